What follows belongs to an exercise in optimizing a design on an open flow for small area, a short achievable clock period and few clock cycles per item; a production flow would make more cautious choices.
RTL that was checked went through simulation tests only; none was proved equivalent to the original.
The runs stand in the order in which they began. Some may have run side by side, so a run need not build on the results above it, and the first need not be the original design.
The series may have gaps, and a smaller design here may also do less where the tests do not look.
The RTL of runs 3 to 8 was laid out without a check of its function.
Power figures rest on the tool's default switching activity, not on a simulated workload.

**config.mk**
```make
export PLATFORM = sky130hd
export DESIGN_NAME = bias_relu
export DESIGN_NICKNAME = bias_relu
export VERILOG_FILES = /design/flow/design.v
export SDC_FILE = /design/flow/constraint.sdc
export NUM_CORES = 4
export LEC_CHECK = 0
export CAP_MARGIN = 20
export CORE_MARGIN = 2
export CORE_UTILIZATION = 40
export SLEW_MARGIN = 20
```
**constraint.sdc**
```tcl
create_clock -name core_clock -period 24.0 [get_ports {clk}]
set_input_delay 4.8000 -clock core_clock [delete_from_list [all_inputs] [get_ports {clk}]]
set_output_delay 4.8000 -clock core_clock [all_outputs]
set_load 0.01 [all_outputs]
```
**design.v**
```verilog
module bias_relu (
    input  wire        clk,
    input  wire        rst,         
    input  wire        in_valid,
    output wire        in_ready,
    input  wire [31:0] in_a,        
    input  wire [31:0] in_b,        
    input  wire        in_add,      
    input  wire        in_relu,     
    output wire        out_valid,
    input  wire        out_ready,
    output wire [31:0] out_data
);
    wire        sa = in_a[31], sb = in_b[31];
    wire [7:0]  ea = in_a[30:23], eb = in_b[30:23];
    wire [22:0] fa = in_a[22:0], fb = in_b[22:0];
    wire a_nan = (ea == 8'hFF) && (fa != 0);
    wire b_nan = (eb == 8'hFF) && (fb != 0);
    wire a_inf = (ea == 8'hFF) && (fa == 0);
    wire b_inf = (eb == 8'hFF) && (fb == 0);
    wire [23:0] ma = {ea != 8'd0, fa};
    wire [23:0] mb = {eb != 8'd0, fb};
    wire [7:0]  xa = (ea == 8'd0) ? 8'd1 : ea;
    wire [7:0]  xb = (eb == 8'd0) ? 8'd1 : eb;
    wire        swap = {xb, mb} > {xa, ma};
    wire        s_big   = swap ? sb : sa;
    wire        s_small = swap ? sa : sb;
    wire [7:0]  x_big   = swap ? xb : xa;
    wire [7:0]  x_small = swap ? xa : xb;
    wire [23:0] m_big   = swap ? mb : ma;
    wire [23:0] m_small = swap ? ma : mb;
    wire [7:0]  d = x_big - x_small;
    wire [49:0] small_wide = {m_small, 26'd0} >> ((d > 8'd26) ? 8'd26 : d);
    wire        far_sticky = (d > 8'd26) && (m_small != 24'd0);
    wire [26:0] m_small_al = {small_wide[49:24], (|small_wide[23:0]) | far_sticky};
    wire [26:0] m_big_al   = {m_big, 3'b000};
    wire        sub = s_big ^ s_small;
    wire [27:0] sum = sub ? {1'b0, m_big_al} - {1'b0, m_small_al}
                          : {1'b0, m_big_al} + {1'b0, m_small_al};
    reg  [4:0]  lz;
    integer k;
    always @(*) begin
        lz = 5'd27;
        for (k = 0; k <= 26; k = k + 1)
            if (sum[k]) lz = 5'd26 - k[4:0];
    end
    reg  [26:0] norm;      
    reg  [9:0]  x_norm;    
    always @(*) begin
        if (sum[27]) begin
            norm   = {sum[27:2], sum[1] | sum[0]};
            x_norm = {2'b00, x_big} + 10'd1;
        end else if ({2'b00, x_big} > {5'd0, lz}) begin
            norm   = sum[26:0] << lz;
            x_norm = {2'b00, x_big} - {5'd0, lz};
        end else begin
            norm   = sum[26:0] << (x_big - 8'd1);
            x_norm = 10'd0;
        end
    end
    wire        guard  = norm[2];
    wire        rbit   = norm[1] | norm[0];
    wire        lsb    = norm[3];
    wire        rnd_up = guard && (rbit || lsb);
    wire [24:0] mant_r = {1'b0, norm[26:3]} + {24'd0, rnd_up};
    wire [9:0]  x_r    = mant_r[24] ? x_norm + 10'd1 :
                         ((x_norm == 10'd0) && mant_r[23]) ? 10'd1 : x_norm;
    wire [22:0] frac_r = mant_r[24] ? mant_r[23:1] : mant_r[22:0];
    reg  [31:0] add_res;
    always @(*) begin
        if (a_nan || b_nan || (a_inf && b_inf && (sa != sb)))
            add_res = 32'h7FC00000;
        else if (a_inf)
            add_res = {sa, 8'hFF, 23'd0};
        else if (b_inf)
            add_res = {sb, 8'hFF, 23'd0};
        else if (sum == 28'd0)
            add_res = {sa & sb, 31'd0};
        else if (x_r >= 10'd255)
            add_res = {s_big, 8'hFF, 23'd0};
        else
            add_res = {s_big, x_r[7:0], frac_r};
    end
    wire [31:0] s_val   = in_add ? add_res : in_a;
    wire        s_pos   = !s_val[31] && (s_val[30:0] != 31'd0) &&
                          !((s_val[30:23] == 8'hFF) && (s_val[22:0] != 23'd0));
    wire [31:0] result  = (in_relu && !s_pos) ? 32'd0 : s_val;
    reg         full;
    reg  [31:0] data_q;
    assign in_ready  = !full || out_ready;
    assign out_valid = full;
    assign out_data  = data_q;
    always @(posedge clk) begin
        if (rst) begin
            full <= 1'b0;
        end else begin
            if (in_valid && in_ready) begin
                full   <= 1'b1;
                data_q <= result;
            end else if (out_ready) begin
                full   <= 1'b0;
            end
        end
    end
endmodule
```
**run.sh**
```bash
#!/bin/bash
# synth_recipe.tcl (not shown) runs the flow's synth.tcl, then flattens the netlist and writes it again
# the make line also repeats each setting of config.mk as NAME=value (left out here)
make -C /OpenROAD-flow-scripts/flow DESIGN_CONFIG=/design/flow/config.mk WORK_HOME=/design/flow/orfs CLKGATE_MAP_FILE= SYNTH_SCRIPT=/design/flow/synth_recipe.tcl finish
```
==> results of run 1 <==
-- worst register-to-register path, cell delays in order (launching register included) --
cell	delay, ns
dfxtp_1	0.30
nor2b_1	0.15
nor3b_2	0.16
buf_4	0.38
-- synth_stat cells (22+ instances only) --
library cell | number | area share [%]
or3_1 | 22 | 0.97
a31oi_1 | 34 | 1.5
xnor2_1 | 37 | 2.3
o211ai_1 | 43 | 2.3
edfxtp_1 | 32 | 6.8
nand2b_1 | 22 | 0.97
o21ai_0 | 137 | 4.8
nor4_1 | 36 | 1.6
nor3_1 | 87 | 3.1
clkbuf_1 | 87 | 2.3
a21o_1 | 32 | 1.7
nand2_1 | 215 | 5.7
and2_1 | 27 | 1.2
nand3_1 | 83 | 2.9
nand4_1 | 40 | 1.8
buf_2 | 27 | 0.95
nor2_1 | 199 | 5.3
a211oi_1 | 25 | 1.3
o31ai_1 | 27 | 1.4
o22ai_1 | 26 | 1.1
ha_1 | 93 | 8.2
inv_1 | 114 | 3.0
nor2b_1 | 23 | 1.0
a21oi_1 | 216 | 7.6
mux2i_1 | 48 | 3.4
-- what timing repair did --
item / CTS / global route
gates resized for setup: 0 / 4
endpoints found under the hold margin: 0 / 0
endpoints found under the setup margin: 0 / 31
setup buffers: 0 / 8
-- area by class of cell --
type | count | share of cell area (%)
sequential | 33 | 6.175
antenna | 2 | 0.03150
timing repair buffer | 176 | 9.955
inverter | 116 | 2.741
clock inverter | 3 | 0.1103
tap | 455 | 3.584
multi-input combinational | 1861 | 76.62
clock buffer | 5 | 0.7876
-- power by group through the flow --
stage          combinational, mW  clock (mW)  sequential (mW)
2_1_floorplan              0.698           0           0.0794
3_3_place_gp                1.07           0           0.0765
3_5_place_dp                1.06           0           0.0764
4_1_cts                     1.06      0.0600           0.0753
5_1_grt                     1.18      0.0624           0.0757
6_report                    1.11      0.0596           0.0752
-- registers in the layout, summed over array words and instances, names as in the netlist --
name    flops
data_q     32
full        1
-- per-layer routing --
layer  share of wire, %  GRT usage, %  wire, um
met1                 41         48.66     29030
met2                 44         58.69     31140
met3                8.6         5.019      6008
met4                5.6         16.94      3937
met5                  0             0         0
-- cell families after synthesis --
family | Yosys count
mux | 73
compound gates | 770
buf+inv | 254
simple gates | 865
flops | 33
fa+ha+maj | 95
xor+xnor | 57
-- worst max-delay path by stage --
stage	from	to	cells after the start
after floorplan	in_b[27]	data_q[28]	82
after global placement	in_a[24]	data_q[26]	67
after detailed placement	in_a[24]	data_q[26]	70
after CTS	in_a[24]	data_q[27]	70
after global routing	in_b[27]	data_q[27]	76
final	in_b[27]	data_q[26]	70
==> summary.txt, run 1 <==
Cells and area
  • Cell area after layout: ~16000 um^2
  • Layout cell share with drive strength beyond 1: 8.523%
  • Most common library cell in the layout ignoring fill and taps: a21oi_1
  • Area used by multi-input combinational logic: ~12000 um^2
  • Net count of the finished layout: about 2400
  • Leading cell types in the layout, fill and taps excluded: a21oi_1, nand2_1, nor2_1, o21ai_0, inv_1
  • Filler cell count in the final layout: 3697
  • Core Util, Final: about 46%
  • Seq. cell area: a little under 1000 um^2
  • Synth-to-layout area growth: 11.94%
  • Final std cells w/o fill: between 2000 and 3000

Logic synthesis
  • Sequential element share of the synthesized area: roughly 7%
  • Main flop type after synthesis: edfxtp_1
  • Yosys reg bits: 33
  • Count of warnings emitted by yosys: 1
  • Main combinational cell family by area after synthesis: compound AO/OA/AOI/OAI gates
  • Proportion of synthesized area in mux cells: 5.607%
  • Xor/xnor cell area share of the yosys netlist: 3.570%
  • Post-synth EDFFs: 32
  • Distinct cell type count of the synthesized netlist: around 120
  • Total standard cell area after synthesis: roughly 14000 um^2
  • Post-synthesis share of cell area spent on full adders, half adders and majority gates: 8.481%
  • Post-synthesis net count: 2312
  • Post-synthesis compound-gate area fraction: about 37%
  • Proportion of synthesized flip-flops having asynchronous set or reset: 0%
  • Basic-gate share of the synthesized area counting and, or, nand and nor cells: 30.98%
  • Synth Area per Inst: around 6.6 um^2
  • Count of mapped cells out of synthesis: 2147

CTS
  • CTS tree: built
  • Clock-pin transition on the worst setup and hold timing paths: 0.05 ns
  • Root buffer cell: clkbuf_16
  • TritonCTS Buffers: 5
  • Number of clock sinks: 33
  • Clock tree buffer depth: 2
  • Insertion delay to the later sink of the worst-skew pair: approximately 0.27 ns
  • Number of hold-repair buffers added at the cts stage: 0
  • Deepest level of the CTS H-tree: 2

Power and ir drop
  • Leakage component of the power: about 6.3 nW
  • Cell-internal power: between 0.4 and 0.5 mW
  • Switching share of power: between 60% and 70%
  • Total net switching power: about 0.77 mW
  • Total power consumption of the routed design: 1.247 mW
  • Power share of the sequential group: under 10%
  • Maximum vdd drop: between 50 and 60 uV
  • Total power per unit cell area: around 80 nW/um^2
  • Portion of total power attributed to combinational logic: between 80% and 90%
  • Proportion of power drawn by the clock network: 4.8%

Routing
  • Number of iterations in the first detailed-routing pass: 8
  • DRT antenna net count: 0
  • Via count: 18100
  • DRC viols: 0
  • Number of design-rule violations left by the first detailed-router iteration: ~2300
  • WL per Instance: ~26 um
  • Final wirelength: 70110 um
  • Number of vias per cell after detailed routing: between 6 and 7

Floorplanning
  • Number of top-level design ports: approximately 100
  • Cell row count: 68
  • Initial Util: 40.88%
  • Die Span Y: 192.4 um
  • Die ar.: 37000 um^2
  • Die width: ~190 um
  • Floorplan Core Area: ~35000 um^2

Timing
  • Final hold violation count: 0
  • Final min period: between 20 and 25 ns
  • Period utilization: a little over nine tenths
  • Unrepaired setup endpoints after global routing: false
  • Setup-violating endpoint count in the final report: 0
  • Minimum setup slack in the final design: approximately 1.1 ns
  • Number of slew-limit violations in the final report: 0
  • Rel. slew slack: between 10% and 20%
  • Accumulated negative setup slack: 0 ns
  • Actual transition at the worst max-transition pin: roughly 1.2 ns
  • Worst clock skew: 0.004755 ns
  • Achievable frequency: approximately 0.044 GHz
  • Final worst hold slack: between 0.6 and 0.7 ns

Global routing
  • Global-route wire length before repair: roughly 100000 um
  • Number of global-route vias before repair: between 15000 and 20000
  • Pin count of the biggest net entering global routing: 57
  • Global-route usage over all layers: 36.66%
  • Total grt overflow: 0
  • Antenna violations before repair: 2

Hold path
  • Path class of the lowest-slack min-delay path: reg -> reg
  • Endpoint, Worst Hold: full
  • Hold path start: full
  • Hold Path Cell Cnt: 3

Critical path
  • Slowest cell on the critical path: or4b_4
  • Number of buffer and inverter instances along the worst setup path: 4
  • Origin of the critical flop-to-flop path: full
  • Cell mode on critical path: a21oi_1
  • Setup CP Type: in -> reg
  • Number of cells traversed by the worst register-to-register path: 3
  • Critical Path Start Type: input port
  • Required time reported for the critical path endpoint: 24.01 ns
  • Worst path arrival time: ~23 ns
  • Largest delay contributor family on the critical path: compound AO/OA/AOI/OAI gates
  • Type of element capturing the critical path: register
  • RR Endpoint: data_q[12]
  • FF-to-FF setup slack: roughly 23 ns
  • Maximum fanout count along the critical path: 30
  • Critical Path Max Stage Delay: ~0.63 ns

Outcome
  • Outcome: no timing/DRC/antenna violations

Place
  • Final Wtd Congestion: a little over 1
  • Port bufs: between 100 and 150
  • HPWL after detailed placement: 56270 um
  • Dpl cell area: around 16000 um^2
  • Pre-CTS setup slack: between 0.9 and 1 ns
  • Number of cells after detailed placement: 2632

Run
  • Count of maximum capacitance violations: 0
Testbench counts, summed over its fixed seeds: cycles 16,008, items 16,000.
==> run 2, diff against run 1 <==
==> design.v (replaced) <==
module bias_relu (
    input  wire        clk,
    input  wire        rst,         
    input  wire        in_valid,
    output wire        in_ready,
    input  wire [31:0] in_a,        
    input  wire [31:0] in_b,        
    input  wire        in_add,      
    input  wire        in_relu,     
    output wire        out_valid,
    input  wire        out_ready,
    output wire [31:0] out_data
);
    integer i;
    reg v1, v2, hv, tv;
    wire r1_en = ~(v1 & v2 & tv);       
    wire r2_en = ~(v2 & tv);            
    wire wr    = v2 & ~tv;              
    wire rd    = hv & out_ready;        
    assign in_ready  = ir;
    assign out_valid = hv;
    reg  [31:0] a, b_in;
    reg         add, relu;
    always @(posedge clk)
        if (r1_en) begin
            a <= in_a; b_in <= in_b; add <= in_add; relu <= in_relu;
        end
    wire [31:0] b = add ? b_in : {a[31], 31'd0};
    wire        sa = a[31], sb = b[31];
    wire [7:0]  ea = a[30:23], eb = b[30:23];
    wire        ea_z = (ea == 8'd0), eb_z = (eb == 8'd0);
    wire        ea_m = (ea == 8'hFF), eb_m = (eb == 8'hFF);
    wire        fa_z = (a[22:0] == 23'd0), fb_z = (b[22:0] == 23'd0);
    wire        a_nan = ea_m & ~fa_z, b_nan = eb_m & ~fb_z;
    wire        a_inf = ea_m & fa_z,  b_inf = eb_m & fb_z;
    wire        sub  = sa ^ sb;
    wire        swap = b[30:0] > a[30:0];
    wire        eqm  = b[30:0] == a[30:0];
    wire        a_zero = ea_z & fa_z;
    wire [7:0]  xa = {ea[7:1], ea[0] | ea_z};
    wire [7:0]  xb = {eb[7:1], eb[0] | eb_z};
    wire [7:0]  dab = xa - xb;
    wire [7:0]  dba = xb - xa;
    wire [7:0]  d   = swap ? dba : dab;
    wire        s_big  = swap ? sb : sa;
    wire [7:0]  x_big  = swap ? xb : xa;
    wire [23:0] m_big  = swap ? {~eb_z, b[22:0]} : {~ea_z, a[22:0]};
    wire [23:0] m_small= swap ? {~ea_z, a[22:0]} : {~eb_z, b[22:0]};
    wire        dbig = |d[7:5];
    wire [25:0] sh   = dbig ? 26'd0 : ({m_small, 2'b00} >> d[4:0]);
    reg  [23:0] smask;
    always @(*) for (i = 0; i < 24; i = i + 1) smask[i] = (d > i + 2);
    wire        sticky = |(m_small & smask);
    wire [26:0] m_small_al = {sh, sticky};
    wire [26:0] m_big_al   = {m_big, 3'b000};
    wire [27:0] sum = {1'b0, m_big_al} + {1'b0, m_small_al ^ {27{sub}}} + {27'd0, sub};
    wire        nan_res  = a_nan | b_nan | (a_inf & b_inf & sub);
    wire        inf_res  = a_inf | b_inf;
    wire        zero_res = eqm & (sub | a_zero);
    wire        s_res    = zero_res ? (sa & sb) : s_big;
    wire        kill     = relu & (nan_res | zero_res | s_res);
    reg  [26:0] s27;
    reg         cout;
    reg  [7:0]  xq;
    reg         sq;
    reg         z_q;       
    reg         zs_q;
    reg         qnan_q;    
    reg         inf_q;     
    reg         pnan_q;    
    always @(posedge clk)
        if (r2_en) begin
            s27    <= sum[26:0];
            cout   <= sum[27] & ~sub;
            xq     <= x_big;
            sq     <= s_big;
            z_q    <= kill | (zero_res & ~nan_res);
            zs_q   <= ~kill & s_res;
            qnan_q <= add & nan_res;
            inf_q  <= inf_res & ~nan_res;
            pnan_q <= nan_res;
        end
    reg  [26:0] lim;
    always @(*) for (i = 0; i < 27; i = i + 1) lim[i] = (xq == 8'd27 - i);
    wire [26:0] s_l = s27 | lim;
    reg  [4:0]  lz;
    always @(*) begin
        lz = 5'd0;
        for (i = 0; i < 27; i = i + 1)
            if (s_l[i]) lz = 5'd26 - i;
    end
    wire [26:0] nl = s27 << lz;
    reg g, st, l;
    always @(*) begin
        if (cout) begin
            l = s27[4]; g = s27[3]; st = s27[2] | s27[1] | s27[0];
        end else if (lz == 5'd0) begin
            l = s27[3]; g = s27[2]; st = s27[1] | s27[0];
        end else if (lz == 5'd1) begin
            l = s27[2]; g = s27[1]; st = s27[0];
        end else begin
            l = 1'b0; g = 1'b0; st = 1'b0;
        end
    end
    wire        rnd = g & (st | l);
    wire [23:0] m   = cout ? {1'b1, s27[26:4]} : nl[26:3];
    wire [8:0]  xm1 = cout ? {1'b0, xq} : ({1'b0, xq} - {4'd0, lz} - 9'd1);
    wire [31:0] pk  = {xm1, 23'd0} + {8'd0, m} + {31'd0, rnd};
    wire        ovf = pk[31] | (pk[30:23] == 8'hFF);
    reg  [31:0] result;
    always @(*) begin
        if (z_q)
            result = {zs_q, 31'd0};
        else if (qnan_q)
            result = 32'h7FC00000;
        else if (inf_q | (ovf & ~pnan_q))
            result = {sq, 8'hFF, 23'd0};
        else
            result = {sq, pk[30:0]};
    end
    reg  [31:0] h, t;
    always @(posedge clk) begin
        if (~hv | out_ready)
            h <= tv ? t : result;
        if (~tv)
            t <= result;
    end
    assign out_data = h;
    wire v1_n = r1_en ? in_valid : v1;
    wire v2_n = r2_en ? v1 : v2;
    wire hv_n = wr | (hv & ~rd) | tv;
    wire tv_n = (tv & ~rd) | (wr & hv & ~rd);
    reg  ir;
    always @(posedge clk) begin
        if (rst) begin
            v1 <= 1'b0; v2 <= 1'b0; hv <= 1'b0; tv <= 1'b0; ir <= 1'b1;
        end else begin
            v1 <= v1_n; v2 <= v2_n; hv <= hv_n; tv <= tv_n;
            ir <= ~(v1_n & v2_n & tv_n);
        end
    end
endmodule
--- a/config.mk
+++ b/config.mk
@@ -5,6 +5,7 @@
 export SDC_FILE = /design/flow/constraint.sdc
 export NUM_CORES = 4
 export LEC_CHECK = 0
+export ABC_AREA = 1
 export CAP_MARGIN = 20
 export CORE_MARGIN = 2
 export CORE_UTILIZATION = 40
==> summary.txt, run 2 <==
Place
  • Number of cells after detailed placement: approximately 2600
  • Final Wtd Congestion: 0.9895
  • Dpl cell area: 16110 um^2
  • HPWL after detailed placement: roughly 38000 um
  • Port bufs: between 100 and 150

Cells and area
  • Layout cell share with drive strength beyond 1: a little over 5%
  • Filler cell count in the final layout: 3742
  • Antenna Diode Count: 0
  • Area used by multi-input combinational logic: 8564 um^2
  • Seq. cell area: around 4900 um^2
  • Cell area after layout: between 15000 and 20000 um^2
  • Net count of the finished layout: around 2300
  • Synth-to-layout area growth: 13.71%
  • Core Util, Final: 45.94%
  • Leading cell types in the layout, fill and taps excluded: nand2_1, nand3_1, inv_1, nor2_1, o21ai_0
  • Most common library cell in the layout ignoring fill and taps: nand2_1
  • Final std cells w/o fill: between 2000 and 3000

CTS
  • Insertion delay to the later sink of the worst-skew pair: between 0.4 and 0.5 ns
  • CTS tree: built
  • Number of resized instances in the post-cts repair step: 0
  • Root buffer cell: clkbuf_16
  • Number of hold-repair buffers added at the cts stage: 0
  • Number of clock sinks: roughly 180
  • Deepest level of the CTS H-tree: 4
  • Number of buffers inserted to repair setup after CTS: 0
  • Clock tree buffer depth: 2
  • Clock-pin transition on the worst setup and hold timing paths: roughly 0.080 ns
  • TritonCTS Buffers: 17

Logic synthesis
  • Yosys reg bits: 177
  • Library cell occupying the most area in the post-synthesis netlist: edfxtp_1
  • Total standard cell area after synthesis: ~15000 um^2
  • Sequential element share of the synthesized area: roughly 34%
  • Top cells by instance count after synthesis: nand2_1, nand3_1, inv_1
  • Post-synth EDFFs: 140
  • Post-synthesis compound-gate area fraction: approximately 13%
  • Proportion of synthesized area in mux cells: 0.3408%
  • Post-synthesis net count: 2279
  • Fraction of synthesized cell area taken by the top area cell type: between 20% and 30%
  • Most area-consuming cells after synthesis: edfxtp_1, nand2_1, nand3_1
  • Most common cell in the synthesized netlist: nand2_1
  • Proportion of synthesized flip-flops having asynchronous set or reset: 0%
  • Distinct cell type count of the synthesized netlist: 59
  • Count of mapped cells out of synthesis: roughly 2100
  • Main flop type after synthesis: edfxtp_1
  • Synth Area per Inst: between 6 and 7 um^2
  • Main combinational cell family by area after synthesis: simple AND/OR/NAND/NOR gates
  • Basic-gate share of the synthesized area counting and, or, nand and nor cells: about 33%
  • Post-synthesis share of cell area spent on full adders, half adders and majority gates: under 10%
  • Xor/xnor cell area share of the yosys netlist: between 4 and 5%
  • Count of warnings emitted by yosys: 1

Critical path
  • Critical Path Max Stage Delay: roughly 0.80 ns
  • Critical Path Start Type: register
  • Maximum fanout count along the critical path: 125
  • Slowest cell on the critical path: nand2_4
  • Type of element capturing the critical path: register
  • Required time reported for the critical path endpoint: about 24 ns
  • Setup CP Type: reg -> reg
  • Worst path arrival time: a little over 8 ns

Routing
  • DRC viols: 0
  • Final wirelength: around 47000 um
  • Number of vias per cell after detailed routing: ~5.4
  • DRT antenna net count: 0
  • Via count: 14330
  • WL per Instance: 17.57 um
  • Number of design-rule violations left by the first detailed-router iteration: between 1000 and 1500
  • Number of iterations in the first detailed-routing pass: 6

Floorplanning
  • Number of top-level design ports: between 100 and 150
  • Die width: 195.6 um
  • Floorplan Core Area: 36350 um^2
  • Cell row count: 70
  • Die ar.: roughly 38000 um^2
  • Die Span Y: 195.6 um
  • Initial Util: roughly 40%

Timing
  • Number of slew-limit violations in the final report: 0
  • Rel. slew slack: roughly a third
  • Setup-violating endpoint count in the final report: 0
  • Accumulated negative setup slack: 0 ns
  • Period utilization: between 30% and 40%
  • Final hold violation count: 0
  • Actual transition at the worst max-transition pin: just over 1 ns
  • Worst clock skew: around 0.024 ns
  • Final min period: 7.992 ns
  • Unrepaired setup endpoints after global routing: false
  • Achievable frequency: about 0.13 GHz

Power and ir drop
  • Total net switching power: approximately 0.98 mW
  • Leakage component of the power: 7.800 nW
  • Total power per unit cell area: 116.2 nW/um^2
  • Power share of the sequential group: a little over a quarter
  • Cell-internal power: 0.9630 mW
  • Portion of total power attributed to combinational logic: roughly 59%
  • Total power consumption of the routed design: 1.940 mW
  • Proportion of power drawn by the clock network: between 10 and 15%
  • Switching share of power: between 50 and 60%
  • Maximum vdd drop: about 55 uV

Global routing
  • Antenna violations before repair: 0
  • Number of global-route vias before repair: about 14000
  • Global-route wire length before repair: about 74000 um
  • Total grt overflow: 0
  • Global-route usage over all layers: 24.87%
  • Pin count of the biggest net entering global routing: 126

Outcome
  • Outcome: no timing/DRC/antenna violations

Run
  • Count of maximum capacitance violations: 0

Hold path
  • Path class of the lowest-slack min-delay path: reg -> reg
[run 2: per-layer routing]
layer	vias to the layer above	track usage, %	wire (um)
li1	7236	-	-
met1	6567	31.79	21000
met2	426	41.72	21790
met3	105	3.161	2080
met4	0	11.96	2133
met5	-	0	0
[run 2: final cells by class]
cell class | count | area share (%)
Multi-Input combinational cell | 1652 | 51.28
Sequential cell | 177 | 29.61
Timing Repair Buffer | 121 | 6.983
Inverter | 225 | 5.057
Tap cell | 468 | 3.506
Clock buffer | 19 | 2.720
Clock inverter | 13 | 0.8391
[run 2: path summary, 6_finish.rpt]
kind	startpoint	endpoint	slack, ns	depth (start not counted)
worst max-delay path	add	s27[26]	16.01	32
worst min-delay path	t[24]	t[24]	0.45	2
worst max register to register	add	s27[26]	16.01	32
worst min register to register	t[24]	t[24]	0.45	2
[run 2: cell families after synthesis]
| logic type | after synthesis |
|---|---|
| compound gates | 345 |
| xor+xnor | 78 |
| fa+ha+maj | 77 |
| buf+inv | 303 |
| flops | 177 |
| mux | 5 |
| simple gates | 1147 |
[run 2: through the flow]
step,setup WS (ns),hold WS (ns)
2_1_floorplan,17.98,0.4143
3_3_place_gp,16.12,0.4335
3_5_place_dp,16.09,0.4364
4_1_cts,16.06,0.4579
5_1_grt,15.00,0.4772
6_report,16.01,0.4523
[run 2: worst max-delay path: cells and delay by family, from the launching register on]
family | cells | cell delay, ns
xor+xnor | 2 | 0.31
simple gates | 12 | 3.34
fa+ha+maj | 3 | 0.68
compound gates | 10 | 2.12
buf+inv | 5 | 0.93
flops | 1 | 0.36
[run 2: power by group through the flow]
stage / sequential (mW) / clock, mW / combinational [mW]
5_1_grt: 0.514 / 0.300 / 1.29
3_5_place_dp: 0.512 / 0 / 1.14
4_1_cts: 0.505 / 0.290 / 1.14
6_report: 0.506 / 0.282 / 1.15
2_1_floorplan: 0.494 / 0 / 0.813
3_3_place_gp: 0.512 / 0 / 1.14
Testbench counts for the RTL of run 2, summed over its fixed seeds: cycles 16,024, items 16,000.
==> run 3, diff against run 2 <==
--- a/design.v
+++ b/design.v
@@ -34,7 +34,8 @@
     wire        a_nan = ea_m & ~fa_z, b_nan = eb_m & ~fb_z;
     wire        a_inf = ea_m & fa_z,  b_inf = eb_m & fb_z;
     wire        sub  = sa ^ sb;
-    wire        swap = b[30:0] > a[30:0];
+    wire        swap;
+    pfx_add #(31) u_cmp (.x(b[30:0]), .y(~a[30:0]), .cin(1'b0), .sum(), .cout(swap));
     wire        eqm  = b[30:0] == a[30:0];
     wire        a_zero = ea_z & fa_z;
     wire [7:0]  xa = {ea[7:1], ea[0] | ea_z};
@@ -47,13 +48,21 @@
     wire [23:0] m_big  = swap ? {~eb_z, b[22:0]} : {~ea_z, a[22:0]};
     wire [23:0] m_small= swap ? {~ea_z, a[22:0]} : {~eb_z, b[22:0]};
     wire        dbig = |d[7:5];
-    wire [25:0] sh   = dbig ? 26'd0 : ({m_small, 2'b00} >> d[4:0]);
-    reg  [23:0] smask;
-    always @(*) for (i = 0; i < 24; i = i + 1) smask[i] = (d > i + 2);
-    wire        sticky = |(m_small & smask);
+    wire [25:0] v0 = {m_small, 2'b00};
+    wire [25:0] v1s = d[0] ? {1'b0,  v0[25:1]}  : v0;
+    wire [25:0] v2s = d[1] ? {2'b0,  v1s[25:2]} : v1s;
+    wire [25:0] v3s = d[2] ? {4'b0,  v2s[25:4]} : v2s;
+    wire [25:0] v4s = d[3] ? {8'b0,  v3s[25:8]} : v3s;
+    wire [25:0] v5s = d[4] ? {16'b0, v4s[25:16]} : v4s;
+    wire        sticky = dbig ? (m_small != 24'd0) :
+                         ((d[0] & v0[0]) | (d[1] & |v1s[1:0]) | (d[2] & |v2s[3:0]) |
+                          (d[3] & |v3s[7:0]) | (d[4] & |v4s[15:0]));
+    wire [25:0] sh = dbig ? 26'd0 : v5s;
     wire [26:0] m_small_al = {sh, sticky};
     wire [26:0] m_big_al   = {m_big, 3'b000};
-    wire [27:0] sum = {1'b0, m_big_al} + {1'b0, m_small_al ^ {27{sub}}} + {27'd0, sub};
+    wire [27:0] sum;
+    pfx_add #(27) u_add (.x(m_big_al), .y(m_small_al ^ {27{sub}}), .cin(sub),
+                         .sum(sum[26:0]), .cout(sum[27]));
     wire        nan_res  = a_nan | b_nan | (a_inf & b_inf & sub);
     wire        inf_res  = a_inf | b_inf;
     wire        zero_res = eqm & (sub | a_zero);
@@ -80,33 +89,32 @@
             inf_q  <= inf_res & ~nan_res;
             pnan_q <= nan_res;
         end
-    reg  [26:0] lim;
-    always @(*) for (i = 0; i < 27; i = i + 1) lim[i] = (xq == 8'd27 - i);
-    wire [26:0] s_l = s27 | lim;
-    reg  [4:0]  lz;
-    always @(*) begin
-        lz = 5'd0;
-        for (i = 0; i < 27; i = i + 1)
-            if (s_l[i]) lz = 5'd26 - i;
-    end
-    wire [26:0] nl = s27 << lz;
+    wire [27:0] s28 = {cout, s27};
+    reg  [27:0] lim;
+    always @(*) for (i = 0; i < 28; i = i + 1) lim[i] = (xq == 8'd27 - i);
+    wire [27:0] s_l = s28 | lim;
+    wire [4:0]  lz;
+    lzc32 u_lzc (.x({s_l, 4'b0000}), .n(lz));
+    wire [27:0] n4 = lz[4] ? {s28[11:0], 16'd0} : s28;
+    wire [27:0] n3 = lz[3] ? {n4[19:0], 8'd0}  : n4;
+    wire [27:0] n2 = lz[2] ? {n3[23:0], 4'd0}  : n3;
+    wire [27:0] n1 = lz[1] ? {n2[25:0], 2'd0}  : n2;
+    wire [27:0] nl = lz[0] ? {n1[26:0], 1'd0}  : n1;
     reg g, st, l;
     always @(*) begin
-        if (cout) begin
-            l = s27[4]; g = s27[3]; st = s27[2] | s27[1] | s27[0];
-        end else if (lz == 5'd0) begin
-            l = s27[3]; g = s27[2]; st = s27[1] | s27[0];
-        end else if (lz == 5'd1) begin
-            l = s27[2]; g = s27[1]; st = s27[0];
-        end else begin
-            l = 1'b0; g = 1'b0; st = 1'b0;
-        end
+        case (lz)
+            5'd0:    begin l = s28[4]; g = s28[3]; st = |s28[2:0]; end
+            5'd1:    begin l = s28[3]; g = s28[2]; st = |s28[1:0]; end
+            5'd2:    begin l = s28[2]; g = s28[1]; st = s28[0];    end
+            default: begin l = 1'b0;   g = 1'b0;   st = 1'b0;      end
+        endcase
     end
     wire        rnd = g & (st | l);
-    wire [23:0] m   = cout ? {1'b1, s27[26:4]} : nl[26:3];
-    wire [8:0]  xm1 = cout ? {1'b0, xq} : ({1'b0, xq} - {4'd0, lz} - 9'd1);
-    wire [31:0] pk  = {xm1, 23'd0} + {8'd0, m} + {31'd0, rnd};
-    wire        ovf = pk[31] | (pk[30:23] == 8'hFF);
+    wire [23:0] m   = nl[27:4];
+    wire [23:0] mr  = {1'b0, m[22:0]} + {23'd0, rnd};     
+    wire [8:0]  ex  = {1'b0, xq} - {4'd0, lz} + {7'd0, m[23]} + {7'd0, mr[23]};
+    wire [31:0] pk  = {ex, mr[22:0]};
+    wire        ovf = ex[8] | (ex[7:0] == 8'hFF);
     reg  [31:0] result;
     always @(*) begin
         if (z_q)
@@ -140,3 +148,62 @@
         end
     end
 endmodule
+module lzc32 (
+    input  wire [31:0] x,
+    output wire [4:0]  n
+);
+    wire [15:0] v1;  wire [15:0] c1;
+    wire [7:0]  v2;  wire [15:0] c2;
+    wire [3:0]  v3;  wire [11:0] c3;
+    wire [1:0]  v4;  wire [7:0]  c4;
+    genvar i;
+    generate
+        for (i = 0; i < 16; i = i + 1) begin : l1
+            assign v1[i] = x[2*i+1] | x[2*i];
+            assign c1[i] = ~x[2*i+1];
+        end
+        for (i = 0; i < 8; i = i + 1) begin : l2
+            assign v2[i] = v1[2*i+1] | v1[2*i];
+            assign c2[2*i+1:2*i] = v1[2*i+1] ? {1'b0, c1[2*i+1]} : {1'b1, c1[2*i]};
+        end
+        for (i = 0; i < 4; i = i + 1) begin : l3
+            assign v3[i] = v2[2*i+1] | v2[2*i];
+            assign c3[3*i+2:3*i] = v2[2*i+1] ? {1'b0, c2[4*i+3:4*i+2]} : {1'b1, c2[4*i+1:4*i]};
+        end
+        for (i = 0; i < 2; i = i + 1) begin : l4
+            assign v4[i] = v3[2*i+1] | v3[2*i];
+            assign c4[4*i+3:4*i] = v3[2*i+1] ? {1'b0, c3[6*i+5:6*i+3]} : {1'b1, c3[6*i+2:6*i]};
+        end
+    endgenerate
+    assign n = v4[1] ? {1'b0, c4[7:4]} : {1'b1, c4[3:0]};
+endmodule
+module pfx_add #(parameter N = 8) (
+    input  wire [N-1:0] x,
+    input  wire [N-1:0] y,
+    input  wire         cin,
+    output wire [N-1:0] sum,
+    output wire         cout
+);
+    localparam L = $clog2(N + 1);
+    wire [N:0] g [0:L];
+    wire [N:0] p [0:L];
+    assign g[0] = {x & y, cin};
+    assign p[0] = {x ^ y, 1'b0};
+    genvar l, i;
+    generate
+        for (l = 0; l < L; l = l + 1) begin : lv
+            for (i = 0; i <= N; i = i + 1) begin : b
+                if (((i >> l) & 1) == 1) begin : c
+                    localparam integer J = ((i >> l) << l) - 1;
+                    assign g[l+1][i] = g[l][i] | (p[l][i] & g[l][J]);
+                    assign p[l+1][i] = p[l][i] & p[l][J];
+                end else begin : n
+                    assign g[l+1][i] = g[l][i];
+                    assign p[l+1][i] = p[l][i];
+                end
+            end
+        end
+    endgenerate
+    assign sum  = p[0][N:1] ^ g[L][N-1:0];
+    assign cout = g[L][N];
+endmodule
==> flow/run.sh (new file) <==
#!/bin/bash
# Standard synthesis, then the standard layout steps with repair_timing
# aiming for a setup margin of 18 ns on the design's clock.
set -e
bash standard.sh synth > synth.log 2>&1
bash standard.sh SETUP_SLACK_MARGIN=18 finish > layout.log 2>&1
==> standard.sh (new file) <==
#!/bin/bash
# synth_recipe.tcl (not shown) runs the flow's synth.tcl, then flattens the netlist and writes it again
# the make line also repeats each setting of config.mk as NAME=value (left out here)
make -C /OpenROAD-flow-scripts/flow DESIGN_CONFIG=/design/flow/config.mk WORK_HOME=/design/flow/orfs CLKGATE_MAP_FILE= SYNTH_SCRIPT=/design/flow/synth_recipe.tcl "${@:-finish}"
removed: run.sh
==> summary.txt, run 3 <==
Cells and area
  • Most common library cell in the layout ignoring fill and taps: nand2_1
  • Filler cell count in the final layout: 3355
  • Leading cell types in the layout, fill and taps excluded: nand2_1, nand3_1, inv_1, buf_4, edfxtp_1
  • Layout cell share with drive strength beyond 1: approximately 25%
  • Synth-to-layout area growth: 34.57%
  • Cell area after layout: 19510 um^2
  • Net count of the finished layout: 2411
  • Antenna Diode Count: 0

Global routing
  • Global-route wire length before repair: ~77000 um
  • Global-route usage over all layers: around a quarter
  • Total grt overflow: 0
  • Pin count of the biggest net entering global routing: a little under 70
  • Number of global-route vias before repair: approximately 14000
  • Antenna violations before repair: 0

CTS
  • Number of clock sinks: about 180
  • Number of hold-repair buffers added at the cts stage: 0
  • Clock-pin transition on the worst setup and hold timing paths: roughly 0.07 ns
  • Root buffer cell: clkbuf_16
  • CTS tree: built
  • Insertion delay to the later sink of the worst-skew pair: roughly 0.46 ns
  • TritonCTS Buffers: 17
  • Clock tree buffer depth: 2
  • Deepest level of the CTS H-tree: 4

Logic synthesis
  • Yosys reg bits: 177
  • Distinct cell type count of the synthesized netlist: 64
  • Most common cell in the synthesized netlist: nand2_1
  • Main flop type after synthesis: edfxtp_1
  • Fraction of synthesized cell area taken by the top area cell type: 29.00%
  • Sequential element share of the synthesized area: approximately a third
  • Proportion of synthesized flip-flops having asynchronous set or reset: 0%
  • Total standard cell area after synthesis: about 14000 um^2
  • Synth Area per Inst: 7.271 um^2
  • Count of mapped cells out of synthesis: between 1500 and 2000
  • Top cells by instance count after synthesis: nand2_1, nand3_1, inv_1
  • Post-synthesis net count: 2164
  • Library cell occupying the most area in the post-synthesis netlist: edfxtp_1
  • Most area-consuming cells after synthesis: edfxtp_1, nand2_1, nand3_1
  • Count of warnings emitted by yosys: 3
  • Post-synth EDFFs: between 100 and 150

Timing
  • Unrepaired setup endpoints after global routing: true
  • Accumulated negative setup slack: 0 ns
  • Final worst hold slack: between 0.4 and 0.5 ns
  • Actual transition at the worst max-transition pin: between 1 and 1.5 ns
  • Period utilization: roughly a quarter
  • Final hold violation count: 0
  • Rel. slew slack: 30.92%
  • Number of slew-limit violations in the final report: 0
  • Final min period: 6.332 ns
  • Achievable frequency: approximately 0.16 GHz
  • Worst clock skew: around 0.015 ns
  • Minimum setup slack in the final design: about 18 ns
  • Setup-violating endpoint count in the final report: 0

Critical path
  • Critical Path Start Type: register
  • FF-to-FF setup slack: roughly 18 ns
  • Critical Path Max Stage Delay: about 0.50 ns
  • Largest delay contributor family on the critical path: buffers and inverters
  • Required time reported for the critical path endpoint: approximately 24 ns
  • Number of buffer and inverter instances along the worst setup path: 29
  • Cell mode on critical path: buf_4
  • Slowest cell on the critical path: edfxtp_1
  • Type of element capturing the critical path: register
  • Worst path arrival time: 6.55 ns
  • Maximum fanout count along the critical path: 6
  • First element of the critical path: xq[6]
  • Setup CP Type: reg -> reg
  • Number of logic stages on the critical path including buffering: 49
  • RR Endpoint: h[15]
  • Origin of the critical flop-to-flop path: xq[6]
  • Number of cells traversed by the worst register-to-register path: 49

Routing
  • Final wirelength: 50570 um
  • DRC viols: 0
  • DRT antenna net count: 0
  • Number of iterations in the first detailed-routing pass: 17
  • Via count: 14790
  • Number of vias per cell after detailed routing: 5.447
  • Number of design-rule violations left by the first detailed-router iteration: 1076
  • WL per Instance: around 19 um

Place
  • Port bufs: between 100 and 150
  • Dpl cell area: roughly 16000 um^2
  • Final Wtd Congestion: slightly below 1
  • HPWL after detailed placement: 35350 um
  • Pre-CTS setup slack: between 15 and 20 ns

Floorplanning
  • Floorplan Core Area: about 36000 um^2
  • Die ar.: ~38000 um^2
  • Cell row count: 69
  • Die width: just under 200 um
  • Initial Util: between 40% and 50%
  • Number of top-level design ports: about 100
  • Die Span Y: 194.4 um

Hold path
  • Hold Path Cell Cnt: 2
  • Hold path start: t[22]
  • Endpoint, Worst Hold: t[22]
  • Path class of the lowest-slack min-delay path: reg -> reg

Power and ir drop
  • Total power per unit cell area: 99.23 nW/um^2
  • Leakage component of the power: slightly above 9 nW
  • Maximum vdd drop: between 50 and 60 uV

Outcome
  • Outcome: no timing/DRC/antenna violations

Run
  • Count of maximum capacitance violations: 0
-- run 3: how the worst max path moves through the flow --
| stage | to | slack, ns |
|---|---|---|
| final | h[15] | 17.67 |
| after global routing | h[15] | 17.39 |
| after floorplan | s27[26] | 18.02 |
| after CTS | h[5] | 17.78 |
| after detailed placement | s27[26] | 15.73 |
| after global placement | s27[26] | 15.91 |
-- run 3: cells by family after synthesis --
family / share of synthesized area, %
simple gates: 33.89
buf+inv: 9.528
compound gates: 10.39
flops: 34.11
fa+ha+maj: 8.993
xor+xnor: 3.021
mux: 0.06905
-- run 3: layout make-up --
cell class	count	area, um^2	area share (%)
clock buffers	17	425.4	2.180
clock inverters	15	142.6	0.7311
inverters	261	1054	5.400
multi-input cells	1507	9806	50.26
flip-flops and latches	177	4945	25.34
well taps	461	576.8	2.956
repair buffers	276	2556	13.10
repair inverters	1	5.005	0.02565
-- run 3: report_power, final --
part / total (mW) / switching [mW] / internal (mW)
registers: 0.464 / 0.0417 / 0.422
clock network: 0.272 / 0.135 / 0.137
logic: 1.20 / 0.750 / 0.450
-- run 3: repair_timing --
item                                    4_1_cts  5_1_grt
resized for setup                           204      223
pin swaps                                    88      100
setup buffers                               102       57
cloned                                       17        7
endpoints found under the setup margin      124       84
-- run 3: worst min-delay path, cell delays in order (launching register included) --
cell,delay (ns)
dfxtp_1,0.31
nand2_1,0.05
nand2_1,0.06
-- run 3: layer usage --
layer / vias up / routed length [um] / track usage, % / part of all wire (%)
li1: 7175 / - / - / -
met1: 6978 / 21100 / 32.56 / 42
met2: 505 / 24270 / 43.63 / 48
met3: 131 / 2636 / 3.870 / 5.2
met4: 0 / 2565 / 12.99 / 5.1
met5: - / 0 / 0 / 0
-- run 3: metrics by stage --
step           total power, mW  util, %  std cells
3_5_place_dp             1.367    44.28       2500
3_3_place_gp             1.360    44.28       2500
2_1_floorplan            1.117        -       1994
6_report                 1.936    54.72       2715
4_1_cts                  1.810    50.54       2651
5_1_grt                  2.076    54.72       2715
==> run 4, diff against run 3 <==
--- a/design.v
+++ b/design.v
@@ -35,7 +35,7 @@
     wire        a_inf = ea_m & fa_z,  b_inf = eb_m & fb_z;
     wire        sub  = sa ^ sb;
     wire        swap;
-    pfx_add #(31) u_cmp (.x(b[30:0]), .y(~a[30:0]), .cin(1'b0), .sum(), .cout(swap));
+    bk_add #(31) u_cmp (.x(b[30:0]), .y(~a[30:0]), .cin(1'b0), .sum(), .cout(swap));
     wire        eqm  = b[30:0] == a[30:0];
     wire        a_zero = ea_z & fa_z;
     wire [7:0]  xa = {ea[7:1], ea[0] | ea_z};
@@ -61,7 +61,7 @@
     wire [26:0] m_small_al = {sh, sticky};
     wire [26:0] m_big_al   = {m_big, 3'b000};
     wire [27:0] sum;
-    pfx_add #(27) u_add (.x(m_big_al), .y(m_small_al ^ {27{sub}}), .cin(sub),
+    bk_add #(27) u_add (.x(m_big_al), .y(m_small_al ^ {27{sub}}), .cin(sub),
                          .sum(sum[26:0]), .cout(sum[27]));
     wire        nan_res  = a_nan | b_nan | (a_inf & b_inf & sub);
     wire        inf_res  = a_inf | b_inf;
@@ -207,3 +207,45 @@
     assign sum  = p[0][N:1] ^ g[L][N-1:0];
     assign cout = g[L][N];
 endmodule
+module bk_add #(parameter N = 8) (
+    input  wire [N-1:0] x,
+    input  wire [N-1:0] y,
+    input  wire         cin,
+    output wire [N-1:0] sum,
+    output wire         cout
+);
+    localparam M = N + 1;                
+    localparam L = $clog2(M);
+    wire [M-1:0] g0 = {x & y, cin};
+    wire [M-1:0] p0 = {x ^ y, 1'b0};
+    wire [M-1:0] gu [0:L];
+    wire [M-1:0] pu [0:L];
+    assign gu[0] = g0; assign pu[0] = p0;
+    genvar l, i;
+    generate
+        for (l = 0; l < L; l = l + 1) begin : up
+            for (i = 0; i < M; i = i + 1) begin : b
+                if ((i % (2 << l)) == (2 << l) - 1) begin : c
+                    assign gu[l+1][i] = gu[l][i] | (pu[l][i] & gu[l][i - (1 << l)]);
+                    assign pu[l+1][i] = pu[l][i] & pu[l][i - (1 << l)];
+                end else begin : n
+                    assign gu[l+1][i] = gu[l][i];
+                    assign pu[l+1][i] = pu[l][i];
+                end
+            end
+        end
+        wire [M-1:0] gd [0:L];
+        assign gd[L] = gu[L];
+        for (l = L - 1; l >= 1; l = l - 1) begin : dn
+            for (i = 0; i < M; i = i + 1) begin : b
+                if ((i % (1 << l)) == (1 << (l - 1)) - 1 && i >= (1 << l)) begin : c
+                    assign gd[l][i] = gd[l+1][i] | (pu[l-1][i] & gd[l+1][i - (1 << (l - 1))]);
+                end else begin : n
+                    assign gd[l][i] = gd[l+1][i];
+                end
+            end
+        end
+        assign sum  = p0[M-1:1] ^ gd[1][M-2:0];
+        assign cout = gd[1][M-1];
+    endgenerate
+endmodule
==> flow/run.sh (replaced) <==
#!/bin/bash
# Standard synthesis, then the standard layout steps with repair_timing
# aiming for a setup margin of 18 ns on the design's clock. SETUP_MOVE_SEQUENCE=unbuffer,sizeup,swap,clone,split
set -e
bash standard.sh synth > synth.log 2>&1
bash standard.sh SETUP_SLACK_MARGIN=18 SETUP_MOVE_SEQUENCE=unbuffer,sizeup,swap,clone,split finish > layout.log 2>&1
==> summary.txt, run 4 <==
Floorplanning
  • Floorplan Core Area: roughly 35000 um^2
  • Initial Util: ~41%
  • Die ar.: 36770 um^2
  • Die Span Y: about 190 um
  • Cell row count: 68
  • Number of top-level design ports: 104
  • Die width: ~190 um

Logic synthesis
  • Library cell occupying the most area in the post-synthesis netlist: edfxtp_1
  • Count of warnings emitted by yosys: 3
  • Most common cell in the synthesized netlist: nand2_1
  • Post-synthesis net count: around 2000
  • Post-synth EDFFs: 140
  • Post-synthesis compound-gate area fraction: 12.09%
  • Fraction of synthesized cell area taken by the top area cell type: slightly below 30%
  • Count of mapped cells out of synthesis: between 1500 and 2000
  • Total standard cell area after synthesis: between 10000 and 15000 um^2
  • Most area-consuming cells after synthesis: edfxtp_1, nand2_1, nand3_1
  • Main combinational cell family by area after synthesis: simple AND/OR/NAND/NOR gates
  • Distinct cell type count of the synthesized netlist: 66
  • Synth Area per Inst: around 7.6 um^2
  • Post-synthesis share of cell area spent on full adders, half adders and majority gates: 10.17%
  • Sequential element share of the synthesized area: a little over a third
  • Proportion of synthesized area in mux cells: less than 1%
  • Xor/xnor cell area share of the yosys netlist: 3.416%
  • Yosys reg bits: roughly 180
  • Proportion of synthesized flip-flops having asynchronous set or reset: 0%
  • Main flop type after synthesis: edfxtp_1
  • Basic-gate share of the synthesized area counting and, or, nand and nor cells: slightly above 30%
  • Top cells by instance count after synthesis: nand2_1, nand3_1, inv_1

CTS
  • TritonCTS Buffers: 17
  • Clock-pin transition on the worst setup and hold timing paths: approximately 0.080 ns
  • Insertion delay to the later sink of the worst-skew pair: between 0.4 and 0.5 ns
  • Clock tree buffer depth: 2
  • CTS tree: built
  • Deepest level of the CTS H-tree: 4
  • Root buffer cell: clkbuf_16
  • Number of buffers inserted to repair setup after CTS: 0
  • Number of clock sinks: 177

Run
  • Count of maximum capacitance violations: 0

Routing
  • Via count: 13710
  • Number of design-rule violations left by the first detailed-router iteration: 1077
  • Number of iterations in the first detailed-routing pass: 8
  • WL per Instance: slightly below 20 um
  • Number of vias per cell after detailed routing: between 5 and 6
  • Final wirelength: between 40000 and 50000 um
  • DRC viols: 0
  • DRT antenna net count: 0

Timing
  • Worst clock skew: between 0.01 and 0.015 ns
  • Unrepaired setup endpoints after global routing: true
  • Setup-violating endpoint count in the final report: 0
  • Rel. slew slack: between 30% and 40%
  • Accumulated negative setup slack: 0 ns
  • Final min period: between 6 and 7 ns
  • Final hold violation count: 0
  • Actual transition at the worst max-transition pin: slightly above 1 ns
  • Achievable frequency: 0.1620 GHz
  • Period utilization: between 20 and 30%
  • Number of slew-limit violations in the final report: 0

Hold path
  • Path class of the lowest-slack min-delay path: reg -> reg

Critical path
  • Slowest cell on the critical path: fa_2
  • Maximum fanout count along the critical path: 9
  • Number of buffer and inverter instances along the worst setup path: 5
  • Critical Path Max Stage Delay: between 0.3 and 0.4 ns
  • Type of element capturing the critical path: register
  • Worst path arrival time: around 6.5 ns
  • Required time reported for the critical path endpoint: 24.33 ns
  • Setup CP Type: reg -> reg
  • Critical Path Start Type: register
  • Largest delay contributor family on the critical path: simple AND/OR/NAND/NOR gates

Place
  • Number of cells after detailed placement: ~2400
  • Port bufs: a little over 100
  • Final Wtd Congestion: between 1 and 1.5
  • Dpl cell area: around 15000 um^2
  • HPWL after detailed placement: roughly 34000 um

Cells and area
  • Net count of the finished layout: 2157
  • Leading cell types in the layout, fill and taps excluded: nand2_1, nand3_1, inv_1, edfxtp_1, nor2_1
  • Filler cell count in the final layout: around 3300
  • Cell area after layout: approximately 18000 um^2
  • Final std cells w/o fill: roughly 2500
  • Antenna Diode Count: 0
  • Layout cell share with drive strength beyond 1: about 20%
  • Most common library cell in the layout ignoring fill and taps: nand2_1
  • Synth-to-layout area growth: 27.54%

Global routing
  • Total grt overflow: 0
  • Antenna violations before repair: 0
  • Global-route usage over all layers: between 20% and 30%
  • Pin count of the biggest net entering global routing: between 60 and 70
  • Number of global-route vias before repair: between 10000 and 15000
  • Global-route wire length before repair: 71400 um

Power and ir drop
  • Total power per unit cell area: a little over 100 nW/um^2
  • Leakage component of the power: 7.918 nW
  • Maximum vdd drop: roughly 61 uV

Outcome
  • Outcome: no timing/DRC/antenna violations
## run 4: worst reg2reg max path, delay by kind of cell, from the launching register on
family                     cells  cell delay, ns
AOI/OAI and AO/OA             10            1.25
xor gates and xnor gates       1            0.13
adders and majority gates      4            1.13
buffers and inverters          5            0.43
DFF                            1            0.37
and+or+nand+nor               20            2.68
## run 4: final cells by class
class	count	area, um^2	share of cell area [%]
clock inverters	13	156.4	0.8697
multi-input cells	1421	9498	52.81
repair inverters	10	93.84	0.5218
well taps	455	569.3	3.166
clock buffers	19	464.2	2.581
repair buffers	119	1265	7.034
flip-flops and latches	177	4945	27.50
inverters	236	992.2	5.517
## run 4: final timing paths
check,startpoint,to,slack (ns),depth (start not counted)
max,xq[6],h[15],17.83,40
min,t[9],t[9],0.45,2
max reg2reg,xq[6],h[15],17.83,40
min reg2reg,t[9],t[9],0.45,2
## run 4: cells by family after synthesis
| kind of cell | count (synthesis) |
|---|---|
| buf+inv | 300 |
| compound gates | 286 |
| flops | 177 |
| fa+ha+maj | 105 |
| xor+xnor | 55 |
| mux | 2 |
| simple gates | 942 |
## run 4: timing repair
action | CTS | global route
pin swaps | 37 | 73
setup endpoints to repair | 124 | 84
cloned | 32 | 18
gates resized for setup | 170 | 249
hold buffers | 0 | 0
## run 4: per-layer routing
metal | share of wire (%) | wire (um) | vias up | track usage (%)
met5 | 0 | 0 | - | 0
met4 | 7.2 | 3488 | 0 | 13.76
met3 | 5.4 | 2614 | 191 | 3.654
met2 | 50 | 23980 | 580 | 45.40
met1 | 38 | 18230 | 6345 | 28.86
li1 | - | - | 6590 | -
## run 4: through the flow
step           setup slack, ns  hold WS, ns  total power, mW  utilization, %
4_1_cts                  17.79       0.4510            1.716           48.50
6_report                 17.83       0.4478            1.810           51.93
5_1_grt                  17.37       0.4758            1.945           51.93
3_5_place_dp             16.10       0.4365            1.345           44.53
3_3_place_gp             16.28       0.4313            1.343           44.53
2_1_floorplan            18.02       0.4143            1.104               -
## run 4: power by group
part           internal (mW)  total, mW  switching (mW)  leakage [nW]
Sequential             0.425      0.468          0.0435          1.82
Clock                  0.158      0.300           0.142         0.307
Combinational          0.359       1.04           0.683          5.79
Total                  0.941       1.81           0.869          7.92
==> run 5, diff against run 4 <==
==> flow/run.sh (replaced) <==
#!/bin/bash
# Standard synthesis, then the standard layout steps with repair_timing
# aiming for a setup margin of 17 ns on the design's clock. 
set -e
bash standard.sh synth > synth.log 2>&1
bash standard.sh SETUP_SLACK_MARGIN=17  finish > layout.log 2>&1
==> summary.txt, run 5 <==
Outcome
  • Outcome: no timing/DRC/antenna violations

Logic synthesis
  • Distinct cell type count of the synthesized netlist: 66
  • Top cells by instance count after synthesis: nand2_1, nand3_1, inv_1
  • Total standard cell area after synthesis: approximately 14000 um^2
  • Proportion of synthesized flip-flops having asynchronous set or reset: 0%
  • Most area-consuming cells after synthesis: edfxtp_1, nand2_1, nand3_1
  • Main flop type after synthesis: edfxtp_1
  • Synth Area per Inst: between 7 and 8 um^2
  • Sequential element share of the synthesized area: 35.07%
  • Count of mapped cells out of synthesis: around 1900
  • Most common cell in the synthesized netlist: nand2_1
  • Yosys reg bits: between 150 and 200
  • Post-synthesis net count: between 2000 and 2500
  • Count of warnings emitted by yosys: 3
  • Library cell occupying the most area in the post-synthesis netlist: edfxtp_1
  • Fraction of synthesized cell area taken by the top area cell type: between 20 and 30%
  • Post-synth EDFFs: 140

Timing
  • Achievable frequency: around 0.16 GHz
  • Rel. slew slack: 36.71%
  • Unrepaired setup endpoints after global routing: false
  • Final worst hold slack: 0.4526 ns
  • Worst clock skew: around 0.013 ns
  • Number of slew-limit violations in the final report: 0
  • Accumulated negative setup slack: 0 ns
  • Final hold violation count: 0
  • Period utilization: between 20 and 30%
  • Final min period: roughly 6.4 ns
  • Actual transition at the worst max-transition pin: 0.9460 ns
  • Setup-violating endpoint count in the final report: 0
  • Minimum setup slack in the final design: between 15 and 20 ns

Place
  • HPWL after detailed placement: ~33000 um
  • Final Wtd Congestion: around 1
  • Port bufs: roughly 100
  • Number of cells after detailed placement: 2368
  • Pre-CTS setup slack: approximately 16 ns
  • Dpl cell area: 15420 um^2

Global routing
  • Global-route usage over all layers: between 20% and 30%
  • Number of global-route vias before repair: 12280
  • Antenna violations before repair: 0
  • Global-route wire length before repair: ~65000 um
  • Pin count of the biggest net entering global routing: just under 70
  • Total grt overflow: 0

Cells and area
  • Core Util, Final: 47.08%
  • Seq. cell area: between 4000 and 5000 um^2
  • Leading cell types in the layout, fill and taps excluded: nand2_1, nand3_1, inv_1, edfxtp_1, o21ai_0
  • Antenna Diode Count: 0
  • Layout cell share with drive strength beyond 1: between 8 and 9%
  • Most common library cell in the layout ignoring fill and taps: nand2_1
  • Net count of the finished layout: roughly 2100
  • Filler cell count in the final layout: between 3000 and 4000
  • Final std cells w/o fill: around 2400
  • Synth-to-layout area growth: 15.62%
  • Cell area after layout: between 15000 and 20000 um^2
  • Area used by multi-input combinational logic: approximately 8100 um^2

CTS
  • TritonCTS Buffers: 17
  • Number of clock sinks: between 150 and 200
  • Clock-pin transition on the worst setup and hold timing paths: 0.08 ns
  • Deepest level of the CTS H-tree: 4
  • Clock tree buffer depth: 2
  • Number of hold-repair buffers added at the cts stage: 0
  • Insertion delay to the later sink of the worst-skew pair: approximately 0.46 ns
  • Root buffer cell: clkbuf_16
  • CTS tree: built

Hold path
  • Hold path start: t[21]
  • Path class of the lowest-slack min-delay path: reg -> reg
  • Hold Path Cell Cnt: 2

Floorplanning
  • Die ar.: between 30000 and 40000 um^2
  • Floorplan Core Area: approximately 35000 um^2
  • Cell row count: a little under 70
  • Die Span Y: 191.8 um
  • Number of top-level design ports: ~100
  • Die width: ~190 um
  • Initial Util: between 40% and 50%

Run
  • Count of maximum capacitance violations: 0

Critical path
  • Type of element capturing the critical path: register
  • Critical Path Max Stage Delay: 0.44 ns
  • First element of the critical path: add
  • Origin of the critical flop-to-flop path: add
  • Maximum fanout count along the critical path: 34
  • Worst path arrival time: 6.64 ns
  • Required time reported for the critical path endpoint: 24.21 ns
  • Critical Path Start Type: register
  • Number of cells traversed by the worst register-to-register path: 30
  • Cell mode on critical path: nand2_1
  • Slowest cell on the critical path: ha_1
  • Setup CP Type: reg -> reg

Routing
  • Number of vias per cell after detailed routing: between 5 and 6
  • Number of iterations in the first detailed-routing pass: 8
  • DRC viols: 0
  • Via count: 12920
  • DRT antenna net count: 0
  • Number of design-rule violations left by the first detailed-router iteration: between 900 and 1000
  • Final wirelength: about 42000 um
  • WL per Instance: ~17 um

Power and ir drop
  • Cell-internal power: about 0.87 mW
  • Switching share of power: between 40% and 50%
  • Maximum vdd drop: 58.41 uV
  • Leakage component of the power: between 7 and 8 nW
  • Total power per unit cell area: approximately 100 nW/um^2
  • Power share of the sequential group: about 28%
  • Proportion of power drawn by the clock network: between 10% and 20%
  • Total power consumption of the routed design: 1.639 mW
  • Portion of total power attributed to combinational logic: 55.2%
  • Total net switching power: around 0.77 mW
==> run 5: cell counts after synthesis <==
Identical to the previous run, type by type.
==> run 5: worst paths after layout <==
path	endpoint	slack, ns
worst min-delay path	t[21]	0.45
worst max register to register	s27[22]	17.57
worst min register to register	t[21]	0.45
worst max-delay path	s27[22]	17.57
==> run 5: final cells by class <==
class	instances	share of cell area [%]
Timing Repair inverter	2	0.09210
Sequential cell	177	30.33
Clock inverter	14	0.7598
Inverter	236	5.634
Multi-Input combinational cell	1397	49.81
Timing Repair Buffer	123	7.245
Clock buffer	18	2.633
Tap cell	455	3.492
==> run 5: logic make-up after synthesis <==
group,after synthesis,share of synthesized area [%]
adders and majority gates,105,10.17
AOI/OAI and AO/OA,286,12.09
and+or+nand+nor,942,30.37
DFF,177,35.07
muxes,2,0.1420
buffers and inverters,300,8.750
xor gates and xnor gates,55,3.416
==> run 5: worst max-delay path: cells and delay by family, from the launching register on <==
| kind | cells | cell delay [ns] |
|---|---|---|
| xor gates and xnor gates | 2 | 0.46 |
| and+or+nand+nor | 19 | 2.77 |
| adders and majority gates | 3 | 1.10 |
| DFF | 1 | 0.32 |
| AOI/OAI and AO/OA | 3 | 0.86 |
| buffers and inverters | 3 | 0.62 |
==> run 5: power by group through the flow <==
stage / Sequential [mW] / Clock (mW) / Combinational (mW)
floorplan: 0.463 / 0 / 0.640
global route: 0.470 / 0.290 / 1.02
finish: 0.462 / 0.272 / 0.905
global placement: 0.470 / 0 / 0.867
CTS: 0.464 / 0.279 / 0.885
detailed placement: 0.471 / 0 / 0.872
==> run 5: routing by layer <==
metal  vias up  track usage (%)  share of wire, %
met3        86            3.563               3.8
li1       6475                -                 -
met4         0            10.00               4.1
met1      6016            27.41                42
met2       342            39.86                50
met5         -                0                 0
==> run 5: what timing repair did <==
item	CTS	global route
cloned	2	7
setup endpoints to repair	77	84
pin swaps	3	8
endpoints found under the hold margin	0	0
setup buffers	5	8
gates resized for setup	15	31
==> run 6, diff against run 5 <==
--- a/design.v
+++ b/design.v
@@ -25,17 +25,18 @@
         if (r1_en) begin
             a <= in_a; b_in <= in_b; add <= in_add; relu <= in_relu;
         end
-    wire [31:0] b = add ? b_in : {a[31], 31'd0};
+    wire [31:0] b = b_in;
     wire        sa = a[31], sb = b[31];
     wire [7:0]  ea = a[30:23], eb = b[30:23];
     wire        ea_z = (ea == 8'd0), eb_z = (eb == 8'd0);
     wire        ea_m = (ea == 8'hFF), eb_m = (eb == 8'hFF);
     wire        fa_z = (a[22:0] == 23'd0), fb_z = (b[22:0] == 23'd0);
-    wire        a_nan = ea_m & ~fa_z, b_nan = eb_m & ~fb_z;
-    wire        a_inf = ea_m & fa_z,  b_inf = eb_m & fb_z;
-    wire        sub  = sa ^ sb;
-    wire        swap;
-    bk_add #(31) u_cmp (.x(b[30:0]), .y(~a[30:0]), .cin(1'b0), .sum(), .cout(swap));
+    wire        a_nan = ea_m & ~fa_z, b_nan = add & eb_m & ~fb_z;
+    wire        a_inf = ea_m & fa_z,  b_inf = add & eb_m & fb_z;
+    wire        sub  = add & (sa ^ sb);
+    wire        gt;
+    bk_add #(31) u_cmp (.x(b[30:0]), .y(~a[30:0]), .cin(1'b0), .sum(), .cout(gt));
+    wire        swap = add & gt;
     wire        eqm  = b[30:0] == a[30:0];
     wire        a_zero = ea_z & fa_z;
     wire [7:0]  xa = {ea[7:1], ea[0] | ea_z};
@@ -46,7 +47,7 @@
     wire        s_big  = swap ? sb : sa;
     wire [7:0]  x_big  = swap ? xb : xa;
     wire [23:0] m_big  = swap ? {~eb_z, b[22:0]} : {~ea_z, a[22:0]};
-    wire [23:0] m_small= swap ? {~ea_z, a[22:0]} : {~eb_z, b[22:0]};
+    wire [23:0] m_small= swap ? {~ea_z, a[22:0]} : ({~eb_z, b[22:0]} & {24{add}});
     wire        dbig = |d[7:5];
     wire [25:0] v0 = {m_small, 2'b00};
     wire [25:0] v1s = d[0] ? {1'b0,  v0[25:1]}  : v0;
@@ -65,8 +66,8 @@
                          .sum(sum[26:0]), .cout(sum[27]));
     wire        nan_res  = a_nan | b_nan | (a_inf & b_inf & sub);
     wire        inf_res  = a_inf | b_inf;
-    wire        zero_res = eqm & (sub | a_zero);
-    wire        s_res    = zero_res ? (sa & sb) : s_big;
+    wire        zero_res = add ? eqm & (sub | a_zero) : a_zero;
+    wire        s_res    = zero_res ? (sa & (sb | ~add)) : s_big;
     wire        kill     = relu & (nan_res | zero_res | s_res);
     reg  [26:0] s27;
     reg         cout;
@@ -76,7 +77,7 @@
     reg         zs_q;
     reg         qnan_q;    
     reg         inf_q;     
-    reg         pnan_q;    
+    reg         x254_q;    
     always @(posedge clk)
         if (r2_en) begin
             s27    <= sum[26:0];
@@ -87,7 +88,7 @@
             zs_q   <= ~kill & s_res;
             qnan_q <= add & nan_res;
             inf_q  <= inf_res & ~nan_res;
-            pnan_q <= nan_res;
+            x254_q <= (x_big == 8'd254);
         end
     wire [27:0] s28 = {cout, s27};
     reg  [27:0] lim;
@@ -114,14 +115,14 @@
     wire [23:0] mr  = {1'b0, m[22:0]} + {23'd0, rnd};     
     wire [8:0]  ex  = {1'b0, xq} - {4'd0, lz} + {7'd0, m[23]} + {7'd0, mr[23]};
     wire [31:0] pk  = {ex, mr[22:0]};
-    wire        ovf = ex[8] | (ex[7:0] == 8'hFF);
+    wire        ovf = x254_q & ((lz == 5'd0) | ((lz == 5'd1) & mr[23]));
     reg  [31:0] result;
     always @(*) begin
         if (z_q)
             result = {zs_q, 31'd0};
         else if (qnan_q)
             result = 32'h7FC00000;
-        else if (inf_q | (ovf & ~pnan_q))
+        else if (inf_q | ovf)
             result = {sq, 8'hFF, 23'd0};
         else
             result = {sq, pk[30:0]};
==> summary.txt, run 6 <==
Logic synthesis
  • Count of warnings emitted by yosys: 3
  • Sequential element share of the synthesized area: between 30% and 40%
  • Total standard cell area after synthesis: around 14000 um^2
  • Post-synth EDFFs: 140
  • Main flop type after synthesis: edfxtp_1
  • Fraction of synthesized cell area taken by the top area cell type: approximately 30%
  • Count of mapped cells out of synthesis: around 1900
  • Library cell occupying the most area in the post-synthesis netlist: edfxtp_1
  • Proportion of synthesized flip-flops having asynchronous set or reset: 0%
  • Distinct cell type count of the synthesized netlist: 59
  • Most area-consuming cells after synthesis: edfxtp_1, nand2_1, nand3_1
  • Most common cell in the synthesized netlist: nand2_1
  • Top cells by instance count after synthesis: nand2_1, nand3_1, inv_1
  • Post-synthesis net count: about 2100
  • Synth Area per Inst: around 7.4 um^2
  • Yosys reg bits: around 180

Power and ir drop
  • Maximum vdd drop: approximately 94 uV
  • Total power consumption of the routed design: roughly 1.6 mW
  • Leakage component of the power: around 7.4 nW
  • Total power per unit cell area: 95.93 nW/um^2

Floorplanning
  • Initial Util: 40.74%
  • Die Span Y: around 190 um
  • Die width: 191.8 um
  • Cell row count: 68
  • Floorplan Core Area: ~35000 um^2
  • Die ar.: approximately 37000 um^2
  • Number of top-level design ports: roughly 100

Timing
  • Minimum setup slack in the final design: about 18 ns
  • Rel. slew slack: a little under a third
  • Period utilization: roughly a quarter
  • Unrepaired setup endpoints after global routing: false
  • Accumulated negative setup slack: 0 ns
  • Number of slew-limit violations in the final report: 0
  • Worst clock skew: around 0.017 ns
  • Final hold violation count: 0
  • Setup-violating endpoint count in the final report: 0
  • Final min period: 6.391 ns
  • Actual transition at the worst max-transition pin: between 1 and 1.5 ns
  • Achievable frequency: between 0.15 and 0.2 GHz

Cells and area
  • Net count of the finished layout: 2157
  • Antenna Diode Count: 0
  • Layout cell share with drive strength beyond 1: just under 7%
  • Cell area after layout: 16290 um^2
  • Synth-to-layout area growth: 15.48%
  • Leading cell types in the layout, fill and taps excluded: nand2_1, nand3_1, inv_1, edfxtp_1, nor2_1
  • Final std cells w/o fill: around 2500
  • Most common library cell in the layout ignoring fill and taps: nand2_1

Routing
  • DRC viols: 0
  • Number of iterations in the first detailed-routing pass: 5
  • Number of vias per cell after detailed routing: between 5 and 6
  • WL per Instance: about 17 um
  • Via count: around 13000
  • Final wirelength: about 43000 um
  • DRT antenna net count: 0
  • Number of design-rule violations left by the first detailed-router iteration: 1153

Place
  • Pre-CTS setup slack: 16.31 ns
  • Number of cells after detailed placement: approximately 2400
  • HPWL after detailed placement: ~34000 um
  • Final Wtd Congestion: about 0.93
  • Port bufs: 103
  • Dpl cell area: between 15000 and 20000 um^2

Global routing
  • Antenna violations before repair: 0
  • Total grt overflow: 0
  • Global-route usage over all layers: a little under a quarter
  • Global-route wire length before repair: 67950 um
  • Number of global-route vias before repair: between 10000 and 15000
  • Pin count of the biggest net entering global routing: between 60 and 70

Critical path
  • Critical Path Start Type: register
  • Type of element capturing the critical path: register
  • Setup CP Type: reg -> reg
  • Critical Path Max Stage Delay: between 0.5 and 0.6 ns
  • Required time reported for the critical path endpoint: 24.21 ns
  • Slowest cell on the critical path: fa_1
  • Maximum fanout count along the critical path: 59
  • Cell mode on critical path: nand2_1
  • Worst path arrival time: 6.60 ns

CTS
  • Number of clock sinks: between 150 and 200
  • Insertion delay to the later sink of the worst-skew pair: between 0.4 and 0.5 ns
  • Root buffer cell: clkbuf_16
  • Number of hold-repair buffers added at the cts stage: 0
  • Clock tree buffer depth: 2
  • Deepest level of the CTS H-tree: 4
  • TritonCTS Buffers: 17
  • Clock-pin transition on the worst setup and hold timing paths: 0.08 ns
  • CTS tree: built

Outcome
  • Outcome: no timing/DRC/antenna violations

Hold path
  • Path class of the lowest-slack min-delay path: reg -> reg

Run
  • Count of maximum capacitance violations: 0
[run 6: changes by cell type after synthesis, moves of 7 or more]
cell,delta
inv_1,-22
nor4_1,+7
o21ai_1,-11
nand3_1,+46
nand2_1,+38
nand4_1,-7
xnor2_1,+7
ha_1,-10
o211ai_1,-8
o21ai_2,+8
nor2_1,+28
[run 6: area by class of cell]
cell class / count / area (um^2)
Tap cell: 455 / 569.3
Timing Repair inverter: 4 / 25.02
Timing Repair Buffer: 118 / 1156
Multi-Input combinational cell: 1470 / 8180
Clock buffer: 17 / 425.4
Sequential cell: 177 / 4945
Inverter: 204 / 779.5
Clock inverter: 15 / 210.2
Fill cell: 3467 / 18340
[run 6: routing by layer]
metal / global-route usage [%] / vias up / wire, um
met1: 29.55 / 6143 / 18410
met5: 0 / - / 0
met4: 8.698 / 0 / 1226
met3: 3.435 / 66 / 1950
li1: - / 6606 / -
met2: 42.00 / 408 / 21290
[run 6: what timing repair did]
item,in CTS,in global routing
setup endpoints to repair,18,29
resized for setup,8,25
setup buffers,0,7
pin swaps,1,2
cloned,1,3
endpoints found under the hold margin,0,0
[run 6: cells by family (layout without fill, tap and decap cells)]
family	after synthesis	after routing	synth area share, %
AO/OA/AOI/OAI	259	259	10.73
XOR/XNOR	65	65	4.035
adder cells (fa/ha/maj)	95	95	9.277
buffers and inverters	271	358	7.840
flip-flops	177	177	35.05
multiplexers	2	2	0.1419
AND/OR/NAND/NOR	1049	1049	32.92
[run 6: worst paths after layout]
| kind | start | to | slack, ns | depth (start not counted) |
|---|---|---|---|---|
| worst max-delay path | b_in[27] | s27[25] | 17.61 | 33 |
| worst min-delay path | t[17] | t[17] | 0.45 | 2 |
| worst min register to register | t[17] | t[17] | 0.45 | 2 |
| worst max register to register | b_in[27] | s27[25] | 17.61 | 33 |
[run 6: critical path: cells and delay by family, from the launching register on]
kind / cells / cell delay, ns
simple gates: 20 / 2.91
fa+ha+maj: 3 / 1.38
buf+inv: 8 / 1.05
flops: 1 / 0.49
xor+xnor: 1 / 0.18
compound gates: 1 / 0.13
[run 6: per-stage QoR]
stage | utilization (%) | hold WS [ns]
2_1_floorplan | - | 0.4143
3_3_place_gp | 44.57 | 0.4286
3_5_place_dp | 44.57 | 0.4329
4_1_cts | 46.52 | 0.4538
5_1_grt | 47.04 | 0.4713
6_report | 47.04 | 0.4497
[run 6: power breakdown]
group / internal [mW] / switching (mW)
registers: 0.428 / 0.0487
logic: 0.282 / 0.521
clock network: 0.143 / 0.140
total: 0.853 / 0.710
==> run 7, diff against run 6 <==
==> flow/run.sh (replaced) <==
#!/bin/bash
# Standard synthesis, then the standard layout steps with repair_timing
# aiming for a setup margin of 18 ns on the design's clock. 
set -e
bash standard.sh synth > synth.log 2>&1
bash standard.sh SETUP_SLACK_MARGIN=18  finish > layout.log 2>&1
==> summary.txt, run 7 <==
Outcome
  • Outcome: no timing/DRC/antenna violations

CTS
  • CTS tree: built
  • Number of hold-repair buffers added at the cts stage: 0
  • Deepest level of the CTS H-tree: 4
  • Clock-pin transition on the worst setup and hold timing paths: roughly 0.090 ns
  • Number of clock sinks: 177
  • TritonCTS Buffers: 17
  • Clock tree buffer depth: 2
  • Root buffer cell: clkbuf_16
  • Insertion delay to the later sink of the worst-skew pair: about 0.46 ns

Hold path
  • Hold path start: t[17]
  • Path class of the lowest-slack min-delay path: reg -> reg
  • Hold Path Cell Cnt: 2
  • Endpoint, Worst Hold: t[17]

Timing
  • Number of slew-limit violations in the final report: 0
  • Final hold violation count: 0
  • Final worst hold slack: 0.4497 ns
  • Worst clock skew: roughly 0.018 ns
  • Period utilization: 24.76%
  • Accumulated negative setup slack: 0 ns
  • Setup-violating endpoint count in the final report: 0
  • Actual transition at the worst max-transition pin: between 1 and 1.5 ns
  • Achievable frequency: between 0.15 and 0.2 GHz
  • Final min period: about 5.9 ns
  • Unrepaired setup endpoints after global routing: true
  • Rel. slew slack: a little under a third
  • Minimum setup slack in the final design: 18.06 ns

Logic synthesis
  • Post-synthesis compound-gate area fraction: a little over a tenth
  • Count of warnings emitted by yosys: 3
  • Sequential element share of the synthesized area: around a third
  • Post-synthesis net count: around 2100
  • Basic-gate share of the synthesized area counting and, or, nand and nor cells: roughly a third
  • Main combinational cell family by area after synthesis: simple AND/OR/NAND/NOR gates
  • Top cells by instance count after synthesis: nand2_1, nand3_1, inv_1
  • Post-synthesis share of cell area spent on full adders, half adders and majority gates: under 10%
  • Most area-consuming cells after synthesis: edfxtp_1, nand2_1, nand3_1
  • Count of mapped cells out of synthesis: ~1900
  • Distinct cell type count of the synthesized netlist: 59
  • Main flop type after synthesis: edfxtp_1
  • Post-synth EDFFs: 140
  • Total standard cell area after synthesis: between 10000 and 15000 um^2
  • Library cell occupying the most area in the post-synthesis netlist: edfxtp_1
  • Yosys reg bits: 177
  • Most common cell in the synthesized netlist: nand2_1
  • Fraction of synthesized cell area taken by the top area cell type: 29.80%
  • Xor/xnor cell area share of the yosys netlist: 4.035%
  • Proportion of synthesized flip-flops having asynchronous set or reset: 0%
  • Proportion of synthesized area in mux cells: less than 1%
  • Synth Area per Inst: around 7.4 um^2

Floorplanning
  • Number of top-level design ports: approximately 100
  • Cell row count: between 60 and 70
  • Die width: ~190 um
  • Floorplan Core Area: 34630 um^2
  • Die Span Y: approximately 190 um
  • Die ar.: around 37000 um^2
  • Initial Util: 40.74%

Critical path
  • Critical Path Max Stage Delay: 0.39 ns
  • Setup CP Type: reg -> out
  • Critical Path Start Type: register
  • Largest delay contributor family on the critical path: flip-flops
  • Slowest cell on the critical path: edfxtp_1
  • Number of buffer and inverter instances along the worst setup path: 1
  • Required time reported for the critical path endpoint: 19.20 ns
  • Cell-by-cell listing of the critical path: dlygate4sd2_1
  • Type of element capturing the critical path: output pin
  • Number of cells traversed by the worst register-to-register path: 26
  • Origin of the critical flop-to-flop path: b_in[29]
  • RR Endpoint: s27[16]
  • Worst path arrival time: approximately 1.1 ns
  • FF-to-FF setup slack: 18.22 ns
  • Maximum fanout count along the critical path: 1

Cells and area
  • Net count of the finished layout: about 2200
  • Layout cell share with drive strength beyond 1: between 10% and 20%
  • Antenna Diode Count: 0
  • Synth-to-layout area growth: 22.54%
  • Most common library cell in the layout ignoring fill and taps: nand2_1
  • Leading cell types in the layout, fill and taps excluded: nand2_1, nand3_1, inv_1, edfxtp_1, nor2_1
  • Final std cells w/o fill: about 2500
  • Core Util, Final: approximately 50%

Global routing
  • Global-route usage over all layers: 24.55%
  • Global-route wire length before repair: approximately 70000 um
  • Antenna violations before repair: 0
  • Number of global-route vias before repair: between 10000 and 15000
  • Total grt overflow: 0
  • Pin count of the biggest net entering global routing: 69

Place
  • Port bufs: ~100
  • HPWL after detailed placement: approximately 34000 um
  • Pre-CTS setup slack: 16.31 ns
  • Number of cells after detailed placement: approximately 2400
  • Final Wtd Congestion: between 0.9 and 1

Routing
  • Final wirelength: around 46000 um
  • Number of iterations in the first detailed-routing pass: 6
  • DRT antenna net count: 0
  • WL per Instance: 18.08 um
  • Via count: around 14000
  • Number of design-rule violations left by the first detailed-router iteration: 1221
  • Number of vias per cell after detailed routing: ~5.5
  • DRC viols: 0

Run
  • Count of maximum capacitance violations: 0

Power and ir drop
  • Maximum vdd drop: 94.85 uV
  • Total power per unit cell area: between 90 and 100 nW/um^2
  • Leakage component of the power: 7.869 nW
-- run 7: worst min-delay path, cell delays in order, from the launching register on --
cell and delay [ns]:
dfxtp_1 0.31, nand2_1 0.05, o21ai_2 0.05
-- run 7: final cells by class --
type,count,area [um^2]
repair inverters,5,37.54
inverters,204,790.8
well taps,455,569.3
flip-flops and latches,177,4945
clock inverters,15,210.2
multi-input cells,1479,8726
repair buffers,168,1583
clock buffers,17,425.4
fillers,3390,17340
-- run 7: worst max path at each step --
| stage | startpoint | endpoint | slack, ns | cells after the start |
|---|---|---|---|---|
| 2_1_floorplan | out_ready | h[0] | 18.08 | 2 |
| 3_3_place_gp | b_in[27] | s27[25] | 16.43 | 33 |
| 3_5_place_dp | a[27] | s27[25] | 16.31 | 33 |
| 4_1_cts | b_in[27] | s27[25] | 17.98 | 33 |
| 5_1_grt | b_in[29] | s27[21] | 17.89 | 28 |
| 6_report | h[1] | out_data[1] | 18.06 | 1 |
-- run 7: stage by stage --
step | power [mW] | area [um^2]
after floorplan | 1.019 | 14110
after global placement | 1.265 | 15430
after detailed placement | 1.267 | 15430
after CTS | 1.565 | 16510
after global routing | 1.743 | 17290
final | 1.619 | 17290
-- run 7: power by group --
part	switching (mW)	internal (mW)	leakage (nW)	total, mW
sequential	0.0480	0.428	1.82	0.476
clock	0.140	0.143	0.299	0.283
combinational	0.558	0.303	5.75	0.861
-- run 7: cell families after synthesis --
kind of cell             after synthesis
AO/OA/AOI/OAI                        259
AND/OR/NAND/NOR                     1049
XOR/XNOR                              65
flip-flops                           177
buffers and inverters                271
multiplexers                           2
adder cells (fa/ha/maj)               95
-- run 7: layer usage --
metal	vias to the layer above	wire, um	GRT usage (%)
met5	-	0	0
met4	0	2029	10.92
met3	130	2101	3.472
met2	471	22320	42.71
met1	6484	19120	30.13
li1	6752	-	-
-- run 7: what timing repair did --
item,4_1_cts,5_1_grt
gates cloned,8,8
pin swaps,8,28
resized for setup,102,92
endpoints found under the setup margin,79,34
setup buffers,16,39
==> run 8, diff against run 7 <==
--- a/design.v
+++ b/design.v
@@ -34,10 +34,9 @@
     wire        a_nan = ea_m & ~fa_z, b_nan = add & eb_m & ~fb_z;
     wire        a_inf = ea_m & fa_z,  b_inf = add & eb_m & fb_z;
     wire        sub  = add & (sa ^ sb);
-    wire        gt;
-    bk_add #(31) u_cmp (.x(b[30:0]), .y(~a[30:0]), .cin(1'b0), .sum(), .cout(gt));
+    wire        gt, eqm;
+    mag_cmp32 u_cmp (.x({1'b0, b[30:0]}), .y({1'b0, a[30:0]}), .gt(gt), .eq(eqm));
     wire        swap = add & gt;
-    wire        eqm  = b[30:0] == a[30:0];
     wire        a_zero = ea_z & fa_z;
     wire [7:0]  xa = {ea[7:1], ea[0] | ea_z};
     wire [7:0]  xb = {eb[7:1], eb[0] | eb_z};
@@ -149,6 +148,40 @@
         end
     end
 endmodule
+module mag_cmp32 (
+    input  wire [31:0] x,
+    input  wire [31:0] y,
+    output wire        gt,
+    output wire        eq
+);
+    wire [31:0] g0 = x & ~y;
+    wire [31:0] e0 = ~(x ^ y);
+    wire [15:0] g1, e1;
+    wire [7:0]  g2, e2;
+    wire [3:0]  g3, e3;
+    wire [1:0]  g4, e4;
+    genvar i;
+    generate
+        for (i = 0; i < 16; i = i + 1) begin : l1
+            assign g1[i] = g0[2*i+1] | (e0[2*i+1] & g0[2*i]);
+            assign e1[i] = e0[2*i+1] & e0[2*i];
+        end
+        for (i = 0; i < 8; i = i + 1) begin : l2
+            assign g2[i] = g1[2*i+1] | (e1[2*i+1] & g1[2*i]);
+            assign e2[i] = e1[2*i+1] & e1[2*i];
+        end
+        for (i = 0; i < 4; i = i + 1) begin : l3
+            assign g3[i] = g2[2*i+1] | (e2[2*i+1] & g2[2*i]);
+            assign e3[i] = e2[2*i+1] & e2[2*i];
+        end
+        for (i = 0; i < 2; i = i + 1) begin : l4
+            assign g4[i] = g3[2*i+1] | (e3[2*i+1] & g3[2*i]);
+            assign e4[i] = e3[2*i+1] & e3[2*i];
+        end
+    endgenerate
+    assign gt = g4[1] | (e4[1] & g4[0]);
+    assign eq = e4[1] & e4[0];
+endmodule
 module lzc32 (
     input  wire [31:0] x,
     output wire [4:0]  n
--- a/config.mk
+++ b/config.mk
@@ -8,5 +8,5 @@
 export ABC_AREA = 1
 export CAP_MARGIN = 20
 export CORE_MARGIN = 2
-export CORE_UTILIZATION = 40
+export CORE_UTILIZATION = 70
 export SLEW_MARGIN = 20
==> summary.txt, run 8 <==
Power and ir drop
  • Total net switching power: around 0.74 mW
  • Portion of total power attributed to combinational logic: ~51%
  • Proportion of power drawn by the clock network: 18.8%
  • Cell-internal power: 0.8510 mW
  • Switching share of power: 46.48%
  • Maximum vdd drop: 62.24 uV
  • Leakage component of the power: approximately 7.6 nW
  • Total power per unit cell area: roughly 97 nW/um^2
  • Power share of the sequential group: 30.0%

Logic synthesis
  • Yosys reg bits: 177
  • Sequential element share of the synthesized area: 36.00%
  • Main flop type after synthesis: edfxtp_1
  • Distinct cell type count of the synthesized netlist: 60
  • Library cell occupying the most area in the post-synthesis netlist: edfxtp_1
  • Total standard cell area after synthesis: ~14000 um^2
  • Post-synthesis net count: 1989
  • Count of warnings emitted by yosys: 2
  • Synth Area per Inst: between 7 and 8 um^2
  • Proportion of synthesized flip-flops having asynchronous set or reset: 0%
  • Most common cell in the synthesized netlist: nand2_1
  • Count of mapped cells out of synthesis: 1824
  • Post-synth EDFFs: between 100 and 150
  • Most area-consuming cells after synthesis: edfxtp_1, nand2_1, nand3_1
  • Top cells by instance count after synthesis: nand2_1, nand3_1, inv_1
  • Fraction of synthesized cell area taken by the top area cell type: 30.61%

Place
  • Final Wtd Congestion: about 1.0
  • Port bufs: slightly above 100
  • HPWL after detailed placement: approximately 31000 um

Global routing
  • Number of global-route vias before repair: ~14000
  • Global routing usage on met2: between 70% and 80%
  • Antenna violations before repair: 0
  • Global-route wire length before repair: slightly below 70000 um
  • Met1 track demand over resource: roughly 47%
  • Global route hottest layer: met2
  • Total grt overflow: 0
  • Pin count of the biggest net entering global routing: between 60 and 70
  • Grt met3 use: a little under 9%
  • Global-route usage over all layers: 42.03%

Critical path
  • Required time reported for the critical path endpoint: between 20 and 25 ns
  • Slowest cell on the critical path: edfxtp_1
  • Cell mode on critical path: nand2_1
  • Worst path arrival time: roughly 6.3 ns
  • Critical Path Start Type: register
  • Type of element capturing the critical path: register
  • First element of the critical path: b_in[22]
  • Critical Path Max Stage Delay: approximately 0.5 ns
  • Setup CP Type: reg -> reg
  • Origin of the critical flop-to-flop path: b_in[22]
  • Maximum fanout count along the critical path: 14
  • RR Endpoint: s27[22]
  • FF-to-FF setup slack: roughly 18 ns
  • Number of cells traversed by the worst register-to-register path: 32

Hold path
  • Endpoint, Worst Hold: t[8]
  • Hold path start: t[8]
  • Hold Path Cell Cnt: 2
  • Path class of the lowest-slack min-delay path: reg -> reg

CTS
  • CTS tree: built
  • Number of clock sinks: 177
  • Clock-pin transition on the worst setup and hold timing paths: approximately 0.08 ns
  • Root buffer cell: clkbuf_16
  • Clock tree buffer depth: 2
  • Deepest level of the CTS H-tree: 4
  • TritonCTS Buffers: 17
  • Number of hold-repair buffers added at the cts stage: 0
  • Insertion delay to the later sink of the worst-skew pair: 0.46 ns

Cells and area
  • Most common library cell in the layout ignoring fill and taps: nand2_1
  • Synth-to-layout area growth: 19.65%
  • Core Util, Final: between 80% and 90%
  • Layout cell share with drive strength beyond 1: 12.56%
  • Leading cell types in the layout, fill and taps excluded: nand2_1, nand3_1, inv_1, edfxtp_1, nor2_1
  • Filler cell count in the final layout: 1120
  • Antenna Diode Count: 0
  • Net count of the finished layout: 2126

Timing
  • Final min period: between 6 and 7 ns
  • Actual transition at the worst max-transition pin: 0.9995 ns
  • Accumulated negative setup slack: 0 ns
  • Number of slew-limit violations in the final report: 0
  • Final worst hold slack: approximately 0.46 ns
  • Rel. slew slack: between 30% and 40%
  • Unrepaired setup endpoints after global routing: false
  • Period utilization: about a quarter
  • Achievable frequency: between 0.15 and 0.2 GHz
  • Worst clock skew: approximately 0.012 ns
  • Final hold violation count: 0
  • Setup-violating endpoint count in the final report: 0

Floorplanning
  • Cell row count: 51
  • Die ar.: around 21000 um^2
  • Floorplan Core Area: 19330 um^2
  • Number of top-level design ports: approximately 100
  • Initial Util: a little under three quarters
  • Die Span Y: 144.1 um
  • Die width: around 140 um

Routing
  • Number of vias per cell after detailed routing: 6.707
  • WL per Instance: between 20 and 25 um
  • Via count: 15020
  • DRC viols: 0
  • Number of iterations in the first detailed-routing pass: 14
  • Number of design-rule violations left by the first detailed-router iteration: between 2000 and 2500
  • Final wirelength: 47930 um
  • DRT antenna net count: 0

Outcome
  • Outcome: no timing/DRC/antenna violations

Run
  • Count of maximum capacitance violations: 0
-- run 8: logic make-up (layout without fill, tap and decap cells) --
kind of cell	count (synthesis)	in the layout	share of synthesized area, %
buffers and inverters	261	403	7.807
multiplexers	3	3	0.2186
adder cells (fa/ha/maj)	95	95	9.529
flip-flops	177	177	36.00
AO/OA/AOI/OAI	241	242	9.803
XOR/XNOR	61	61	3.890
AND/OR/NAND/NOR	986	993	32.75
-- run 8: cell type report --
class / count / area (um^2) / area share, %
repair inverters: 2 / 12.51 / 0.07614
well taps: 265 / 331.6 / 2.018
multi-input cells: 1394 / 8135 / 49.50
inverters: 197 / 749.5 / 4.561
clock inverters: 15 / 211.5 / 1.287
flip-flops and latches: 177 / 4945 / 30.09
clock buffers: 17 / 425.4 / 2.589
repair buffers: 172 / 1623 / 9.875
-- run 8: what timing repair did --
item,CTS,global route
pin swaps,6,23
setup buffers,12,41
resized for setup,74,67
cloned,5,9
setup endpoints to repair,62,30
endpoints found under the hold margin,0,0
-- run 8: power groups by stage --
stage	logic (mW)	clock network, mW	registers [mW]
final	0.815	0.298	0.476
after global routing	0.886	0.306	0.483
after CTS	0.731	0.296	0.473
after detailed placement	0.724	0	0.480
after global placement	0.700	0	0.475
after floorplan	0.506	0	0.473
-- run 8: how the worst max path moves through the flow --
stage          endpoint  slack (ns)  depth (start not counted)
6_report        s27[22]       17.91                         32
5_1_grt         s27[25]       17.70                         32
4_1_cts         s27[26]       17.96                         32
3_5_place_dp    s27[26]       16.23                         33
3_3_place_gp    s27[26]       16.70                         34
2_1_floorplan      h[0]       18.08                          2
-- run 8: worst max-delay path, delay by kind of cell (launching register included) --
| kind | cells | cell delay [ns] |
|---|---|---|
| AO/OA/AOI/OAI | 4 | 0.75 |
| adder cells (fa/ha/maj) | 3 | 1.03 |
| AND/OR/NAND/NOR | 18 | 2.25 |
| flip-flops | 1 | 0.50 |
| buffers and inverters | 5 | 0.81 |
| XOR/XNOR | 2 | 0.45 |
-- run 8: routing by layer --
layer / part of all wire, % / vias up / wire length, um
met2: 46 / 1366 / 22050
met5: 0 / - / 0
met3: 11 / 494 / 5350
li1: - / 6500 / -
met4: 10 / 0 / 4877
met1: 33 / 6656 / 15650
-- run 8: metrics by stage --
stage / instance area [um^2] / setup slack, ns / power [mW] / instances
floorplan: 13730 / 18.08 / 0.9791 / 1824
global placement: 14860 / 16.70 / 1.175 / 2140
detailed placement: 14860 / 16.23 / 1.204 / 2140
CTS: 15770 / 17.96 / 1.500 / 2189
global route: 16430 / 17.70 / 1.675 / 2239
finish: 16430 / 17.91 / 1.590 / 2239
==> run 9, diff against run 8 <==
--- a/design.v
+++ b/design.v
@@ -34,9 +34,10 @@
     wire        a_nan = ea_m & ~fa_z, b_nan = add & eb_m & ~fb_z;
     wire        a_inf = ea_m & fa_z,  b_inf = add & eb_m & fb_z;
     wire        sub  = add & (sa ^ sb);
-    wire        gt, eqm;
-    mag_cmp32 u_cmp (.x({1'b0, b[30:0]}), .y({1'b0, a[30:0]}), .gt(gt), .eq(eqm));
+    wire        gt;
+    bk_add #(31) u_cmp (.x(b[30:0]), .y(~a[30:0]), .cin(1'b0), .sum(), .cout(gt));
     wire        swap = add & gt;
+    wire        eqm  = b[30:0] == a[30:0];
     wire        a_zero = ea_z & fa_z;
     wire [7:0]  xa = {ea[7:1], ea[0] | ea_z};
     wire [7:0]  xb = {eb[7:1], eb[0] | eb_z};
@@ -148,40 +149,6 @@
         end
     end
 endmodule
-module mag_cmp32 (
-    input  wire [31:0] x,
-    input  wire [31:0] y,
-    output wire        gt,
-    output wire        eq
-);
-    wire [31:0] g0 = x & ~y;
-    wire [31:0] e0 = ~(x ^ y);
-    wire [15:0] g1, e1;
-    wire [7:0]  g2, e2;
-    wire [3:0]  g3, e3;
-    wire [1:0]  g4, e4;
-    genvar i;
-    generate
-        for (i = 0; i < 16; i = i + 1) begin : l1
-            assign g1[i] = g0[2*i+1] | (e0[2*i+1] & g0[2*i]);
-            assign e1[i] = e0[2*i+1] & e0[2*i];
-        end
-        for (i = 0; i < 8; i = i + 1) begin : l2
-            assign g2[i] = g1[2*i+1] | (e1[2*i+1] & g1[2*i]);
-            assign e2[i] = e1[2*i+1] & e1[2*i];
-        end
-        for (i = 0; i < 4; i = i + 1) begin : l3
-            assign g3[i] = g2[2*i+1] | (e2[2*i+1] & g2[2*i]);
-            assign e3[i] = e2[2*i+1] & e2[2*i];
-        end
-        for (i = 0; i < 2; i = i + 1) begin : l4
-            assign g4[i] = g3[2*i+1] | (e3[2*i+1] & g3[2*i]);
-            assign e4[i] = e3[2*i+1] & e3[2*i];
-        end
-    endgenerate
-    assign gt = g4[1] | (e4[1] & g4[0]);
-    assign eq = e4[1] & e4[0];
-endmodule
 module lzc32 (
     input  wire [31:0] x,
     output wire [4:0]  n
@@ -211,36 +178,6 @@
     endgenerate
     assign n = v4[1] ? {1'b0, c4[7:4]} : {1'b1, c4[3:0]};
 endmodule
-module pfx_add #(parameter N = 8) (
-    input  wire [N-1:0] x,
-    input  wire [N-1:0] y,
-    input  wire         cin,
-    output wire [N-1:0] sum,
-    output wire         cout
-);
-    localparam L = $clog2(N + 1);
-    wire [N:0] g [0:L];
-    wire [N:0] p [0:L];
-    assign g[0] = {x & y, cin};
-    assign p[0] = {x ^ y, 1'b0};
-    genvar l, i;
-    generate
-        for (l = 0; l < L; l = l + 1) begin : lv
-            for (i = 0; i <= N; i = i + 1) begin : b
-                if (((i >> l) & 1) == 1) begin : c
-                    localparam integer J = ((i >> l) << l) - 1;
-                    assign g[l+1][i] = g[l][i] | (p[l][i] & g[l][J]);
-                    assign p[l+1][i] = p[l][i] & p[l][J];
-                end else begin : n
-                    assign g[l+1][i] = g[l][i];
-                    assign p[l+1][i] = p[l][i];
-                end
-            end
-        end
-    endgenerate
-    assign sum  = p[0][N:1] ^ g[L][N-1:0];
-    assign cout = g[L][N];
-endmodule
 module bk_add #(parameter N = 8) (
     input  wire [N-1:0] x,
     input  wire [N-1:0] y,
@@ -249,7 +186,15 @@
     output wire         cout
 );
     localparam M = N + 1;                
-    localparam L = $clog2(M);
+    function integer lg2;            
+        input integer v;
+        integer k;
+        begin
+            lg2 = 0;
+            for (k = 1; k < v; k = k * 2) lg2 = lg2 + 1;
+        end
+    endfunction
+    localparam L = lg2(M);
     wire [M-1:0] g0 = {x & y, cin};
     wire [M-1:0] p0 = {x ^ y, 1'b0};
     wire [M-1:0] gu [0:L];
--- a/config.mk
+++ b/config.mk
@@ -8,5 +8,5 @@
 export ABC_AREA = 1
 export CAP_MARGIN = 20
 export CORE_MARGIN = 2
-export CORE_UTILIZATION = 70
+export CORE_UTILIZATION = 40
 export SLEW_MARGIN = 20
==> summary.txt, run 9 <==
Outcome
  • Outcome: no timing/DRC/antenna violations

Routing
  • Number of design-rule violations left by the first detailed-router iteration: approximately 1400
  • Number of vias per cell after detailed routing: about 5.5
  • Final wirelength: about 46000 um
  • DRT antenna net count: 0
  • DRC viols: 0
  • Via count: roughly 14000
  • Number of iterations in the first detailed-routing pass: 8
  • WL per Instance: approximately 18 um

CTS
  • Root buffer cell: clkbuf_16
  • Number of clock sinks: 177
  • CTS tree: built
  • Insertion delay to the later sink of the worst-skew pair: approximately 0.45 ns
  • Number of hold-repair buffers added at the cts stage: 0
  • Clock-pin transition on the worst setup and hold timing paths: approximately 0.080 ns
  • Clock tree buffer depth: 2
  • Deepest level of the CTS H-tree: 4
  • TritonCTS Buffers: 17

Cells and area
  • Antenna Diode Count: 0
  • Most common library cell in the layout ignoring fill and taps: nand2_1
  • Seq. cell area: approximately 4900 um^2
  • Leading cell types in the layout, fill and taps excluded: nand2_1, nand3_1, inv_1, edfxtp_1, nor2_1
  • Synth-to-layout area growth: 21.44%
  • Layout cell share with drive strength beyond 1: a little under an eighth
  • Filler cell count in the final layout: 3609
  • Final std cells w/o fill: approximately 2600
  • Net count of the finished layout: about 2300
  • Cell area after layout: around 17000 um^2
  • Area used by multi-input combinational logic: 8745 um^2

Critical path
  • Critical Path Max Stage Delay: ~0.39 ns
  • Maximum fanout count along the critical path: 1
  • Slowest cell on the critical path: edfxtp_1
  • Worst path arrival time: between 1 and 1.5 ns
  • Required time reported for the critical path endpoint: 19.20 ns
  • Cell-by-cell listing of the critical path: dlygate4sd2_1
  • Type of element capturing the critical path: output pin
  • Largest delay contributor family on the critical path: flip-flops
  • Number of buffer and inverter instances along the worst setup path: 1
  • Critical Path Start Type: register
  • FF-to-FF setup slack: ~18 ns
  • Setup CP Type: reg -> out

Logic synthesis
  • Top cells by instance count after synthesis: nand2_1, nand3_1, inv_1
  • Proportion of synthesized flip-flops having asynchronous set or reset: 0%
  • Post-synthesis net count: about 2100
  • Most common cell in the synthesized netlist: nand2_1
  • Count of mapped cells out of synthesis: just under 2000
  • Sequential element share of the synthesized area: approximately 35%
  • Fraction of synthesized cell area taken by the top area cell type: 29.38%
  • Most area-consuming cells after synthesis: edfxtp_1, nand2_1, nand3_1
  • Post-synth EDFFs: 140
  • Total standard cell area after synthesis: about 14000 um^2
  • Main flop type after synthesis: edfxtp_1
  • Distinct cell type count of the synthesized netlist: 60
  • Yosys reg bits: approximately 180
  • Synth Area per Inst: 7.272 um^2
  • Count of warnings emitted by yosys: 3
  • Library cell occupying the most area in the post-synthesis netlist: edfxtp_1

Place
  • Number of cells after detailed placement: roughly 2500
  • Final Wtd Congestion: about 1.0
  • Port bufs: between 100 and 150
  • HPWL after detailed placement: about 35000 um
  • Dpl cell area: between 15000 and 20000 um^2

Global routing
  • Met1 track demand over resource: 29.29%
  • Grt met3 use: 3.367%
  • Number of global-route vias before repair: 13360
  • Global routing usage on met2: 42.31%
  • Global-route usage over all layers: around a quarter
  • Total grt overflow: 0
  • Global-route wire length before repair: ~70000 um
  • Global route hottest layer: met2
  • Pin count of the biggest net entering global routing: 67
  • Antenna violations before repair: 0

Floorplanning
  • Number of top-level design ports: approximately 100
  • Die ar.: about 37000 um^2
  • Die width: roughly 190 um
  • Cell row count: 69
  • Floorplan Core Area: about 35000 um^2
  • Initial Util: around 40%
  • Die Span Y: between 150 and 200 um

Timing
  • Worst clock skew: between 0.01 and 0.015 ns
  • Achievable frequency: ~0.17 GHz
  • Setup-violating endpoint count in the final report: 0
  • Period utilization: between 20% and 30%
  • Unrepaired setup endpoints after global routing: true
  • Number of slew-limit violations in the final report: 0
  • Accumulated negative setup slack: 0 ns
  • Final min period: 5.924 ns
  • Actual transition at the worst max-transition pin: just under 1 ns
  • Rel. slew slack: a little over a third
  • Final hold violation count: 0

Power and ir drop
  • Maximum vdd drop: approximately 79 uV
  • Leakage component of the power: 8.021 nW
  • Total power consumption of the routed design: about 1.6 mW
  • Total power per unit cell area: ~94 nW/um^2

Hold path
  • Path class of the lowest-slack min-delay path: reg -> reg

Run
  • Count of maximum capacitance violations: 0
## run 9: cell types whose count changed after synthesis, moves of 6 or more
cell,change
o21ai_0,+25
o21bai_1,+6
nand4_1,-23
o21ai_2,+9
inv_2,-13
a21oi_1,-12
nand3_1,+47
buf_4,+10
inv_1,+33
nor2_1,+14
o21ai_1,-27
nand2_1,+96
nand3b_1,-7
## run 9: repair_timing
action / in CTS / in global routing
gates cloned: 6 / 11
setup endpoints to repair: 76 / 31
hold endpoints to repair: 0 / 0
gates resized for setup: 88 / 86
pin swaps: 6 / 20
setup buffers: 14 / 44
## run 9: logic make-up (layout without fill, tap and decap cells)
logic type,count (synthesis),after routing,share of synthesized area (%)
AOI/OAI and AO/OA,252,252,10.27
xor gates and xnor gates,67,67,4.100
adders and majority gates,95,95,9.145
buffers and inverters,285,425,8.341
DFF,177,177,34.55
muxes,1,1,0.06995
and+or+nand+nor,1091,1099,33.52
## run 9: final timing paths
check / cells past startpoint / to / from
max: 1 / out_data[16] / h[16]
max reg2reg: 30 / s27[25] / b_in[27]
min: 2 / t[15] / t[15]
min reg2reg: 2 / t[15] / t[15]
## run 9: power breakdown
part           internal, mW  switching (mW)  total (mW)
logic                 0.300           0.565       0.865
clock network         0.155           0.142       0.296
registers             0.428          0.0526       0.480
total                 0.883           0.759        1.64
## run 9: per-layer routing
| layer | part of all wire (%) | vias to the layer above | wire length (um) |
|---|---|---|---|
| li1 | - | 6892 | - |
| met1 | 40 | 6580 | 18380 |
| met2 | 49 | 563 | 22640 |
| met3 | 5.3 | 134 | 2427 |
| met4 | 5.8 | 0 | 2657 |
| met5 | 0 | - | 0 |
## run 9: area by class of cell
| class | count | area share [%] |
|---|---|---|
| clock buffers | 17 | 2.448 |
| repair buffers | 172 | 9.014 |
| inverters | 215 | 4.867 |
| multi-input cells | 1514 | 50.32 |
| well taps | 461 | 3.319 |
| flip-flops and latches | 177 | 28.45 |
| clock inverters | 15 | 1.368 |
| repair inverters | 6 | 0.2160 |
## run 9: through the flow
stage                     hold slack [ns]  util [%]  setup slack, ns
after detailed placement           0.4375     44.09            16.52
after CTS                          0.4551     46.95            17.98
after floorplan                    0.4143         -            18.08
after global placement             0.4293     44.09            16.60
final                              0.4518     49.10            18.08
after global routing               0.4758     49.10            17.85
Testbench counts for the RTL of run 9, summed over its fixed seeds: cycles 16,024, items 16,000.
==> run 10, diff against run 9 <==
--- a/design.v
+++ b/design.v
@@ -34,10 +34,9 @@
     wire        a_nan = ea_m & ~fa_z, b_nan = add & eb_m & ~fb_z;
     wire        a_inf = ea_m & fa_z,  b_inf = add & eb_m & fb_z;
     wire        sub  = add & (sa ^ sb);
-    wire        gt;
-    bk_add #(31) u_cmp (.x(b[30:0]), .y(~a[30:0]), .cin(1'b0), .sum(), .cout(gt));
+    wire        gt, eqm;
+    mag_cmp32 u_cmp (.x({1'b0, b[30:0]}), .y({1'b0, a[30:0]}), .gt(gt), .eq(eqm));
     wire        swap = add & gt;
-    wire        eqm  = b[30:0] == a[30:0];
     wire        a_zero = ea_z & fa_z;
     wire [7:0]  xa = {ea[7:1], ea[0] | ea_z};
     wire [7:0]  xb = {eb[7:1], eb[0] | eb_z};
@@ -149,6 +148,40 @@
         end
     end
 endmodule
+module mag_cmp32 (
+    input  wire [31:0] x,
+    input  wire [31:0] y,
+    output wire        gt,
+    output wire        eq
+);
+    wire [31:0] g0 = x & ~y;
+    wire [31:0] e0 = ~(x ^ y);
+    wire [15:0] g1, e1;
+    wire [7:0]  g2, e2;
+    wire [3:0]  g3, e3;
+    wire [1:0]  g4, e4;
+    genvar i;
+    generate
+        for (i = 0; i < 16; i = i + 1) begin : l1
+            assign g1[i] = g0[2*i+1] | (e0[2*i+1] & g0[2*i]);
+            assign e1[i] = e0[2*i+1] & e0[2*i];
+        end
+        for (i = 0; i < 8; i = i + 1) begin : l2
+            assign g2[i] = g1[2*i+1] | (e1[2*i+1] & g1[2*i]);
+            assign e2[i] = e1[2*i+1] & e1[2*i];
+        end
+        for (i = 0; i < 4; i = i + 1) begin : l3
+            assign g3[i] = g2[2*i+1] | (e2[2*i+1] & g2[2*i]);
+            assign e3[i] = e2[2*i+1] & e2[2*i];
+        end
+        for (i = 0; i < 2; i = i + 1) begin : l4
+            assign g4[i] = g3[2*i+1] | (e3[2*i+1] & g3[2*i]);
+            assign e4[i] = e3[2*i+1] & e3[2*i];
+        end
+    endgenerate
+    assign gt = g4[1] | (e4[1] & g4[0]);
+    assign eq = e4[1] & e4[0];
+endmodule
 module lzc32 (
     input  wire [31:0] x,
     output wire [4:0]  n
==> flow/run.sh (replaced) <==
#!/bin/bash
# Standard synthesis, then the standard layout steps with repair_timing
# aiming for a setup margin of 18.3 ns on the design's clock. MATCH_CELL_FOOTPRINT=0
set -e
bash standard.sh synth > synth.log 2>&1
bash standard.sh SETUP_SLACK_MARGIN=18.3 MATCH_CELL_FOOTPRINT=0 finish > layout.log 2>&1
==> summary.txt, run 10 <==
Outcome
  • Outcome: no timing/DRC/antenna violations

Logic synthesis
  • Top cells by instance count after synthesis: nand2_1, nand3_1, inv_1
  • Most area-consuming cells after synthesis: edfxtp_1, nand2_1, nand3_1
  • Post-synth EDFFs: 140
  • Count of warnings emitted by yosys: 2
  • Yosys reg bits: between 150 and 200
  • Distinct cell type count of the synthesized netlist: 60
  • Count of mapped cells out of synthesis: 1824
  • Total standard cell area after synthesis: about 14000 um^2
  • Post-synthesis net count: roughly 2000
  • Synth Area per Inst: about 7.5 um^2
  • Sequential element share of the synthesized area: between 30% and 40%
  • Most common cell in the synthesized netlist: nand2_1
  • Main flop type after synthesis: edfxtp_1
  • Proportion of synthesized flip-flops having asynchronous set or reset: 0%
  • Fraction of synthesized cell area taken by the top area cell type: 30.61%
  • Library cell occupying the most area in the post-synthesis netlist: edfxtp_1

Floorplanning
  • Floorplan Core Area: 33700 um^2
  • Die Span Y: ~190 um
  • Cell row count: 67
  • Initial Util: between 40% and 50%
  • Die width: 189.3 um
  • Number of top-level design ports: ~100
  • Die ar.: 35830 um^2

Critical path
  • Critical Path Start Type: register
  • Largest delay contributor family on the critical path: flip-flops
  • Slowest cell on the critical path: edfxtp_1
  • Critical Path Max Stage Delay: 0.40 ns
  • Type of element capturing the critical path: output pin
  • Worst path arrival time: around 1 ns
  • Maximum fanout count along the critical path: 1
  • Cell-by-cell listing of the critical path: clkbuf_2
  • Number of buffer and inverter instances along the worst setup path: 1
  • Setup CP Type: reg -> out
  • Required time reported for the critical path endpoint: 19.20 ns

Routing
  • Number of design-rule violations left by the first detailed-router iteration: 1127
  • Via count: about 13000
  • Final wirelength: 43300 um
  • DRT antenna net count: 0
  • DRC viols: 0
  • Number of vias per cell after detailed routing: around 5.4
  • Number of iterations in the first detailed-routing pass: 6
  • WL per Instance: around 18 um

Cells and area
  • Synth-to-layout area growth: 20.60%
  • Core Util, Final: 49.15%
  • Filler cell count in the final layout: 3403
  • Net count of the finished layout: about 2100
  • Most common library cell in the layout ignoring fill and taps: nand2_1
  • Cell area after layout: approximately 17000 um^2
  • Antenna Diode Count: 0
  • Leading cell types in the layout, fill and taps excluded: nand2_1, nand3_1, inv_1, edfxtp_1, nor2_1
  • Layout cell share with drive strength beyond 1: about 15%

Power and ir drop
  • Maximum vdd drop: about 60 uV
  • Proportion of power drawn by the clock network: 17.1%
  • Portion of total power attributed to combinational logic: approximately half
  • Cell-internal power: roughly 0.83 mW
  • Power share of the sequential group: approximately a third
  • Leakage component of the power: between 7 and 8 nW
  • Total net switching power: 0.6704 mW
  • Switching share of power: between 40% and 50%
  • Total power per unit cell area: 90.82 nW/um^2

Timing
  • Achievable frequency: roughly 0.17 GHz
  • Accumulated negative setup slack: 0 ns
  • Setup-violating endpoint count in the final report: 0
  • Actual transition at the worst max-transition pin: between 1 and 1.5 ns
  • Worst clock skew: 0.01160 ns
  • Final hold violation count: 0
  • Unrepaired setup endpoints after global routing: true
  • Final min period: between 5 and 6 ns
  • Rel. slew slack: between 30% and 40%
  • Period utilization: 24.14%
  • Number of slew-limit violations in the final report: 0

Global routing
  • Global-route wire length before repair: ~66000 um
  • Number of global-route vias before repair: about 13000
  • Pin count of the biggest net entering global routing: 67
  • Antenna violations before repair: 0
  • Total grt overflow: 0
  • Global-route usage over all layers: 23.61%

Place
  • Final Wtd Congestion: ~0.96
  • Dpl cell area: approximately 15000 um^2
  • HPWL after detailed placement: 32370 um
  • Port bufs: 103

CTS
  • Clock-pin transition on the worst setup and hold timing paths: approximately 0.070 ns
  • Insertion delay to the later sink of the worst-skew pair: 0.45 ns
  • Clock tree buffer depth: 2
  • Number of clock sinks: between 150 and 200
  • TritonCTS Buffers: 17
  • Root buffer cell: clkbuf_16
  • Deepest level of the CTS H-tree: 4
  • CTS tree: built

Run
  • Count of maximum capacitance violations: 0

Hold path
  • Path class of the lowest-slack min-delay path: reg -> reg
## run 10: cell families after synthesis
logic type	after synthesis	synth area share [%]
XOR/XNOR	61	3.890
adder cells (fa/ha/maj)	95	9.529
multiplexers	3	0.2186
AO/OA/AOI/OAI	241	9.803
AND/OR/NAND/NOR	986	32.75
buffers and inverters	261	7.807
flip-flops	177	36.00
## run 10: through the flow
stage               hold WS, ns  cells  worst slack, ns  total power, mW
global route             0.4681   2434            18.15            1.625
global placement         0.4308   2319            16.64            1.200
finish                   0.4466   2434            18.21            1.504
detailed placement       0.4364   2319            16.40            1.203
floorplan                0.4143   1824            18.38           0.9791
CTS                      0.4527   2380            18.16            1.466
## run 10: per-layer routing
layer | GRT usage [%] | vias to the layer above | part of all wire, %
li1 | - | 6508 | -
met1 | 29.56 | 6193 | 42
met2 | 41.19 | 426 | 49
met3 | 3.874 | 94 | 4.9
met4 | 8.080 | 0 | 3.8
met5 | 0 | - | 0
## run 10: final timing paths
kind / from / to / slack [ns] / depth (start not counted)
hold / removal: t[30] / t[30] / 0.45 / 2
setup reg to reg: a[27] / s27[22] / 18.54 / 31
hold reg to reg: t[30] / t[30] / 0.45 / 2
setup / recovery: h[26] / out_data[26] / 18.21 / 1
## run 10: power by group through the flow
stage               registers, mW  logic (mW)  clock network [mW]
finish                      0.475       0.772               0.257
floorplan                   0.473       0.506                   0
global placement            0.479       0.721                   0
global route                0.481       0.866               0.278
CTS                         0.474       0.727               0.265
detailed placement          0.481       0.722                   0
## run 10: cell type report
type | instances | area [um^2] | share of cell area [%]
Inverter | 197 | 762.0 | 4.600
Sequential cell | 177 | 4946 | 29.86
Timing Repair inverter | 4 | 27.53 | 0.1662
Timing Repair Buffer | 180 | 1500 | 9.057
Tap cell | 448 | 560.5 | 3.384
Clock inverter | 11 | 81.33 | 0.4910
Clock buffer | 21 | 450.4 | 2.719
Multi-Input combinational cell | 1396 | 8235 | 49.72
## run 10: timing repair
action	4_1_cts	5_1_grt
cloned	9	7
setup endpoints to repair	97	67
hold buffers	0	0
pin swaps	11	24
setup buffers	20	47
gates resized for setup	133	77
Testbench counts for the RTL of run 10, summed over its fixed seeds: cycles 16,024, items 16,000.
==> run 11, diff against run 10 <==
==> flow/run.sh (replaced) <==
#!/bin/bash
# Standard synthesis, then the standard layout steps with repair_timing
# aiming for a setup margin of 18.2 ns on the design's clock. MATCH_CELL_FOOTPRINT=0
set -e
bash standard.sh synth > synth.log 2>&1
bash standard.sh SETUP_SLACK_MARGIN=18.2 MATCH_CELL_FOOTPRINT=0 finish > layout.log 2>&1
--- a/config.mk
+++ b/config.mk
@@ -8,5 +8,5 @@
 export ABC_AREA = 1
 export CAP_MARGIN = 20
 export CORE_MARGIN = 2
-export CORE_UTILIZATION = 40
+export CORE_UTILIZATION = 52
 export SLEW_MARGIN = 20
==> summary.txt, run 11 <==
Outcome
  • Outcome: no timing/DRC/antenna violations

Critical path
  • Cell-by-cell listing of the critical path: clkbuf_2
  • Slowest cell on the critical path: edfxtp_1
  • Setup CP Type: reg -> out
  • Required time reported for the critical path endpoint: about 19 ns
  • Critical Path Max Stage Delay: about 0.40 ns
  • Worst path arrival time: 1.00 ns
  • Critical Path Start Type: register
  • Type of element capturing the critical path: output pin
  • Largest delay contributor family on the critical path: flip-flops
  • Maximum fanout count along the critical path: 1
  • Number of buffer and inverter instances along the worst setup path: 1

Cells and area
  • Net count of the finished layout: 2131
  • Layout cell share with drive strength beyond 1: 15.31%
  • Antenna Diode Count: 0
  • Leading cell types in the layout, fill and taps excluded: nand2_1, nand3_1, inv_1, edfxtp_1, nor2_1
  • Seq. cell area: between 4000 and 5000 um^2
  • Synth-to-layout area growth: 20.58%
  • Filler cell count in the final layout: between 2000 and 2500
  • Area used by multi-input combinational logic: 8270 um^2
  • Most common library cell in the layout ignoring fill and taps: nand2_1

Timing
  • Period utilization: 24.15%
  • Accumulated negative setup slack: 0 ns
  • Actual transition at the worst max-transition pin: 0.8543 ns
  • Achievable frequency: between 0.15 and 0.2 GHz
  • Worst clock skew: 0.02454 ns
  • Minimum setup slack in the final design: roughly 18 ns
  • Setup-violating endpoint count in the final report: 0
  • Number of slew-limit violations in the final report: 0
  • Final min period: 5.796 ns
  • Rel. slew slack: about 42%
  • Unrepaired setup endpoints after global routing: true
  • Final hold violation count: 0
  • Final worst hold slack: 0.4560 ns

Power and ir drop
  • Leakage component of the power: 7.568 nW
  • Maximum vdd drop: between 70 and 80 uV
  • Total power per unit cell area: between 90 and 100 nW/um^2

Global routing
  • Global-route usage over all layers: approximately 29%
  • Antenna violations before repair: 0
  • Number of global-route vias before repair: around 12000
  • Global-route wire length before repair: between 60000 and 70000 um
  • Total grt overflow: 0
  • Pin count of the biggest net entering global routing: 69

Run
  • Count of maximum capacitance violations: 0

CTS
  • Number of clock sinks: 177
  • Number of hold-repair buffers added at the cts stage: 0
  • TritonCTS Buffers: 17
  • Deepest level of the CTS H-tree: 4
  • Root buffer cell: clkbuf_16
  • Insertion delay to the later sink of the worst-skew pair: 0.45 ns
  • CTS tree: built
  • Clock tree buffer depth: 2
  • Clock-pin transition on the worst setup and hold timing paths: about 0.10 ns

Logic synthesis
  • Sequential element share of the synthesized area: between 30% and 40%
  • Post-synth EDFFs: 140
  • Most area-consuming cells after synthesis: edfxtp_1, nand2_1, nand3_1
  • Library cell occupying the most area in the post-synthesis netlist: edfxtp_1
  • Total standard cell area after synthesis: 13730 um^2
  • Most common cell in the synthesized netlist: nand2_1
  • Count of mapped cells out of synthesis: ~1800
  • Synth Area per Inst: around 7.5 um^2
  • Main flop type after synthesis: edfxtp_1
  • Fraction of synthesized cell area taken by the top area cell type: ~31%
  • Post-synthesis net count: 1989
  • Proportion of synthesized flip-flops having asynchronous set or reset: 0%
  • Distinct cell type count of the synthesized netlist: 60
  • Count of warnings emitted by yosys: 2
  • Yosys reg bits: between 150 and 200
  • Top cells by instance count after synthesis: nand2_1, nand3_1, inv_1

Floorplanning
  • Floorplan Core Area: around 26000 um^2
  • Number of top-level design ports: about 100
  • Die Span Y: between 150 and 200 um
  • Die ar.: roughly 28000 um^2
  • Die width: between 150 and 200 um
  • Initial Util: between 50% and 60%
  • Cell row count: 59

Hold path
  • Path class of the lowest-slack min-delay path: reg -> reg

Routing
  • DRT antenna net count: 0
  • DRC viols: 0
  • Number of vias per cell after detailed routing: ~5.9
  • Via count: about 14000
  • WL per Instance: between 15 and 20 um
  • Number of design-rule violations left by the first detailed-router iteration: 1291
  • Number of iterations in the first detailed-routing pass: 7
  • Final wirelength: about 43000 um

Place
  • Pre-CTS setup slack: ~16 ns
  • Port bufs: just over 100
  • HPWL after detailed placement: about 32000 um
  • Final Wtd Congestion: roughly 1.0
run 11: cell counts after synthesis:
Identical to the previous run, type by type.
run 11: power breakdown:
group	switching (mW)	total, mW	internal, mW
Sequential	0.0442	0.473	0.428
Clock	0.152	0.299	0.146
Combinational	0.516	0.789	0.273
Total	0.713	1.56	0.848
run 11: cell type report:
type | instances | share of cell area, %
flip-flops and latches | 177 | 29.87
clock inverters | 15 | 1.247
repair buffers | 173 | 9.142
clock buffers | 17 | 2.569
multi-input cells | 1396 | 49.94
inverters | 197 | 4.541
well taps | 335 | 2.531
repair inverters | 4 | 0.1662
run 11: final timing paths:
| path | slack, ns | endpoint | depth (start not counted) | startpoint |
|---|---|---|---|---|
| hold / removal | 0.46 | t[3] | 2 | t[3] |
| setup reg to reg | 18.27 | s27[21] | 34 | b_in[23] |
| hold reg to reg | 0.46 | t[3] | 2 | t[3] |
| setup / recovery | 18.20 | out_data[20] | 1 | h[20] |
run 11: kinds of logic after synthesis:
| kind of cell | after synthesis | share of synthesized area [%] |
|---|---|---|
| xor gates and xnor gates | 61 | 3.890 |
| and+or+nand+nor | 986 | 32.75 |
| AOI/OAI and AO/OA | 241 | 9.803 |
| DFF | 177 | 36.00 |
| adders and majority gates | 95 | 9.529 |
| muxes | 3 | 0.2186 |
| buffers and inverters | 261 | 7.807 |
run 11: timing repair:
item	in CTS	in global routing
pin swaps	4	42
gates cloned	6	12
gates resized for setup	100	110
setup buffers	8	46
endpoints found under the setup margin	94	55
run 11: per-stage QoR:
stage | total power [mW] | instances | cell area (um^2) | util, %
after floorplan | 0.9791 | 1824 | 13740 | -
after global placement | 1.203 | 2210 | 14950 | 57.52
after detailed placement | 1.211 | 2210 | 14950 | 57.52
after CTS | 1.507 | 2256 | 15740 | 60.56
after global routing | 1.674 | 2314 | 16560 | 63.73
final | 1.560 | 2314 | 16560 | 63.73
run 11: worst reg2reg max path: cells and delay by family, from the launching register on:
family / cells / cell delay (ns)
AO/OA/AOI/OAI: 2 / 0.49
adder cells (fa/ha/maj): 4 / 1.20
buffers and inverters: 8 / 0.92
flip-flops: 1 / 0.47
AND/OR/NAND/NOR: 20 / 2.40
run 11: metal layers:
| metal | wire length [um] | GRT usage (%) | share of wire [%] | up-vias |
|---|---|---|---|---|
| met5 | 0 | 0 | 0 | - |
| met4 | 2481 | 11.47 | 5.7 | 0 |
| met3 | 2609 | 3.493 | 6.0 | 165 |
| met2 | 21180 | 52.19 | 49 | 576 |
| met1 | 16960 | 36.65 | 39 | 6280 |
| li1 | - | - | - | 6519 |
==> run 12, diff against run 11 <==
==> flow/run.sh (replaced) <==
#!/bin/bash
# Standard synthesis, then the standard layout steps with:
#  - repair_timing aiming for a setup margin of 18.2 ns on the design's clock,
#  - resizing not limited to the same cell footprint,
#  - port buffers of the smallest plain buffer (repair upsizes the critical ones).
set -e
bash standard.sh synth > synth.log 2>&1
bash standard.sh SETUP_SLACK_MARGIN=18.2 MATCH_CELL_FOOTPRINT=0 \
    "BUFFER_PORTS_ARGS=-buffer_cell sky130_fd_sc_hd__buf_1" finish > layout.log 2>&1
--- a/config.mk
+++ b/config.mk
@@ -8,5 +8,6 @@
 export ABC_AREA = 1
 export CAP_MARGIN = 20
 export CORE_MARGIN = 2
-export CORE_UTILIZATION = 52
+export CORE_UTILIZATION = 40
+export CTS_BUF_LIST = sky130_fd_sc_hd__clkbuf_8
 export SLEW_MARGIN = 20
==> summary.txt, run 12 <==
CTS
  • Number of hold-repair buffers added at the cts stage: 0
  • Number of clock sinks: around 180
  • CTS tree: built
  • Clock-pin transition on the worst setup and hold timing paths: about 0.11 ns
  • Deepest level of the CTS H-tree: 4
  • TritonCTS Buffers: 17
  • Root buffer cell: clkbuf_8
  • Clock tree buffer depth: 2
  • Insertion delay to the later sink of the worst-skew pair: roughly 0.50 ns

Timing
  • Accumulated negative setup slack: 0 ns
  • Final worst hold slack: between 0.4 and 0.5 ns
  • Final hold violation count: 0
  • Setup-violating endpoint count in the final report: 0
  • Worst clock skew: approximately 0.023 ns
  • Achievable frequency: between 0.15 and 0.2 GHz
  • Actual transition at the worst max-transition pin: approximately 1 ns
  • Final min period: between 5 and 6 ns
  • Period utilization: approximately 24%
  • Unrepaired setup endpoints after global routing: true
  • Number of slew-limit violations in the final report: 0
  • Rel. slew slack: roughly 34%

Logic synthesis
  • Top cells by instance count after synthesis: nand2_1, nand3_1, inv_1
  • Proportion of synthesized flip-flops having asynchronous set or reset: 0%
  • Sequential element share of the synthesized area: between 30% and 40%
  • Distinct cell type count of the synthesized netlist: 60
  • Most common cell in the synthesized netlist: nand2_1
  • Post-synthesis net count: 1989
  • Count of warnings emitted by yosys: 2
  • Main flop type after synthesis: edfxtp_1
  • Count of mapped cells out of synthesis: between 1500 and 2000
  • Fraction of synthesized cell area taken by the top area cell type: 30.61%
  • Total standard cell area after synthesis: between 10000 and 15000 um^2
  • Library cell occupying the most area in the post-synthesis netlist: edfxtp_1
  • Synth Area per Inst: 7.530 um^2
  • Most area-consuming cells after synthesis: edfxtp_1, nand2_1, nand3_1
  • Post-synth EDFFs: 140
  • Yosys reg bits: approximately 180

Critical path
  • Slowest cell on the critical path: edfxtp_1
  • FF-to-FF setup slack: 18.46 ns
  • Origin of the critical flop-to-flop path: b_in[29]
  • Type of element capturing the critical path: output pin
  • Number of cells traversed by the worst register-to-register path: 31
  • RR Endpoint: s27[26]
  • Critical Path Max Stage Delay: slightly below 0.4 ns
  • Number of buffer and inverter instances along the worst setup path: 1
  • Critical Path Start Type: register
  • Number of logic stages on the critical path including buffering: 1
  • Worst path arrival time: 1.03 ns
  • Setup CP Type: reg -> out
  • Cell-by-cell listing of the critical path: clkbuf_2
  • Maximum fanout count along the critical path: 1
  • Worst setup endpoint: out_data[21]
  • Required time reported for the critical path endpoint: ~19 ns
  • First element of the critical path: h[21]
  • Largest delay contributor family on the critical path: flip-flops

Routing
  • Number of iterations in the first detailed-routing pass: 6
  • Number of design-rule violations left by the first detailed-router iteration: approximately 1100
  • Number of vias per cell after detailed routing: 5.400
  • WL per Instance: around 17 um
  • Final wirelength: about 42000 um
  • DRT antenna net count: 0
  • Via count: 13090
  • DRC viols: 0

Floorplanning
  • Die Span Y: between 150 and 200 um
  • Floorplan Core Area: 33700 um^2
  • Cell row count: 67
  • Die width: around 190 um
  • Number of top-level design ports: roughly 100
  • Initial Util: approximately two fifths
  • Die ar.: between 30000 and 40000 um^2

Global routing
  • Global-route usage over all layers: a little under a quarter
  • Number of global-route vias before repair: 12320
  • Antenna violations before repair: 0
  • Global-route wire length before repair: 64500 um
  • Pin count of the biggest net entering global routing: 67
  • Total grt overflow: 0

Cells and area
  • Leading cell types in the layout, fill and taps excluded: nand2_1, nand3_1, inv_1, edfxtp_1, nor2_1
  • Layout cell share with drive strength beyond 1: between 10% and 20%
  • Most common library cell in the layout ignoring fill and taps: nand2_1
  • Net count of the finished layout: about 2100
  • Antenna Diode Count: 0
  • Synth-to-layout area growth: 15.48%
  • Core Util, Final: between 40% and 50%
  • Cell area after layout: ~16000 um^2
  • Filler cell count in the final layout: approximately 3400

Place
  • Dpl cell area: ~14000 um^2
  • Port bufs: just over 100
  • Final Wtd Congestion: around 0.99
  • HPWL after detailed placement: around 32000 um

Power and ir drop
  • Leakage component of the power: 7.211 nW
  • Total power per unit cell area: 89.87 nW/um^2
  • Maximum vdd drop: 40.68 uV

Hold path
  • Path class of the lowest-slack min-delay path: reg -> reg

Outcome
  • Outcome: no timing/DRC/antenna violations

Run
  • Count of maximum capacitance violations: 0
## run 12: cell type report
cell class / count / area, um^2 / share of cell area, %
Clock inverter: 15 / 140.1 / 0.8836
Inverter: 197 / 758.2 / 4.781
Tap cell: 448 / 560.5 / 3.534
Multi-Input combinational cell: 1396 / 8183 / 51.59
Sequential cell: 177 / 4946 / 31.18
Timing Repair Buffer: 171 / 1021 / 6.437
Timing Repair inverter: 3 / 17.52 / 0.1104
Clock buffer: 17 / 234.0 / 1.475
## run 12: worst register-to-register path, delay by kind of cell, from the launching register on
| family | cells | cell delay [ns] |
|---|---|---|
| flip-flops | 1 | 0.40 |
| XOR/XNOR | 2 | 0.32 |
| AND/OR/NAND/NOR | 16 | 2.01 |
| adder cells (fa/ha/maj) | 3 | 1.04 |
| AO/OA/AOI/OAI | 6 | 0.89 |
| buffers and inverters | 4 | 0.64 |
## run 12: cell families after synthesis
family                   after synthesis  synth area share (%)
AO/OA/AOI/OAI                        241                 9.803
XOR/XNOR                              61                 3.890
adder cells (fa/ha/maj)               95                 9.529
buffers and inverters                261                 7.807
flip-flops                           177                 36.00
multiplexers                           3                0.2186
AND/OR/NAND/NOR                      986                 32.75
## run 12: where the power goes
part	internal, mW	switching [mW]	total (mW)
Clock	0.0769	0.122	0.198
Sequential	0.428	0.0445	0.472
Combinational	0.262	0.492	0.755
Total	0.767	0.658	1.43
## run 12: stage by stage
step	total power [mW]	setup slack (ns)	std cells
3_3_place_gp	1.156	15.96	2318
6_report	1.425	18.17	2424
3_5_place_dp	1.160	15.88	2318
2_1_floorplan	0.9791	18.38	1824
5_1_grt	1.549	18.09	2424
4_1_cts	1.382	18.13	2373
## run 12: worst min path at each step
stage	from	to	slack, ns	cells after the start
after detailed placement	t[1]	t[1]	0.44	2
after global placement	t[6]	t[6]	0.43	2
after CTS	t[1]	t[1]	0.46	2
after floorplan	t[30]	t[30]	0.41	2
after global routing	t[2]	t[2]	0.48	2
final	t[11]	t[11]	0.46	2
## run 12: per-layer routing
layer	part of all wire, %	global-route usage [%]	vias to the layer above
met1	43	28.99	6128
met3	4.6	3.392	71
met2	49	39.63	387
met4	3.9	8.945	0
met5	0	0	-
li1	-	-	6503
## run 12: timing repair
item / CTS / global route
cloned: 7 / 7
gates resized for setup: 64 / 77
endpoints found under the setup margin: 62 / 68
pin swaps: 7 / 19
setup buffers: 16 / 44
==> run 13, diff against run 12 <==
--- a/config.mk
+++ b/config.mk
@@ -9,5 +9,4 @@
 export CAP_MARGIN = 20
 export CORE_MARGIN = 2
 export CORE_UTILIZATION = 40
-export CTS_BUF_LIST = sky130_fd_sc_hd__clkbuf_8
 export SLEW_MARGIN = 20
==> summary.txt, run 13 <==
Outcome
  • Outcome: no timing/DRC/antenna violations

Power and ir drop
  • Leakage component of the power: ~7.2 nW
  • Cell-internal power: just over 0.8 mW
  • Portion of total power attributed to combinational logic: between 50% and 60%
  • Power share of the sequential group: about a third
  • Switching share of power: between 40% and 50%
  • Total power per unit cell area: roughly 94 nW/um^2
  • Proportion of power drawn by the clock network: 18.0%
  • Total net switching power: 0.6687 mW
  • Maximum vdd drop: around 58 uV

CTS
  • Number of clock sinks: approximately 180
  • Insertion delay to the later sink of the worst-skew pair: approximately 0.46 ns
  • CTS tree: built
  • TritonCTS Buffers: 17
  • Clock-pin transition on the worst setup and hold timing paths: approximately 0.080 ns
  • Deepest level of the CTS H-tree: 4
  • Clock tree buffer depth: 2
  • Root buffer cell: clkbuf_16

Routing
  • WL per Instance: roughly 17 um
  • Number of design-rule violations left by the first detailed-router iteration: between 1000 and 1500
  • Via count: 13020
  • Final wirelength: approximately 42000 um
  • DRC viols: 0
  • DRT antenna net count: 0
  • Number of vias per cell after detailed routing: roughly 5.4
  • Number of iterations in the first detailed-routing pass: 7

Logic synthesis
  • Count of warnings emitted by yosys: 2
  • Most common cell in the synthesized netlist: nand2_1
  • Synth Area per Inst: 7.530 um^2
  • Most area-consuming cells after synthesis: edfxtp_1, nand2_1, nand3_1
  • Top cells by instance count after synthesis: nand2_1, nand3_1, inv_1
  • Yosys reg bits: 177
  • Total standard cell area after synthesis: ~14000 um^2
  • Library cell occupying the most area in the post-synthesis netlist: edfxtp_1
  • Proportion of synthesized flip-flops having asynchronous set or reset: 0%
  • Distinct cell type count of the synthesized netlist: 60
  • Main flop type after synthesis: edfxtp_1
  • Sequential element share of the synthesized area: 36.00%
  • Post-synth EDFFs: 140
  • Fraction of synthesized cell area taken by the top area cell type: ~31%
  • Post-synthesis net count: roughly 2000
  • Count of mapped cells out of synthesis: roughly 1800

Critical path
  • Critical Path Max Stage Delay: 0.38 ns
  • Largest delay contributor family on the critical path: flip-flops
  • Slowest cell on the critical path: edfxtp_1
  • Maximum fanout count along the critical path: 1
  • Critical Path Start Type: register
  • Type of element capturing the critical path: output pin
  • Worst path arrival time: 0.98 ns
  • Number of buffer and inverter instances along the worst setup path: 1
  • Cell-by-cell listing of the critical path: clkbuf_2
  • Setup CP Type: reg -> out
  • Required time reported for the critical path endpoint: approximately 19 ns

Floorplanning
  • Cell row count: 67
  • Die Span Y: approximately 190 um
  • Number of top-level design ports: 104
  • Floorplan Core Area: between 30000 and 40000 um^2
  • Die ar.: roughly 36000 um^2
  • Initial Util: between 40% and 50%
  • Die width: 189.3 um

Cells and area
  • Antenna Diode Count: 0
  • Cell area after layout: ~16000 um^2
  • Area used by multi-input combinational logic: ~8200 um^2
  • Synth-to-layout area growth: 15.82%
  • Filler cell count in the final layout: around 3400
  • Net count of the finished layout: around 2100
  • Leading cell types in the layout, fill and taps excluded: nand2_1, nand3_1, inv_1, edfxtp_1, nor2_1
  • Layout cell share with drive strength beyond 1: about 13%
  • Seq. cell area: just under 5000 um^2
  • Most common library cell in the layout ignoring fill and taps: nand2_1
  • Final std cells w/o fill: between 2000 and 2500

Timing
  • Accumulated negative setup slack: 0 ns
  • Rel. slew slack: between 30 and 40%
  • Final hold violation count: 0
  • Actual transition at the worst max-transition pin: approximately 1 ns
  • Unrepaired setup endpoints after global routing: true
  • Final min period: a little under 6 ns
  • Worst clock skew: between 0.02 and 0.025 ns
  • Number of slew-limit violations in the final report: 0
  • Achievable frequency: roughly 0.17 GHz
  • Setup-violating endpoint count in the final report: 0
  • Period utilization: 24.06%

Place
  • HPWL after detailed placement: 32050 um
  • Number of cells after detailed placement: approximately 2300
  • Final Wtd Congestion: between 0.9 and 1
  • Port bufs: approximately 100
  • Dpl cell area: about 14000 um^2

Global routing
  • Pin count of the biggest net entering global routing: 67
  • Antenna violations before repair: 0
  • Total grt overflow: 0
  • Global-route wire length before repair: approximately 65000 um
  • Global-route usage over all layers: between 20% and 30%
  • Number of global-route vias before repair: roughly 12000

Hold path
  • Path class of the lowest-slack min-delay path: reg -> reg

Run
  • Count of maximum capacitance violations: 0
run 13: cell counts after synthesis:
No cell type changed its count.
run 13: path summary, 6_finish.rpt:
kind         start      endpoint  slack, ns  depth (start not counted)
max          h[25]  out_data[25]      18.22                          1
min          t[11]         t[11]       0.45                          2
max reg2reg  a[29]       s27[21]      18.36                         31
min reg2reg  t[11]         t[11]       0.45                          2
run 13: worst register-to-register path: cells and delay by family, from the launching register on:
family / cells / cell delay [ns]
AO/OA/AOI/OAI: 1 / 0.27
adder cells (fa/ha/maj): 4 / 1.34
buffers and inverters: 4 / 0.41
flip-flops: 1 / 0.42
AND/OR/NAND/NOR: 22 / 2.93
run 13: power groups by stage:
stage,Sequential [mW],Combinational (mW),Clock [mW]
after floorplan,0.473,0.506,0
after global placement,0.478,0.677,0
after detailed placement,0.479,0.681,0
after CTS,0.473,0.700,0.276
after global routing,0.479,0.845,0.289
final,0.473,0.749,0.269
run 13: logic make-up after synthesis:
| family | share of synthesized area [%] |
|---|---|
| and+or+nand+nor | 32.75 |
| buffers and inverters | 7.807 |
| AOI/OAI and AO/OA | 9.803 |
| DFF | 36.00 |
| adders and majority gates | 9.529 |
| xor gates and xnor gates | 3.890 |
| muxes | 0.2186 |
run 13: final cells by class:
cell class,count,share of cell area (%)
Multi-Input combinational cell,1397,51.47
Sequential cell,177,31.11
Timing Repair Buffer,159,5.451
Inverter,197,4.782
Tap cell,448,3.524
Clock buffer,18,2.698
Clock inverter,14,0.8573
Timing Repair inverter,3,0.1101
run 13: layer usage:
layer | wire (um) | global-route usage, % | up-vias
met5 | 0 | 0 | -
met4 | 1516 | 8.318 | 0
met3 | 1791 | 3.133 | 75
met2 | 20430 | 39.83 | 391
met1 | 18370 | 29.40 | 6055
li1 | - | - | 6496
run 13: per-stage QoR:
| step | utilization (%) | setup slack [ns] | hold WS, ns | total power [mW] |
|---|---|---|---|---|
| global placement | 42.76 | 15.96 | 0.4314 | 1.156 |
| floorplan | - | 18.38 | 0.4143 | 0.9791 |
| finish | 47.20 | 18.22 | 0.4528 | 1.491 |
| detailed placement | 42.76 | 15.88 | 0.4351 | 1.160 |
| global route | 47.20 | 18.10 | 0.4752 | 1.614 |
| CTS | 45.48 | 18.19 | 0.4540 | 1.449 |
run 13: timing repair:
item | CTS | global route
setup buffers | 15 | 34
setup endpoints to repair | 29 | 50
gates cloned | 6 | 8
resized for setup | 44 | 78
hold buffers | 0 | 0
pin swaps | 7 | 25
==> run 14, diff against run 13 <==
--- a/config.mk
+++ b/config.mk
@@ -9,4 +9,5 @@
 export CAP_MARGIN = 20
 export CORE_MARGIN = 2
 export CORE_UTILIZATION = 40
+export GPL_TIMING_DRIVEN = 1
 export SLEW_MARGIN = 20
==> summary.txt, run 14 <==
Outcome
  • Outcome: no timing/DRC/antenna violations

Power and ir drop
  • Switching share of power: about 45%
  • Maximum vdd drop: approximately 58 uV
  • Power share of the sequential group: 31.7%
  • Leakage component of the power: around 7.2 nW
  • Proportion of power drawn by the clock network: 18.0%
  • Total net switching power: 0.6687 mW
  • Cell-internal power: between 0.8 and 0.9 mW
  • Total power per unit cell area: between 90 and 100 nW/um^2
  • Portion of total power attributed to combinational logic: 50.2%

Critical path
  • Required time reported for the critical path endpoint: roughly 19 ns
  • Largest delay contributor family on the critical path: flip-flops
  • Worst path arrival time: ~1 ns
  • Type of element capturing the critical path: output pin
  • Slowest cell on the critical path: edfxtp_1
  • Cell-by-cell listing of the critical path: clkbuf_2
  • Critical Path Start Type: register
  • Number of buffer and inverter instances along the worst setup path: 1
  • Critical Path Max Stage Delay: approximately 0.38 ns
  • Setup CP Type: reg -> out
  • Maximum fanout count along the critical path: 1

Logic synthesis
  • Count of warnings emitted by yosys: 2
  • Synth Area per Inst: 7.530 um^2
  • Post-synth EDFFs: 140
  • Total standard cell area after synthesis: ~14000 um^2
  • Post-synthesis net count: about 2000
  • Most area-consuming cells after synthesis: edfxtp_1, nand2_1, nand3_1
  • Fraction of synthesized cell area taken by the top area cell type: slightly above 30%
  • Most common cell in the synthesized netlist: nand2_1
  • Count of mapped cells out of synthesis: 1824
  • Sequential element share of the synthesized area: around 36%
  • Top cells by instance count after synthesis: nand2_1, nand3_1, inv_1
  • Distinct cell type count of the synthesized netlist: 60
  • Main flop type after synthesis: edfxtp_1
  • Yosys reg bits: between 150 and 200
  • Proportion of synthesized flip-flops having asynchronous set or reset: 0%
  • Library cell occupying the most area in the post-synthesis netlist: edfxtp_1

Timing
  • Rel. slew slack: between 30% and 40%
  • Accumulated negative setup slack: 0 ns
  • Number of slew-limit violations in the final report: 0
  • Unrepaired setup endpoints after global routing: true
  • Final min period: between 5 and 6 ns
  • Final hold violation count: 0
  • Worst clock skew: ~0.021 ns
  • Period utilization: about 24%
  • Achievable frequency: ~0.17 GHz
  • Actual transition at the worst max-transition pin: 0.9859 ns
  • Setup-violating endpoint count in the final report: 0

Global routing
  • Antenna violations before repair: 0
  • Global-route wire length before repair: 64630 um
  • Pin count of the biggest net entering global routing: between 60 and 70
  • Global-route usage over all layers: 23.04%
  • Number of global-route vias before repair: around 12000
  • Total grt overflow: 0

Cells and area
  • Layout cell share with drive strength beyond 1: between 10% and 20%
  • Core Util, Final: a little under half
  • Most common library cell in the layout ignoring fill and taps: nand2_1
  • Filler cell count in the final layout: about 3400
  • Antenna Diode Count: 0
  • Net count of the finished layout: around 2100
  • Leading cell types in the layout, fill and taps excluded: nand2_1, nand3_1, inv_1, edfxtp_1, nor2_1
  • Final std cells w/o fill: 2413
  • Synth-to-layout area growth: 15.82%
  • Cell area after layout: about 16000 um^2

Routing
  • Number of vias per cell after detailed routing: 5.395
  • WL per Instance: 17.45 um
  • Via count: ~13000
  • Final wirelength: 42100 um
  • DRC viols: 0
  • Number of iterations in the first detailed-routing pass: 7
  • DRT antenna net count: 0
  • Number of design-rule violations left by the first detailed-router iteration: 1135

Place
  • HPWL after detailed placement: between 30000 and 40000 um
  • Port bufs: 103
  • Number of cells after detailed placement: 2318
  • Dpl cell area: 14410 um^2
  • Final Wtd Congestion: 0.9859

CTS
  • Clock-pin transition on the worst setup and hold timing paths: roughly 0.08 ns
  • TritonCTS Buffers: 17
  • CTS tree: built
  • Insertion delay to the later sink of the worst-skew pair: 0.46 ns
  • Deepest level of the CTS H-tree: 4
  • Number of hold-repair buffers added at the cts stage: 0
  • Root buffer cell: clkbuf_16
  • Clock tree buffer depth: 2
  • Number of clock sinks: between 150 and 200

Floorplanning
  • Number of top-level design ports: between 100 and 150
  • Cell row count: 67
  • Die width: 189.3 um
  • Die Span Y: between 150 and 200 um
  • Initial Util: roughly 41%
  • Floorplan Core Area: roughly 34000 um^2
  • Die ar.: ~36000 um^2

Run
  • Count of maximum capacitance violations: 0

Hold path
  • Path class of the lowest-slack min-delay path: reg -> reg
## run 14: cell counts after synthesis
No cell type changed its count.
## run 14: metrics by stage
step	worst slack, ns	hold slack, ns	total power [mW]
floorplan	18.38	0.4143	0.9791
global placement	15.96	0.4314	1.156
detailed placement	15.88	0.4351	1.160
CTS	18.19	0.4540	1.449
global route	18.10	0.4752	1.614
finish	18.22	0.4528	1.491
## run 14: layout make-up
| class | instances | area (um^2) | share of cell area (%) |
|---|---|---|---|
| Multi-Input combinational cell | 1397 | 8188 | 51.47 |
| Timing Repair Buffer | 159 | 867.1 | 5.451 |
| Timing Repair inverter | 3 | 17.52 | 0.1101 |
| Inverter | 197 | 760.7 | 4.782 |
| Tap cell | 448 | 560.5 | 3.524 |
| Sequential cell | 177 | 4949 | 31.11 |
| Clock buffer | 18 | 429.2 | 2.698 |
| Clock inverter | 14 | 136.4 | 0.8573 |
## run 14: metal layers
metal | vias to the layer above | wire length (um) | track usage (%)
met5 | - | 0 | 0
met4 | 0 | 1516 | 8.318
met3 | 75 | 1791 | 3.133
met2 | 391 | 20430 | 39.83
met1 | 6055 | 18370 | 29.40
li1 | 6496 | - | -
## run 14: repair_timing
item | 4_1_cts | 5_1_grt
cloned | 6 | 8
endpoints found under the hold margin | 0 | 0
gates resized for setup | 44 | 78
pin swaps | 7 | 25
setup buffers | 15 | 34
setup endpoints to repair | 29 | 50
## run 14: final timing paths
path / from / to / slack [ns] / cells past startpoint
setup / recovery: h[25] / out_data[25] / 18.22 / 1
hold / removal: t[11] / t[11] / 0.45 / 2
setup reg to reg: a[29] / s27[21] / 18.36 / 31
hold reg to reg: t[11] / t[11] / 0.45 / 2
## run 14: power by group through the flow
| stage | logic, mW | registers [mW] | clock network [mW] |
|---|---|---|---|
| finish | 0.749 | 0.473 | 0.269 |
| detailed placement | 0.681 | 0.479 | 0 |
| global route | 0.845 | 0.479 | 0.289 |
| CTS | 0.700 | 0.473 | 0.276 |
| floorplan | 0.506 | 0.473 | 0 |
| global placement | 0.677 | 0.478 | 0 |
## run 14: logic make-up after synthesis
family / synth area share, %
AOI/OAI and AO/OA: 9.803
xor gates and xnor gates: 3.890
adders and majority gates: 9.529
buffers and inverters: 7.807
DFF: 36.00
muxes: 0.2186
and+or+nand+nor: 32.75
==> run 15, diff against run 14 <==
--- a/config.mk
+++ b/config.mk
@@ -6,8 +6,7 @@
 export NUM_CORES = 4
 export LEC_CHECK = 0
 export ABC_AREA = 1
-export CAP_MARGIN = 20
+export CAP_MARGIN = 10
 export CORE_MARGIN = 2
 export CORE_UTILIZATION = 40
-export GPL_TIMING_DRIVEN = 1
-export SLEW_MARGIN = 20
+export SLEW_MARGIN = 10
==> summary.txt, run 15 <==
Hold path
  • Path class of the lowest-slack min-delay path: reg -> reg
  • Hold path start: t[11]
  • Endpoint, Worst Hold: t[11]
  • Hold Path Cell Cnt: 2

Critical path
  • Worst path arrival time: about 0.98 ns
  • Number of cells traversed by the worst register-to-register path: 31
  • Slowest cell on the critical path: edfxtp_1
  • RR Endpoint: s27[21]
  • Origin of the critical flop-to-flop path: a[29]
  • Critical Path Start Type: register
  • FF-to-FF setup slack: around 18 ns
  • Maximum fanout count along the critical path: 1
  • Setup CP Type: reg -> out
  • Critical Path Max Stage Delay: 0.38 ns
  • Cell-by-cell listing of the critical path: clkbuf_2
  • Type of element capturing the critical path: output pin
  • Largest delay contributor family on the critical path: flip-flops
  • Number of buffer and inverter instances along the worst setup path: 1
  • Required time reported for the critical path endpoint: 19.20 ns

Routing
  • Final wirelength: 42100 um
  • Number of design-rule violations left by the first detailed-router iteration: 1135
  • Number of vias per cell after detailed routing: roughly 5.4
  • Number of iterations in the first detailed-routing pass: 7
  • DRT antenna net count: 0
  • WL per Instance: approximately 17 um
  • DRC viols: 0
  • Via count: approximately 13000

Cells and area
  • Leading cell types in the layout, fill and taps excluded: nand2_1, nand3_1, inv_1, edfxtp_1, nor2_1
  • Final std cells w/o fill: approximately 2400
  • Net count of the finished layout: roughly 2100
  • Synth-to-layout area growth: 15.82%
  • Cell area after layout: between 15000 and 20000 um^2
  • Filler cell count in the final layout: approximately 3400
  • Layout cell share with drive strength beyond 1: roughly 13%
  • Antenna Diode Count: 0
  • Most common library cell in the layout ignoring fill and taps: nand2_1
  • Core Util, Final: a little under half

CTS
  • Deepest level of the CTS H-tree: 4
  • Clock-pin transition on the worst setup and hold timing paths: 0.08 ns
  • Number of clock sinks: between 150 and 200
  • Number of hold-repair buffers added at the cts stage: 0
  • Root buffer cell: clkbuf_16
  • Insertion delay to the later sink of the worst-skew pair: about 0.46 ns
  • Clock tree buffer depth: 2
  • CTS tree: built
  • TritonCTS Buffers: 17

Global routing
  • Number of global-route vias before repair: 12230
  • Global-route usage over all layers: approximately 23%
  • Global-route wire length before repair: 64630 um
  • Pin count of the biggest net entering global routing: 67
  • Antenna violations before repair: 0
  • Total grt overflow: 0

Logic synthesis
  • Total standard cell area after synthesis: 13730 um^2
  • Sequential element share of the synthesized area: 36.00%
  • Count of warnings emitted by yosys: 2
  • Synth Area per Inst: ~7.5 um^2
  • Yosys reg bits: around 180
  • Library cell occupying the most area in the post-synthesis netlist: edfxtp_1
  • Proportion of synthesized flip-flops having asynchronous set or reset: 0%
  • Fraction of synthesized cell area taken by the top area cell type: 30.61%
  • Most common cell in the synthesized netlist: nand2_1
  • Top cells by instance count after synthesis: nand2_1, nand3_1, inv_1
  • Post-synth EDFFs: between 100 and 150
  • Main flop type after synthesis: edfxtp_1
  • Most area-consuming cells after synthesis: edfxtp_1, nand2_1, nand3_1
  • Count of mapped cells out of synthesis: 1824
  • Distinct cell type count of the synthesized netlist: 60
  • Post-synthesis net count: between 1500 and 2000

Outcome
  • Outcome: no timing/DRC/antenna violations

Timing
  • Accumulated negative setup slack: 0 ns
  • Period utilization: about a quarter
  • Final hold violation count: 0
  • Final worst hold slack: about 0.45 ns
  • Worst clock skew: 0.02059 ns
  • Number of slew-limit violations in the final report: 0
  • Setup-violating endpoint count in the final report: 0
  • Unrepaired setup endpoints after global routing: true
  • Rel. slew slack: 34.04%
  • Achievable frequency: 0.1732 GHz
  • Actual transition at the worst max-transition pin: between 0.9 and 1 ns
  • Final min period: between 5 and 6 ns

Place
  • HPWL after detailed placement: between 30000 and 40000 um
  • Port bufs: approximately 100
  • Final Wtd Congestion: ~0.99
  • Number of cells after detailed placement: around 2300
  • Dpl cell area: 14410 um^2

Floorplanning
  • Floorplan Core Area: about 34000 um^2
  • Die ar.: ~36000 um^2
  • Die Span Y: ~190 um
  • Cell row count: 67
  • Initial Util: 40.76%
  • Die width: around 190 um
  • Number of top-level design ports: 104

Power and ir drop
  • Maximum vdd drop: between 50 and 60 uV
  • Total power per unit cell area: 93.73 nW/um^2
  • Leakage component of the power: between 7 and 8 nW

Run
  • Count of maximum capacitance violations: 0
-- run 15: cell counts after synthesis --
Identical to the previous run, type by type.
-- run 15: timing repair --
action,in CTS,in global routing
gates resized for setup,44,78
setup buffers,15,34
gates cloned,6,8
pin swaps,7,25
endpoints found under the setup margin,29,50
-- run 15: final cells by class --
class	instances	area [um^2]	area share, %
clock buffers	18	429.2	2.698
clock inverters	14	136.4	0.8573
inverters	197	760.7	4.782
multi-input cells	1397	8188	51.47
flip-flops and latches	177	4949	31.11
well taps	448	560.5	3.524
repair buffers	159	867.1	5.451
repair inverters	3	17.52	0.1101
-- run 15: worst max-delay path by stage --
stage / start / end / cells after the start
after floorplan: out_ready / h[0] / 2
after global placement: b_in[27] / s27[26] / 31
after detailed placement: b_in[27] / s27[26] / 32
after CTS: b_in[26] / s27[26] / 30
after global routing: a[27] / s27[22] / 31
final: h[25] / out_data[25] / 1
-- run 15: through the flow --
step / power [mW] / setup WS, ns
2_1_floorplan: 0.9791 / 18.38
3_3_place_gp: 1.156 / 15.96
3_5_place_dp: 1.160 / 15.88
4_1_cts: 1.449 / 18.19
5_1_grt: 1.614 / 18.10
6_report: 1.491 / 18.22
-- run 15: cell families (layout without fill, tap and decap cells) --
kind of cell / Yosys count / count (layout) / synth area share (%)
compound gates: 241 / 242 / 9.803
xor+xnor: 61 / 61 / 3.890
fa+ha+maj: 95 / 95 / 9.529
buf+inv: 261 / 391 / 7.807
flops: 177 / 177 / 36.00
mux: 3 / 3 / 0.2186
simple gates: 986 / 996 / 32.75
-- run 15: report_power, final --
group,internal [mW],switching [mW]
combinational,0.256,0.493
clock,0.138,0.131
sequential,0.428,0.0448
total,0.822,0.669
-- run 15: layer usage --
layer	vias to the layer above	part of all wire (%)	GRT usage, %
met4	0	3.6	8.318
li1	6496	-	-
met1	6055	44	29.40
met3	75	4.3	3.133
met2	391	49	39.83
met5	-	0	0
==> run 16, diff against run 15 <==
--- a/config.mk
+++ b/config.mk
@@ -5,8 +5,8 @@
 export SDC_FILE = /design/flow/constraint.sdc
 export NUM_CORES = 4
 export LEC_CHECK = 0
-export ABC_AREA = 1
-export CAP_MARGIN = 10
+export ABC_AREA = 0
+export CAP_MARGIN = 20
 export CORE_MARGIN = 2
 export CORE_UTILIZATION = 40
-export SLEW_MARGIN = 10
+export SLEW_MARGIN = 20
==> summary.txt, run 16 <==
Critical path
  • RR Endpoint: s27[24]
  • Cell mode on critical path: a21o_1
  • Critical Path Max Stage Delay: 0.44 ns
  • FF-to-FF setup slack: 17.61 ns
  • Origin of the critical flop-to-flop path: b_in[27]
  • Largest delay contributor family on the critical path: compound AO/OA/AOI/OAI gates
  • Number of buffer and inverter instances along the worst setup path: 1
  • Slowest cell on the critical path: a221o_2
  • Number of cells traversed by the worst register-to-register path: 30
  • Critical Path Start Type: register
  • Worst path arrival time: ~6.6 ns
  • Type of element capturing the critical path: register
  • Maximum fanout count along the critical path: 11
  • Required time reported for the critical path endpoint: between 20 and 25 ns
  • Setup CP Type: reg -> reg

Cells and area
  • Most common library cell in the layout ignoring fill and taps: nand2_1
  • Synth-to-layout area growth: 25.52%
  • Net count of the finished layout: roughly 1900
  • Leading cell types in the layout, fill and taps excluded: nand2_1, edfxtp_1, buf_4, nor2_1, mux2i_1
  • Final std cells w/o fill: 2207
  • Antenna Diode Count: 0
  • Layout cell share with drive strength beyond 1: about a quarter

Global routing
  • Global-route wire length before repair: about 70000 um
  • Pin count of the biggest net entering global routing: 68
  • Number of global-route vias before repair: 12740
  • Global-route usage over all layers: about 25%
  • Total grt overflow: 0
  • Antenna violations before repair: 0

Logic synthesis
  • Count of mapped cells out of synthesis: 1528
  • Proportion of synthesized flip-flops having asynchronous set or reset: 0%
  • Post-synth EDFFs: 140
  • Top cells by instance count after synthesis: nand2_1, edfxtp_1, nor2_1
  • Sequential element share of the synthesized area: 34.81%
  • Yosys reg bits: around 180
  • Total standard cell area after synthesis: approximately 14000 um^2
  • Post-synthesis net count: 1693
  • Most area-consuming cells after synthesis: edfxtp_1, ha_1, mux2i_1
  • Synth Area per Inst: around 9.3 um^2
  • Library cell occupying the most area in the post-synthesis netlist: edfxtp_1
  • Main flop type after synthesis: edfxtp_1
  • Count of warnings emitted by yosys: 2
  • Distinct cell type count of the synthesized netlist: between 90 and 100
  • Fraction of synthesized cell area taken by the top area cell type: 29.60%
  • Most common cell in the synthesized netlist: nand2_1

Place
  • Number of cells after detailed placement: between 2000 and 2500
  • Port bufs: between 100 and 150
  • Final Wtd Congestion: approximately 0.95
  • HPWL after detailed placement: 32990 um

Hold path
  • Endpoint, Worst Hold: t[29]
  • Path class of the lowest-slack min-delay path: reg -> reg
  • Hold path start: t[29]
  • Hold Path Cell Cnt: 2

Floorplanning
  • Die width: 192.4 um
  • Number of top-level design ports: between 100 and 150
  • Initial Util: between 40% and 50%
  • Cell row count: between 60 and 70
  • Die Span Y: between 150 and 200 um
  • Floorplan Core Area: 35310 um^2
  • Die ar.: around 37000 um^2

Timing
  • Number of slew-limit violations in the final report: 0
  • Actual transition at the worst max-transition pin: between 0.8 and 0.9 ns
  • Rel. slew slack: 44.58%
  • Achievable frequency: 0.1566 GHz
  • Final min period: 6.386 ns
  • Accumulated negative setup slack: 0 ns
  • Period utilization: a little over a quarter
  • Unrepaired setup endpoints after global routing: true
  • Final hold violation count: 0
  • Setup-violating endpoint count in the final report: 0
  • Worst clock skew: 0.01246 ns

CTS
  • TritonCTS Buffers: 17
  • CTS tree: built
  • Number of hold-repair buffers added at the cts stage: 0
  • Deepest level of the CTS H-tree: 4
  • Number of clock sinks: ~180
  • Clock tree buffer depth: 2
  • Insertion delay to the later sink of the worst-skew pair: roughly 0.46 ns
  • Clock-pin transition on the worst setup and hold timing paths: ~0.080 ns
  • Root buffer cell: clkbuf_16

Routing
  • Metal1 wirelength: 18760 um
  • Total length of routed met2 wires: between 20000 and 25000 um
  • Final wirelength: roughly 47000 um
  • WL per Instance: ~21 um
  • Highest Signal Layer: met4
  • Number of vias per cell after detailed routing: 5.928
  • Number of iterations in the first detailed-routing pass: 6
  • Number of design-rule violations left by the first detailed-router iteration: 1104
  • DRT antenna net count: 0
  • Total met3 wirelength after detailed routing: 2426 um
  • DRC viols: 0
  • Via count: roughly 13000

Power and ir drop
  • Leakage component of the power: 7.256 nW
  • Total net switching power: roughly 0.64 mW
  • Total power per unit cell area: 87.39 nW/um^2
  • Switching share of power: 41.21%
  • Cell-internal power: between 0.9 and 1 mW
  • Maximum vdd drop: around 74 uV
  • Portion of total power attributed to combinational logic: 49.8%
  • Proportion of power drawn by the clock network: 18.6%
  • Power share of the sequential group: between 30% and 40%

Run
  • Count of maximum capacitance violations: 0

Outcome
  • Outcome: no timing/DRC/antenna violations
run 16: cell count changes in the layout (fill, tap and decap cells not counted), moves of 22 or more:
cell	previous run	this run
mux2_2	0	32
nand3_1	244	32
xnor2_1	13	45
o211ai_1	3	25
inv_1	164	77
mux2i_1	3	82
buf_4	51	136
nand2_1	459	143
nand4_1	58	22
xor2_1	46	20
run 16: how the worst max path moves through the flow:
stage,slack (ns),cells after the start,to,start
4_1_cts,17.61,33,s27[24],a[29]
3_3_place_gp,16.59,24,s27[23],a[14]
6_report,17.61,30,s27[24],b_in[27]
2_1_floorplan,18.09,35,s27[24],b_in[27]
5_1_grt,17.29,31,s27[24],b_in[14]
3_5_place_dp,16.62,23,s27[23],b_in[13]
run 16: layout make-up:
class | count | area, um^2
clock buffer | 20 | 467.9
tap | 461 | 576.8
timing repair buffer | 258 | 1804
inverter | 91 | 356.6
multi-input combinational | 1188 | 9538
fill | 3288 | 17480
clock inverter | 12 | 136.4
sequential | 177 | 4949
run 16: routing by layer:
metal	global-route usage [%]	vias up
met5	0	-
met4	11.69	0
met3	4.037	174
met2	43.65	561
met1	29.65	6192
li1	-	6155
run 16: kinds of logic after synthesis:
family	share of synthesized area [%]
adder cells (fa/ha/maj)	9.214
buffers and inverters	4.880
AO/OA/AOI/OAI	21.51
AND/OR/NAND/NOR	15.55
flip-flops	34.81
XOR/XNOR	4.255
multiplexers	9.778
run 16: per-stage QoR:
stage               area (um^2)  hold slack, ns  worst slack, ns  util [%]  power, mW
global route              17830          0.4884            17.29     50.49      1.659
global placement          15150          0.4496            16.59     42.90      1.131
finish                    17830          0.4646            17.61     50.49      1.558
floorplan                 14550          0.4225            18.09         -     0.9757
detailed placement        15150          0.4561            16.62     42.90      1.139
CTS                       17080          0.4740            17.61     48.37      1.500
run 16: power groups by stage:
stage | combinational, mW | sequential, mW | clock [mW]
5_1_grt | 0.850 | 0.499 | 0.310
3_3_place_gp | 0.633 | 0.498 | 0
4_1_cts | 0.709 | 0.492 | 0.298
3_5_place_dp | 0.641 | 0.498 | 0
2_1_floorplan | 0.498 | 0.477 | 0
6_report | 0.776 | 0.492 | 0.290
run 16: worst register-to-register path, delay by kind of cell, from the launching register on:
kind / cells / cell delay, ns
adders and majority gates: 3 / 1.06
and+or+nand+nor: 9 / 1.46
AOI/OAI and AO/OA: 15 / 2.75
buffers and inverters: 1 / 0.17
xor gates and xnor gates: 2 / 0.30
DFF: 1 / 0.41
run 16: what timing repair did:
item | in CTS | in global routing
pin swaps | 61 | 65
gates resized for setup | 132 | 91
setup endpoints to repair | 96 | 81
cloned | 7 | 4
setup buffers | 86 | 48
==> run 17, diff against run 16 <==
==> flow/run.sh (replaced) <==
#!/bin/bash
# Standard synthesis, then the standard layout steps with:
#  - repair_timing aiming for a setup margin of 18.4 ns on the design's clock,
#  - resizing not limited to the same cell footprint,
#  - port buffers of the smallest plain buffer (repair upsizes the critical ones).
set -e
bash standard.sh synth > synth.log 2>&1
bash standard.sh SETUP_SLACK_MARGIN=18.4 MATCH_CELL_FOOTPRINT=0 \
    "BUFFER_PORTS_ARGS=-buffer_cell sky130_fd_sc_hd__buf_1" finish > layout.log 2>&1
--- a/config.mk
+++ b/config.mk
@@ -5,7 +5,7 @@
 export SDC_FILE = /design/flow/constraint.sdc
 export NUM_CORES = 4
 export LEC_CHECK = 0
-export ABC_AREA = 0
+export ABC_AREA = 1
 export CAP_MARGIN = 20
 export CORE_MARGIN = 2
 export CORE_UTILIZATION = 40
==> summary.txt, run 17 <==
CTS
  • Clock-pin transition on the worst setup and hold timing paths: 0.08 ns
  • Insertion delay to the later sink of the worst-skew pair: 0.46 ns
  • CTS tree: built
  • Number of clock sinks: 177
  • Deepest level of the CTS H-tree: 4
  • TritonCTS Buffers: 17
  • Clock tree buffer depth: 2
  • Root buffer cell: clkbuf_16

Routing
  • WL per Instance: between 15 and 20 um
  • Number of design-rule violations left by the first detailed-router iteration: 1000
  • DRT antenna net count: 0
  • Total length of routed met2 wires: a little over 20000 um
  • Via count: 13280
  • Highest Signal Layer: met4
  • Final wirelength: approximately 43000 um
  • Number of iterations in the first detailed-routing pass: 7
  • Number of vias per cell after detailed routing: 5.401
  • Metal1 wirelength: 18130 um
  • DRC viols: 0
  • Total met3 wirelength after detailed routing: roughly 2200 um

Critical path
  • Required time reported for the critical path endpoint: 19.20 ns
  • Cell-by-cell listing of the critical path: clkbuf_2
  • Type of element capturing the critical path: output pin
  • Worst path arrival time: ~0.98 ns
  • Number of buffer and inverter instances along the worst setup path: 1
  • Critical Path Start Type: register
  • Setup CP Type: reg -> out
  • Maximum fanout count along the critical path: 1
  • Critical Path Max Stage Delay: about 0.39 ns
  • Slowest cell on the critical path: edfxtp_1
  • Largest delay contributor family on the critical path: flip-flops

Timing
  • Accumulated negative setup slack: 0 ns
  • Period utilization: 24.07%
  • Achievable frequency: 0.1731 GHz
  • Worst clock skew: 0.01801 ns
  • Number of slew-limit violations in the final report: 0
  • Rel. slew slack: between 30% and 40%
  • Final min period: slightly below 6 ns
  • Final hold violation count: 0
  • Actual transition at the worst max-transition pin: between 0.9 and 1 ns
  • Setup-violating endpoint count in the final report: 0
  • Unrepaired setup endpoints after global routing: true

Logic synthesis
  • Post-synth EDFFs: 140
  • Yosys reg bits: between 150 and 200
  • Distinct cell type count of the synthesized netlist: 60
  • Sequential element share of the synthesized area: between 30 and 40%
  • Most area-consuming cells after synthesis: edfxtp_1, nand2_1, nand3_1
  • Proportion of synthesized flip-flops having asynchronous set or reset: 0%
  • Most common cell in the synthesized netlist: nand2_1
  • Fraction of synthesized cell area taken by the top area cell type: a little under a third
  • Main flop type after synthesis: edfxtp_1
  • Library cell occupying the most area in the post-synthesis netlist: edfxtp_1
  • Post-synthesis net count: a little under 2000
  • Synth Area per Inst: around 7.5 um^2
  • Total standard cell area after synthesis: around 14000 um^2
  • Count of warnings emitted by yosys: 2
  • Top cells by instance count after synthesis: nand2_1, nand3_1, inv_1
  • Count of mapped cells out of synthesis: approximately 1800

Floorplanning
  • Die ar.: approximately 36000 um^2
  • Number of top-level design ports: roughly 100
  • Floorplan Core Area: around 34000 um^2
  • Cell row count: 67
  • Die width: ~190 um
  • Die Span Y: between 150 and 200 um
  • Initial Util: approximately 40%

Cells and area
  • Leading cell types in the layout, fill and taps excluded: nand2_1, nand3_1, inv_1, edfxtp_1, nor2_1
  • Most common library cell in the layout ignoring fill and taps: nand2_1
  • Antenna Diode Count: 0
  • Core Util, Final: between 40% and 50%
  • Synth-to-layout area growth: 20.61%
  • Layout cell share with drive strength beyond 1: 17.80%
  • Net count of the finished layout: between 2000 and 2500

Place
  • HPWL after detailed placement: around 31000 um
  • Port bufs: a little over 100
  • Final Wtd Congestion: 0.9631

Power and ir drop
  • Leakage component of the power: 7.497 nW
  • Total power per unit cell area: roughly 93 nW/um^2
  • Maximum vdd drop: around 95 uV

Hold path
  • Path class of the lowest-slack min-delay path: reg -> reg

Global routing
  • Antenna violations before repair: 0
  • Global-route wire length before repair: between 60000 and 70000 um
  • Total grt overflow: 0
  • Pin count of the biggest net entering global routing: 67
  • Number of global-route vias before repair: around 12000
  • Global-route usage over all layers: a little under a quarter

Run
  • Count of maximum capacitance violations: 0

Outcome
  • Outcome: no timing/DRC/antenna violations
run 17: cell types whose count changed after synthesis, sizes merged, moves of 34 or more:
cell / change
xnor2: -34
nand4: +36
mux2i: -84
mux2: -36
o21ai: +36
inv: +104
nand3: +217
nand2: +345
run 17: what timing repair did:
| item | in CTS | in global routing |
|---|---|---|
| hold buffers | 0 | 0 |
| setup buffers | 37 | 54 |
| gates resized for setup | 88 | 122 |
| pin swaps | 14 | 38 |
| cloned | 12 | 6 |
| setup endpoints to repair | 67 | 68 |
run 17: per-stage QoR:
step / hold WS [ns] / instance area, um^2 / instances / total power [mW] / setup slack [ns]
finish: 0.4536 / 16560 / 2459 / 1.541 / 18.22
detailed placement: 0.4352 / 14410 / 2318 / 1.160 / 15.84
CTS: 0.4572 / 15710 / 2399 / 1.483 / 18.18
global route: 0.4813 / 16560 / 2459 / 1.662 / 18.11
global placement: 0.4306 / 14410 / 2318 / 1.157 / 15.96
floorplan: 0.4143 / 13740 / 1824 / 0.9792 / 18.56
run 17: tightest hold or removal path, stage by stage (launching register included):
cell and delay, ns:
dfxtp_1 0.31, nand2_1 0.05, nand2_1 0.07
run 17: final timing paths:
path	cells after the start	slack [ns]	startpoint	end
max reg2reg	28	18.37	a[30]	s27[26]
min	2	0.45	t[1]	t[1]
max	1	18.22	h[22]	out_data[22]
min reg2reg	2	0.45	t[1]	t[1]
run 17: cells by family after synthesis:
| logic type | Yosys count | share of synthesized area, % |
|---|---|---|
| simple gates | 986 | 32.75 |
| buf+inv | 261 | 7.807 |
| compound gates | 241 | 9.803 |
| flops | 177 | 36.00 |
| fa+ha+maj | 95 | 9.529 |
| xor+xnor | 61 | 3.890 |
| mux | 3 | 0.2186 |
run 17: area by class of cell:
type / instances / area [um^2]
Fill cell: 3359 / 17140
Multi-Input combinational cell: 1398 / 8423
Sequential cell: 177 / 4949
Timing Repair Buffer: 202 / 1230
Inverter: 197 / 760.7
Tap cell: 448 / 560.5
Clock buffer: 17 / 425.4
Clock inverter: 15 / 183.9
Timing Repair inverter: 5 / 32.53
run 17: report_power, final:
part	total [mW]	switching, mW	internal (mW)
Combinational	0.788	0.511	0.277
Clock	0.281	0.140	0.141
Sequential	0.472	0.0440	0.428
Total	1.54	0.695	0.846
run 17: per-layer routing:
| layer | up-vias | GRT usage (%) |
|---|---|---|
| met5 | - | 0 |
| met4 | 0 | 10.49 |
| met3 | 114 | 3.540 |
| met2 | 435 | 39.90 |
| met1 | 6155 | 29.39 |
| li1 | 6578 | - |
==> run 18, diff against run 17 <==
==> flow/run.sh (replaced) <==
#!/bin/bash
# Standard synthesis, then the standard layout steps with:
#  - repair_timing aiming for a setup margin of 18.0 ns on the design's clock,
#  - resizing not limited to the same cell footprint,
#  - port buffers of the smallest plain buffer (repair upsizes the critical ones).
set -e
bash standard.sh synth > synth.log 2>&1
bash standard.sh SETUP_SLACK_MARGIN=18.0 MATCH_CELL_FOOTPRINT=0 \
    "BUFFER_PORTS_ARGS=-buffer_cell sky130_fd_sc_hd__buf_1" finish > layout.log 2>&1
==> summary.txt, run 18 <==
CTS
  • CTS tree: built
  • Deepest level of the CTS H-tree: 4
  • Clock tree buffer depth: 2
  • Root buffer cell: clkbuf_16
  • TritonCTS Buffers: 17
  • Number of hold-repair buffers added at the cts stage: 0
  • Insertion delay to the later sink of the worst-skew pair: 0.46 ns
  • Clock-pin transition on the worst setup and hold timing paths: ~0.07 ns
  • Number of clock sinks: roughly 180

Place
  • HPWL after detailed placement: roughly 32000 um
  • Number of cells after detailed placement: between 2000 and 2500
  • Port bufs: 103
  • Final Wtd Congestion: ~0.95
  • Dpl cell area: roughly 14000 um^2

Routing
  • DRT antenna net count: 0
  • Via count: 12910
  • DRC viols: 0
  • Number of vias per cell after detailed routing: roughly 5.4
  • Number of design-rule violations left by the first detailed-router iteration: roughly 940
  • Final wirelength: around 42000 um
  • Number of iterations in the first detailed-routing pass: 7
  • WL per Instance: approximately 17 um

Critical path
  • Critical Path Max Stage Delay: around 0.38 ns
  • Largest delay contributor family on the critical path: flip-flops
  • Type of element capturing the critical path: output pin
  • Slowest cell on the critical path: dfxtp_1
  • Setup CP Type: reg -> out
  • Worst path arrival time: 1.00 ns
  • Number of cells traversed by the worst register-to-register path: 31
  • Number of logic stages on the critical path including buffering: 1
  • Worst setup endpoint: out_valid
  • First element of the critical path: hv
  • Critical Path Start Type: register
  • Number of buffer and inverter instances along the worst setup path: 1
  • Required time reported for the critical path endpoint: 19.20 ns
  • Cell-by-cell listing of the critical path: buf_1
  • RR Endpoint: s27[26]
  • Origin of the critical flop-to-flop path: b_in[29]
  • FF-to-FF setup slack: 18.30 ns
  • Maximum fanout count along the critical path: 4

Hold path
  • Path class of the lowest-slack min-delay path: reg -> reg
  • Hold path start: t[7]

Logic synthesis
  • Proportion of synthesized flip-flops having asynchronous set or reset: 0%
  • Most common cell in the synthesized netlist: nand2_1
  • Library cell occupying the most area in the post-synthesis netlist: edfxtp_1
  • Yosys reg bits: between 150 and 200
  • Distinct cell type count of the synthesized netlist: 60
  • Count of warnings emitted by yosys: 2
  • Top cells by instance count after synthesis: nand2_1, nand3_1, inv_1
  • Post-synthesis net count: 1989
  • Sequential element share of the synthesized area: 36.00%
  • Post-synth EDFFs: between 100 and 150
  • Most area-consuming cells after synthesis: edfxtp_1, nand2_1, nand3_1
  • Fraction of synthesized cell area taken by the top area cell type: approximately 31%
  • Total standard cell area after synthesis: roughly 14000 um^2
  • Synth Area per Inst: 7.530 um^2
  • Main flop type after synthesis: edfxtp_1
  • Count of mapped cells out of synthesis: between 1500 and 2000

Floorplanning
  • Die Span Y: 189.3 um
  • Die width: roughly 190 um
  • Number of top-level design ports: 104
  • Cell row count: 67
  • Die ar.: about 36000 um^2
  • Initial Util: between 40% and 50%
  • Floorplan Core Area: around 34000 um^2

Power and ir drop
  • Maximum vdd drop: about 60 uV
  • Total power consumption of the routed design: between 1 and 1.5 mW
  • Leakage component of the power: roughly 7 nW
  • Total power per unit cell area: ~94 nW/um^2

Global routing
  • Number of global-route vias before repair: 12390
  • Total grt overflow: 0
  • Global route hottest layer: met2
  • Grt met3 use: 3.003%
  • Antenna violations before repair: 0
  • Global-route wire length before repair: between 60000 and 70000 um
  • Global-route usage over all layers: between 20% and 30%
  • Global routing usage on met2: between 30% and 40%
  • Met1 track demand over resource: between 20 and 30%
  • Pin count of the biggest net entering global routing: between 60 and 70

Timing
  • Number of slew-limit violations in the final report: 0
  • Accumulated negative setup slack: 0 ns
  • Worst clock skew: 0.01652 ns
  • Final min period: between 5 and 6 ns
  • Unrepaired setup endpoints after global routing: false
  • Period utilization: around a quarter
  • Achievable frequency: ~0.17 GHz
  • Setup-violating endpoint count in the final report: 0
  • Actual transition at the worst max-transition pin: ~0.98 ns
  • Final hold violation count: 0
  • Rel. slew slack: approximately a third

Cells and area
  • Antenna Diode Count: 0
  • Core Util, Final: between 40% and 50%
  • Synth-to-layout area growth: 14.72%
  • Net count of the finished layout: 2107
  • Leading cell types in the layout, fill and taps excluded: nand2_1, nand3_1, inv_1, edfxtp_1, buf_1
  • Layout cell share with drive strength beyond 1: between 10% and 20%
  • Cell area after layout: 15760 um^2
  • Most common library cell in the layout ignoring fill and taps: nand2_1
  • Final std cells w/o fill: between 2000 and 2500
  • Filler cell count in the final layout: between 3000 and 4000

Run
  • Count of maximum capacitance violations: 0

Outcome
  • Outcome: no timing/DRC/antenna violations
## run 18: per-layer routing
metal | part of all wire (%) | wire length [um]
met3 | 4.2 | 1763
met2 | 48 | 20100
met1 | 44 | 18310
met5 | 0 | 0
met4 | 3.2 | 1345
## run 18: stage by stage
stage	hold slack [ns]	worst slack, ns
2_1_floorplan	0.4143	18.08
3_3_place_gp	0.4321	15.99
3_5_place_dp	0.4354	15.79
4_1_cts	0.4558	18.03
5_1_grt	0.4707	17.90
6_report	0.4521	18.20
## run 18: area by class of cell
cell class | count | area (um^2) | share of cell area [%]
Sequential cell | 177 | 4945 | 31.38
Multi-Input combinational cell | 1394 | 8090 | 51.35
Tap cell | 448 | 560.5 | 3.558
Clock buffer | 17 | 425.4 | 2.700
Clock inverter | 15 | 193.9 | 1.231
Timing Repair inverter | 4 | 22.52 | 0.1429
Timing Repair Buffer | 151 | 763.2 | 4.844
Inverter | 197 | 755.7 | 4.796
## run 18: worst min path at each step
stage,end,slack [ns],cells after the start
CTS,t[7],0.46,2
detailed placement,t[7],0.44,2
floorplan,t[30],0.41,2
global placement,t[6],0.43,2
global route,t[22],0.47,2
finish,t[7],0.45,2
## run 18: power by group
part	leakage, nW	switching, mW	internal [mW]	total, mW
sequential	1.82	0.0444	0.428	0.473
clock	0.298	0.132	0.159	0.291
combinational	4.96	0.485	0.240	0.725
total	7.07	0.661	0.828	1.49
## run 18: timing repair
item                       in CTS  in global routing
cloned                          7                  5
gates resized for setup        29                 54
setup buffers                   6                 34
setup endpoints to repair      28                 33
pin swaps                       4                 15
## run 18: cell families after synthesis
logic type | share of synthesized area (%)
DFF | 36.00
adders and majority gates | 9.529
buffers and inverters | 7.807
muxes | 0.2186
and+or+nand+nor | 32.75
xor gates and xnor gates | 3.890
AOI/OAI and AO/OA | 9.803
==> run 19, diff against run 18 <==
==> flow/run.sh (replaced) <==
#!/bin/bash
# Standard synthesis, then the standard layout steps with:
#  - repair_timing aiming for a setup margin of 17.8 ns on the design's clock,
#  - resizing not limited to the same cell footprint,
#  - port buffers of the smallest plain buffer (repair upsizes the critical ones).
set -e
bash standard.sh synth > synth.log 2>&1
bash standard.sh SETUP_SLACK_MARGIN=17.8 MATCH_CELL_FOOTPRINT=0 \
    "BUFFER_PORTS_ARGS=-buffer_cell sky130_fd_sc_hd__buf_1" finish > layout.log 2>&1
==> summary.txt, run 19 <==
Timing
  • Period utilization: 24.16%
  • Number of slew-limit violations in the final report: 0
  • Rel. slew slack: approximately a third
  • Final worst hold slack: 0.4524 ns
  • Achievable frequency: 0.1724 GHz
  • Accumulated negative setup slack: 0 ns
  • Setup-violating endpoint count in the final report: 0
  • Actual transition at the worst max-transition pin: roughly 0.99 ns
  • Final hold violation count: 0
  • Final min period: roughly 5.8 ns
  • Worst clock skew: ~0.016 ns
  • Unrepaired setup endpoints after global routing: false

CTS
  • Insertion delay to the later sink of the worst-skew pair: between 0.4 and 0.5 ns
  • TritonCTS Buffers: 17
  • CTS tree: built
  • Clock-pin transition on the worst setup and hold timing paths: ~0.070 ns
  • Deepest level of the CTS H-tree: 4
  • Number of clock sinks: about 180
  • Clock tree buffer depth: 2
  • Root buffer cell: clkbuf_16
  • Number of hold-repair buffers added at the cts stage: 0

Floorplanning
  • Number of top-level design ports: ~100
  • Initial Util: around two fifths
  • Die Span Y: between 150 and 200 um
  • Cell row count: 67
  • Die width: between 150 and 200 um
  • Floorplan Core Area: 33700 um^2
  • Die ar.: roughly 36000 um^2

Logic synthesis
  • Count of warnings emitted by yosys: 2
  • Distinct cell type count of the synthesized netlist: 60
  • Yosys reg bits: between 150 and 200
  • Fraction of synthesized cell area taken by the top area cell type: between 30 and 40%
  • Most area-consuming cells after synthesis: edfxtp_1, nand2_1, nand3_1
  • Library cell occupying the most area in the post-synthesis netlist: edfxtp_1
  • Sequential element share of the synthesized area: 36.00%
  • Proportion of synthesized flip-flops having asynchronous set or reset: 0%
  • Top cells by instance count after synthesis: nand2_1, nand3_1, inv_1
  • Most common cell in the synthesized netlist: nand2_1
  • Post-synthesis net count: a little under 2000
  • Total standard cell area after synthesis: about 14000 um^2
  • Post-synth EDFFs: 140
  • Main flop type after synthesis: edfxtp_1
  • Count of mapped cells out of synthesis: approximately 1800
  • Synth Area per Inst: about 7.5 um^2

Global routing
  • Antenna violations before repair: 0
  • Total grt overflow: 0
  • Number of global-route vias before repair: between 10000 and 15000
  • Pin count of the biggest net entering global routing: 67
  • Global-route usage over all layers: between 20% and 30%
  • Global-route wire length before repair: 64180 um

Power and ir drop
  • Switching share of power: around 44%
  • Portion of total power attributed to combinational logic: approximately half
  • Total power per unit cell area: ~94 nW/um^2
  • Cell-internal power: ~0.82 mW
  • Proportion of power drawn by the clock network: between 10% and 20%
  • Leakage component of the power: about 7 nW
  • Power share of the sequential group: between 30% and 40%
  • Maximum vdd drop: about 59 uV
  • Total net switching power: 0.6506 mW

Cells and area
  • Seq. cell area: between 4000 and 5000 um^2
  • Synth-to-layout area growth: 13.60%
  • Leading cell types in the layout, fill and taps excluded: nand2_1, nand3_1, inv_1, edfxtp_1
  • Layout cell share with drive strength beyond 1: between 10% and 20%
  • Cell area after layout: between 15000 and 20000 um^2
  • Most common library cell in the layout ignoring fill and taps: nand2_1
  • Net count of the finished layout: between 2000 and 2500
  • Antenna Diode Count: 0
  • Area used by multi-input combinational logic: roughly 8000 um^2
  • Filler cell count in the final layout: 3478

Routing
  • Number of vias per cell after detailed routing: 5.321
  • Number of design-rule violations left by the first detailed-router iteration: roughly 950
  • Number of iterations in the first detailed-routing pass: 5
  • WL per Instance: 16.91 um
  • Final wirelength: 40390 um
  • Via count: between 10000 and 15000
  • DRC viols: 0
  • DRT antenna net count: 0

Critical path
  • Worst path arrival time: 1.00 ns
  • Required time reported for the critical path endpoint: around 19 ns
  • Critical Path Max Stage Delay: 0.38 ns
  • Slowest cell on the critical path: dfxtp_1
  • Maximum fanout count along the critical path: 4
  • Setup CP Type: reg -> out
  • Cell-by-cell listing of the critical path: buf_1
  • Number of buffer and inverter instances along the worst setup path: 1
  • Number of logic stages on the critical path including buffering: 1
  • Largest delay contributor family on the critical path: flip-flops
  • Critical Path Start Type: register
  • Number of cells traversed by the worst register-to-register path: 33
  • Type of element capturing the critical path: output pin

Place
  • HPWL after detailed placement: 32120 um
  • Final Wtd Congestion: 0.9535
  • Dpl cell area: ~14000 um^2
  • Port bufs: 103

Outcome
  • Outcome: no timing/DRC/antenna violations

Hold path
  • Path class of the lowest-slack min-delay path: reg -> reg
  • Hold Path Cell Cnt: 2

Run
  • Count of maximum capacitance violations: 0
==> run 19: cell counts after synthesis <==
No cell type changed its count.
==> run 19: through the flow <==
stage / power [mW] / utilization, % / setup slack (ns) / std cells
floorplan: 0.9791 / - / 18.08 / 1824
detailed placement: 1.159 / 42.77 / 15.79 / 2319
global route: 1.595 / 46.30 / 17.76 / 2388
global placement: 1.156 / 42.77 / 15.99 / 2319
CTS: 1.462 / 45.07 / 17.81 / 2361
finish: 1.473 / 46.30 / 18.20 / 2388
==> run 19: cell families (layout without fill, tap and decap cells) <==
family | count (synthesis) | after routing | synth area share, %
mux | 3 | 3 | 0.2186
fa+ha+maj | 95 | 95 | 9.529
simple gates | 986 | 989 | 32.75
flops | 177 | 177 | 36.00
buf+inv | 261 | 374 | 7.807
xor+xnor | 61 | 61 | 3.890
compound gates | 241 | 241 | 9.803
==> run 19: cell type report <==
cell class / count / area share, %
clock buffer: 17 / 2.727
clock inverter: 15 / 1.243
inverter: 197 / 4.828
multi-input combinational: 1389 / 51.42
sequential: 177 / 31.69
tap: 448 / 3.593
timing repair buffer: 141 / 4.354
timing repair inverter: 4 / 0.1443
==> run 19: per-layer routing <==
metal	part of all wire, %	up-vias	global-route usage [%]	wire, um
li1	-	6415	-	-
met1	45	5947	29.17	18120
met2	49	291	39.53	19650
met3	3.6	54	2.780	1473
met4	2.8	0	7.543	1137
met5	0	-	0	0
==> run 19: power groups by stage <==
stage          sequential, mW  clock, mW  combinational, mW
3_5_place_dp            0.479          0              0.681
3_3_place_gp            0.478          0              0.678
4_1_cts                 0.472      0.298              0.692
2_1_floorplan           0.473          0              0.506
5_1_grt                 0.479      0.309              0.806
6_report                0.473      0.291              0.710
==> run 19: path summary, 6_finish.rpt <==
kind              slack [ns]     start        end
setup / recovery       18.20        hv  out_valid
hold / removal          0.45      t[1]       t[1]
setup reg to reg       18.21  b_in[28]    s27[26]
hold reg to reg         0.45      t[1]       t[1]
==> run 19: repair_timing <==
action                                 in CTS  in global routing
cloned                                      4                  3
setup buffers                               6                 24
endpoints found under the hold margin       0                  0
pin swaps                                   1                  6
setup endpoints to repair                  28                 29
gates resized for setup                    21                 47
==> run 20, diff against run 19 <==
==> flow/run.sh (replaced) <==
#!/bin/bash
# Standard synthesis, then the standard layout steps with:
#  - repair_timing aiming for a setup margin of 18.2 ns on the design's clock,
#  - resizing not limited to the same cell footprint,
#  - port buffers of the smallest plain buffer (repair upsizes the critical ones).
set -e
bash standard.sh synth > synth.log 2>&1
bash standard.sh SETUP_SLACK_MARGIN=18.2 MATCH_CELL_FOOTPRINT=0 \
    "BUFFER_PORTS_ARGS=-buffer_cell sky130_fd_sc_hd__buf_1" finish > layout.log 2>&1
--- a/config.mk
+++ b/config.mk
@@ -9,4 +9,6 @@
 export CAP_MARGIN = 20
 export CORE_MARGIN = 2
 export CORE_UTILIZATION = 40
+export CTS_CLUSTER_DIAMETER = 80
+export CTS_CLUSTER_SIZE = 30
 export SLEW_MARGIN = 20
==> summary.txt, run 20 <==
Outcome
  • Outcome: no timing/DRC/antenna violations

Floorplanning
  • Die ar.: 35830 um^2
  • Number of top-level design ports: 104
  • Floorplan Core Area: ~34000 um^2
  • Cell row count: 67
  • Initial Util: 40.76%
  • Die Span Y: around 190 um
  • Die width: 189.3 um

Timing
  • Unrepaired setup endpoints after global routing: true
  • Achievable frequency: around 0.17 GHz
  • Rel. slew slack: roughly 34%
  • Period utilization: between 20% and 30%
  • Final min period: 5.775 ns
  • Number of slew-limit violations in the final report: 0
  • Accumulated negative setup slack: 0 ns
  • Worst clock skew: around 0.02 ns
  • Actual transition at the worst max-transition pin: between 0.9 and 1 ns
  • Setup-violating endpoint count in the final report: 0
  • Minimum setup slack in the final design: between 15 and 20 ns
  • Final hold violation count: 0

Logic synthesis
  • Sequential element share of the synthesized area: between 30% and 40%
  • Most area-consuming cells after synthesis: edfxtp_1, nand2_1, nand3_1
  • Post-synthesis compound-gate area fraction: 9.802%
  • Top cells by instance count after synthesis: nand2_1, nand3_1, inv_1
  • Post-synth EDFFs: 140
  • Most common cell in the synthesized netlist: nand2_1
  • Proportion of synthesized flip-flops having asynchronous set or reset: 0%
  • Post-synthesis share of cell area spent on full adders, half adders and majority gates: approximately a tenth
  • Yosys reg bits: roughly 180
  • Basic-gate share of the synthesized area counting and, or, nand and nor cells: around 33%
  • Xor/xnor cell area share of the yosys netlist: under 10%
  • Main flop type after synthesis: edfxtp_1
  • Proportion of synthesized area in mux cells: 0.2186%
  • Count of warnings emitted by yosys: 2
  • Fraction of synthesized cell area taken by the top area cell type: between 30 and 40%
  • Synth Area per Inst: 7.530 um^2
  • Library cell occupying the most area in the post-synthesis netlist: edfxtp_1
  • Total standard cell area after synthesis: 13730 um^2
  • Post-synthesis net count: roughly 2000
  • Main combinational cell family by area after synthesis: simple AND/OR/NAND/NOR gates
  • Distinct cell type count of the synthesized netlist: 60
  • Count of mapped cells out of synthesis: roughly 1800

CTS
  • Insertion delay to the later sink of the worst-skew pair: approximately 0.46 ns
  • Root buffer cell: clkbuf_16
  • Deepest level of the CTS H-tree: 4
  • Clock tree buffer depth: 2
  • TritonCTS Buffers: 17
  • CTS tree: built
  • Number of clock sinks: between 150 and 200
  • Clock-pin transition on the worst setup and hold timing paths: around 0.08 ns

Place
  • HPWL after detailed placement: 32050 um
  • Final Wtd Congestion: between 0.9 and 1
  • Port bufs: between 100 and 150
  • Number of cells after detailed placement: 2318
  • Pre-CTS setup slack: between 15 and 20 ns

Global routing
  • Global-route wire length before repair: 64630 um
  • Pin count of the biggest net entering global routing: 67
  • Total grt overflow: 0
  • Antenna violations before repair: 0
  • Number of global-route vias before repair: ~12000
  • Global-route usage over all layers: a little under a quarter

Run
  • Count of maximum capacitance violations: 0

Power and ir drop
  • Total power per unit cell area: 93.73 nW/um^2
  • Leakage component of the power: roughly 7.2 nW
  • Cell-internal power: 0.8223 mW
  • Total net switching power: about 0.67 mW
  • Maximum vdd drop: 57.92 uV
  • Switching share of power: about 45%
  • Proportion of power drawn by the clock network: about 18%
  • Power share of the sequential group: 31.7%
  • Portion of total power attributed to combinational logic: between 50% and 60%

Critical path
  • Slowest cell on the critical path: edfxtp_1
  • Critical Path Max Stage Delay: about 0.38 ns
  • Setup CP Type: reg -> out
  • Largest delay contributor family on the critical path: flip-flops
  • Critical Path Start Type: register
  • Maximum fanout count along the critical path: 1
  • Required time reported for the critical path endpoint: 19.20 ns
  • Cell-by-cell listing of the critical path: clkbuf_2
  • Worst path arrival time: ~0.98 ns
  • Type of element capturing the critical path: output pin
  • Number of buffer and inverter instances along the worst setup path: 1

Cells and area
  • Leading cell types in the layout, fill and taps excluded: nand2_1, nand3_1, inv_1, edfxtp_1, nor2_1
  • Net count of the finished layout: ~2100
  • Synth-to-layout area growth: 15.82%
  • Antenna Diode Count: 0
  • Final std cells w/o fill: roughly 2400
  • Layout cell share with drive strength beyond 1: roughly an eighth
  • Most common library cell in the layout ignoring fill and taps: nand2_1

Routing
  • Number of iterations in the first detailed-routing pass: 7
  • Metal1 wirelength: around 18000 um
  • Via count: roughly 13000
  • Number of design-rule violations left by the first detailed-router iteration: ~1100
  • Highest Signal Layer: met4
  • WL per Instance: roughly 17 um
  • Final wirelength: around 42000 um
  • DRT antenna net count: 0
  • Total length of routed met2 wires: 20430 um
  • Number of vias per cell after detailed routing: 5.395
  • DRC viols: 0
  • Total met3 wirelength after detailed routing: around 1800 um

Hold path
  • Path class of the lowest-slack min-delay path: reg -> reg
## run 20: cell counts after synthesis
No cell type changed its count.
## run 20: layout make-up
type | instances | area, um^2
clock inverter | 14 | 136.4
clock buffer | 18 | 429.2
multi-input combinational | 1397 | 8188
fill | 3359 | 17790
inverter | 197 | 760.7
timing repair inverter | 3 | 17.52
tap | 448 | 560.5
timing repair buffer | 159 | 867.1
sequential | 177 | 4949
## run 20: final timing paths
check / from / to / slack [ns] / cells after the start
worst max-delay path: h[25] / out_data[25] / 18.22 / 1
worst min-delay path: t[11] / t[11] / 0.45 / 2
worst max register to register: a[29] / s27[21] / 18.36 / 31
worst min register to register: t[11] / t[11] / 0.45 / 2
## run 20: what timing repair did
action	CTS	global route
cloned	6	8
setup buffers	15	34
hold buffers	0	0
resized for setup	44	78
setup endpoints to repair	29	50
pin swaps	7	25
## run 20: per-layer routing
metal	GRT usage (%)	vias up
met2	39.83	391
met1	29.40	6055
met3	3.133	75
li1	-	6496
met5	0	-
met4	8.318	0
## run 20: cell families (layout without fill, tap and decap cells)
kind of cell / Yosys count / after routing
fa+ha+maj: 95 / 95
xor+xnor: 61 / 61
simple gates: 986 / 996
flops: 177 / 177
buf+inv: 261 / 391
compound gates: 241 / 242
mux: 3 / 3
## run 20: power groups by stage
stage	clock, mW	combinational [mW]	sequential (mW)
global placement	0	0.677	0.478
finish	0.269	0.749	0.473
floorplan	0	0.506	0.473
CTS	0.276	0.700	0.473
detailed placement	0	0.681	0.479
global route	0.289	0.845	0.479
## run 20: through the flow
stage | area, um^2 | util (%) | total power, mW | hold WS [ns]
after floorplan | 13740 | - | 0.9791 | 0.4143
after global placement | 14410 | 42.76 | 1.156 | 0.4314
after detailed placement | 14410 | 42.76 | 1.160 | 0.4351
after CTS | 15330 | 45.48 | 1.449 | 0.4540
after global routing | 15910 | 47.20 | 1.614 | 0.4752
final | 15910 | 47.20 | 1.491 | 0.4528
==> run 21, diff against run 20 <==
--- a/config.mk
+++ b/config.mk
@@ -9,6 +9,6 @@
 export CAP_MARGIN = 20
 export CORE_MARGIN = 2
 export CORE_UTILIZATION = 40
-export CTS_CLUSTER_DIAMETER = 80
-export CTS_CLUSTER_SIZE = 30
+export CTS_CLUSTER_DIAMETER = 150
+export CTS_CLUSTER_SIZE = 60
 export SLEW_MARGIN = 20
==> summary.txt, run 21 <==
CTS
  • Insertion delay to the later sink of the worst-skew pair: 0.46 ns
  • CTS tree: built
  • Number of clock sinks: between 150 and 200
  • Deepest level of the CTS H-tree: 4
  • TritonCTS Buffers: 17
  • Clock-pin transition on the worst setup and hold timing paths: roughly 0.08 ns
  • Number of hold-repair buffers added at the cts stage: 0
  • Root buffer cell: clkbuf_16
  • Clock tree buffer depth: 2

Global routing
  • Global-route wire length before repair: around 65000 um
  • Pin count of the biggest net entering global routing: 67
  • Global-route usage over all layers: between 20 and 25%
  • Number of global-route vias before repair: ~12000
  • Total grt overflow: 0
  • Antenna violations before repair: 0

Logic synthesis
  • Proportion of synthesized area in mux cells: less than 1%
  • Post-synthesis compound-gate area fraction: about a tenth
  • Top cells by instance count after synthesis: nand2_1, nand3_1, inv_1
  • Most area-consuming cells after synthesis: edfxtp_1, nand2_1, nand3_1
  • Library cell occupying the most area in the post-synthesis netlist: edfxtp_1
  • Basic-gate share of the synthesized area counting and, or, nand and nor cells: between 30% and 40%
  • Count of warnings emitted by yosys: 2
  • Xor/xnor cell area share of the yosys netlist: under 10%
  • Count of mapped cells out of synthesis: roughly 1800
  • Post-synth EDFFs: 140
  • Synth Area per Inst: between 7 and 8 um^2
  • Post-synthesis share of cell area spent on full adders, half adders and majority gates: under 10%
  • Proportion of synthesized flip-flops having asynchronous set or reset: 0%
  • Main flop type after synthesis: edfxtp_1
  • Fraction of synthesized cell area taken by the top area cell type: between 30% and 40%
  • Most common cell in the synthesized netlist: nand2_1
  • Main combinational cell family by area after synthesis: simple AND/OR/NAND/NOR gates
  • Total standard cell area after synthesis: 13730 um^2
  • Sequential element share of the synthesized area: a little over a third
  • Distinct cell type count of the synthesized netlist: 60
  • Post-synthesis net count: slightly below 2000
  • Yosys reg bits: ~180

Critical path
  • Slowest cell on the critical path: edfxtp_1
  • Largest delay contributor family on the critical path: flip-flops
  • Number of buffer and inverter instances along the worst setup path: 1
  • Type of element capturing the critical path: output pin
  • Critical Path Max Stage Delay: 0.38 ns
  • Worst path arrival time: between 0.9 and 1 ns
  • Maximum fanout count along the critical path: 1
  • Cell-by-cell listing of the critical path: clkbuf_2
  • Required time reported for the critical path endpoint: about 19 ns
  • Critical Path Start Type: register
  • Setup CP Type: reg -> out

Power and ir drop
  • Power share of the sequential group: between 30% and 40%
  • Proportion of power drawn by the clock network: roughly 18%
  • Total power per unit cell area: around 94 nW/um^2
  • Total net switching power: approximately 0.67 mW
  • Leakage component of the power: around 7 nW
  • Cell-internal power: approximately 0.82 mW
  • Maximum vdd drop: roughly 58 uV
  • Switching share of power: approximately 45%
  • Portion of total power attributed to combinational logic: between 50 and 60%

Timing
  • Setup-violating endpoint count in the final report: 0
  • Rel. slew slack: roughly 34%
  • Period utilization: about a quarter
  • Unrepaired setup endpoints after global routing: true
  • Worst clock skew: a little over 0.02 ns
  • Final min period: between 5 and 6 ns
  • Final hold violation count: 0
  • Accumulated negative setup slack: 0 ns
  • Actual transition at the worst max-transition pin: 0.9859 ns
  • Number of slew-limit violations in the final report: 0
  • Minimum setup slack in the final design: 18.22 ns
  • Achievable frequency: 0.1732 GHz

Floorplanning
  • Cell row count: 67
  • Initial Util: between 40% and 50%
  • Number of top-level design ports: 104
  • Die Span Y: between 150 and 200 um
  • Die ar.: about 36000 um^2
  • Die width: approximately 190 um
  • Floorplan Core Area: between 30000 and 40000 um^2

Cells and area
  • Antenna Diode Count: 0
  • Most common library cell in the layout ignoring fill and taps: nand2_1
  • Core Util, Final: a little under half
  • Leading cell types in the layout, fill and taps excluded: nand2_1, nand3_1, inv_1, edfxtp_1, nor2_1
  • Final std cells w/o fill: roughly 2400
  • Layout cell share with drive strength beyond 1: 12.93%
  • Filler cell count in the final layout: approximately 3400
  • Net count of the finished layout: 2117
  • Synth-to-layout area growth: 15.82%

Hold path
  • Path class of the lowest-slack min-delay path: reg -> reg

Routing
  • Number of iterations in the first detailed-routing pass: 7
  • Via count: 13020
  • WL per Instance: roughly 17 um
  • DRT antenna net count: 0
  • DRC viols: 0
  • Final wirelength: about 42000 um
  • Number of design-rule violations left by the first detailed-router iteration: between 1000 and 1500
  • Number of vias per cell after detailed routing: approximately 5.4

Place
  • HPWL after detailed placement: between 30000 and 40000 um
  • Port bufs: between 100 and 150
  • Final Wtd Congestion: approximately 0.99
  • Number of cells after detailed placement: approximately 2300
  • Pre-CTS setup slack: roughly 16 ns

Outcome
  • Outcome: no timing/DRC/antenna violations

Run
  • Count of maximum capacitance violations: 0
==> run 21: cell counts after synthesis <==
No cell type changed its count.
==> run 21: logic make-up after synthesis <==
kind of cell | after synthesis
adders and majority gates | 95
DFF | 177
AOI/OAI and AO/OA | 241
muxes | 3
xor gates and xnor gates | 61
buffers and inverters | 261
and+or+nand+nor | 986
==> run 21: final timing paths <==
check                       to  depth (start not counted)  slack, ns  startpoint
hold reg to reg          t[11]                          2       0.45       t[11]
hold / removal           t[11]                          2       0.45       t[11]
setup reg to reg       s27[21]                         31      18.36       a[29]
setup / recovery  out_data[25]                          1      18.22       h[25]
==> run 21: cell type report <==
cell class | instances | area [um^2] | share of cell area (%)
inverters | 197 | 760.7 | 4.782
clock buffers | 18 | 429.2 | 2.698
multi-input cells | 1397 | 8188 | 51.47
flip-flops and latches | 177 | 4949 | 31.11
repair inverters | 3 | 17.52 | 0.1101
clock inverters | 14 | 136.4 | 0.8573
well taps | 448 | 560.5 | 3.524
repair buffers | 159 | 867.1 | 5.451
==> run 21: stage by stage <==
step                      power [mW]  hold slack (ns)  instance area [um^2]
final                          1.491           0.4528                 15910
after global routing           1.614           0.4752                 15910
after CTS                      1.449           0.4540                 15330
after floorplan               0.9791           0.4143                 13740
after detailed placement       1.160           0.4351                 14410
after global placement         1.156           0.4314                 14410
==> run 21: layer usage <==
metal | global-route usage [%] | wire (um)
met1 | 29.40 | 18370
met5 | 0 | 0
met3 | 3.133 | 1791
met2 | 39.83 | 20430
met4 | 8.318 | 1516
==> run 21: what timing repair did <==
action / 4_1_cts / 5_1_grt
pin swaps: 7 / 25
gates resized for setup: 44 / 78
setup endpoints to repair: 29 / 50
setup buffers: 15 / 34
cloned: 6 / 8
==> run 21: power by group through the flow <==
stage / Combinational [mW] / Clock (mW) / Sequential (mW)
6_report: 0.749 / 0.269 / 0.473
5_1_grt: 0.845 / 0.289 / 0.479
4_1_cts: 0.700 / 0.276 / 0.473
3_5_place_dp: 0.681 / 0 / 0.479
3_3_place_gp: 0.677 / 0 / 0.478
2_1_floorplan: 0.506 / 0 / 0.473
==> run 22, diff against run 21 <==
--- a/config.mk
+++ b/config.mk
@@ -9,6 +9,5 @@
 export CAP_MARGIN = 20
 export CORE_MARGIN = 2
 export CORE_UTILIZATION = 40
-export CTS_CLUSTER_DIAMETER = 150
-export CTS_CLUSTER_SIZE = 60
+export PLACE_DENSITY = 0.45
 export SLEW_MARGIN = 20
==> summary.txt, run 22 <==
Critical path
  • Required time reported for the critical path endpoint: around 19 ns
  • Number of buffer and inverter instances along the worst setup path: 1
  • Maximum fanout count along the critical path: 1
  • FF-to-FF setup slack: around 19 ns
  • Cell-by-cell listing of the critical path: clkbuf_2
  • Type of element capturing the critical path: output pin
  • Number of cells traversed by the worst register-to-register path: 33
  • Worst path arrival time: just under 1 ns
  • Largest delay contributor family on the critical path: flip-flops
  • Critical Path Start Type: register
  • Setup CP Type: reg -> out
  • RR Endpoint: s27[26]
  • Critical Path Max Stage Delay: between 0.3 and 0.4 ns
  • Origin of the critical flop-to-flop path: b_in[26]
  • Slowest cell on the critical path: edfxtp_1

Hold path
  • Hold path start: t[14]
  • Hold Path Cell Cnt: 2
  • Endpoint, Worst Hold: t[14]
  • Path class of the lowest-slack min-delay path: reg -> reg

Timing
  • Unrepaired setup endpoints after global routing: true
  • Actual transition at the worst max-transition pin: between 1 and 1.5 ns
  • Setup-violating endpoint count in the final report: 0
  • Final min period: 5.780 ns
  • Period utilization: 24.08%
  • Number of slew-limit violations in the final report: 0
  • Worst clock skew: 0.01161 ns
  • Accumulated negative setup slack: 0 ns
  • Achievable frequency: 0.1730 GHz
  • Final hold violation count: 0
  • Rel. slew slack: between 30% and 40%

CTS
  • Root buffer cell: clkbuf_16
  • Deepest level of the CTS H-tree: 4
  • Insertion delay to the later sink of the worst-skew pair: ~0.45 ns
  • Clock-pin transition on the worst setup and hold timing paths: roughly 0.080 ns
  • TritonCTS Buffers: 17
  • CTS tree: built
  • Clock tree buffer depth: 2
  • Number of clock sinks: between 150 and 200

Routing
  • DRT antenna net count: 0
  • Final wirelength: ~45000 um
  • WL per Instance: around 18 um
  • Number of vias per cell after detailed routing: 5.385
  • Via count: roughly 13000
  • Number of iterations in the first detailed-routing pass: 6
  • DRC viols: 0
  • Number of design-rule violations left by the first detailed-router iteration: 1038

Global routing
  • Number of global-route vias before repair: 12330
  • Global-route usage over all layers: 24.31%
  • Global-route wire length before repair: 67360 um
  • Pin count of the biggest net entering global routing: approximately 70
  • Antenna violations before repair: 0
  • Total grt overflow: 0

Place
  • Final Wtd Congestion: just over 0.9
  • HPWL after detailed placement: approximately 34000 um
  • Port bufs: between 100 and 150
  • Number of cells after detailed placement: approximately 2300

Logic synthesis
  • Most area-consuming cells after synthesis: edfxtp_1, nand2_1, nand3_1
  • Count of mapped cells out of synthesis: ~1800
  • Most common cell in the synthesized netlist: nand2_1
  • Yosys reg bits: about 180
  • Sequential element share of the synthesized area: 36.00%
  • Total standard cell area after synthesis: between 10000 and 15000 um^2
  • Fraction of synthesized cell area taken by the top area cell type: approximately 31%
  • Post-synth EDFFs: between 100 and 150
  • Post-synthesis net count: roughly 2000
  • Synth Area per Inst: about 7.5 um^2
  • Distinct cell type count of the synthesized netlist: 60
  • Top cells by instance count after synthesis: nand2_1, nand3_1, inv_1
  • Count of warnings emitted by yosys: 2
  • Library cell occupying the most area in the post-synthesis netlist: edfxtp_1
  • Proportion of synthesized flip-flops having asynchronous set or reset: 0%
  • Main flop type after synthesis: edfxtp_1

Power and ir drop
  • Leakage component of the power: 7.325 nW
  • Maximum vdd drop: approximately 55 uV
  • Total power per unit cell area: ~95 nW/um^2

Cells and area
  • Synth-to-layout area growth: 17.21%
  • Antenna Diode Count: 0
  • Layout cell share with drive strength beyond 1: 14.01%
  • Net count of the finished layout: 2136
  • Final std cells w/o fill: 2432
  • Leading cell types in the layout, fill and taps excluded: nand2_1, nand3_1, inv_1, edfxtp_1, nor2_1
  • Most common library cell in the layout ignoring fill and taps: nand2_1

Floorplanning
  • Die width: 189.3 um
  • Number of top-level design ports: around 100
  • Floorplan Core Area: 33700 um^2
  • Die ar.: about 36000 um^2
  • Initial Util: a little over 40%
  • Cell row count: 67
  • Die Span Y: between 150 and 200 um

Run
  • Count of maximum capacitance violations: 0

Outcome
  • Outcome: no timing/DRC/antenna violations
## run 22: cell counts after synthesis
No cell type changed its count.
## run 22: worst max-delay path by stage
stage                         start     endpoint  slack [ns]  depth (start not counted)
after floorplan           out_ready         h[0]       18.38                          2
after global placement     b_in[29]      s27[26]       16.02                         31
after detailed placement   b_in[27]      s27[26]       15.90                         31
after CTS                  b_in[29]      s27[26]       18.17                         32
after global routing          a[28]      s27[26]       18.09                         35
final                          h[8]  out_data[8]       18.22                          1
## run 22: area by class of cell
class	instances	area, um^2
clock buffer	17	425.4
clock inverter	15	183.9
fill	3469	17600
inverter	197	753.2
multi-input combinational	1398	8174
sequential	177	4946
tap	448	560.5
timing repair buffer	177	1035
timing repair inverter	3	20.02
## run 22: metal layers
layer	routed length, um	GRT usage (%)	share of wire [%]	vias to the layer above
met3	1684	2.873	3.8	82
met5	0	0	0	-
met4	1596	8.199	3.6	0
li1	-	-	-	6518
met1	18960	30.24	42	6121
met2	22580	43.58	50	375
## run 22: kinds of logic after synthesis
family | after synthesis | synth area share (%)
and+or+nand+nor | 986 | 32.75
buffers and inverters | 261 | 7.807
AOI/OAI and AO/OA | 241 | 9.803
DFF | 177 | 36.00
adders and majority gates | 95 | 9.529
xor gates and xnor gates | 61 | 3.890
muxes | 3 | 0.2186
## run 22: power by group
part | switching (mW) | internal (mW) | total (mW)
combinational | 0.517 | 0.260 | 0.777
sequential | 0.0459 | 0.428 | 0.474
clock | 0.140 | 0.142 | 0.282
total | 0.703 | 0.830 | 1.53
## run 22: timing repair
| action | CTS | global route |
|---|---|---|
| setup buffers | 13 | 50 |
| hold buffers | 0 | 0 |
| setup endpoints to repair | 38 | 55 |
| cloned | 6 | 10 |
| pin swaps | 6 | 26 |
| resized for setup | 39 | 94 |
## run 22: metrics by stage
step                      instance area [um^2]  setup slack, ns  hold WS (ns)  power [mW]  utilization [%]
final                                    16100            18.22        0.4519       1.533            47.77
after global placement                   14430            16.02        0.4317       1.194            42.82
after CTS                                15320            18.17        0.4561       1.495            45.47
after detailed placement                 14430            15.90        0.4366       1.196            42.82
after global routing                     16100            18.09        0.4758       1.654            47.77
after floorplan                          13740            18.38        0.4143      0.9791                -
==> run 23, diff against run 22 <==
--- a/config.mk
+++ b/config.mk
@@ -9,5 +9,5 @@
 export CAP_MARGIN = 20
 export CORE_MARGIN = 2
 export CORE_UTILIZATION = 40
-export PLACE_DENSITY = 0.45
+export PLACE_DENSITY = 0.75
 export SLEW_MARGIN = 20
==> summary.txt, run 23 <==
Outcome
  • Outcome: no timing/DRC/antenna violations

Global routing
  • Antenna violations before repair: 0
  • Total grt overflow: 0
  • Pin count of the biggest net entering global routing: 67
  • Global-route wire length before repair: between 60000 and 70000 um
  • Global-route usage over all layers: 22.13%
  • Number of global-route vias before repair: 12710

CTS
  • Clock-pin transition on the worst setup and hold timing paths: approximately 0.070 ns
  • Deepest level of the CTS H-tree: 4
  • Clock tree buffer depth: 2
  • TritonCTS Buffers: 17
  • Number of clock sinks: about 180
  • CTS tree: built
  • Insertion delay to the later sink of the worst-skew pair: approximately 0.46 ns
  • Root buffer cell: clkbuf_16

Timing
  • Worst clock skew: around 0.016 ns
  • Accumulated negative setup slack: 0 ns
  • Setup-violating endpoint count in the final report: 0
  • Final min period: between 5 and 6 ns
  • Unrepaired setup endpoints after global routing: true
  • Achievable frequency: between 0.15 and 0.2 GHz
  • Rel. slew slack: between 30% and 40%
  • Number of slew-limit violations in the final report: 0
  • Final hold violation count: 0
  • Period utilization: around 24%
  • Actual transition at the worst max-transition pin: ~0.95 ns

Logic synthesis
  • Main flop type after synthesis: edfxtp_1
  • Synth Area per Inst: approximately 7.5 um^2
  • Count of warnings emitted by yosys: 2
  • Fraction of synthesized cell area taken by the top area cell type: between 30% and 40%
  • Most area-consuming cells after synthesis: edfxtp_1, nand2_1, nand3_1
  • Distinct cell type count of the synthesized netlist: 60
  • Sequential element share of the synthesized area: a little over a third
  • Total standard cell area after synthesis: around 14000 um^2
  • Count of mapped cells out of synthesis: 1824
  • Most common cell in the synthesized netlist: nand2_1
  • Post-synthesis net count: between 1500 and 2000
  • Post-synth EDFFs: 140
  • Yosys reg bits: 177
  • Top cells by instance count after synthesis: nand2_1, nand3_1, inv_1
  • Library cell occupying the most area in the post-synthesis netlist: edfxtp_1
  • Proportion of synthesized flip-flops having asynchronous set or reset: 0%

Floorplanning
  • Floorplan Core Area: 33700 um^2
  • Number of top-level design ports: approximately 100
  • Die Span Y: 189.3 um
  • Cell row count: 67
  • Die width: ~190 um
  • Die ar.: between 30000 and 40000 um^2
  • Initial Util: about two fifths

Critical path
  • Critical Path Max Stage Delay: roughly 0.4 ns
  • Slowest cell on the critical path: edfxtp_1
  • Critical Path Start Type: register
  • Required time reported for the critical path endpoint: 19.20 ns
  • Setup CP Type: reg -> out
  • Cell-by-cell listing of the critical path: clkbuf_2
  • Number of buffer and inverter instances along the worst setup path: 1
  • Type of element capturing the critical path: output pin
  • Number of cells traversed by the worst register-to-register path: 30
  • Largest delay contributor family on the critical path: flip-flops
  • Number of logic stages on the critical path including buffering: 1
  • Maximum fanout count along the critical path: 1
  • Worst path arrival time: 1.00 ns

Place
  • HPWL after detailed placement: between 30000 and 40000 um
  • Port bufs: roughly 100
  • Final Wtd Congestion: approximately 1.0

Cells and area
  • Layout cell share with drive strength beyond 1: about an eighth
  • Synth-to-layout area growth: 15.78%
  • Antenna Diode Count: 0
  • Most common library cell in the layout ignoring fill and taps: nand2_1
  • Core Util, Final: between 40% and 50%
  • Net count of the finished layout: 2123
  • Leading cell types in the layout, fill and taps excluded: nand2_1, nand3_1, inv_1, edfxtp_1, nor2_1

Routing
  • WL per Instance: roughly 17 um
  • Final wirelength: 40830 um
  • Number of design-rule violations left by the first detailed-router iteration: 1227
  • Number of vias per cell after detailed routing: 5.523
  • DRT antenna net count: 0
  • DRC viols: 0
  • Via count: ~13000
  • Number of iterations in the first detailed-routing pass: 6

Hold path
  • Path class of the lowest-slack min-delay path: reg -> reg
  • Hold Path Cell Cnt: 2

Power and ir drop
  • Leakage component of the power: 7.175 nW
  • Maximum vdd drop: 83.65 uV
  • Total power per unit cell area: approximately 93 nW/um^2

Run
  • Count of maximum capacitance violations: 0
==> run 23: cell types whose count changed in the layout (fill, tap and decap cells not counted), sizes merged <==
cell	change
clkinvlp	+4
a21oi	+1
clkbuf	-8
buf	-7
clkinv	-3
==> run 23: repair_timing <==
item                                    CTS  global route
setup buffers                             9            44
pin swaps                                 6            28
endpoints found under the setup margin   32            45
gates resized for setup                  42            79
hold endpoints to repair                  0             0
cloned                                    9             9
hold buffers                              0             0
==> run 23: worst min-delay path, stage by stage, from the launching register on <==
cell and delay [ns]:
dfxtp_1 0.31, nand2_1 0.05, nand2_1 0.07
==> run 23: area by class of cell <==
| cell class | count | area (um^2) |
|---|---|---|
| multi-input combinational | 1399 | 8193 |
| tap | 448 | 560.5 |
| sequential | 177 | 4946 |
| timing repair buffer | 161 | 860.8 |
| fill | 3311 | 17800 |
| timing repair inverter | 5 | 30.03 |
| clock buffer | 18 | 439.2 |
| clock inverter | 14 | 118.9 |
| inverter | 197 | 753.2 |
==> run 23: layer usage <==
layer | up-vias | wire (um) | track usage (%)
li1 | 6493 | - | -
met1 | 6182 | 16270 | 26.56
met2 | 549 | 19850 | 38.41
met3 | 136 | 2455 | 3.466
met4 | 0 | 2259 | 11.21
met5 | - | 0 | 0
==> run 23: cell families after synthesis <==
| logic type | count (synthesis) | share of synthesized area [%] |
|---|---|---|
| flip-flops | 177 | 36.00 |
| multiplexers | 3 | 0.2186 |
| adder cells (fa/ha/maj) | 95 | 9.529 |
| buffers and inverters | 261 | 7.807 |
| XOR/XNOR | 61 | 3.890 |
| AND/OR/NAND/NOR | 986 | 32.75 |
| AO/OA/AOI/OAI | 241 | 9.803 |
==> run 23: per-stage QoR <==
step,instance area [um^2],hold WS (ns),instances,worst slack (ns),total power [mW]
floorplan,13740,0.4143,1824,18.38,0.9791
global placement,14390,0.4312,2316,15.92,1.130
detailed placement,14390,0.4353,2316,15.60,1.140
CTS,15260,0.4545,2366,18.18,1.428
global route,15900,0.4738,2419,18.08,1.586
finish,15900,0.4573,2419,18.20,1.475
==> run 23: path summary, 6_finish.rpt <==
kind,from,end,slack (ns)
setup / recovery,h[23],out_data[23],18.20
hold / removal,t[11],t[11],0.46
setup reg to reg,b_in[27],s27[26],18.31
hold reg to reg,t[11],t[11],0.46
==> run 23: power breakdown <==
part | switching, mW | total (mW) | internal, mW
Clock | 0.132 | 0.271 | 0.139
Combinational | 0.483 | 0.732 | 0.249
Sequential | 0.0431 | 0.472 | 0.429

-- what the ideal ports hide --
How much do the figures lean on ideal ports? The routed layouts below were timed once more, with nothing changed but the port constraints. Step 1: set_driving_cell puts a clkbuf_16 on clk and a buf_2 on each other input, an assumption about the parent block. Step 2 times the ports against the registers' clock, not the clock port: input delays grow and output delays shrink by t, the midpoint of the rising clock arrivals with the driver on. a / b / c = ideal / step 1 / step 2; a / b = the first two.
| run | t, ns | setup WS [ns] | slew at the worst register clock pin (ns) | worst slew at a driven data input, ns | cell pins on the clock port's net |
|---|---|---|---|---|---|
| run 1 | 0.298 | 1.092 / 1.095 / 0.797 | 0.05 / 0.05 | 0.06 | 1 |
| run 2 | 0.502 | 16.008 / 16.008 / 16.008 | 0.08 / 0.08 | 0.06 | 1 |
| run 3 | 0.508 | 17.668 / 17.668 / 17.668 | 0.08 / 0.08 | 0.06 | 1 |
| run 4 | 0.515 | 17.829 / 17.829 / 17.829 | 0.09 / 0.09 | 0.05 | 1 |
| run 5 | 0.506 | 17.574 / 17.574 / 17.574 | 0.08 / 0.08 | 0.06 | 1 |
| run 6 | 0.504 | 17.609 / 17.609 / 17.609 | 0.09 / 0.09 | 0.04 | 1 |
| run 7 | 0.508 | 18.056 / 18.004 / 17.772 | 0.09 / 0.09 | 0.04 | 1 |
| run 8 | 0.500 | 17.911 / 17.911 / 17.770 | 0.08 / 0.08 | 0.06 | 1 |
| run 9 | 0.500 | 18.076 / 18.021 / 17.694 | 0.08 / 0.08 | 0.05 | 1 |
| run 10 | 0.499 | 18.205 / 18.151 / 17.903 | 0.07 / 0.07 | 0.06 | 1 |
| run 11 | 0.490 | 18.204 / 18.153 / 17.911 | 0.10 / 0.10 | 0.06 | 1 |
| run 12 | 0.538 | 18.173 / 18.125 / 18.093 | 0.11 / 0.11 | 0.05 | 1 |
| run 13 | 0.504 | 18.225 / 18.172 / 18.093 | 0.08 / 0.08 | 0.05 | 1 |
| run 14 | 0.504 | 18.225 / 18.172 / 18.093 | 0.08 / 0.08 | 0.05 | 1 |
| run 15 | 0.504 | 18.225 / 18.172 / 18.093 | 0.08 / 0.08 | 0.05 | 1 |
| run 16 | 0.510 | 17.614 / 17.614 / 17.614 | 0.08 / 0.08 | 0.04 | 1 |
| run 17 | 0.503 | 18.224 / 18.170 / 18.316 | 0.08 / 0.08 | 0.05 | 1 |
| run 18 | 0.502 | 18.203 / 18.153 / 18.246 | 0.08 / 0.08 | 0.06 | 1 |
| run 19 | 0.506 | 18.201 / 18.148 / 18.215 | 0.08 / 0.08 | 0.06 | 1 |
| run 20 | 0.504 | 18.225 / 18.172 / 18.093 | 0.08 / 0.08 | 0.05 | 1 |
| run 21 | 0.504 | 18.225 / 18.172 / 18.093 | 0.08 / 0.08 | 0.05 | 1 |
| run 22 | 0.499 | 18.220 / 18.167 / 18.074 | 0.08 / 0.08 | 0.05 | 1 |
| run 23 | 0.505 | 18.202 / 18.151 / 18.081 | 0.08 / 0.08 | 0.04 | 1 |
After both steps every run listed still meets setup and hold. For run 9, which loses most, drivers alone change the setup slack by -0.055 ns; drivers and shift together by -0.382 ns.
